Context: an optimization exercise on an open-source flow, tuned for small area. The choices shown serve that exercise and are no tape-out recipe. Only simulation tests tie the RTL to the original design; equivalence was not proved. Order is by start time. A run may have started before the one above it ended, and the first run may already hold edits. The series may have gaps, and a smaller design here may also do less where the tests do not look. Power figures rest on the tool's default switching activity, not on a simulated workload.

**flow/config.mk**
```make
export PLATFORM = sky130hd
export DESIGN_NAME = bisecur_codec
export DESIGN_NICKNAME = bisecur_codec
export VERILOG_FILES = /design/flow/design.v
export SDC_FILE = /design/flow/constraint.sdc
export NUM_CORES = 4
export LEC_CHECK = 0
export CAP_MARGIN = 20
export CORE_MARGIN = 2
export CORE_UTILIZATION = 40
export SLEW_MARGIN = 20
```
**flow/constraint.sdc**
```tcl
create_clock -name core_clock -period 14.0 [get_ports {clk}]
set_input_delay 2.8000 -clock core_clock [delete_from_list [all_inputs] [get_ports {clk}]]
set_output_delay 2.8000 -clock core_clock [all_outputs]
set_load 0.01 [all_outputs]
```
**flow/design.v**
```verilog
module bisecur_match (
    input  wire [31:0] d,
    input  wire [31:0] n,
    input  wire [31:0] delta,
    output wire        m
);
    wire [31:0] diff = (d >= n) ? (d - n) : (n - d);
    assign m = (diff < delta);
endmodule
module bisecur_codec #(
    parameter [31:0] REPEAT_DEFAULT = 32'd1
) (
    input  wire         clk,
    input  wire         rst,
    input  wire [31:0]  te_short,
    input  wire [31:0]  te_delta,
    input  wire         op_valid,
    input  wire [7:0]   op_code,
    input  wire         op_level,        
    input  wire [31:0]  op_dur,          
    input  wire         op_en,           
    input  wire         op_src,          
    input  wire         op_key_valid,    
    input  wire         op_rep_valid,
    input  wire [15:0]  op_bit_count,    
    input  wire [31:0]  op_repeat,       
    input  wire [175:0] op_key,          
    output reg          rsp_valid,
    output reg  [2:0]   rsp_status,
    output reg          rsp_sym_valid,
    output reg          rsp_sym_level,
    output reg  [31:0]  rsp_sym_dur,
    output reg          pkt_ready,
    output wire         rx_full,
    output wire [175:0] pkt_key,
    output wire [7:0]   pkt_calc,
    output wire         pkt_known,
    output wire         pkt_ok,
    output wire         pkt_valid
);
    localparam [7:0] OP_DEC_RESET     = 8'h30;
    localparam [7:0] OP_DEC_FEED      = 8'h31;
    localparam [7:0] OP_DEC_SETCB     = 8'h32;
    localparam [7:0] OP_PKT_PARSE     = 8'h42;
    localparam [7:0] OP_PKT_SERIALIZE = 8'h43;
    localparam [7:0] OP_ENC_LOAD      = 8'h50;
    localparam [7:0] OP_ENC_YIELD     = 8'h51;
    localparam [7:0] OP_ENC_STOP      = 8'h52;
    localparam [2:0] ST_OK        = 3'd0;
    localparam [2:0] ST_BITCOUNT  = 3'd1;
    localparam [2:0] ST_MISSING   = 3'd2;
    localparam [2:0] ST_NOT_READY = 3'd3;
    localparam [2:0] ST_ILLEGAL   = 3'd4;
    localparam [2:0] S_RST  = 3'd0;
    localparam [2:0] S_PAS  = 3'd1;
    localparam [2:0] S_PHVL = 3'd2;
    localparam [2:0] S_PAL  = 3'd3;
    localparam [2:0] S_FD   = 3'd4;
    localparam [2:0] S_CPL  = 3'd5;
    wire [31:0] te_long    = te_short << 1;
    wire [31:0] n_firstlow = te_short + (te_short >> 1);
    wire [31:0] n_mark     = te_short << 3;
    wire [31:0] n_term     = te_long + te_short + (te_short >> 1);
    wire m_short, m_long, m_firstlow, m_mark, m_term;
    bisecur_match u_m_short    (.d(op_dur), .n(te_short),   .delta(te_delta), .m(m_short));
    bisecur_match u_m_long     (.d(op_dur), .n(te_long),    .delta(te_delta), .m(m_long));
    bisecur_match u_m_firstlow (.d(op_dur), .n(n_firstlow), .delta(te_delta), .m(m_firstlow));
    bisecur_match u_m_mark     (.d(op_dur), .n(n_mark),     .delta(te_delta), .m(m_mark));
    bisecur_match u_m_term     (.d(op_dur), .n(n_term),     .delta(te_delta), .m(m_term));
    reg [2:0]   dstate;
    reg [7:0]   dcnt;
    reg [175:0] dbuf;
    reg         md_pend;
    reg         md_lvl;
    reg         cb_en;
    reg [175:0] pbuf;
    reg [7:0]   p_calc;
    reg         p_known;
    reg         p_ok;
    reg         p_valid;
    reg [175:0] ebuf;
    reg [31:0]  erep;
    reg         eactive;
    reg         e_hdr;       
    reg [5:0]   e_hpos;      
    reg [7:0]   e_dk;        
    reg         e_sub;       
    assign rx_full   = (dstate == S_CPL);
    assign pkt_key   = pbuf;
    assign pkt_calc  = p_calc;
    assign pkt_known = p_known;
    assign pkt_ok    = p_ok;
    assign pkt_valid = p_valid;
    wire [175:0] parse_src = op_src ? op_key : dbuf;
    reg [7:0] crc_a, crc_b, ra, rb;
    integer i, j;
    always @* begin
        ra = 8'h00;
        for (i = 1; i <= 20; i = i + 1) begin
            ra = ra ^ parse_src[175 - 8*i -: 8];
            for (j = 0; j < 8; j = j + 1)
                ra = ra[7] ? ((ra << 1) ^ 8'h07) : (ra << 1);
        end
        crc_a = (~ra) ^ 8'h55;
        rb = 8'hFF;
        for (i = 0; i <= 20; i = i + 1) begin
            rb = rb ^ parse_src[175 - 8*i -: 8];
            for (j = 0; j < 8; j = j + 1)
                rb = rb[0] ? ((rb >> 1) ^ 8'hE0) : (rb >> 1);
        end
        crc_b = rb;
    end
    wire [7:0] src_type = parse_src[175:168];
    wire [7:0] src_crc  = parse_src[7:0];
    wire       src_known = (src_type == 8'h50) || (src_type == 8'h70);
    wire [7:0] src_calc  = (src_type == 8'h50) ? crc_a :
                           (src_type == 8'h70) ? crc_b : 8'h00;
    wire       e_cur_bit  = (e_dk < 8'd176) ? ebuf[8'd175 - e_dk] : 1'b0;
    wire       e_prev_bit = (e_dk != 8'd0)  ? ebuf[8'd176 - e_dk] : 1'b0;
    wire kind_short = m_short || ((dcnt == 8'd175) && m_term);
    wire kind_long  = !kind_short && m_long;
    always @(posedge clk) begin
        if (rst) begin
            dstate        <= S_RST;
            dcnt          <= 8'd0;
            dbuf          <= 176'd0;
            md_pend       <= 1'b0;
            md_lvl        <= 1'b0;
            cb_en         <= 1'b0;
            pbuf          <= 176'd0;
            p_calc        <= 8'h00;
            p_known       <= 1'b0;
            p_ok          <= 1'b0;
            p_valid       <= 1'b0;
            ebuf          <= 176'd0;
            erep          <= 32'd0;
            eactive       <= 1'b0;
            e_hdr         <= 1'b1;
            e_hpos        <= 6'd0;
            e_dk          <= 8'd0;
            e_sub         <= 1'b0;
            rsp_valid     <= 1'b0;
            rsp_status    <= ST_OK;
            rsp_sym_valid <= 1'b0;
            rsp_sym_level <= 1'b0;
            rsp_sym_dur   <= 32'd0;
            pkt_ready     <= 1'b0;
        end else begin
            rsp_valid     <= op_valid;
            rsp_status    <= ST_OK;
            rsp_sym_valid <= 1'b0;
            rsp_sym_level <= 1'b0;
            rsp_sym_dur   <= 32'd0;
            pkt_ready     <= 1'b0;
            if (op_valid) begin
                case (op_code)
                OP_DEC_RESET: begin
                    dstate  <= S_RST;
                    dcnt    <= 8'd0;
                    dbuf    <= 176'd0;
                    md_pend <= 1'b0;
                    md_lvl  <= 1'b0;
                end
                OP_DEC_SETCB: cb_en <= op_en;
                OP_DEC_FEED: begin
                    case (dstate)
                    S_RST: begin
                        if (!op_level && m_firstlow)
                            dstate <= S_PAS;
                    end
                    S_PAS: begin
                        if (op_level && m_mark)
                            dstate <= S_PHVL;
                        else if (!m_short) begin
                            dstate <= S_RST; dcnt <= 8'd0; dbuf <= 176'd0;
                            md_pend <= 1'b0; md_lvl <= 1'b0;
                        end
                    end
                    S_PHVL: begin
                        if (!op_level && m_long)
                            dstate <= S_PAL;
                        else begin
                            dstate <= S_RST; dcnt <= 8'd0; dbuf <= 176'd0;
                            md_pend <= 1'b0; md_lvl <= 1'b0;
                        end
                    end
                    S_PAL: begin
                        if (!op_level && m_short) begin
                            md_pend <= 1'b1;
                            md_lvl  <= 1'b0;
                            dstate  <= S_FD;
                        end else if (!m_long) begin
                            dstate <= S_RST; dcnt <= 8'd0; dbuf <= 176'd0;
                            md_pend <= 1'b0; md_lvl <= 1'b0;
                        end
                    end
                    S_FD: begin
                        if (!kind_short && !kind_long) begin
                            dstate <= S_RST; dcnt <= 8'd0; dbuf <= 176'd0;
                            md_pend <= 1'b0; md_lvl <= 1'b0;
                        end else if (!md_pend) begin
                            if (kind_short) begin
                                md_pend <= 1'b1;
                                md_lvl  <= op_level;
                            end else begin
                                dstate <= S_RST; dcnt <= 8'd0; dbuf <= 176'd0;
                                md_pend <= 1'b0; md_lvl <= 1'b0;
                            end
                        end else if (op_level == md_lvl) begin
                            dstate <= S_RST; dcnt <= 8'd0; dbuf <= 176'd0;
                            md_pend <= 1'b0; md_lvl <= 1'b0;
                        end else begin
                            if (kind_long) begin
                                md_pend <= 1'b1;
                                md_lvl  <= op_level;
                            end else begin
                                md_pend <= 1'b0;
                                md_lvl  <= 1'b0;
                            end
                            dbuf[8'd175 - dcnt] <= md_lvl;
                            dcnt <= dcnt + 8'd1;
                            if (dcnt == 8'd175) begin
                                if (cb_en) begin
                                    dstate    <= S_CPL;
                                    pkt_ready <= 1'b1;
                                end else begin
                                    dstate <= S_RST; dcnt <= 8'd0; dbuf <= 176'd0;
                                    md_pend <= 1'b0; md_lvl <= 1'b0;
                                end
                            end
                        end
                    end
                    default: ;  
                    endcase
                end
                OP_PKT_PARSE: begin
                    if (!op_src && dstate != S_CPL) begin
                        rsp_status <= ST_NOT_READY;
                    end else begin
                        pbuf    <= parse_src;
                        p_known <= src_known;
                        p_calc  <= src_calc;
                        p_ok    <= src_known && (src_calc == src_crc);
                        p_valid <= 1'b1;
                    end
                end
                OP_PKT_SERIALIZE: begin
                    if (!p_valid)
                        rsp_status <= ST_NOT_READY;
                end
                OP_ENC_LOAD: begin
                    if (op_bit_count != 16'd176) begin
                        eactive    <= 1'b0;
                        rsp_status <= ST_BITCOUNT;
                    end else if (!op_key_valid) begin
                        eactive    <= 1'b0;
                        rsp_status <= ST_MISSING;
                    end else begin
                        ebuf    <= op_key;
                        erep    <= op_rep_valid ? op_repeat : REPEAT_DEFAULT;
                        eactive <= 1'b1;
                        e_hdr   <= 1'b1;
                        e_hpos  <= 6'd0;
                        e_dk    <= 8'd0;
                        e_sub   <= 1'b0;
                    end
                end
                OP_ENC_YIELD: begin
                    if (!eactive || erep == 32'd0) begin
                        eactive <= 1'b0;    
                    end else begin
                        rsp_sym_valid <= 1'b1;
                        if (e_hdr) begin
                            rsp_sym_level <= e_hpos[0];
                            if (e_hpos == 6'd0)
                                rsp_sym_dur <= n_firstlow;
                            else if (e_hpos == 6'd41)
                                rsp_sym_dur <= n_mark;
                            else if (e_hpos >= 6'd42)
                                rsp_sym_dur <= te_long;
                            else
                                rsp_sym_dur <= te_short;
                            if (e_hpos == 6'd45) begin
                                e_hdr <= 1'b0;
                                e_dk  <= 8'd0;
                                e_sub <= 1'b0;
                            end else begin
                                e_hpos <= e_hpos + 6'd1;
                            end
                        end else if (e_dk == 8'd0) begin
                            rsp_sym_level <= e_cur_bit;
                            rsp_sym_dur   <= te_short;
                            e_dk          <= 8'd1;
                        end else if (e_dk == 8'd176) begin
                            rsp_sym_level <= ~e_prev_bit;
                            rsp_sym_dur   <= n_term;
                            erep          <= erep - 32'd1;
                            e_hdr         <= 1'b1;
                            e_hpos        <= 6'd0;
                            e_dk          <= 8'd0;
                            e_sub         <= 1'b0;
                        end else if (e_sub) begin
                            rsp_sym_level <= e_cur_bit;
                            rsp_sym_dur   <= te_short;
                            e_sub         <= 1'b0;
                            e_dk          <= e_dk + 8'd1;
                        end else if (e_cur_bit == e_prev_bit) begin
                            rsp_sym_level <= ~e_prev_bit;
                            rsp_sym_dur   <= te_short;
                            e_sub         <= 1'b1;
                        end else begin
                            rsp_sym_level <= ~e_prev_bit;
                            rsp_sym_dur   <= te_long;
                            e_dk          <= e_dk + 8'd1;
                        end
                    end
                end
                OP_ENC_STOP: eactive <= 1'b0;
                default: rsp_status <= ST_ILLEGAL;
                endcase
            end
        end
    end
endmodule
```
**flow/run.sh**
```bash
#!/bin/bash
# synth_recipe.tcl (not shown) runs the flow's synth.tcl, then flattens the netlist and writes it again
# the make line also repeats each setting of config.mk as NAME=value (left out here)
make -C /OpenROAD-flow-scripts/flow DESIGN_CONFIG=/design/flow/config.mk WORK_HOME=/design/flow/orfs CLKGATE_MAP_FILE= SYNTH_SCRIPT=/design/flow/synth_recipe.tcl finish
```
==> results of run 1 <==
logic make-up (layout without fill, tap and decap cells):
group,after synthesis,count (layout)
AOI/OAI and AO/OA,2208,2209
and+or+nand+nor,1834,1841
xor gates and xnor gates,1250,1250
buffers and inverters,780,1519
DFF,641,641
adders and majority gates,582,582
muxes,426,426
other,0,5
layout make-up:
class | instances | share of cell area
Multi-Input combinational cell | 6308 | 0.6223
Sequential cell | 641 | 0.1671
Timing Repair Buffer | 1072 | 0.1269
Tap cell | 2058 | 0.03352
Clock buffer | 112 | 0.02969
Inverter | 307 | 0.01503
Clock inverter | 28 | 0.005179
Antenna cell | 5 | 0.0001629
Yosys cell counts (all sizes together) (51+ instances only):
cell type	number	share of area
mux4	113	0.041
inv	307	0.018
nand4	83	0.0083
dfxtp	641	0.20
nand2b	66	0.0066
a221oi	51	0.0071
clkbuf	402	0.024
ha	540	0.11
a21oi	921	0.074
nand3	98	0.0078
nor3	84	0.0067
xor2	320	0.046
o21bai	138	0.017
a21o	212	0.025
buf	71	0.0052
nor2	486	0.029
nand2	837	0.050
xnor2	883	0.13
a211oi	198	0.024
nor2b	79	0.0079
mux2i	288	0.047
o21ai	466	0.037
stage by stage:
step	worst slack [ps]	instances
floorplan	-20.54	7721
global placement	-1440	10350
detailed placement	-1508	10350
CTS	13.57	10500
global route	-154.2	10530
finish	600.5	10530
state kept, by name (all words and copies together), names as in the netlist, 3 cells and up:
| register | count |
|---|---|
| dbuf | 176 |
| ebuf | 176 |
| pbuf | 176 |
| erep | 32 |
| rsp_sym_dur | 32 |
| dcnt | 8 |
| e_dk | 8 |
| p_calc | 8 |
| e_hpos | 6 |
| dstate | 3 |
| rsp_status | 3 |
worst max-delay path, delay by kind of cell:
family,cells,cell delay (ps)
fa+ha+maj,5,1700
simple gates,13,1600
mux,1,180
buf+inv,8,1360
compound gates,38,5920
xor+xnor,2,360
routing by layer:
metal	up-vias	GRT usage
met5	-	0
met4	16	0.2233
met3	810	0.05493
met2	2717	0.5664
met1	29340	0.4021
li1	28400	-
timing repair:
| item | 4_1_cts | 5_1_grt |
|---|---|---|
| resized for setup | 39 | 133 |
| endpoints found under the setup margin | 187 | 190 |
| pin swaps | 6 | 76 |
| cloned | 0 | 16 |
| setup buffers | 2 | 14 |
how the worst max path moves through the flow:
stage,start,to,slack [ps],cells after the start
after global routing,te_short[1],dbuf[41]$_SDFFE_PP0P_,-150,76
after floorplan,op_src,p_ok$_SDFFE_PP0P_,-20,58
after CTS,te_short[2],dbuf[21]$_SDFFE_PP0P_,10,76
after detailed placement,te_short[1],dbuf[90]$_SDFFE_PP0P_,-1510,75
final,te_short[1],dbuf[67]$_SDFFE_PP0P_,600,67
after global placement,te_short[1],dbuf[29]$_SDFFE_PP0P_,-1440,74
==> impl_metrics.py, run 1 <==
metrics = {
    "clock_network": {
        "root_buffer": "clkbuf_16",
        "clk_pin_slew_ps": 60,
        "cts_hold_buf": 0,
        "htreeDepth": 3,
        "clk_latency_ps": 730,
        "cts_tree": "built",
        "clock-sinks": 641,
        "cts_buffers": 78,
        "clk_path_buf_depth": 3,
    },
    "routing": {
        "ant_nets": 0,
        "post_drt_wl_per_cell_microns": 26.84,
        "via_count": 61280,
        "drt_pass1_iterations": 6,
        "drt_iter0_drc": 5454,
        "drc": 0,
        "wl_met1_mm": 108.4,
        "avgViaCountPerCell": 5.819,
        "met3_length_mm": 19.47,
        "met2_length_mm": 132.3,
        "finalWirelength_mm": 282.7,
        "top_layer": "met5",
    },
    "layout": {
        "finish.utilization": 0.4929,
        "final_common_cell": "a21oi_1",
        "multi_input_comb_area_sq_um": 47810,
        "final-seq-area_sq_um": 12840,
        "layout_common_cells": "a21oi_1, nand2_1, xnor2_1",
        "drive_gt1_frac": 0.1235,
        "fill_cells": 15140,
        "stdcell_area_sq_um": 76820,
        "area_delta_synth_final_pct": 22.66,
        "nNetsFinal": 9326,
    },
    "logic_synthesis": {
        "synth_top_flop_cell": "dfxtp_1",
        "synth-edff-count": 0,
        "synth-simple-area-share": 0.1278,
        "avgSynthCellArea_sq_um": 8.112,
        "synth-adder-area-share": 0.1213,
        "yosys_warnings": 1,
        "synth_mux_area_frac": 0.09200,
        "syn_nets": 8639,
        "synthDistinctLibCells": 81,
        "synth_compound_area_frac": 0.2117,
        "synth_seq_cells": 641,
        "synth_async_sr_flop_share": 0,
        "netlist_instances": 7721,
        "yosysSeqAreaShare": 0.2049,
        "synthXorXnorAreaFrac": 0.1946,
        "synth_area_sq_um": 62630,
        "synth_comb_area_leader": "compound AO/OA/AOI/OAI gates",
    },
    "job": {
        "drv_cap": 0,
    },
    "global_routing": {
        "antenna_found_initial": 13,
        "grt_pass1_wl_mm": 402.0,
        "grt_pass1_vias": 58730,
        "gr-usage-all-layers": 0.3394,
        "grt_max_degree": 115,
        "grt.overflow.total": 0,
    },
    "timing": {
        "holdWs_ps": 454.6,
        "tightest_slew_ps": 1282,
        "hold_viol_final": 0,
        "period_needed_ps": 13400,
        "maxSlewViolCount": 0,
        "fmaxAchievable_ghz": 0.07463,
        "tns_ps": 0,
        "fin_skew_ps": 82.65,
        "maxSlewHeadroom": 0.1447,
        "rsz0062_at_grt": "true",
        "fin_crit_sh": 0.9571,
        "finalSetupViolCount": 0,
    },
    "setup_path": {
        "endpoint_kind": "flop",
        "cp_common_cell": "a21oi_2",
        "reg2reg_from": "dbuf[173]$_SDFFE_PP0P_",
        "worstPathArrival_ps": 13990,
        "r2r_end": "p_calc[4]$_SDFFE_PP0P_",
        "cp.required_ps": 14590,
        "worstRegToRegCells": 34,
        "r2r_slack_ps": 3560,
        "critPathLaunchType": "primary input",
        "critical_path.slowest_cell": "or3_1",
        "crit_type": "in -> reg",
        "crit_fanout": 25,
        "slowest_delay_ps": 500,
    },
    "die": {
        "num_rows": 145,
        "fp.dieH_microns": 399.7,
        "dieArea_sq_um": 159800,
        "core_area_sq_um": 155800,
        "start_util": 0.4019,
        "io_pins": 563,
        "die_x_microns": 399.7,
    },
    "min_path": {
        "min_from": "p_calc[5]$_SDFFE_PP0P_",
        "holdPathStages": 2,
        "min_to": "p_calc[5]$_SDFFE_PP0P_",
        "hp-class": "reg -> reg",
    },
    "place": {
        "hpwl_mm": 226.5,
        "placed_area_sq_um": 73100,
        "port-buffer-count": 562,
        "globalplace.congestion": 0.9788,
    },
    "run_status": {
        "status": "complete, no violations",
    },
}
Power of run 1 is left out: the tool's default activity adds up to more than one toggle a clock period on the data nets, which glitch-free logic cannot reach.
==> run 2: changes to the inputs <==
==> flow/design.v (replaced) <==
module bisecur_codec (
    input  wire         clk,
    input  wire         rst,
    input  wire [31:0]  te_short,
    input  wire [31:0]  te_delta,
    input  wire         op_valid,
    input  wire [7:0]   op_code,
    input  wire         op_level,
    input  wire [31:0]  op_dur,
    input  wire         op_en,
    input  wire         op_src,
    input  wire         op_key_valid,
    input  wire         op_rep_valid,
    input  wire [15:0]  op_bit_count,
    input  wire [31:0]  op_repeat,
    input  wire [175:0] op_key,
    output reg          rsp_valid,
    output reg  [2:0]   rsp_status,
    output reg          rsp_sym_valid,
    output reg          rsp_sym_level,
    output reg  [31:0]  rsp_sym_dur,
    output reg          pkt_ready,
    output wire         rx_full,
    output wire [175:0] pkt_key,
    output wire [7:0]   pkt_calc,
    output wire         pkt_known,
    output wire         pkt_ok,
    output wire         pkt_valid
);
    localparam [2:0] S_RST  = 3'd0;
    localparam [2:0] S_PAS  = 3'd1;
    localparam [2:0] S_PHVL = 3'd2;
    localparam [2:0] S_PAL  = 3'd3;
    localparam [2:0] S_FD0  = 3'd4;    
    localparam [2:0] S_FD1  = 3'd5;    
    localparam [2:0] S_CPL  = 3'd6;
    function [32:0] add32;
        input [31:0] a, b;
        input        ci;
        integer k;
        reg c;
        begin
            c = ci;
            for (k = 0; k < 32; k = k + 1) begin
                add32[k] = a[k] ^ b[k] ^ c;
                c = (a[k] & b[k]) | (a[k] & c) | (b[k] & c);
            end
            add32[32] = c;
        end
    endfunction
    function lt32;
        input [31:0] a, b;
        integer k;
        reg c;
        begin
            c = 1'b0;
            for (k = 0; k < 32; k = k + 1)
                c = (~a[k] & b[k]) | ((~a[k] | b[k]) & c);
            lt32 = c;
        end
    endfunction
    reg [2:0]   dstate;
    reg [7:0]   dcnt;
    reg         md_lvl;
    reg         cb_en;
    reg [175:0] dbuf;
    reg [175:0] pbuf;
    reg         p_valid;
    reg [175:0] eb;         
    reg [31:0]  erep;
    reg         eactive;
    reg         e_hdr;
    reg [7:0]   e_cnt;
    reg         e_sub;
    reg         e_prev;
    wire op_dreset = (op_code == 8'h30);
    wire op_feed   = (op_code == 8'h31);
    wire op_setcb  = (op_code == 8'h32);
    wire op_parse  = (op_code == 8'h42);
    wire op_ser    = (op_code == 8'h43);
    wire op_load   = (op_code == 8'h50);
    wire op_yield  = (op_code == 8'h51);
    wire op_stop   = (op_code == 8'h52);
    wire op_legal  = op_dreset | op_feed | op_setcb | op_parse | op_ser |
                     op_load | op_yield | op_stop;
    wire [32:0] fl_s = add32(te_short, {1'b0, te_short[31:1]}, 1'b0);
    wire [31:0] n_firstlow = fl_s[31:0];
    wire [31:0] te_long = {te_short[30:0], 1'b0};
    wire [31:0] n_mark  = {te_short[28:0], 3'b000};
    reg s1, s2, s8, sf;      
    wire [31:0] x_base = ({32{s1}} & te_short) | ({32{s2}} & te_long) | ({32{s8}} & n_mark);
    wire [32:0] x_s    = add32(x_base, {32{sf}} & n_firstlow, 1'b0);
    wire [31:0] x_nom  = x_s[31:0];
    wire [32:0] d_hi = add32(op_dur, te_delta, 1'b0);      
    wire [32:0] d_lo = add32(op_dur, ~te_delta, 1'b1);     
    wire m_short = (d_hi[32] | lt32(te_short, d_hi[31:0])) & (~d_lo[32] | lt32(d_lo[31:0], te_short));
    wire m_long  = (d_hi[32] | lt32(te_long,  d_hi[31:0])) & (~d_lo[32] | lt32(d_lo[31:0], te_long));
    wire m_x     = (d_hi[32] | lt32(x_nom,    d_hi[31:0])) & (~d_lo[32] | lt32(d_lo[31:0], x_nom));
    wire cx160 = pbuf[108] ^ pbuf[92];
    wire cx161 = pbuf[118] ^ pbuf[113];
    wire cx162 = pbuf[107] ^ pbuf[91];
    wire cx163 = pbuf[109] ^ pbuf[106];
    wire cx164 = pbuf[116] ^ pbuf[110];
    wire cx165 = pbuf[115] ^ pbuf[105];
    wire cx166 = pbuf[119] ^ cx161;
    wire cx167 = pbuf[52] ^ cx163;
    wire cx168 = pbuf[112] ^ pbuf[99];
    wire cx169 = pbuf[95] ^ pbuf[71];
    wire cx170 = pbuf[36] ^ cx160;
    wire cx171 = pbuf[100] ^ pbuf[60];
    wire cx172 = pbuf[148] ^ pbuf[21];
    wire cx173 = pbuf[35] ^ cx162;
    wire cx174 = pbuf[147] ^ pbuf[64];
    wire cx175 = pbuf[163] ^ pbuf[51];
    wire cx176 = pbuf[63] ^ pbuf[59];
    wire cx177 = pbuf[114] ^ pbuf[88];
    wire cx178 = pbuf[56] ^ pbuf[25];
    wire cx179 = pbuf[164] ^ pbuf[66];
    wire cx180 = pbuf[90] ^ pbuf[79];
    wire cx181 = pbuf[94] ^ pbuf[16];
    wire cx182 = pbuf[159] ^ pbuf[30];
    wire cx183 = pbuf[93] ^ pbuf[61];
    wire cx184 = pbuf[149] ^ pbuf[20];
    wire cx185 = pbuf[102] ^ cx165;
    wire cx186 = pbuf[146] ^ pbuf[17];
    wire cx187 = pbuf[97] ^ cx164;
    wire cx188 = pbuf[117] ^ pbuf[23];
    wire cx189 = pbuf[150] ^ cx172;
    wire cx190 = pbuf[153] ^ pbuf[24];
    wire cx191 = pbuf[145] ^ pbuf[18];
    wire cx192 = pbuf[14] ^ cx175;
    wire cx193 = pbuf[89] ^ pbuf[9];
    wire cx194 = pbuf[151] ^ pbuf[22];
    wire cx195 = pbuf[158] ^ pbuf[29];
    wire cx196 = pbuf[144] ^ pbuf[31];
    wire cx197 = pbuf[26] ^ cx176;
    wire cx198 = pbuf[165] ^ pbuf[78];
    wire cx199 = pbuf[85] ^ cx174;
    wire cx200 = pbuf[67] ^ cx173;
    wire cx201 = pbuf[162] ^ pbuf[33];
    wire cx202 = pbuf[103] ^ pbuf[69];
    wire cx203 = pbuf[45] ^ cx168;
    wire cx204 = pbuf[141] ^ pbuf[37];
    wire cx205 = pbuf[124] ^ pbuf[40];
    wire cx206 = pbuf[152] ^ pbuf[54];
    wire cx207 = pbuf[122] ^ pbuf[34];
    wire cx208 = pbuf[98] ^ cx170;
    wire cx209 = pbuf[50] ^ cx185;
    wire cx210 = pbuf[57] ^ cx166;
    wire cx211 = pbuf[104] ^ pbuf[101];
    wire cx212 = pbuf[121] ^ pbuf[77];
    wire cx213 = pbuf[82] ^ cx169;
    wire cx214 = pbuf[125] ^ pbuf[73];
    wire cx215 = pbuf[53] ^ cx187;
    wire cx216 = pbuf[70] ^ cx191;
    wire cx217 = pbuf[126] ^ pbuf[38];
    wire cx218 = pbuf[65] ^ cx182;
    wire cx219 = pbuf[111] ^ pbuf[72];
    wire cx220 = pbuf[47] ^ pbuf[42];
    wire cx221 = pbuf[62] ^ pbuf[58];
    wire cx222 = pbuf[19] ^ cx186;
    wire cx223 = pbuf[156] ^ cx171;
    wire cx224 = pbuf[96] ^ cx167;
    wire cx225 = cx181 ^ cx216;
    wire cx226 = pbuf[138] ^ pbuf[48];
    wire cx227 = pbuf[68] ^ pbuf[8];
    wire cx228 = pbuf[74] ^ pbuf[13];
    wire cx229 = pbuf[10] ^ cx177;
    wire cx230 = cx184 ^ cx223;
    wire cx231 = cx188 ^ cx189;
    wire cx232 = pbuf[155] ^ cx197;
    wire cx233 = pbuf[49] ^ cx179;
    wire cx234 = pbuf[123] ^ cx180;
    wire cx235 = pbuf[157] ^ pbuf[28];
    wire cx236 = cx201 ^ cx205;
    wire cx237 = cx204 ^ cx214;
    wire cx238 = cx194 ^ cx196;
    wire cx239 = pbuf[143] ^ cx192;
    wire cx240 = pbuf[86] ^ cx218;
    wire cx241 = pbuf[39] ^ cx219;
    wire cx242 = pbuf[87] ^ pbuf[55];
    wire cx243 = pbuf[15] ^ cx210;
    wire cx244 = cx195 ^ cx199;
    wire cx245 = pbuf[154] ^ pbuf[27];
    wire cx246 = pbuf[136] ^ cx193;
    wire cx247 = pbuf[140] ^ cx183;
    wire cx248 = pbuf[120] ^ cx213;
    wire cx249 = cx178 ^ cx206;
    wire cx250 = pbuf[84] ^ cx232;
    wire cx251 = cx211 ^ cx234;
    wire cx252 = pbuf[46] ^ cx207;
    wire cx253 = pbuf[80] ^ cx203;
    wire cx254 = pbuf[166] ^ cx241;
    wire cx255 = pbuf[76] ^ pbuf[75];
    wire cx256 = pbuf[12] ^ cx209;
    wire cx257 = cx222 ^ cx236;
    wire cx258 = pbuf[83] ^ cx212;
    wire cx259 = pbuf[81] ^ cx200;
    wire cx260 = pbuf[11] ^ cx198;
    wire cx261 = cx190 ^ cx238;
    wire cx262 = cx221 ^ cx230;
    wire cx263 = pbuf[161] ^ cx260;
    wire cx264 = pbuf[44] ^ pbuf[32];
    wire cx265 = cx217 ^ cx220;
    wire cx266 = pbuf[160] ^ cx224;
    wire cx267 = pbuf[43] ^ cx263;
    wire cx268 = cx235 ^ cx250;
    wire cx269 = pbuf[167] ^ cx215;
    wire cx270 = pbuf[142] ^ cx243;
    wire cx271 = pbuf[137] ^ cx229;
    wire cx272 = cx226 ^ cx252;
    wire cx273 = cx231 ^ cx248;
    wire cx274 = cx244 ^ cx258;
    wire cx275 = cx225 ^ cx249;
    wire cx276 = pbuf[94] ^ cx237;
    wire cx277 = cx247 ^ cx256;
    wire cx278 = pbuf[135] ^ cx239;
    wire cx279 = pbuf[41] ^ cx228;
    wire cx280 = pbuf[139] ^ cx233;
    wire cx281 = cx208 ^ cx227;
    wire cx282 = pbuf[164] ^ cx268;
    wire cx283 = pbuf[68] ^ cx254;
    wire cx284 = pbuf[127] ^ cx255;
    wire cx285 = pbuf[93] ^ cx202;
    wire cx286 = cx276 ^ cx279;
    wire cx287 = pbuf[117] ^ cx253;
    wire cx288 = pbuf[49] ^ cx264;
    wire cx289 = pbuf[123] ^ cx265;
    wire cx290 = cx245 ^ cx262;
    wire cx291 = pbuf[89] ^ cx283;
    wire cx292 = pbuf[41] ^ cx240;
    wire cx293 = pbuf[128] ^ cx246;
    wire cx294 = pbuf[95] ^ pbuf[63];
    wire cx295 = pbuf[138] ^ cx245;
    wire cx296 = pbuf[163] ^ pbuf[54];
    wire cx297 = pbuf[152] ^ cx270;
    wire cx298 = pbuf[83] ^ cx208;
    wire cx299 = pbuf[109] ^ cx273;
    wire cx300 = pbuf[47] ^ cx259;
    wire cx301 = cx244 ^ cx269;
    wire cx302 = cx246 ^ cx266;
    wire cx303 = pbuf[33] ^ cx302;
    wire cx304 = cx170 ^ cx242;
    wire cx305 = pbuf[160] ^ cx277;
    wire cx306 = pbuf[119] ^ cx251;
    wire cx307 = cx171 ^ cx247;
    wire cx308 = pbuf[26] ^ cx190;
    wire cx309 = pbuf[99] ^ cx261;
    wire cx310 = pbuf[121] ^ pbuf[55];
    wire cx311 = cx271 ^ cx292;
    wire cx312 = cx217 ^ cx239;
    wire cx313 = pbuf[46] ^ pbuf[19];
    wire cx314 = pbuf[98] ^ cx188;
    wire cx315 = cx284 ^ cx290;
    wire cx316 = cx202 ^ cx293;
    wire cx317 = cx209 ^ cx278;
    wire cx318 = pbuf[53] ^ cx281;
    wire cx319 = pbuf[129] ^ pbuf[104];
    wire cx320 = pbuf[167] ^ pbuf[133];
    wire cx321 = cx242 ^ cx286;
    wire cx322 = pbuf[108] ^ pbuf[100];
    wire cx323 = pbuf[40] ^ cx167;
    wire cx324 = pbuf[37] ^ cx222;
    wire cx325 = pbuf[105] ^ cx282;
    wire cx326 = pbuf[92] ^ cx307;
    wire cx327 = pbuf[60] ^ cx224;
    wire cx328 = pbuf[56] ^ cx270;
    wire cx329 = cx160 ^ cx184;
    wire cx330 = pbuf[73] ^ pbuf[57];
    wire cx331 = pbuf[88] ^ cx325;
    wire cx332 = pbuf[148] ^ cx257;
    wire cx333 = cx215 ^ cx271;
    wire cx334 = cx275 ^ cx300;
    wire cx335 = pbuf[130] ^ cx272;
    wire cx336 = pbuf[81] ^ cx280;
    wire cx337 = cx164 ^ cx320;
    wire cx338 = cx294 ^ cx312;
    wire cx339 = cx285 ^ cx337;
    wire cx340 = pbuf[91] ^ pbuf[90];
    wire cx341 = pbuf[131] ^ cx306;
    wire cx342 = cx228 ^ cx269;
    wire cx343 = pbuf[165] ^ cx289;
    wire cx344 = cx203 ^ cx212;
    wire cx345 = cx324 ^ cx335;
    wire cx346 = pbuf[78] ^ cx266;
    wire cx347 = cx168 ^ cx326;
    wire cx348 = pbuf[110] ^ pbuf[43];
    wire cx349 = pbuf[59] ^ cx310;
    wire cx350 = pbuf[80] ^ pbuf[42];
    wire cx351 = pbuf[84] ^ cx174;
    wire cx352 = pbuf[67] ^ cx169;
    wire cx353 = cx274 ^ cx348;
    wire cx354 = cx311 ^ cx319;
    wire cx355 = cx267 ^ cx333;
    wire cx356 = pbuf[76] ^ cx220;
    wire cx357 = pbuf[65] ^ pbuf[44];
    wire cx358 = pbuf[107] ^ cx161;
    wire cx359 = pbuf[134] ^ cx313;
    wire cx360 = pbuf[71] ^ cx288;
    wire cx361 = cx316 ^ cx323;
    wire cx362 = cx173 ^ cx296;
    wire cx363 = cx295 ^ cx334;
    wire cx364 = pbuf[127] ^ cx231;
    wire cx365 = cx327 ^ cx351;
    wire cx366 = cx226 ^ cx342;
    wire cx367 = pbuf[96] ^ cx194;
    wire cx368 = cx180 ^ cx227;
    wire cx369 = cx297 ^ cx359;
    wire cx370 = pbuf[101] ^ cx353;
    wire cx371 = pbuf[132] ^ cx257;
    wire cx372 = pbuf[45] ^ cx233;
    wire cx373 = cx322 ^ cx350;
    wire cx374 = cx237 ^ cx240;
    wire cx375 = pbuf[34] ^ cx338;
    wire cx376 = cx177 ^ cx183;
    wire cx377 = pbuf[51] ^ cx352;
    wire cx378 = cx329 ^ cx365;
    wire cx379 = cx259 ^ cx369;
    wire cx380 = pbuf[137] ^ cx195;
    wire cx381 = pbuf[114] ^ cx347;
    wire cx382 = pbuf[126] ^ cx196;
    wire cx383 = pbuf[125] ^ cx193;
    wire cx384 = cx291 ^ cx371;
    wire cx385 = pbuf[52] ^ pbuf[50];
    wire cx386 = cx358 ^ cx368;
    wire cx387 = cx166 ^ cx287;
    wire cx388 = pbuf[32] ^ cx304;
    wire cx389 = pbuf[139] ^ pbuf[58];
    wire cx390 = pbuf[141] ^ pbuf[124];
    wire cx391 = cx340 ^ cx387;
    wire cx392 = cx192 ^ cx249;
    wire cx393 = cx179 ^ cx303;
    wire cx394 = pbuf[112] ^ cx181;
    wire cx395 = cx315 ^ cx318;
    wire cx396 = pbuf[111] ^ cx178;
    wire cx397 = pbuf[11] ^ cx362;
    wire cx398 = pbuf[142] ^ pbuf[62];
    wire cx399 = pbuf[38] ^ cx355;
    wire cx400 = pbuf[103] ^ pbuf[64];
    wire cx401 = pbuf[48] ^ cx390;
    wire cx402 = cx251 ^ cx382;
    wire cx403 = pbuf[74] ^ cx248;
    wire cx404 = cx162 ^ cx377;
    wire cx405 = cx221 ^ cx344;
    wire cx406 = cx165 ^ cx345;
    wire cx407 = cx207 ^ cx363;
    wire cx408 = cx163 ^ cx298;
    wire cx409 = cx330 ^ cx389;
    wire cx410 = pbuf[82] ^ cx301;
    wire cx411 = pbuf[31] ^ cx185;
    wire cx412 = cx411 ^ cx254;
    wire cx413 = cx412 ^ cx278;
    wire cx414 = cx413 ^ cx308;
    wire cx415 = cx414 ^ cx328;
    wire cx416 = cx415 ^ cx343;
    wire cx417 = cx416 ^ cx367;
    wire cx418 = cx417 ^ cx370;
    wire cx419 = cx418 ^ cx376;
    wire cx420 = cx419 ^ cx394;
    wire cx421 = cx420 ^ cx395;
    wire cx422 = cx421 ^ cx401;
    wire cx423 = cx422 ^ cx403;
    wire cx424 = pbuf[135] ^ pbuf[122];
    wire cx425 = cx424 ^ pbuf[118];
    wire cx426 = cx425 ^ pbuf[74];
    wire cx427 = cx426 ^ pbuf[23];
    wire cx428 = cx427 ^ pbuf[17];
    wire cx429 = cx428 ^ cx189;
    wire cx430 = cx429 ^ cx198;
    wire cx431 = cx430 ^ cx230;
    wire cx432 = cx431 ^ cx281;
    wire cx433 = cx432 ^ cx289;
    wire cx434 = cx433 ^ cx309;
    wire cx435 = cx434 ^ cx331;
    wire cx436 = cx435 ^ cx360;
    wire cx437 = cx436 ^ cx361;
    wire cx438 = cx437 ^ cx374;
    wire cx439 = cx438 ^ cx392;
    wire cx440 = cx439 ^ cx410;
    wire cx441 = pbuf[157] ^ pbuf[147];
    wire cx442 = cx441 ^ pbuf[69];
    wire cx443 = cx442 ^ pbuf[20];
    wire cx444 = cx443 ^ cx204;
    wire cx445 = cx444 ^ cx273;
    wire cx446 = cx445 ^ cx275;
    wire cx447 = cx446 ^ cx317;
    wire cx448 = cx447 ^ cx354;
    wire cx449 = cx448 ^ cx356;
    wire cx450 = cx449 ^ cx386;
    wire cx451 = cx450 ^ cx388;
    wire cx452 = cx451 ^ cx393;
    wire cx453 = cx452 ^ cx405;
    wire cx454 = pbuf[158] ^ pbuf[149];
    wire cx455 = cx454 ^ pbuf[90];
    wire cx456 = cx455 ^ pbuf[72];
    wire cx457 = cx456 ^ pbuf[70];
    wire cx458 = cx457 ^ cx172;
    wire cx459 = cx458 ^ cx197;
    wire cx460 = cx459 ^ cx242;
    wire cx461 = cx460 ^ cx258;
    wire cx462 = cx461 ^ cx261;
    wire cx463 = cx462 ^ cx285;
    wire cx464 = cx463 ^ cx328;
    wire cx465 = cx464 ^ cx373;
    wire cx466 = cx465 ^ cx393;
    wire cx467 = cx466 ^ cx399;
    wire cx468 = cx467 ^ cx404;
    wire cx469 = cx468 ^ cx406;
    wire cx470 = pbuf[162] ^ pbuf[159];
    wire cx471 = cx470 ^ pbuf[150];
    wire cx472 = cx471 ^ pbuf[143];
    wire cx473 = cx472 ^ pbuf[120];
    wire cx474 = cx473 ^ pbuf[115];
    wire cx475 = cx474 ^ pbuf[22];
    wire cx476 = cx475 ^ pbuf[12];
    wire cx477 = cx476 ^ cx291;
    wire cx478 = cx477 ^ cx314;
    wire cx479 = cx478 ^ cx341;
    wire cx480 = cx479 ^ cx360;
    wire cx481 = cx480 ^ cx378;
    wire cx482 = cx481 ^ cx399;
    wire cx483 = cx482 ^ cx407;
    wire cx484 = cx483 ^ cx409;
    wire cx485 = pbuf[155] ^ pbuf[151];
    wire cx486 = cx485 ^ pbuf[144];
    wire cx487 = cx486 ^ pbuf[118];
    wire cx488 = cx487 ^ pbuf[85];
    wire cx489 = cx488 ^ pbuf[69];
    wire cx490 = cx489 ^ pbuf[28];
    wire cx491 = cx490 ^ cx208;
    wire cx492 = cx491 ^ cx234;
    wire cx493 = cx492 ^ cx253;
    wire cx494 = cx493 ^ cx299;
    wire cx495 = cx494 ^ cx305;
    wire cx496 = cx495 ^ cx308;
    wire cx497 = cx496 ^ cx349;
    wire cx498 = cx497 ^ cx357;
    wire cx499 = cx498 ^ cx366;
    wire cx500 = cx499 ^ cx384;
    wire cx501 = cx500 ^ cx397;
    wire cx502 = cx501 ^ cx409;
    wire cx503 = pbuf[161] ^ pbuf[147];
    wire cx504 = cx503 ^ pbuf[140];
    wire cx505 = cx504 ^ pbuf[86];
    wire cx506 = cx505 ^ pbuf[75];
    wire cx507 = cx506 ^ pbuf[29];
    wire cx508 = cx507 ^ pbuf[24];
    wire cx509 = cx508 ^ pbuf[12];
    wire cx510 = cx509 ^ cx205;
    wire cx511 = cx510 ^ cx216;
    wire cx512 = cx511 ^ cx219;
    wire cx513 = cx512 ^ cx252;
    wire cx514 = cx513 ^ cx286;
    wire cx515 = cx514 ^ cx290;
    wire cx516 = cx515 ^ cx336;
    wire cx517 = cx516 ^ cx339;
    wire cx518 = cx517 ^ cx349;
    wire cx519 = cx518 ^ cx367;
    wire cx520 = cx519 ^ cx391;
    wire cx521 = cx520 ^ cx392;
    wire cx522 = cx521 ^ cx408;
    wire cx523 = pbuf[162] ^ pbuf[153];
    wire cx524 = cx523 ^ pbuf[146];
    wire cx525 = cx524 ^ pbuf[122];
    wire cx526 = cx525 ^ pbuf[110];
    wire cx527 = cx526 ^ pbuf[97];
    wire cx528 = cx527 ^ pbuf[70];
    wire cx529 = cx528 ^ pbuf[30];
    wire cx530 = cx529 ^ pbuf[14];
    wire cx531 = cx530 ^ cx211;
    wire cx532 = cx531 ^ cx255;
    wire cx533 = cx532 ^ cx282;
    wire cx534 = cx533 ^ cx299;
    wire cx535 = cx534 ^ cx321;
    wire cx536 = cx535 ^ cx343;
    wire cx537 = cx536 ^ cx379;
    wire cx538 = cx537 ^ cx381;
    wire cx539 = cx538 ^ cx385;
    wire cx540 = cx539 ^ cx396;
    wire cx541 = pbuf[139] ^ pbuf[106];
    wire cx542 = cx541 ^ pbuf[105];
    wire cx543 = cx542 ^ pbuf[102];
    wire cx544 = cx543 ^ pbuf[16];
    wire cx545 = cx544 ^ cx175;
    wire cx546 = cx545 ^ cx176;
    wire cx547 = cx546 ^ cx191;
    wire cx548 = cx547 ^ cx198;
    wire cx549 = cx548 ^ cx236;
    wire cx550 = cx549 ^ cx272;
    wire cx551 = cx550 ^ cx274;
    wire cx552 = cx551 ^ cx354;
    wire cx553 = cx552 ^ cx383;
    wire cx554 = cx553 ^ cx391;
    wire cx555 = cx554 ^ cx395;
    wire cx556 = cx555 ^ cx396;
    wire cx557 = pbuf[166] ^ pbuf[87];
    wire cx558 = cx557 ^ pbuf[77];
    wire cx559 = cx558 ^ pbuf[10];
    wire cx560 = cx559 ^ cx189;
    wire cx561 = cx560 ^ cx202;
    wire cx562 = cx561 ^ cx210;
    wire cx563 = cx562 ^ cx268;
    wire cx564 = cx563 ^ cx292;
    wire cx565 = cx564 ^ cx336;
    wire cx566 = cx565 ^ cx346;
    wire cx567 = cx566 ^ cx356;
    wire cx568 = cx567 ^ cx381;
    wire cx569 = cx568 ^ cx383;
    wire cx570 = cx569 ^ cx397;
    wire cx571 = cx570 ^ cx402;
    wire cx572 = cx571 ^ cx406;
    wire cx573 = pbuf[127] ^ pbuf[113];
    wire cx574 = cx573 ^ pbuf[106];
    wire cx575 = cx574 ^ pbuf[77];
    wire cx576 = cx575 ^ pbuf[72];
    wire cx577 = cx576 ^ pbuf[27];
    wire cx578 = cx577 ^ cx200;
    wire cx579 = cx578 ^ cx225;
    wire cx580 = cx579 ^ cx229;
    wire cx581 = cx580 ^ cx238;
    wire cx582 = cx581 ^ cx262;
    wire cx583 = cx582 ^ cx265;
    wire cx584 = cx583 ^ cx267;
    wire cx585 = cx584 ^ cx280;
    wire cx586 = cx585 ^ cx305;
    wire cx587 = cx586 ^ cx341;
    wire cx588 = cx587 ^ cx388;
    wire cx589 = cx588 ^ cx401;
    wire cx590 = cx589 ^ cx410;
    wire cx591 = pbuf[145] ^ pbuf[136];
    wire cx592 = cx591 ^ pbuf[116];
    wire cx593 = cx592 ^ pbuf[114];
    wire cx594 = cx593 ^ pbuf[79];
    wire cx595 = cx594 ^ pbuf[13];
    wire cx596 = cx595 ^ cx176;
    wire cx597 = cx596 ^ cx206;
    wire cx598 = cx597 ^ cx211;
    wire cx599 = cx598 ^ cx235;
    wire cx600 = cx599 ^ cx267;
    wire cx601 = cx600 ^ cx277;
    wire cx602 = cx601 ^ cx288;
    wire cx603 = cx602 ^ cx364;
    wire cx604 = cx603 ^ cx374;
    wire cx605 = cx604 ^ cx384;
    wire cx606 = cx605 ^ cx394;
    wire cx607 = cx606 ^ cx398;
    wire cx608 = cx607 ^ cx400;
    wire cx609 = cx608 ^ cx404;
    wire cx610 = cx609 ^ cx408;
    wire cx611 = pbuf[166] ^ pbuf[88];
    wire cx612 = cx611 ^ pbuf[66];
    wire cx613 = cx612 ^ pbuf[56];
    wire cx614 = cx613 ^ pbuf[48];
    wire cx615 = cx614 ^ pbuf[18];
    wire cx616 = cx615 ^ cx186;
    wire cx617 = cx616 ^ cx201;
    wire cx618 = cx617 ^ cx256;
    wire cx619 = cx618 ^ cx261;
    wire cx620 = cx619 ^ cx287;
    wire cx621 = cx620 ^ cx321;
    wire cx622 = cx621 ^ cx339;
    wire cx623 = cx622 ^ cx357;
    wire cx624 = cx623 ^ cx375;
    wire cx625 = cx624 ^ cx378;
    wire cx626 = cx625 ^ cx380;
    wire cx627 = cx626 ^ cx386;
    wire cx628 = cx627 ^ cx398;
    wire cx629 = pbuf[154] ^ pbuf[75];
    wire cx630 = cx629 ^ pbuf[25];
    wire cx631 = cx630 ^ cx199;
    wire cx632 = cx631 ^ cx218;
    wire cx633 = cx632 ^ cx225;
    wire cx634 = cx633 ^ cx241;
    wire cx635 = cx634 ^ cx361;
    wire cx636 = cx635 ^ cx364;
    wire cx637 = cx636 ^ cx366;
    wire cx638 = cx637 ^ cx372;
    wire cx639 = cx638 ^ cx373;
    wire cx640 = cx639 ^ cx375;
    wire cx641 = cx640 ^ cx376;
    wire cx642 = cx641 ^ cx379;
    wire cx643 = pbuf[128] ^ pbuf[113];
    wire cx644 = cx643 ^ pbuf[39];
    wire cx645 = cx644 ^ pbuf[15];
    wire cx646 = cx645 ^ pbuf[9];
    wire cx647 = cx646 ^ cx182;
    wire cx648 = cx647 ^ cx213;
    wire cx649 = cx648 ^ cx214;
    wire cx650 = cx649 ^ cx223;
    wire cx651 = cx650 ^ cx232;
    wire cx652 = cx651 ^ cx309;
    wire cx653 = cx652 ^ cx317;
    wire cx654 = cx653 ^ cx332;
    wire cx655 = cx654 ^ cx346;
    wire cx656 = cx655 ^ cx370;
    wire cx657 = cx656 ^ cx372;
    wire cx658 = cx657 ^ cx407;
    wire cx659 = pbuf[161] ^ pbuf[138];
    wire cx660 = cx659 ^ pbuf[85];
    wire cx661 = cx660 ^ pbuf[61];
    wire cx662 = cx661 ^ pbuf[55];
    wire cx663 = cx662 ^ pbuf[8];
    wire cx664 = cx663 ^ cx187;
    wire cx665 = cx664 ^ cx190;
    wire cx666 = cx665 ^ cx200;
    wire cx667 = cx666 ^ cx243;
    wire cx668 = cx667 ^ cx264;
    wire cx669 = cx668 ^ cx284;
    wire cx670 = cx669 ^ cx293;
    wire cx671 = cx670 ^ cx314;
    wire cx672 = cx671 ^ cx331;
    wire cx673 = cx672 ^ cx332;
    wire cx674 = cx673 ^ cx380;
    wire cx675 = cx674 ^ cx385;
    wire cx676 = cx675 ^ cx400;
    wire cx677 = cx676 ^ cx402;
    wire cx678 = cx677 ^ cx403;
    wire cx679 = cx678 ^ cx405;
    wire crc_a0 = cx423;
    wire crc_a1 = ~cx440;
    wire crc_a2 = cx453;
    wire crc_a3 = ~cx469;
    wire crc_a4 = cx484;
    wire crc_a5 = ~cx502;
    wire crc_a6 = cx522;
    wire crc_a7 = ~cx540;
    wire crc_b0 = ~cx556;
    wire crc_b1 = ~cx572;
    wire crc_b2 = cx590;
    wire crc_b3 = ~cx610;
    wire crc_b4 = cx628;
    wire crc_b5 = ~cx642;
    wire crc_b6 = ~cx658;
    wire crc_b7 = cx679;
    wire [7:0] crc_a = {crc_a7,crc_a6,crc_a5,crc_a4,crc_a3,crc_a2,crc_a1,crc_a0};
    wire [7:0] crc_b = {crc_b7,crc_b6,crc_b5,crc_b4,crc_b3,crc_b2,crc_b1,crc_b0};
    wire [7:0] p_type = pbuf[175:168];
    assign pkt_known = ({p_type[7:6], p_type[4:0]} == 7'b0110000);
    assign pkt_calc  = pkt_known ? (p_type[5] ? crc_b : crc_a) : 8'h00;
    assign pkt_ok    = pkt_known & (pkt_calc == pbuf[7:0]);
    assign pkt_key   = pbuf;
    assign pkt_valid = p_valid;
    assign rx_full   = (dstate == S_CPL);
    wire e_cur    = eb[e_cnt];
    wire e_h0     = (e_cnt[5:0] == 6'd0);
    wire e_h41    = e_cnt[5] & e_cnt[3] & ~e_cnt[2] & ~e_cnt[1] & e_cnt[0];
    wire e_hsync  = e_cnt[5] & e_cnt[3] & (e_cnt[2] | e_cnt[1]);
    wire e_h45    = e_cnt[5] & e_cnt[3] & e_cnt[2] & e_cnt[0];
    wire e_close  = e_cnt[7] & e_cnt[5] & e_cnt[4];
    wire e_same   = ~e_sub & (e_cur == e_prev);
    wire e_run    = eactive & (erep != 32'd0);
    wire e_level  = e_hdr ? e_cnt[0] : (e_sub ? e_cur : ~e_prev);
    always @* begin
        if (op_code[6]) begin
            if (e_hdr) begin
                s1 = ~e_h0 & ~e_h41 & ~e_hsync;
                s2 = e_hsync;
                s8 = e_h41;
                sf = e_h0;
            end else begin
                s1 = ~e_close & (e_sub | e_same);
                s2 = e_close | ~(e_sub | e_same);
                s8 = 1'b0;
                sf = e_close;
            end
        end else begin
            s1 = 1'b0;
            s2 = dstate[2];
            s8 = (dstate == S_PAS);
            sf = ~(dstate == S_PAS);
        end
    end
    wire d175     = dcnt[7] & dcnt[5] & dcnt[3] & dcnt[2] & dcnt[1] & dcnt[0];
    wire k_short  = m_short | (d175 & m_x);
    wire k_any    = k_short | m_long;
    reg [2:0] dnext;
    reg       d_app;
    always @* begin
        dnext = dstate;
        d_app = 1'b0;
        case (dstate)
        S_RST:  if (!op_level && m_x) dnext = S_PAS;
        S_PAS:  if (op_level && m_x) dnext = S_PHVL;
                else if (!m_short) dnext = S_RST;
        S_PHVL: dnext = (!op_level && m_long) ? S_PAL : S_RST;
        S_PAL:  if (!op_level && m_short) dnext = S_FD1;
                else if (!m_long) dnext = S_RST;
        S_FD0:  dnext = k_short ? S_FD1 : S_RST;
        S_FD1:  if (!k_any || op_level == md_lvl) dnext = S_RST;
                else begin
                    d_app = 1'b1;
                    if (d175) dnext = cb_en ? S_CPL : S_RST;
                    else dnext = k_short ? S_FD0 : S_FD1;
                end
        default: ;
        endcase
    end
    wire ld_ok   = (op_bit_count == 16'd176) & op_key_valid;
    wire parse_go = op_src | (dstate == S_CPL);
    always @(posedge clk) begin
        rsp_sym_dur   <= x_nom;
        rsp_sym_level <= e_level;
        rsp_sym_valid <= e_run;
        rsp_status    <= !op_legal                      ? 3'd4 :
                         (op_parse & ~parse_go)         ? 3'd3 :
                         (op_ser & ~p_valid)            ? 3'd3 :
                         (op_load & (op_bit_count != 16'd176)) ? 3'd1 :
                         (op_load & ~op_key_valid)      ? 3'd2 : 3'd0;
        if (op_valid && op_feed) begin
            if (dstate == S_PAL) dcnt <= 8'd0;
            else if (d_app) dcnt <= dcnt + 8'd1;
            md_lvl <= op_level;
            if (d_app) dbuf <= {dbuf[174:0], md_lvl};
        end
        if (op_valid && op_load && ld_ok) begin
            eb   <= {op_key[0], op_key[1], op_key[2], op_key[3], op_key[4], op_key[5], op_key[6], op_key[7],
                     op_key[8], op_key[9], op_key[10], op_key[11], op_key[12], op_key[13], op_key[14], op_key[15],
                     op_key[16], op_key[17], op_key[18], op_key[19], op_key[20], op_key[21], op_key[22], op_key[23],
                     op_key[24], op_key[25], op_key[26], op_key[27], op_key[28], op_key[29], op_key[30], op_key[31],
                     op_key[32], op_key[33], op_key[34], op_key[35], op_key[36], op_key[37], op_key[38], op_key[39],
                     op_key[40], op_key[41], op_key[42], op_key[43], op_key[44], op_key[45], op_key[46], op_key[47],
                     op_key[48], op_key[49], op_key[50], op_key[51], op_key[52], op_key[53], op_key[54], op_key[55],
                     op_key[56], op_key[57], op_key[58], op_key[59], op_key[60], op_key[61], op_key[62], op_key[63],
                     op_key[64], op_key[65], op_key[66], op_key[67], op_key[68], op_key[69], op_key[70], op_key[71],
                     op_key[72], op_key[73], op_key[74], op_key[75], op_key[76], op_key[77], op_key[78], op_key[79],
                     op_key[80], op_key[81], op_key[82], op_key[83], op_key[84], op_key[85], op_key[86], op_key[87],
                     op_key[88], op_key[89], op_key[90], op_key[91], op_key[92], op_key[93], op_key[94], op_key[95],
                     op_key[96], op_key[97], op_key[98], op_key[99], op_key[100], op_key[101], op_key[102], op_key[103],
                     op_key[104], op_key[105], op_key[106], op_key[107], op_key[108], op_key[109], op_key[110], op_key[111],
                     op_key[112], op_key[113], op_key[114], op_key[115], op_key[116], op_key[117], op_key[118], op_key[119],
                     op_key[120], op_key[121], op_key[122], op_key[123], op_key[124], op_key[125], op_key[126], op_key[127],
                     op_key[128], op_key[129], op_key[130], op_key[131], op_key[132], op_key[133], op_key[134], op_key[135],
                     op_key[136], op_key[137], op_key[138], op_key[139], op_key[140], op_key[141], op_key[142], op_key[143],
                     op_key[144], op_key[145], op_key[146], op_key[147], op_key[148], op_key[149], op_key[150], op_key[151],
                     op_key[152], op_key[153], op_key[154], op_key[155], op_key[156], op_key[157], op_key[158], op_key[159],
                     op_key[160], op_key[161], op_key[162], op_key[163], op_key[164], op_key[165], op_key[166], op_key[167],
                     op_key[168], op_key[169], op_key[170], op_key[171], op_key[172], op_key[173], op_key[174], op_key[175]};
            erep <= op_rep_valid ? op_repeat : 32'd1;
        end else if (op_valid && op_yield && e_run && !e_hdr && e_close) begin
            erep <= erep - 32'd1;
        end
        if (op_valid && op_load && ld_ok) begin
            e_hdr <= 1'b1;
            e_cnt <= 8'd0;
        end else if (op_valid && op_yield && e_run) begin
            if (e_hdr) begin
                if (e_h45) begin
                    e_hdr <= 1'b0;
                    e_sub <= 1'b1;
                    e_cnt <= 8'd0;
                end else
                    e_cnt <= e_cnt + 8'd1;
            end else if (e_close) begin
                e_hdr <= 1'b1;
                e_cnt <= 8'd0;
            end else begin
                e_prev <= e_cur;
                e_sub  <= e_same;
                if (!e_same) e_cnt <= e_cnt + 8'd1;
            end
        end
        if (rst) begin
            dstate    <= S_RST;
            cb_en     <= 1'b0;
            pbuf      <= 176'd0;
            p_valid   <= 1'b0;
            eactive   <= 1'b0;
            rsp_valid <= 1'b0;
            pkt_ready <= 1'b0;
        end else begin
            rsp_valid <= op_valid;
            pkt_ready <= op_valid & op_feed & d_app & d175 & cb_en;
            if (op_valid) begin
                if (op_dreset) dstate <= S_RST;
                if (op_feed) dstate <= dnext;
                if (op_setcb) cb_en <= op_en;
                if (op_parse && parse_go) begin
                    pbuf    <= op_src ? op_key : dbuf;
                    p_valid <= 1'b1;
                end
                if (op_load) eactive <= ld_ok;
                if (op_yield && !e_run) eactive <= 1'b0;
                if (op_stop) eactive <= 1'b0;
            end
        end
    end
endmodule
==> run 2 against run 1 <==
The layout now fails its checks (setup timing). Wire length fell by 52%. Count of clock-buffer cells in the layout fell by 13. Via count fell by 54%. Maximum frequency fell by 19%. Register-to-register slack got worse by 6000 ps. Final area fell by 38%. Utilization rose by 4.7 points. Clock skew fell by 56 ps. Sequential share of layout area rose by 18 points. Synthesized area fell by 43%. Non-clock buffer count fell by 201. Final cell count fell by 52%. Critical path type unchanged. Largest cell class unchanged.
==> impl_metrics.py, run 2 <==
metrics = {
    "run_status": {
        "status": "finished with violations",
        "so_faults": "setup timing",
    },
    "layout": {
        "nNetsFinal": 4339,
        "drive_gt1_frac": 0.1691,
        "reg_top3": "dbuf x176, eb x176, pbuf x176",
        "final-seq-area_sq_um": 16470,
        "stdcell_area_sq_um": 47610,
        "layout_common_cells": "clkdlybuf4s50_1, xnor2_1, edfxtp_1",
        "multi_input_comb_area_sq_um": 18110,
        "final_common_cell": "clkdlybuf4s50_1",
        "fill_cells": 7754,
        "final_cells": 5100,
        "area_delta_synth_final_pct": 34.32,
    },
    "timing": {
        "holdWs_ps": 440.4,
        "maxSlewViolCount": 0,
        "fin_skew_ps": 26.82,
        "maxSlewHeadroom": 0.2290,
        "tightest_slew_ps": 1157,
        "fmaxAchievable_ghz": 0.06028,
        "fin_crit_sh": 1.185,
        "period_needed_ps": 16590,
        "hold_viol_final": 0,
        "fin_ws_ps": -2589,
        "tns_ps": -476320,
        "rsz0062_at_grt": "true",
        "finalSetupViolCount": 190,
    },
    "power": {
        "pwr-share-seq": 0.403,
        "p_switching_w": 0.001284,
        "pwr-share-comb": 0.196,
        "ir_drop_uv": 85.23,
        "p_sw_frac": 0.2617,
        "p_int_w": 0.003624,
        "power_frac_clock": 0.401,
        "p_per_area_nw_per_um2": 103.1,
        "p_leak_nw": 17.26,
    },
    "logic_synthesis": {
        "synth_most_common_cell": "xnor2_1",
        "syn_nets": 3560,
        "synth_area_sq_um": 35440,
        "synth_largest_area_cell": "edfxtp_1",
        "yosys_warnings": 1,
        "synthDistinctLibCells": 97,
        "synth_top_area_share": 0.3347,
        "synth-edff-count": 395,
        "synth_top_flop_cell": "edfxtp_1",
        "synth-simple-area-share": 0.07855,
        "synthXorXnorAreaFrac": 0.1400,
        "yosysSeqAreaShare": 0.4646,
        "synth_comb_area_leader": "XOR/XNOR gates",
        "synth_common_cells": "xnor2_1, edfxtp_1, nor2_1",
        "synth_seq_cells": 625,
        "netlist_instances": 3094,
        "synthTopCellsByArea": "edfxtp_1, dfxtp_1, xnor2_1, fa_1, mux2i_1",
        "avgSynthCellArea_sq_um": 11.45,
        "synth_mux_area_frac": 0.08197,
        "synth_async_sr_flop_share": 0,
        "synth-adder-area-share": 0.08063,
        "synth_compound_area_frac": 0.1148,
    },
    "clock_network": {
        "cts_tree": "built",
        "clk_pin_slew_ps": 70,
        "clock-sinks": 625,
        "root_buffer": "clkbuf_16",
        "clk_latency_ps": 630,
        "htreeDepth": 3,
        "cts_buffers": 73,
        "clk_path_buf_depth": 3,
    },
    "routing": {
        "drc": 0,
        "ant_nets": 0,
        "drt_iter0_drc": 2540,
        "finalWirelength_mm": 134.5,
        "avgViaCountPerCell": 5.502,
        "via_count": 28060,
        "drt_pass1_iterations": 6,
        "post_drt_wl_per_cell_microns": 26.37,
    },
    "setup_path": {
        "cp.required_ps": 14320,
        "critical_path.slowest_cell": "fa_2",
        "endpoint_kind": "flop",
        "crit_fanout": 11,
        "slowest_delay_ps": 580,
        "reg2reg_from": "e_cnt[0]$_SDFFE_PP0P_",
        "cp_common_cell": "fa_2",
        "critPathLaunchType": "primary input",
        "crit_type": "in -> reg",
        "worstPathArrival_ps": 16910,
        "crit_start": "te_short[1]",
    },
    "global_routing": {
        "grt.overflow.total": 0,
        "antenna_found_initial": 5,
        "gr-usage-all-layers": 0.2914,
        "grt_pass1_vias": 28130,
        "grt_max_degree": 177,
        "grt_pass1_wl_mm": 192.8,
    },
    "die": {
        "start_util": 0.4023,
        "core_area_sq_um": 88100,
        "die_x_microns": 301.7,
        "fp.dieH_microns": 301.7,
        "dieArea_sq_um": 91000,
        "num_rows": 109,
        "io_pins": 563,
    },
    "min_path": {
        "min_from": "dbuf[57]$_DFFE_PP_",
        "hp-class": "reg -> reg",
    },
    "place": {
        "globalplace.congestion": 0.9696,
        "port-buffer-count": 562,
        "placed_area_sq_um": 44340,
        "placedCellCount": 4925,
        "hpwl_mm": 104.8,
    },
    "job": {
        "drv_cap": 0,
    },
}
-- run 2: cell types whose count changed in the layout (fill, tap and decap cells not counted), moves of 365 or more --
| cell | change |
|---|---|
| o21ai_0 | -365 |
| edfxtp_1 | +395 |
| a21oi_1 | -798 |
| dfxtp_1 | -410 |
| ha_1 | -528 |
| nand2_1 | -738 |
-- run 2: worst paths after layout --
check                       end  slack, ps  cells after the start
max          dbuf[98]$_DFFE_PP_      -2590                     48
max reg2reg  dbuf[98]$_DFFE_PP_      -2420                     57
min          dbuf[58]$_DFFE_PP_        440                      0
min reg2reg  dbuf[58]$_DFFE_PP_        440                      0
-- run 2: area by class of cell --
class	instances	share of cell area
multi-input cells	2127	0.3805
flip-flops and latches	625	0.3461
repair buffers	871	0.1769
clock buffers	99	0.04342
well taps	1165	0.03062
inverters	175	0.01390
clock inverters	36	0.008516
diodes	2	0.0001051
-- run 2: kinds of logic (layout without fill, tap and decap cells) --
group,Yosys count,in the layout
adders and majority gates,163,163
buffers and inverters,342,1181
xor gates and xnor gates,560,560
AOI/OAI and AO/OA,557,557
other,0,2
muxes,240,240
and+or+nand+nor,607,607
DFF,625,625
-- run 2: critical path, delay by kind of cell --
kind | cells | cell delay (ps)
AND/OR/NAND/NOR | 6 | 900
buffers and inverters | 6 | 700
adder cells (fa/ha/maj) | 31 | 11630
AO/OA/AOI/OAI | 5 | 830
-- run 2: metal layers --
layer	GRT usage	share of wire	wire length [microns]	vias up
li1	-	-	-	12740
met1	0.3840	0.41	55460	13930
met2	0.4764	0.47	63460	1163
met3	0.05698	0.078	10540	229
met4	0.1056	0.037	5004	2
met5	0	0.000082	11	-
-- run 2: repair_timing --
item	4_1_cts	5_1_grt
hold buffers	0	0
resized for setup	96	33
gates cloned	5	3
pin swaps	27	12
setup endpoints to repair	192	191
setup buffers	32	5
-- run 2: power groups by stage --
stage | clock network, W | registers (W) | logic [W]
5_1_grt | 0.00208 | 0.00198 | 0.00104
4_1_cts | 0.00200 | 0.00198 | 0.000948
2_1_floorplan | 0 | 0.00203 | 0.000468
6_report | 0.00197 | 0.00198 | 0.000960
3_3_place_gp | 0 | 0.00202 | 0.000904
3_5_place_dp | 0 | 0.00202 | 0.000902
-- run 2: through the flow --
step	util	setup WS [ps]	total power, W
2_1_floorplan	-	-4756	0.002499
3_3_place_gp	0.5032	-3707	0.002923
3_5_place_dp	0.5032	-3802	0.002922
4_1_cts	0.5382	-2737	0.004929
5_1_grt	0.5403	-2952	0.005096
6_report	0.5403	-2589	0.004908
==> run 3: changes to the inputs <==
--- a/flow/design.v
+++ b/flow/design.v
@@ -39,12 +39,33 @@
         input        ci;
         integer k;
-        reg c;
+        reg c, c0, c1;
+        reg [15:0] s0, s1;
         begin
             c = ci;
-            for (k = 0; k < 32; k = k + 1) begin
+            for (k = 0; k < 16; k = k + 1) begin
                 add32[k] = a[k] ^ b[k] ^ c;
                 c = (a[k] & b[k]) | (a[k] & c) | (b[k] & c);
             end
-            add32[32] = c;
+            c0 = 1'b0;
+            c1 = 1'b1;
+            for (k = 16; k < 32; k = k + 1) begin
+                s0[k-16] = a[k] ^ b[k] ^ c0;
+                c0 = (a[k] & b[k]) | (a[k] & c0) | (b[k] & c0);
+                s1[k-16] = a[k] ^ b[k] ^ c1;
+                c1 = (a[k] & b[k]) | (a[k] & c1) | (b[k] & c1);
+            end
+            add32[31:16] = c ? s1 : s0;
+            add32[32] = c ? c1 : c0;
+        end
+    endfunction
+    function [31:0] add3;
+        input [31:0] a, b, d;
+        reg [31:0] ps, pc;
+        reg [32:0] r;
+        begin
+            ps = a ^ b ^ d;
+            pc = (a & b) | (a & d) | (b & d);
+            r = add32(ps, {pc[30:0], 1'b0}, 1'b0);
+            add3 = r[31:0];
         end
     endfunction
@@ -84,12 +105,9 @@
     wire op_legal  = op_dreset | op_feed | op_setcb | op_parse | op_ser |
                      op_load | op_yield | op_stop;
-    wire [32:0] fl_s = add32(te_short, {1'b0, te_short[31:1]}, 1'b0);
-    wire [31:0] n_firstlow = fl_s[31:0];
     wire [31:0] te_long = {te_short[30:0], 1'b0};
     wire [31:0] n_mark  = {te_short[28:0], 3'b000};
     reg s1, s2, s8, sf;      
     wire [31:0] x_base = ({32{s1}} & te_short) | ({32{s2}} & te_long) | ({32{s8}} & n_mark);
-    wire [32:0] x_s    = add32(x_base, {32{sf}} & n_firstlow, 1'b0);
-    wire [31:0] x_nom  = x_s[31:0];
+    wire [31:0] x_nom  = add3(x_base, {32{sf}} & te_short, {32{sf}} & {1'b0, te_short[31:1]});
     wire [32:0] d_hi = add32(op_dur, te_delta, 1'b0);      
     wire [32:0] d_lo = add32(op_dur, ~te_delta, 1'b1);     
@@ -698,4 +716,10 @@
     wire ld_ok   = (op_bit_count == 16'd176) & op_key_valid;
     wire parse_go = op_src | (dstate == S_CPL);
+    wire p_ld   = ~rst & op_valid & op_parse & parse_go;
+    wire p_ldk  = p_ld & op_src;
+    wire p_ldd  = p_ld & ~op_src;
+    wire p_hold = ~rst & ~p_ld;
+    always @(posedge clk)
+        pbuf <= ({176{p_ldk}} & op_key) | ({176{p_ldd}} & dbuf) | ({176{p_hold}} & pbuf);
     always @(posedge clk) begin
         rsp_sym_dur   <= x_nom;
@@ -763,5 +787,4 @@
             dstate    <= S_RST;
             cb_en     <= 1'b0;
-            pbuf      <= 176'd0;
             p_valid   <= 1'b0;
             eactive   <= 1'b0;
@@ -775,8 +798,5 @@
                 if (op_feed) dstate <= dnext;
                 if (op_setcb) cb_en <= op_en;
-                if (op_parse && parse_go) begin
-                    pbuf    <= op_src ? op_key : dbuf;
-                    p_valid <= 1'b1;
-                end
+                if (op_parse && parse_go) p_valid <= 1'b1;
                 if (op_load) eactive <= ld_ok;
                 if (op_yield && !e_run) eactive <= 1'b0;
==> run 3 against run 2 <==
The run now finishes clean. Wire length increased by 2.4%. Clock skew rose by 13 ps. Combinational power rose by 3.6%. Flip-flop and latch count stayed put. Synthesized area increased by 4.0%. Die area rose by 3.9%. Final cell count increased by 3.8%. Critical path depth down 11. Clock power is essentially flat. Largest cell class unchanged.
==> impl_metrics.py, run 3 <==
metrics = {
    "timing": {
        "period_needed_ps": 13470,
        "fin_skew_ps": 39.62,
        "hold_viol_final": 0,
        "tightest_slew_ps": 1319,
        "rsz0062_at_grt": "false",
        "fmaxAchievable_ghz": 0.07425,
        "maxSlewHeadroom": 0.1150,
        "maxSlewViolCount": 0,
        "finalSetupViolCount": 0,
        "fin_crit_sh": 0.9621,
        "holdWs_ps": 423.9,
        "fin_ws_ps": 531.1,
        "tns_ps": 0,
    },
    "die": {
        "num_rows": 111,
        "dieArea_sq_um": 94600,
        "die_x_microns": 307.6,
        "fp.dieH_microns": 307.6,
        "start_util": 0.4027,
        "io_pins": 563,
        "core_area_sq_um": 91520,
    },
    "place": {
        "port-buffer-count": 562,
        "post-place-ws_ps": -114.0,
        "placedCellCount": 5150,
        "hpwl_mm": 108.1,
        "globalplace.congestion": 1.020,
        "placed_area_sq_um": 44590,
    },
    "layout": {
        "reg_top3": "dbuf x176, eb x176, pbuf x176",
        "nNetsFinal": 4507,
        "area_delta_synth_final_pct": 27.88,
        "final_cells": 5294,
        "stdcell_area_sq_um": 47140,
        "layout_common_cells": "clkdlybuf4s50_1, xnor2_1, edfxtp_1",
        "multi_input_comb_area_sq_um": 19080,
        "fill_cells": 8187,
        "final-seq-area_sq_um": 16470,
        "final_common_cell": "clkdlybuf4s50_1",
        "drive_gt1_frac": 0.08694,
    },
    "logic_synthesis": {
        "syn_nets": 3903,
        "synth_top_flop_cell": "edfxtp_1",
        "avgSynthCellArea_sq_um": 10.73,
        "yosys_warnings": 1,
        "synth_most_common_cell": "xnor2_1",
        "synth_async_sr_flop_share": 0,
        "synthDistinctLibCells": 88,
        "yosysSeqAreaShare": 0.4467,
        "synth_common_cells": "xnor2_1, edfxtp_1, o21ai_0",
        "netlist_instances": 3435,
        "synthTopCellsByArea": "edfxtp_1, dfxtp_1, xnor2_1, mux2i_1, fa_1",
        "synth_seq_cells": 625,
        "synth-edff-count": 395,
        "synth_largest_area_cell": "edfxtp_1",
        "synth_area_sq_um": 36860,
        "synth_top_area_share": 0.3218,
    },
    "clock_network": {
        "clock-sinks": 625,
        "root_buffer": "clkbuf_16",
        "cts_tree": "built",
        "clk_latency_ps": 650,
        "cts_hold_buf": 0,
        "clk_path_buf_depth": 3,
        "htreeDepth": 3,
        "clk_pin_slew_ps": 60,
        "cts_buffers": 71,
    },
    "power": {
        "p_int_w": 0.003601,
        "p_sw_frac": 0.2732,
        "p_switching_w": 0.001353,
        "power_frac_clock": 0.397,
        "p_per_area_nw_per_um2": 105.1,
        "p_leak_nw": 17.16,
        "ir_drop_uv": 90.42,
        "pwr-share-seq": 0.402,
        "pwr-share-comb": 0.201,
    },
    "setup_path": {
        "cp_common_cell": "fa_1",
        "cp_num_buf_inv": 5,
        "slowest_delay_ps": 570,
        "critPathLaunchType": "primary input",
        "crit_fanout": 20,
        "r2r_slack_ps": 670,
        "worstPathArrival_ps": 13840,
        "endpoint_kind": "flop",
        "worstRegToRegCells": 48,
        "cp.required_ps": 14370,
        "reg2reg_from": "e_cnt[0]$_SDFFE_PP0P_",
        "crit_type": "in -> reg",
        "crit_start": "te_delta[0]",
        "critPathTopFamily": "adder cells",
        "critical_path.slowest_cell": "o41ai_1",
        "r2r_end": "dbuf[20]$_DFFE_PP_",
    },
    "min_path": {
        "holdPathStages": 0,
        "hp-class": "reg -> reg",
        "min_from": "dbuf[140]$_DFFE_PP_",
        "min_to": "dbuf[141]$_DFFE_PP_",
    },
    "routing": {
        "ant_nets": 0,
        "drt_pass1_iterations": 8,
        "post_drt_wl_per_cell_microns": 26.01,
        "finalWirelength_mm": 137.7,
        "drt_iter0_drc": 2890,
        "drc": 0,
        "via_count": 29620,
        "avgViaCountPerCell": 5.596,
    },
    "global_routing": {
        "antenna_found_initial": 26,
        "grt_pass1_vias": 28610,
        "grt_pass1_wl_mm": 195.4,
        "grt_max_degree": 219,
        "gr-usage-all-layers": 0.2835,
        "grt.overflow.total": 0,
    },
    "job": {
        "drv_cap": 0,
    },
    "run_status": {
        "status": "complete, no violations",
    },
}
-- run 3: cell count changes in the layout (fill, tap and decap cells not counted), sizes merged, moves of 32 or more --
cell	before	now
o21ai	85	264
nand3	62	246
a211oi	189	24
inv	182	216
buf	313	139
nand2	90	139
fa	120	75
nor2	299	126
ha	10	57
xnor2	445	477
-- run 3: what timing repair did --
action | in CTS | in global routing
setup buffers | 0 | 2
endpoints found under the setup margin | 0 | 175
resized for setup | 0 | 5
-- run 3: per-layer routing --
layer / global-route usage / vias up / share of wire / wire length, microns
met5: 0 / - / 0.00092 / 126
li1: - / 13700 / - / -
met3: 0.07033 / 210 / 0.090 / 12440
met2: 0.4621 / 1282 / 0.47 / 64400
met4: 0.09529 / 20 / 0.033 / 4556
met1: 0.3681 / 14410 / 0.41 / 56180
-- run 3: layout make-up --
cell class,instances,share of cell area
Clock inverter,41,0.01091
Multi-Input combinational cell,2434,0.4048
Sequential cell,625,0.3495
Tap cell,1186,0.03148
Timing Repair Buffer,699,0.1446
Inverter,208,0.01683
Clock buffer,88,0.04120
Antenna cell,13,0.0006901
-- run 3: worst max path at each step --
stage | cells after the start | end | slack [ps]
2_1_floorplan | 39 | dbuf[0]$_DFFE_PP_ | 40
3_3_place_gp | 38 | dbuf[44]$_DFFE_PP_ | -4
3_5_place_dp | 43 | dbuf[24]$_DFFE_PP_ | -110
4_1_cts | 49 | dbuf[114]$_DFFE_PP_ | 470
5_1_grt | 49 | dbuf[114]$_DFFE_PP_ | 9
6_report | 37 | dbuf[114]$_DFFE_PP_ | 530
-- run 3: power by group through the flow --
| stage | Clock (W) | Sequential [W] | Combinational (W) |
|---|---|---|---|
| floorplan | 0 | 0.00204 | 0.000542 |
| global placement | 0 | 0.00203 | 0.000979 |
| detailed placement | 0 | 0.00203 | 0.000985 |
| CTS | 0.00200 | 0.00199 | 0.000989 |
| global route | 0.00207 | 0.00199 | 0.00108 |
| finish | 0.00197 | 0.00199 | 0.000995 |
-- run 3: cells by family after synthesis --
logic type | Yosys count | share of synthesized area
multiplexers | 233 | 0.07522
flip-flops | 625 | 0.4467
XOR/XNOR | 602 | 0.1451
adder cells (fa/ha/maj) | 159 | 0.06748
AO/OA/AOI/OAI | 692 | 0.1248
AND/OR/NAND/NOR | 748 | 0.1015
buffers and inverters | 376 | 0.03914
-- run 3: stage by stage --
step             util  power (W)
2_1_floorplan       -   0.002579
3_3_place_gp   0.4872   0.003010
3_5_place_dp   0.4872   0.003015
4_1_cts        0.5140   0.004978
5_1_grt        0.5147   0.005145
6_report       0.5150   0.004954
==> run 4: changes to the inputs <==
--- a/flow/design.v
+++ b/flow/design.v
@@ -70,4 +70,16 @@
         end
     endfunction
+    function [31:0] dec32;
+        input [31:0] a;
+        integer k;
+        reg b;
+        begin
+            b = 1'b1;
+            for (k = 0; k < 32; k = k + 1) begin
+                dec32[k] = a[k] ^ b;
+                b = b & ~a[k];
+            end
+        end
+    endfunction
     function lt32;
         input [31:0] a, b;
@@ -715,4 +727,5 @@
     end
     wire ld_ok   = (op_bit_count == 16'd176) & op_key_valid;
+    wire d_shift = (dstate == S_FD1) & (op_level != md_lvl);
     wire parse_go = op_src | (dstate == S_CPL);
     wire p_ld   = ~rst & op_valid & op_parse & parse_go;
@@ -733,7 +746,7 @@
         if (op_valid && op_feed) begin
             if (dstate == S_PAL) dcnt <= 8'd0;
-            else if (d_app) dcnt <= dcnt + 8'd1;
+            else if (d_shift) dcnt <= dcnt + 8'd1;
             md_lvl <= op_level;
-            if (d_app) dbuf <= {dbuf[174:0], md_lvl};
+            if (d_shift) dbuf <= {dbuf[174:0], md_lvl};
         end
         if (op_valid && op_load && ld_ok) begin
==> run 4 against run 3 <==
First-iteration DRC count rose by 28%. Largest cell class unchanged. Final cell count decreased by 4.3%. Flip-flop and latch count did not move. Highest routed layer unchanged. Still clean.
==> impl_metrics.py, run 4 <==
metrics = {
    "layout": {
        "final_cells": 5069,
        "layout_common_cells": "clkdlybuf4s50_1, xnor2_1, edfxtp_1",
        "multi_input_comb_area_sq_um": 17780,
        "finish.utilization": 0.5108,
        "reg_top3": "dbuf x176, eb x176, pbuf x176",
        "drive_gt1_frac": 0.07229,
        "area_delta_synth_final_pct": 26.87,
        "final-seq-area_sq_um": 16470,
        "nNetsFinal": 4296,
        "final_common_cell": "clkdlybuf4s50_1",
        "fill_cells": 8040,
    },
    "logic_synthesis": {
        "syn_nets": 3731,
        "netlist_instances": 3263,
        "synth_largest_area_cell": "edfxtp_1",
        "avgSynthCellArea_sq_um": 11.09,
        "synthTopCellsByArea": "edfxtp_1, dfxtp_1, xnor2_1, a222oi_1, fa_1",
        "synth_top_flop_cell": "edfxtp_1",
        "synth_async_sr_flop_share": 0,
        "synth_seq_cells": 625,
        "synth_area_sq_um": 36190,
        "synth_common_cells": "xnor2_1, edfxtp_1, inv_1",
        "synthDistinctLibCells": 109,
        "synth_top_area_share": 0.3278,
        "synth-edff-count": 395,
        "yosys_warnings": 1,
        "yosysSeqAreaShare": 0.4550,
        "synth_most_common_cell": "xnor2_1",
    },
    "routing": {
        "ant_nets": 0,
        "drt_pass1_iterations": 10,
        "drt_iter0_drc": 3710,
        "avgViaCountPerCell": 5.691,
        "drc": 0,
        "finalWirelength_mm": 134.6,
        "via_count": 28850,
        "post_drt_wl_per_cell_microns": 26.56,
    },
    "die": {
        "core_area_sq_um": 89870,
        "io_pins": 563,
        "num_rows": 110,
        "dieArea_sq_um": 92890,
        "die_x_microns": 304.8,
        "start_util": 0.4026,
        "fp.dieH_microns": 304.8,
    },
    "setup_path": {
        "worstPathArrival_ps": 13930,
        "cp_common_cell": "fa_1",
        "cp.required_ps": 14500,
        "crit_fanout": 6,
        "slowest_delay_ps": 480,
        "critPathLaunchType": "primary input",
        "critical_path.slowest_cell": "clkdlybuf4s50_1",
        "endpoint_kind": "flop",
        "crit_type": "in -> reg",
    },
    "clock_network": {
        "clk_path_buf_depth": 3,
        "clk_pin_slew_ps": 60,
        "root_buffer": "clkbuf_16",
        "cts_tree": "built",
        "clock-sinks": 625,
        "clk_latency_ps": 640,
        "htreeDepth": 3,
        "cts_buffers": 72,
    },
    "place": {
        "hpwl_mm": 103.6,
        "globalplace.congestion": 1.028,
        "port-buffer-count": 562,
        "placedCellCount": 4926,
    },
    "min_path": {
        "hp-class": "reg -> reg",
    },
    "timing": {
        "tightest_slew_ps": 1107,
        "maxSlewViolCount": 0,
        "maxSlewHeadroom": 0.2620,
        "period_needed_ps": 13430,
        "fmaxAchievable_ghz": 0.07446,
        "fin_crit_sh": 0.9593,
        "fin_skew_ps": 40.46,
        "finalSetupViolCount": 0,
        "hold_viol_final": 0,
    },
    "global_routing": {
        "grt_pass1_vias": 27970,
        "antenna_found_initial": 9,
        "grt_max_degree": 177,
        "gr-usage-all-layers": 0.2819,
        "grt.overflow.total": 0,
        "grt_pass1_wl_mm": 193.8,
    },
    "power": {
        "ir_drop_uv": 72.97,
        "p_per_area_nw_per_um2": 107.0,
        "p_leak_nw": 17.81,
    },
    "run_status": {
        "status": "complete, no violations",
    },
    "job": {
        "drv_cap": 0,
    },
}
-- run 4: cell types whose count changed after synthesis, sizes merged, moves of 10 or more --
cell | previous run | this run
a21oi | 77 | 67
a222oi | 39 | 211
a22oi | 32 | 21
buf | 36 | 17
inv | 208 | 365
mux2i | 196 | 23
nand3 | 246 | 70
nor3 | 32 | 48
o211ai | 19 | 31
o21ai | 264 | 97
-- run 4: per-layer routing --
metal  GRT usage  up-vias  wire length [microns]
li1            -    13180                      -
met1      0.3710    14160                  54860
met2      0.4662     1317                  64250
met3     0.05243      187                  10850
met4     0.09625        6                   4610
met5           0        -                     43
-- run 4: critical path, delay by kind of cell --
kind,cells,cell delay (ps)
AND/OR/NAND/NOR,4,600
adder cells (fa/ha/maj),19,7140
buffers and inverters,4,750
AO/OA/AOI/OAI,11,2430
XOR/XNOR,1,180
-- run 4: timing repair --
| item | 4_1_cts | 5_1_grt |
|---|---|---|
| setup buffers | 0 | 3 |
| hold endpoints to repair | 0 | 0 |
| endpoints found under the setup margin | 0 | 4 |
| hold buffers | 0 | 0 |
| gates resized for setup | 0 | 6 |
-- run 4: final timing paths --
kind	start	end	slack, ps	cells past startpoint
setup / recovery	op_code[6]	dstate[0]$_SDFFE_PP0P_	570	39
hold / removal	dbuf[142]$_DFFE_PP_	dbuf[143]$_DFFE_PP_	440	0
setup reg to reg	e_cnt[0]$_SDFFE_PP0P_	dstate[0]$_SDFFE_PP0P_	740	45
hold reg to reg	dbuf[142]$_DFFE_PP_	dbuf[143]$_DFFE_PP_	440	0
-- run 4: power by group --
part / switching, W / internal, W
Combinational: 0.000522 / 0.000440
Clock: 0.000834 / 0.00112
Sequential: 0.0000196 / 0.00197
-- run 4: kinds of logic (layout without fill, tap and decap cells) --
| family | count (synthesis) | in the layout | synth area share |
|---|---|---|---|
| adder cells (fa/ha/maj) | 160 | 160 | 0.06895 |
| other | 0 | 6 | 0 |
| AO/OA/AOI/OAI | 695 | 695 | 0.1555 |
| XOR/XNOR | 600 | 600 | 0.1473 |
| flip-flops | 625 | 625 | 0.4550 |
| buffers and inverters | 516 | 1140 | 0.05505 |
| AND/OR/NAND/NOR | 601 | 601 | 0.08506 |
| multiplexers | 66 | 66 | 0.03312 |
-- run 4: metrics by stage --
step	worst slack, ps	setup TNS, ps	power, W	hold slack, ps	area [sq um]
floorplan	526.6	0	0.002578	427.1	36190
global placement	-57.76	-83.75	0.002976	429.9	43330
detailed placement	-113.4	-189.9	0.002979	435.2	43330
CTS	387.1	0	0.004933	436.6	45800
global route	-3.942	-3.942	0.005093	449.5	45900
finish	569.2	0	0.004912	443.0	45910
-- run 4: cell type report --
cell class	count	share of cell area
antenna	6	0.0003270
tap	1176	0.03205
multi-input combinational	2122	0.3873
inverter	366	0.03009
timing repair buffer	641	0.1376
sequential	625	0.3589
clock inverter	37	0.01101
clock buffer	96	0.04273
==> run 5: changes to the inputs <==
--- a/flow/config.mk
+++ b/flow/config.mk
@@ -8,4 +8,5 @@
 export CAP_MARGIN = 20
 export CORE_MARGIN = 2
-export CORE_UTILIZATION = 40
+export CORE_UTILIZATION = 60
+export CTS_BUF_LIST = sky130_fd_sc_hd__clkbuf_4
 export SLEW_MARGIN = 20
==> run 5 against run 4 <==
Still clean on timing, DRC and antenna. Clock skew up 52 ps. First-iteration DRC count up 40%. Final cell count fell by 4.4%. Synthesized area did not move. Utilization up 24 points. Count of clock-buffer cells in the layout increased by 134. Non-clock buffer count grew 9. Global-route usage grew 16 points. Synthesized cell count unchanged. Die area shrank 33%. Sequential share of layout area is 0.63 points higher. Register-to-register slack worse by 130 ps. Critical path type is now reg -> reg. Highest routed layer is now met4.
==> impl_metrics.py, run 5 <==
metrics = {
    "clock_network": {
        "cts_hold_buf": 0,
        "clk_path_buf_depth": 3,
        "root_buffer": "clkbuf_4",
        "clock-sinks": 625,
        "htreeDepth": 4,
        "clk_latency_ps": 1070,
        "clk_pin_slew_ps": 70,
        "cts_buffers": 157,
        "cts_tree": "built",
    },
    "routing": {
        "drc": 0,
        "avgViaCountPerCell": 6.637,
        "finalWirelength_mm": 141.6,
        "post_drt_wl_per_cell_microns": 29.24,
        "ant_nets": 0,
        "drt_iter0_drc": 5203,
        "via_count": 32150,
        "drt_pass1_iterations": 13,
    },
    "place": {
        "placed_area_sq_um": 42890,
        "globalplace.congestion": 1.032,
        "placedCellCount": 4539,
        "hpwl_mm": 102.9,
        "port-buffer-count": 562,
    },
    "timing": {
        "rsz0062_at_grt": "false",
        "tightest_slew_ps": 1173,
        "fin_crit_sh": 0.9562,
        "period_needed_ps": 13390,
        "holdWs_ps": 424.5,
        "fin_skew_ps": 92.55,
        "hold_viol_final": 0,
        "finalSetupViolCount": 0,
        "fmaxAchievable_ghz": 0.07470,
        "maxSlewHeadroom": 0.2181,
        "maxSlewViolCount": 0,
    },
    "die": {
        "start_util": 0.6029,
        "core_area_sq_um": 60020,
        "fp.dieH_microns": 249.6,
        "num_rows": 90,
        "dieArea_sq_um": 62290,
        "die_x_microns": 249.6,
        "io_pins": 563,
    },
    "logic_synthesis": {
        "avgSynthCellArea_sq_um": 11.09,
        "synth_top_area_share": 0.3278,
        "synth_async_sr_flop_share": 0,
        "synth_most_common_cell": "xnor2_1",
        "synth_area_sq_um": 36190,
        "synthDistinctLibCells": 109,
        "synth_common_cells": "xnor2_1, edfxtp_1, inv_1",
        "yosys_warnings": 1,
        "synthTopCellsByArea": "edfxtp_1, dfxtp_1, xnor2_1, a222oi_1, fa_1",
        "yosysSeqAreaShare": 0.4550,
        "synth_largest_area_cell": "edfxtp_1",
        "synth_top_flop_cell": "edfxtp_1",
        "synth_seq_cells": 625,
        "netlist_instances": 3263,
        "syn_nets": 3731,
        "synth-edff-count": 395,
    },
    "global_routing": {
        "grt_max_degree": 140,
        "grt_pass1_wl_mm": 206.8,
        "antenna_found_initial": 5,
        "grt.overflow.total": 0,
        "grt_pass1_vias": 32310,
        "gr-usage-all-layers": 0.4461,
    },
    "layout": {
        "final_cells": 4844,
        "final_common_cell": "clkdlybuf4s50_1",
        "multi_input_comb_area_sq_um": 17810,
        "stdcell_area_sq_um": 45110,
        "area_delta_synth_final_pct": 24.67,
        "reg_top3": "dbuf x176, eb x176, pbuf x176",
        "layout_common_cells": "clkdlybuf4s50_1, xnor2_1, edfxtp_1",
        "drive_gt1_frac": 0.1070,
        "final-seq-area_sq_um": 16470,
        "nNetsFinal": 4390,
        "fill_cells": 3732,
    },
    "power": {
        "p_total_w": 0.004622,
        "p_leak_nw": 17.90,
        "p_per_area_nw_per_um2": 102.5,
        "ir_drop_uv": 119.9,
    },
    "setup_path": {
        "critical_path.slowest_cell": "mux4_2",
        "crit_fanout": 7,
        "worstPathArrival_ps": 14280,
        "slowest_delay_ps": 510,
        "cp.required_ps": 14890,
        "endpoint_kind": "flop",
        "crit_type": "reg -> reg",
        "cp_common_cell": "fa_1",
        "critPathLaunchType": "flop",
    },
    "run_status": {
        "status": "complete, no violations",
    },
    "min_path": {
        "hp-class": "reg -> reg",
    },
    "job": {
        "drv_cap": 0,
    },
}
-- run 5: cell counts after synthesis --
Identical to the previous run, type by type.
-- run 5: critical path, delay by kind of cell (launching register included) --
family,cells,cell delay (ps)
and+or+nand+nor,9,1800
buffers and inverters,8,1280
muxes,2,670
AOI/OAI and AO/OA,13,2690
adders and majority gates,16,6070
xor gates and xnor gates,1,300
DFF,1,420
-- run 5: metal layers --
layer / routed length, microns / track usage / share of wire
met1: 46780 / 0.5090 / 0.33
met2: 67250 / 0.7394 / 0.47
met3: 16300 / 0.1156 / 0.12
met4: 11290 / 0.3040 / 0.080
met5: 0 / 0 / 0
-- run 5: logic make-up after synthesis --
family / count (synthesis) / share of synthesized area
AO/OA/AOI/OAI: 695 / 0.1555
XOR/XNOR: 600 / 0.1473
adder cells (fa/ha/maj): 160 / 0.06895
buffers and inverters: 516 / 0.05505
flip-flops: 625 / 0.4550
multiplexers: 66 / 0.03312
AND/OR/NAND/NOR: 601 / 0.08506
-- run 5: cell type report --
| class | instances | share of cell area |
|---|---|---|
| Multi-Input combinational cell | 2122 | 0.3949 |
| Timing Repair Buffer | 650 | 0.1414 |
| Clock buffer | 230 | 0.03827 |
| Clock inverter | 63 | 0.007627 |
| Inverter | 366 | 0.03062 |
| Tap cell | 782 | 0.02169 |
| Sequential cell | 625 | 0.3652 |
| Antenna cell | 6 | 0.0003328 |
-- run 5: final timing paths --
path,start,to,slack (ps),depth (start not counted)
max reg2reg,e_cnt[0]$_SDFFE_PP0P_,dstate[1]$_SDFFE_PP0P_,610,49
min reg2reg,dbuf[168]$_DFFE_PP_,dbuf[169]$_DFFE_PP_,420,0
max,e_cnt[0]$_SDFFE_PP0P_,dstate[1]$_SDFFE_PP0P_,610,49
min,dbuf[168]$_DFFE_PP_,dbuf[169]$_DFFE_PP_,420,0
-- run 5: report_power, final --
group / switching (W) / total (W) / internal (W) / leakage (nW)
Sequential: 0.0000189 / 0.00199 / 0.00197 / 5.51
Clock: 0.000867 / 0.00166 / 0.000790 / 1.22
Combinational: 0.000531 / 0.000973 / 0.000442 / 11.2
-- run 5: per-stage QoR --
step / worst slack [ps] / TNS [ps] / util
global placement: -97.37 / -136.8 / 0.7146
finish: 613.1 / 0 / 0.7517
floorplan: 526.6 / 0 / -
detailed placement: -301.0 / -866.3 / 0.7146
global route: 31.38 / 0 / 0.7516
CTS: 78.05 / 0 / 0.7491
-- run 5: what timing repair did --
item / CTS / global route
resized for setup: 0 / 12
setup buffers: 0 / 5
endpoints found under the setup margin: 0 / 4
==> run 6: changes to the inputs <==
==> flow/flow/run.sh (new file) <==
#!/bin/bash
# Layout with the standard flow (standard.sh, unchanged synthesis), with two
# placement/CTS choices made through ORFS's own variables:
#  - every input and output port still gets a buffer, but the smallest one
#    (buf_1) instead of the delay cell buffer_ports picks by default;
#  - clock tree synthesis without dummy loads.
# The full output of the ORFS run goes to flow_make.log in this folder; each
# ORFS step also keeps its own log under orfs/logs/.
set -euo pipefail
export BUFFER_PORTS_ARGS="-buffer_cell sky130_fd_sc_hd__buf_1"
export CTS_ARGS="-sink_clustering_enable -repair_clock_nets -dont_use_dummy_load ${FLOW_CTS_BUFS:-}"
bash standard.sh finish > flow_make.log 2>&1
==> flow/standard.sh (new file) <==
#!/bin/bash
# synth_recipe.tcl (not shown) runs the flow's synth.tcl, then flattens the netlist and writes it again
# the make line also repeats each setting of config.mk as NAME=value (left out here)
make -C /OpenROAD-flow-scripts/flow DESIGN_CONFIG=/design/flow/config.mk WORK_HOME=/design/flow/orfs CLKGATE_MAP_FILE= SYNTH_SCRIPT=/design/flow/synth_recipe.tcl "${@:-finish}"
--- a/flow/config.mk
+++ b/flow/config.mk
@@ -8,5 +8,4 @@
 export CAP_MARGIN = 20
 export CORE_MARGIN = 2
-export CORE_UTILIZATION = 60
-export CTS_BUF_LIST = sky130_fd_sc_hd__clkbuf_4
+export CORE_UTILIZATION = 40
 export SLEW_MARGIN = 20
removed: flow/run.sh
==> run 6 against run 5 <==
Flip-flop and latch count unchanged. Critical path depth down 5. Non-clock buffer count shrank 15. Final area shrank 7.6%. Setup slack improved by 29 ps. Synthesized area stayed put. Utilization is 29 points lower. First-iteration DRC count down 26%. Synthesized cell count stayed put. Critical path type unchanged.
==> impl_metrics.py, run 6 <==
metrics = {
    "run_status": {
        "status": "complete, no violations",
    },
    "routing": {
        "drt_iter0_drc": 3832,
        "avgViaCountPerCell": 5.776,
        "drc": 0,
        "post_drt_wl_per_cell_microns": 26.66,
        "drt_pass1_iterations": 12,
        "finalWirelength_mm": 133.6,
        "ant_nets": 0,
        "via_count": 28950,
    },
    "place": {
        "placedCellCount": 4923,
        "port-buffer-count": 562,
        "hpwl_mm": 103.9,
        "globalplace.congestion": 0.9971,
    },
    "logic_synthesis": {
        "synth_top_flop_cell": "edfxtp_1",
        "synth_compound_area_frac": 0.1555,
        "synthTopCellsByArea": "edfxtp_1, dfxtp_1, xnor2_1, a222oi_1, fa_1",
        "yosysSeqAreaShare": 0.4550,
        "synth_top_area_share": 0.3278,
        "netlist_instances": 3263,
        "synth-adder-area-share": 0.06895,
        "synth_comb_area_leader": "compound AO/OA/AOI/OAI gates",
        "synth_most_common_cell": "xnor2_1",
        "synth_common_cells": "xnor2_1, edfxtp_1, inv_1",
        "synthDistinctLibCells": 109,
        "synth_seq_cells": 625,
        "synth_largest_area_cell": "edfxtp_1",
        "syn_nets": 3731,
        "synthXorXnorAreaFrac": 0.1473,
        "synth_area_sq_um": 36190,
        "synth_async_sr_flop_share": 0,
        "synth-simple-area-share": 0.08506,
        "synth-edff-count": 395,
        "yosys_warnings": 1,
        "avgSynthCellArea_sq_um": 11.09,
        "synth_mux_area_frac": 0.03312,
    },
    "setup_path": {
        "critPathLaunchType": "flop",
        "critPathTopFamily": "adder cells",
        "critical_path.slowest_cell": "mux4_1",
        "slowest_delay_ps": 600,
        "cp_common_cell": "fa_1",
        "crit_type": "reg -> reg",
        "worstPathArrival_ps": 13880,
        "crit_fanout": 13,
        "cp.required_ps": 14530,
        "endpoint_kind": "flop",
        "cp_num_buf_inv": 5,
    },
    "timing": {
        "fin_crit_sh": 0.9541,
        "fmaxAchievable_ghz": 0.07486,
        "finalSetupViolCount": 0,
        "tightest_slew_ps": 1292,
        "maxSlewViolCount": 0,
        "period_needed_ps": 13360,
        "maxSlewHeadroom": 0.1387,
        "rsz0062_at_grt": "false",
        "hold_viol_final": 0,
        "fin_skew_ps": 56.28,
        "tns_ps": 0,
    },
    "layout": {
        "finish.utilization": 0.4637,
        "nNetsFinal": 4290,
        "final_common_cell": "buf_1",
        "layout_common_cells": "buf_1, xnor2_1, edfxtp_1",
        "final_cells": 5012,
        "area_delta_synth_final_pct": 15.16,
        "drive_gt1_frac": 0.06204,
        "fill_cells": 8461,
        "reg_top3": "dbuf x176, eb x176, pbuf x176",
    },
    "clock_network": {
        "clk_path_buf_depth": 3,
        "cts_hold_buf": 0,
        "clock-sinks": 625,
        "root_buffer": "clkbuf_16",
        "cts_buffers": 72,
        "cts_tree": "built",
        "clk_pin_slew_ps": 60,
        "htreeDepth": 3,
        "clk_latency_ps": 630,
    },
    "global_routing": {
        "grt_pass1_vias": 27760,
        "antenna_found_initial": 18,
        "grt.overflow.total": 0,
        "grt_pass1_wl_mm": 191.7,
        "gr-usage-all-layers": 0.2799,
        "grt_max_degree": 177,
    },
    "die": {
        "dieArea_sq_um": 92890,
        "num_rows": 110,
        "core_area_sq_um": 89870,
        "fp.dieH_microns": 304.8,
        "io_pins": 563,
        "die_x_microns": 304.8,
        "start_util": 0.4026,
    },
    "min_path": {
        "hp-class": "reg -> reg",
    },
    "power": {
        "ir_drop_uv": 75.81,
        "p_per_area_nw_per_um2": 107.0,
        "p_leak_nw": 16.05,
    },
    "job": {
        "drv_cap": 0,
    },
}
run 6: cell counts after synthesis:
No cell type changed its count.
run 6: worst register-to-register path, delay by kind of cell, from the launching register on:
kind	cells	cell delay, ps
fa+ha+maj	17	6820
simple gates	7	1610
xor+xnor	1	180
flops	1	510
compound gates	13	2760
buf+inv	5	820
mux	1	600
run 6: worst paths after layout:
check                                            from                     end  slack [ps]  cells after the start
worst max-delay path            e_cnt[0]$_SDFFE_PP0P_  dstate[0]$_SDFFE_PP0P_         640                     44
worst min-delay path              dbuf[162]$_DFFE_PP_     dbuf[163]$_DFFE_PP_         420                      0
worst max register to register  e_cnt[0]$_SDFFE_PP0P_  dstate[0]$_SDFFE_PP0P_         640                     44
worst min register to register    dbuf[162]$_DFFE_PP_     dbuf[163]$_DFFE_PP_         420                      0
run 6: cells by family after synthesis:
kind of cell	count (synthesis)
AOI/OAI and AO/OA	695
xor gates and xnor gates	600
adders and majority gates	160
buffers and inverters	516
DFF	625
muxes	66
and+or+nand+nor	601
run 6: repair_timing:
item | 4_1_cts | 5_1_grt
hold endpoints to repair | 0 | 0
setup buffers | 0 | 1
setup endpoints to repair | 0 | 4
gates resized for setup | 0 | 10
run 6: layout make-up:
type / count / area, sq um / area share
multi-input cells: 2122 / 17810 / 0.4273
diodes: 16 / 40.04 / 0.0009608
well taps: 1176 / 1471 / 0.03531
clock buffers: 72 / 1802 / 0.04324
flip-flops and latches: 625 / 16470 / 0.3953
repair buffers: 635 / 2699 / 0.06476
inverters: 366 / 1381 / 0.03315
run 6: where the power goes:
| part | switching, W | internal (W) | leakage, nW | total, W |
|---|---|---|---|---|
| Combinational | 0.000519 | 0.000336 | 9.65 | 0.000855 |
| Sequential | 0.0000177 | 0.00198 | 5.51 | 0.00199 |
| Clock | 0.000711 | 0.000900 | 0.887 | 0.00161 |
run 6: stage by stage:
| stage | hold slack (ps) | setup slack (ps) | power [W] | cell area, sq um |
|---|---|---|---|---|
| finish | 420.5 | 642.1 | 0.004460 | 41670 |
| global route | 423.9 | 4.702 | 0.004635 | 41640 |
| CTS | 411.0 | 166.6 | 0.004471 | 41570 |
| detailed placement | 435.3 | 199.1 | 0.002868 | 39770 |
| global placement | 429.7 | 282.4 | 0.002863 | 39770 |
| floorplan | 427.1 | 526.6 | 0.002578 | 36190 |
run 6: per-layer routing:
metal,wire (microns),vias to the layer above,GRT usage
li1,-,13120,-
met1,52700,14240,0.3545
met2,64340,1379,0.4687
met3,11940,197,0.06432
met4,4579,10,0.09889
met5,71,-,0
==> run 7: changes to the inputs <==
==> flow/flow/run.sh (replaced) <==
#!/bin/bash
# Layout with the standard flow (standard.sh, unchanged synthesis), with two
# placement/CTS choices made through ORFS's own variables:
#  - every input and output port still gets a buffer, but the smallest one
#    (buf_1) instead of the delay cell buffer_ports picks by default;
#  - clock tree synthesis without dummy loads, built from clkbuf_4.
# The full output of the ORFS run goes to flow_make.log in this folder; each
# ORFS step also keeps its own log under orfs/logs/.
set -euo pipefail
export BUFFER_PORTS_ARGS="-buffer_cell sky130_fd_sc_hd__buf_1"
export CTS_ARGS="-sink_clustering_enable -repair_clock_nets -dont_use_dummy_load -buf_list sky130_fd_sc_hd__clkbuf_4"
bash standard.sh finish > flow_make.log 2>&1
==> run 7 against run 6 <==
Critical endpoint unchanged. Maximum frequency barely moved. Hold slack got worse by 35 ps. Final cell count rose by 1.9%. Global-route usage rose by 0.24 points. Largest power group unchanged. Still clean. Clock power fell by 23%. Critical path type unchanged.
==> impl_metrics.py, run 7 <==
metrics = {
    "clock_network": {
        "cts_hold_buf": 0,
        "htreeDepth": 4,
        "cts_tree": "built",
        "cts_buffers": 169,
        "clk_path_buf_depth": 3,
        "clk_pin_slew_ps": 70,
        "clock-sinks": 625,
        "root_buffer": "clkbuf_4",
        "clk_latency_ps": 1020,
    },
    "routing": {
        "via_count": 29460,
        "finalWirelength_mm": 134.4,
        "drt_iter0_drc": 3708,
        "drt_pass1_iterations": 9,
        "post_drt_wl_per_cell_microns": 26.32,
        "avgViaCountPerCell": 5.768,
        "drc": 0,
        "ant_nets": 0,
    },
    "min_path": {
        "min_from": "dbuf[131]$_DFFE_PP_",
        "holdPathStages": 0,
        "hp-class": "reg -> reg",
    },
    "job": {
        "drv_cap": 0,
    },
    "power": {
        "pwr-share-seq": 0.488,
        "p_sw_frac": 0.3005,
        "p_leak_nw": 15.96,
        "p_int_w": 0.002857,
        "ir_drop_uv": 74.58,
        "power_frac_clock": 0.303,
        "pwr-share-comb": 0.209,
        "p_per_area_nw_per_um2": 99.21,
        "p_switching_w": 0.001227,
    },
    "global_routing": {
        "grt_pass1_vias": 28480,
        "grt_max_degree": 177,
        "grt_pass1_wl_mm": 192.8,
        "grt.overflow.total": 0,
        "antenna_found_initial": 17,
        "gr-usage-all-layers": 0.2823,
    },
    "timing": {
        "tns_ps": 0,
        "fin_skew_ps": 104.0,
        "maxSlewViolCount": 0,
        "fin_crit_sh": 0.9547,
        "rsz0062_at_grt": "false",
        "hold_viol_final": 0,
        "maxSlewHeadroom": 0.3036,
        "fin_ws_ps": 634.6,
        "fmaxAchievable_ghz": 0.07482,
        "period_needed_ps": 13370,
        "tightest_slew_ps": 1045,
        "finalSetupViolCount": 0,
    },
    "layout": {
        "reg_top3": "dbuf x176, eb x176, pbuf x176",
        "area_delta_synth_final_pct": 13.75,
        "layout_common_cells": "buf_1, xnor2_1, edfxtp_1",
        "nNetsFinal": 4390,
        "final_common_cell": "buf_1",
        "final_cells": 5107,
        "fill_cells": 8602,
        "drive_gt1_frac": 0.08597,
        "finish.utilization": 0.4580,
    },
    "logic_synthesis": {
        "synth_top_area_share": 0.3278,
        "synth_common_cells": "xnor2_1, edfxtp_1, inv_1",
        "avgSynthCellArea_sq_um": 11.09,
        "synth-edff-count": 395,
        "synth_area_sq_um": 36190,
        "yosysSeqAreaShare": 0.4550,
        "synthTopCellsByArea": "edfxtp_1, dfxtp_1, xnor2_1, a222oi_1, fa_1",
        "synth_top_flop_cell": "edfxtp_1",
        "yosys_warnings": 1,
        "synth_largest_area_cell": "edfxtp_1",
        "syn_nets": 3731,
        "synth_async_sr_flop_share": 0,
        "netlist_instances": 3263,
        "synthDistinctLibCells": 109,
        "synth_most_common_cell": "xnor2_1",
        "synth_seq_cells": 625,
    },
    "setup_path": {
        "worstPathArrival_ps": 14220,
        "critical_path.slowest_cell": "mux4_1",
        "crit_start": "e_cnt[0]$_SDFFE_PP0P_",
        "slowest_delay_ps": 580,
        "cp.required_ps": 14860,
        "critPathLaunchType": "flop",
        "crit_cells": 44,
        "critPathTopFamily": "adder cells",
        "crit_fanout": 9,
        "cp_common_cell": "fa_1",
        "endpoint_kind": "flop",
        "cp_num_buf_inv": 4,
        "worstRegToRegCells": 44,
        "crit_type": "reg -> reg",
        "reg2reg_from": "e_cnt[0]$_SDFFE_PP0P_",
    },
    "die": {
        "core_area_sq_um": 89870,
        "start_util": 0.4026,
        "die_x_microns": 304.8,
        "fp.dieH_microns": 304.8,
        "io_pins": 563,
        "num_rows": 110,
        "dieArea_sq_um": 92890,
    },
    "place": {
        "globalplace.congestion": 0.9971,
        "port-buffer-count": 562,
        "post-place-ws_ps": 199.1,
        "hpwl_mm": 103.9,
        "placedCellCount": 4923,
    },
    "run_status": {
        "status": "complete, no violations",
    },
}
run 7: final cells by class:
cell class	count	area (sq um)	area share
Multi-Input combinational cell	2122	17810	0.4326
Sequential cell	625	16470	0.4002
Timing Repair Buffer	638	2734	0.06642
Tap cell	1176	1471	0.03575
Inverter	366	1381	0.03356
Clock buffer	169	1269	0.03082
Antenna cell	11	27.53	0.0006687
run 7: cells by family after synthesis:
| family | share of synthesized area |
|---|---|
| simple gates | 0.08506 |
| mux | 0.03312 |
| compound gates | 0.1555 |
| fa+ha+maj | 0.06895 |
| xor+xnor | 0.1473 |
| flops | 0.4550 |
| buf+inv | 0.05505 |
run 7: path summary, 6_finish.rpt:
kind,to,slack [ps]
max,dstate[0]$_SDFFE_PP0P_,630
min,dbuf[132]$_DFFE_PP_,390
max reg2reg,dstate[0]$_SDFFE_PP0P_,630
min reg2reg,dbuf[132]$_DFFE_PP_,390
run 7: worst reg2reg max path: cells and delay by family, from the launching register on:
kind                     cells  cell delay (ps)
buffers and inverters        4              590
adder cells (fa/ha/maj)     18             7020
AND/OR/NAND/NOR              7             1500
AO/OA/AOI/OAI               12             2380
XOR/XNOR                     1              180
flip-flops                   1              400
multiplexers                 2             1150
run 7: metrics by stage:
| stage | hold slack (ps) | cell area, sq um | total power, W |
|---|---|---|---|
| CTS | 372.1 | 41040 | 0.004108 |
| global route | 381.1 | 41140 | 0.004287 |
| finish | 386.0 | 41160 | 0.004084 |
| floorplan | 427.1 | 36190 | 0.002578 |
| detailed placement | 435.3 | 39770 | 0.002868 |
| global placement | 429.7 | 39770 | 0.002863 |
run 7: layer usage:
layer | wire length [microns] | track usage
met1 | 52740 | 0.3506
met2 | 64810 | 0.4671
met3 | 11880 | 0.07482
met4 | 4874 | 0.1127
met5 | 119 | 0
run 7: repair_timing:
| item | 4_1_cts | 5_1_grt |
|---|---|---|
| endpoints found under the setup margin | 0 | 4 |
| gates resized for setup | 0 | 10 |
| hold endpoints to repair | 0 | 0 |
| setup buffers | 0 | 4 |
run 7: power groups by stage:
| stage | Sequential, W | Combinational [W] | Clock [W] |
|---|---|---|---|
| after floorplan | 0.00204 | 0.000539 | 0 |
| after global placement | 0.00203 | 0.000831 | 0 |
| after detailed placement | 0.00203 | 0.000836 | 0 |
| after CTS | 0.00199 | 0.000841 | 0.00127 |
| after global routing | 0.00199 | 0.000935 | 0.00136 |
| final | 0.00199 | 0.000855 | 0.00124 |
==> run 8: changes to the inputs <==
==> flow/flow/run.sh (replaced) <==
#!/bin/bash
# Layout flow: the standard synthesis (standard.sh synth, unchanged), then
# the combinational logic of its netlist re-mapped for area by ABC (registers
# and adder cells kept as they are, same names and cell types), then the
# standard ORFS layout (standard.sh finish) on that netlist, with:
#  - every input and output port buffered with buf_1;
#  - clock tree synthesis without dummy loads, built from clkbuf_4.
# Logs in this folder: flow_synth.log (standard synthesis), flow_resyn.log
# (the re-mapping, Yosys and ABC), flow_make.log (the rest of the layout);
# each ORFS step also keeps its own log under orfs/logs/.
set -euo pipefail
HERE=$PWD
F=$HERE/flow
R=$HERE/orfs/results/$FLOW_PLATFORM/bisecur_codec/base
LIB=$FLOW_HOME/platforms/$FLOW_PLATFORM/lib/sky130_fd_sc_hd__tt_025C_1v80.lib
YOSYS=$FLOW_HOME/../tools/install/yosys/bin/yosys
export BUFFER_PORTS_ARGS="-buffer_cell sky130_fd_sc_hd__buf_1"
export CTS_ARGS="-sink_clustering_enable -repair_clock_nets -dont_use_dummy_load -buf_list sky130_fd_sc_hd__clkbuf_4"

bash standard.sh synth > flow_synth.log 2>&1
cp $R/1_2_yosys.v $HERE/std_synth.v
sed -e "s#@LIB@#$LIB#g" -e "s#@IN@#$HERE/std_synth.v#" -e "s#@TOP@#$FLOW_TOP#" \
    -e "s#@DONTUSE@#$(cat $F/dont_use.txt)#" -e "s#@ABC@#$F/abc.script#" \
    -e "s#@STAT@#$HERE/resyn_stat.txt#" -e "s#@OUT@#$HERE/resyn.v#" $F/resyn.ys.in > $HERE/resyn.ys
$YOSYS -s $HERE/resyn.ys > flow_resyn.log 2>&1
cp $HERE/resyn.v $R/1_2_yosys.v
rm -f $R/1_synth.odb $R/1_synth.sdc
bash standard.sh finish > flow_make.log 2>&1
==> flow/flow/abc.script (new file) <==
&get -n
&st
&deepsyn -T 60
&nf -R 1000
&put
==> flow/flow/dont_use.txt (new file) <==
-dont_use sky130_fd_sc_hd__lpflow_bleeder_1 -dont_use sky130_fd_sc_hd__lpflow_clkbufkapwr_1 -dont_use sky130_fd_sc_hd__lpflow_clkbufkapwr_16 -dont_use sky130_fd_sc_hd__lpflow_clkbufkapwr_2 -dont_use sky130_fd_sc_hd__lpflow_clkbufkapwr_4 -dont_use sky130_fd_sc_hd__lpflow_clkbufkapwr_8 -dont_use sky130_fd_sc_hd__lpflow_clkinvkapwr_1 -dont_use sky130_fd_sc_hd__lpflow_clkinvkapwr_16 -dont_use sky130_fd_sc_hd__lpflow_clkinvkapwr_2 -dont_use sky130_fd_sc_hd__lpflow_clkinvkapwr_4 -dont_use sky130_fd_sc_hd__lpflow_clkinvkapwr_8 -dont_use sky130_fd_sc_hd__lpflow_decapkapwr_12 -dont_use sky130_fd_sc_hd__lpflow_decapkapwr_3 -dont_use sky130_fd_sc_hd__lpflow_decapkapwr_4 -dont_use sky130_fd_sc_hd__lpflow_decapkapwr_6 -dont_use sky130_fd_sc_hd__lpflow_decapkapwr_8 -dont_use sky130_fd_sc_hd__lpflow_inputiso0n_1 -dont_use sky130_fd_sc_hd__lpflow_inputiso0p_1 -dont_use sky130_fd_sc_hd__lpflow_inputiso1n_1 -dont_use sky130_fd_sc_hd__lpflow_inputiso1p_1 -dont_use sky130_fd_sc_hd__lpflow_inputisolatch_1 -dont_use sky130_fd_sc_hd__lpflow_isobufsrc_1 -dont_use sky130_fd_sc_hd__lpflow_isobufsrc_16 -dont_use sky130_fd_sc_hd__lpflow_isobufsrc_2 -dont_use sky130_fd_sc_hd__lpflow_isobufsrc_4 -dont_use sky130_fd_sc_hd__lpflow_isobufsrc_8 -dont_use sky130_fd_sc_hd__lpflow_isobufsrckapwr_16 -dont_use sky130_fd_sc_hd__lpflow_lsbuf_lh_hl_isowell_tap_1 -dont_use sky130_fd_sc_hd__lpflow_lsbuf_lh_hl_isowell_tap_2 -dont_use sky130_fd_sc_hd__lpflow_lsbuf_lh_hl_isowell_tap_4 -dont_use sky130_fd_sc_hd__lpflow_lsbuf_lh_isowell_4 -dont_use sky130_fd_sc_hd__lpflow_lsbuf_lh_isowell_tap_1 -dont_use sky130_fd_sc_hd__lpflow_lsbuf_lh_isowell_tap_2 -dont_use sky130_fd_sc_hd__lpflow_lsbuf_lh_isowell_tap_4 -dont_use sky130_fd_sc_hd__probe_p_8 -dont_use sky130_fd_sc_hd__probec_p_8 
==> flow/flow/resyn.ys.in (new file) <==
# Re-map the combinational logic of the standard synthesis netlist for area.
# Registers (and the adder cells) stay as the instances standard synthesis
# made, with their names and cell types.
read_liberty -ignore_miss_func @LIB@
read_verilog @IN@
hierarchy -top @TOP@
setattr -mod -set keep_hierarchy 1 sky130_fd_sc_hd__df* sky130_fd_sc_hd__edf* sky130_fd_sc_hd__fa* sky130_fd_sc_hd__ha*
flatten
opt_clean -purge
abc -liberty @LIB@ @DONTUSE@ -script @ABC@ @TOP@
opt_clean -purge
hilomap -singleton -hicell sky130_fd_sc_hd__conb_1 HI -locell sky130_fd_sc_hd__conb_1 LO
splitnets
opt_clean -purge
blackbox sky130_fd_sc_hd__df* sky130_fd_sc_hd__edf* sky130_fd_sc_hd__fa* sky130_fd_sc_hd__ha*
tee -o @STAT@ stat -liberty @LIB@
write_verilog -noattr -nohex -nodec @OUT@
==> run 8 against run 7 <==
Count of clock-buffer cells in the layout up 1. Final area shrank 4.8%. First-iteration DRC count decreased by 7.2%. Maximum frequency rose by 1.2%. Setup slack better by 160 ps. Critical path depth increased by 23. Global-route usage rose by 1.3 points. Final cell count decreased by 4.9%. Wire length down 4.7%. Critical endpoint unchanged.
==> impl_metrics.py, run 8 <==
metrics = {
    "logic_synthesis": {
        "avgSynthCellArea_sq_um": 11.35,
        "netlist_instances": 2883,
        "synth_area_sq_um": 32710,
        "yosys_warnings": 1,
        "syn_nets": 3351,
    },
    "setup_path": {
        "critical_path.slowest_cell": "nor3_1",
        "worstPathArrival_ps": 14090,
        "slowest_delay_ps": 580,
        "crit_type": "reg -> reg",
        "cp_common_cell": "fa_2",
        "critPathTopFamily": "adder cells",
        "cp.required_ps": 14890,
        "cp_num_buf_inv": 5,
        "critPathLaunchType": "flop",
        "endpoint_kind": "flop",
        "crit_fanout": 10,
    },
    "routing": {
        "drc": 0,
        "drt_iter0_drc": 3440,
        "drt_pass1_iterations": 13,
        "post_drt_wl_per_cell_microns": 26.38,
        "via_count": 27630,
        "ant_nets": 0,
        "avgViaCountPerCell": 5.686,
        "finalWirelength_mm": 128.2,
    },
    "place": {
        "placed_area_sq_um": 37630,
        "placedCellCount": 4670,
        "hpwl_mm": 99.17,
        "globalplace.congestion": 0.9943,
        "port-buffer-count": 562,
    },
    "timing": {
        "maxSlewViolCount": 0,
        "maxSlewHeadroom": 0.2430,
        "fin_crit_sh": 0.9430,
        "holdWs_ps": 391.1,
        "fin_skew_ps": 97.36,
        "finalSetupViolCount": 0,
        "hold_viol_final": 0,
        "tightest_slew_ps": 1135,
        "period_needed_ps": 13200,
        "fmaxAchievable_ghz": 0.07574,
    },
    "die": {
        "die_x_microns": 290.0,
        "fp.dieH_microns": 290.0,
        "core_area_sq_um": 80810,
        "start_util": 0.4048,
        "io_pins": 563,
        "dieArea_sq_um": 84090,
        "num_rows": 104,
    },
    "power": {
        "ir_drop_uv": 58.34,
        "p_leak_nw": 13.26,
        "p_total_w": 0.003960,
        "p_per_area_nw_per_um2": 101.0,
    },
    "global_routing": {
        "use_met3": 0.06694,
        "use_met1": 0.3788,
        "antenna_found_initial": 14,
        "globalRouteMet2Util": 0.4825,
        "gr-usage-all-layers": 0.2955,
        "grt_pass1_vias": 26970,
        "grt_max_degree": 177,
        "grt.overflow.total": 0,
        "grt_pass1_wl_mm": 181.9,
        "busiest_layer": "met2",
    },
    "min_path": {
        "hp-class": "reg -> reg",
    },
    "layout": {
        "reg_top3": "dbuf x176, eb x176, pbuf x176",
        "fill_cells": 7617,
        "area_delta_synth_final_pct": 19.83,
        "nNetsFinal": 4260,
        "final-seq-area_sq_um": 16470,
        "layout_common_cells": "buf_1, xnor2_1, edfxtp_1",
        "final_common_cell": "buf_1",
        "final_cells": 4859,
        "finish.utilization": 0.4851,
        "stdcell_area_sq_um": 39200,
        "drive_gt1_frac": 0.1077,
        "multi_input_comb_area_sq_um": 15160,
    },
    "clock_network": {
        "cts_buffers": 170,
        "htreeDepth": 4,
        "root_buffer": "clkbuf_4",
        "cts_tree": "built",
        "clk_latency_ps": 1020,
        "clk_pin_slew_ps": 60,
        "clk_path_buf_depth": 3,
        "clock-sinks": 625,
    },
    "job": {
        "drv_cap": 0,
    },
    "run_status": {
        "status": "complete, no violations",
    },
}
-- run 8: final timing paths --
kind / start / end / slack, ps / cells past startpoint
setup / recovery: e_cnt[3]$_SDFFE_PP0P_ / dstate[0]$_SDFFE_PP0P_ / 800 / 67
setup reg to reg: e_cnt[3]$_SDFFE_PP0P_ / dstate[0]$_SDFFE_PP0P_ / 800 / 67
hold reg to reg: dbuf[124]$_DFFE_PP_ / dbuf[125]$_DFFE_PP_ / 390 / 0
hold / removal: dbuf[124]$_DFFE_PP_ / dbuf[125]$_DFFE_PP_ / 390 / 0
-- run 8: report_power, final --
part	switching, W	internal [W]
clock network	0.000683	0.000548
logic	0.000419	0.000308
registers	0.0000181	0.00198
-- run 8: stage by stage --
| stage | TNS (ps) | worst slack (ps) |
|---|---|---|
| floorplan | 0 | 23.40 |
| detailed placement | -2585 | -683.4 |
| finish | 0 | 797.8 |
| CTS | 0 | 29.29 |
| global route | -17.80 | -17.80 |
| global placement | -2020 | -541.9 |
-- run 8: per-layer routing --
layer	vias to the layer above	part of all wire	wire length, microns
met5	-	0.00021	27
li1	12550	-	-
met1	13450	0.40	51370
met3	210	0.087	11140
met4	4	0.039	5002
met2	1413	0.47	60640
-- run 8: repair_timing --
action                     4_1_cts  5_1_grt
gates cloned                     0        1
setup buffers                    0        9
gates resized for setup          6       42
setup endpoints to repair        4        4
pin swaps                        0       37
hold buffers                     0        0
-- run 8: layout make-up --
cell class | instances | share of cell area
flip-flops and latches | 625 | 0.4202
multi-input cells | 1890 | 0.3868
repair buffers | 736 | 0.09074
inverters | 369 | 0.03533
well taps | 1060 | 0.03383
clock buffers | 170 | 0.03255
diodes | 9 | 0.0005745
-- run 8: worst register-to-register path: cells and delay by family (launching register included) --
| family | cells | cell delay, ps |
|---|---|---|
| compound gates | 27 | 3250 |
| xor+xnor | 2 | 310 |
| fa+ha+maj | 15 | 5040 |
| buf+inv | 5 | 820 |
| flops | 1 | 510 |
| mux | 1 | 180 |
| simple gates | 17 | 3040 |
==> run 9: changes to the inputs <==
==> flow/flow/run.sh (replaced) <==
#!/bin/bash
# Layout with the standard flow (standard.sh, unchanged synthesis), with two
# placement/CTS choices made through ORFS's own variables:
#  - every input and output port still gets a buffer, but the smallest one
#    (buf_1) instead of the delay cell buffer_ports picks by default;
#  - clock tree synthesis without dummy loads, built from clkbuf_4 with sink clusters of up to 10.
# The full output of the ORFS run goes to flow_make.log in this folder; each
# ORFS step also keeps its own log under orfs/logs/.
set -euo pipefail
export BUFFER_PORTS_ARGS="-buffer_cell sky130_fd_sc_hd__buf_1"
export CTS_ARGS="-sink_clustering_enable -repair_clock_nets -sink_clustering_size 10 -sink_clustering_max_diameter 50 -dont_use_dummy_load -buf_list sky130_fd_sc_hd__clkbuf_4"
bash standard.sh finish > flow_make.log 2>&1
removed: flow/flow/abc.script
removed: flow/flow/dont_use.txt
removed: flow/flow/resyn.ys.in
==> run 9 against run 8 <==
Via count is 5.6% higher. Setup slack worse by 210 ps. Global-route usage is 1.6 points lower. Non-clock buffer count is 98 lower. Clock power is 25% lower. Utilization is 3.4 points lower. Synthesized area is 11% higher. Sequential share of layout area is 1.4 points lower. Final cell count is 3.5% higher. Register-to-register slack worse by 210 ps. Critical endpoint unchanged. Count of clock-buffer cells in the layout is 78 lower.
==> impl_metrics.py, run 9 <==
metrics = {
    "run_status": {
        "status": "complete, no violations",
    },
    "layout": {
        "multi_input_comb_area_sq_um": 17800,
        "reg_top3": "dbuf x176, eb x176, pbuf x176",
        "finish.utilization": 0.4515,
        "final-seq-area_sq_um": 16470,
        "layout_common_cells": "buf_1, xnor2_1, edfxtp_1",
        "area_delta_synth_final_pct": 12.14,
        "final_common_cell": "buf_1",
        "final_cells": 5031,
        "fill_cells": 8628,
        "drive_gt1_frac": 0.06740,
        "nNetsFinal": 4313,
    },
    "power": {
        "p_int_w": 0.002607,
        "pwr-share-comb": 0.227,
        "p_leak_nw": 15.60,
        "p_sw_frac": 0.3069,
        "p_per_area_nw_per_um2": 92.71,
        "power_frac_clock": 0.244,
        "p_switching_w": 0.001155,
        "pwr-share-seq": 0.529,
        "ir_drop_uv": 72.75,
    },
    "clock_network": {
        "root_buffer": "clkbuf_4",
        "clk_pin_slew_ps": 80,
        "clk_latency_ps": 910,
        "cts_buffers": 92,
        "clk_path_buf_depth": 3,
        "htreeDepth": 3,
        "cts_tree": "built",
        "cts_hold_buf": 0,
        "clock-sinks": 625,
    },
    "timing": {
        "rsz0062_at_grt": "false",
        "fin_skew_ps": 94.47,
        "fin_crit_sh": 0.9581,
        "finalSetupViolCount": 0,
        "maxSlewHeadroom": 0.1347,
        "maxSlewViolCount": 0,
        "tightest_slew_ps": 1298,
        "fmaxAchievable_ghz": 0.07455,
        "period_needed_ps": 13410,
        "hold_viol_final": 0,
        "tns_ps": 0,
    },
    "die": {
        "dieArea_sq_um": 92890,
        "fp.dieH_microns": 304.8,
        "die_x_microns": 304.8,
        "num_rows": 110,
        "io_pins": 563,
        "start_util": 0.4026,
        "core_area_sq_um": 89870,
    },
    "global_routing": {
        "gr-usage-all-layers": 0.2793,
        "grt_max_degree": 177,
        "grt.overflow.total": 0,
        "antenna_found_initial": 18,
        "grt_pass1_vias": 27870,
        "grt_pass1_wl_mm": 191.4,
    },
    "routing": {
        "via_count": 29180,
        "post_drt_wl_per_cell_microns": 26.55,
        "drt_pass1_iterations": 12,
        "finalWirelength_mm": 133.6,
        "drt_iter0_drc": 4003,
        "ant_nets": 0,
        "avgViaCountPerCell": 5.799,
        "drc": 0,
    },
    "logic_synthesis": {
        "synth_most_common_cell": "xnor2_1",
        "synth_common_cells": "xnor2_1, edfxtp_1, inv_1",
        "synth_top_area_share": 0.3278,
        "synth-adder-area-share": 0.06895,
        "synth-simple-area-share": 0.08506,
        "netlist_instances": 3263,
        "synth_seq_cells": 625,
        "synthTopCellsByArea": "edfxtp_1, dfxtp_1, xnor2_1, a222oi_1, fa_1",
        "synth_largest_area_cell": "edfxtp_1",
        "synth_mux_area_frac": 0.03312,
        "synth_async_sr_flop_share": 0,
        "synth_compound_area_frac": 0.1555,
        "synthXorXnorAreaFrac": 0.1473,
        "yosys_warnings": 1,
        "syn_nets": 3731,
        "synthDistinctLibCells": 109,
        "avgSynthCellArea_sq_um": 11.09,
        "synth_comb_area_leader": "compound AO/OA/AOI/OAI gates",
        "yosysSeqAreaShare": 0.4550,
        "synth-edff-count": 395,
        "synth_area_sq_um": 36190,
        "synth_top_flop_cell": "edfxtp_1",
    },
    "setup_path": {
        "crit_fanout": 9,
        "r2r_end": "dstate[0]$_SDFFE_PP0P_",
        "worstPathArrival_ps": 14130,
        "cp.required_ps": 14720,
        "cp_common_cell": "fa_1",
        "slowest_delay_ps": 570,
        "r2r_slack_ps": 590,
        "worstRegToRegCells": 43,
        "critical_path.slowest_cell": "mux4_1",
        "crit_type": "reg -> reg",
        "reg2reg_from": "e_cnt[0]$_SDFFE_PP0P_",
        "critPathLaunchType": "flop",
        "endpoint_kind": "flop",
    },
    "job": {
        "drv_cap": 0,
    },
    "place": {
        "hpwl_mm": 103.9,
        "globalplace.congestion": 0.9971,
        "port-buffer-count": 562,
        "placedCellCount": 4923,
    },
    "min_path": {
        "holdPathStages": 0,
        "hp-class": "reg -> reg",
        "min_to": "dbuf[103]$_DFFE_PP_",
        "min_from": "dbuf[102]$_DFFE_PP_",
    },
}
-- run 9: layer usage --
| metal | part of all wire | GRT usage |
|---|---|---|
| met2 | 0.48 | 0.4699 |
| met5 | 0.00076 | 0 |
| met3 | 0.086 | 0.06251 |
| met4 | 0.033 | 0.09475 |
| met1 | 0.40 | 0.3542 |
-- run 9: kinds of logic after synthesis --
kind of cell / after synthesis
xor+xnor: 600
mux: 66
simple gates: 601
fa+ha+maj: 160
flops: 625
buf+inv: 516
compound gates: 695
-- run 9: cell type report --
class                      count  share of cell area
tap                         1176             0.03626
inverter                     366             0.03404
multi-input combinational   2122              0.4386
clock buffer                  92             0.01702
sequential                   625              0.4060
timing repair buffer         638             0.06737
antenna                       12           0.0007400
-- run 9: through the flow --
step                      cell area, sq um  setup slack [ps]  total power (W)  hold WS, ps
after floorplan                      36190             526.6         0.002578        427.1
after global placement               39770             282.4         0.002863        429.7
after detailed placement             39770             199.1         0.002868        435.3
after CTS                            40460             155.7         0.003776        395.2
after global routing                 40560             2.067         0.003940        403.6
final                                40580             586.4         0.003762        403.3
-- run 9: how the worst max path moves through the flow --
stage | startpoint | to | depth (start not counted)
floorplan | op_code[6] | dstate[0]$_SDFFE_PP0P_ | 39
global placement | e_cnt[0]$_SDFFE_PP0P_ | dstate[0]$_SDFFE_PP0P_ | 44
detailed placement | e_cnt[0]$_SDFFE_PP0P_ | dstate[0]$_SDFFE_PP0P_ | 43
CTS | e_cnt[0]$_SDFFE_PP0P_ | dstate[0]$_SDFFE_PP0P_ | 43
global route | e_cnt[0]$_SDFFE_PP0P_ | dstate[0]$_SDFFE_PP0P_ | 43
finish | e_cnt[0]$_SDFFE_PP0P_ | dstate[0]$_SDFFE_PP0P_ | 43
-- run 9: critical path, delay by kind of cell, from the launching register on --
kind            cells  cell delay, ps
compound gates     12            2690
buf+inv             4             520
fa+ha+maj          17            6820
flops               1             410
mux                 2            1140
xor+xnor            1             180
simple gates        7            1510
-- run 9: power by group through the flow --
stage	registers (W)	logic (W)	clock network, W
after floorplan	0.00204	0.000539	0
after CTS	0.00199	0.000841	0.000945
final	0.00199	0.000855	0.000917
after detailed placement	0.00203	0.000836	0
after global placement	0.00203	0.000831	0
after global routing	0.00199	0.000934	0.00101
-- run 9: what timing repair did --
| action | CTS | global route |
|---|---|---|
| setup buffers | 0 | 4 |
| resized for setup | 0 | 8 |
| setup endpoints to repair | 0 | 4 |
==> run 10: changes to the inputs <==
==> flow/flow/run.sh (replaced) <==
#!/bin/bash
# Layout flow: the standard synthesis (standard.sh synth, unchanged), then
# the combinational logic of its netlist re-mapped for area by ABC (registers
# and adder cells kept as they are, same names and cell types), then the
# standard ORFS layout (standard.sh finish) on that netlist, with:
#  - every input and output port buffered with buf_1;
#  - clock tree synthesis without dummy loads, built from clkbuf_4 with
#    sink clusters of up to 10 flip-flops.
# Logs in this folder: flow_synth.log (standard synthesis), flow_resyn.log
# (the re-mapping, Yosys and ABC), flow_make.log (the rest of the layout);
# each ORFS step also keeps its own log under orfs/logs/.
set -euo pipefail
HERE=$PWD
F=$HERE/flow
R=$HERE/orfs/results/$FLOW_PLATFORM/bisecur_codec/base
LIB=$FLOW_HOME/platforms/$FLOW_PLATFORM/lib/sky130_fd_sc_hd__tt_025C_1v80.lib
YOSYS=$FLOW_HOME/../tools/install/yosys/bin/yosys
export BUFFER_PORTS_ARGS="-buffer_cell sky130_fd_sc_hd__buf_1"
export CTS_ARGS="-sink_clustering_enable -repair_clock_nets -sink_clustering_size 10 -sink_clustering_max_diameter 50 -dont_use_dummy_load -buf_list sky130_fd_sc_hd__clkbuf_4"

bash standard.sh synth > flow_synth.log 2>&1
cp $R/1_2_yosys.v $HERE/std_synth.v
sed -e "s#@LIB@#$LIB#g" -e "s#@IN@#$HERE/std_synth.v#" -e "s#@TOP@#$FLOW_TOP#" \
    -e "s#@DONTUSE@#$(cat $F/dont_use.txt)#" -e "s#@ABC@#$F/abc.script#" \
    -e "s#@STAT@#$HERE/resyn_stat.txt#" -e "s#@OUT@#$HERE/resyn.v#" $F/resyn.ys.in > $HERE/resyn.ys
$YOSYS -s $HERE/resyn.ys > flow_resyn.log 2>&1
cp $HERE/resyn.v $R/1_2_yosys.v
rm -f $R/1_synth.odb $R/1_synth.sdc
bash standard.sh finish > flow_make.log 2>&1
==> flow/flow/abc.script (new file) <==
&get -n
&st
&deepsyn -T 60
&nf -R 1000
&put
==> flow/flow/dont_use.txt (new file) <==
-dont_use sky130_fd_sc_hd__lpflow_bleeder_1 -dont_use sky130_fd_sc_hd__lpflow_clkbufkapwr_1 -dont_use sky130_fd_sc_hd__lpflow_clkbufkapwr_16 -dont_use sky130_fd_sc_hd__lpflow_clkbufkapwr_2 -dont_use sky130_fd_sc_hd__lpflow_clkbufkapwr_4 -dont_use sky130_fd_sc_hd__lpflow_clkbufkapwr_8 -dont_use sky130_fd_sc_hd__lpflow_clkinvkapwr_1 -dont_use sky130_fd_sc_hd__lpflow_clkinvkapwr_16 -dont_use sky130_fd_sc_hd__lpflow_clkinvkapwr_2 -dont_use sky130_fd_sc_hd__lpflow_clkinvkapwr_4 -dont_use sky130_fd_sc_hd__lpflow_clkinvkapwr_8 -dont_use sky130_fd_sc_hd__lpflow_decapkapwr_12 -dont_use sky130_fd_sc_hd__lpflow_decapkapwr_3 -dont_use sky130_fd_sc_hd__lpflow_decapkapwr_4 -dont_use sky130_fd_sc_hd__lpflow_decapkapwr_6 -dont_use sky130_fd_sc_hd__lpflow_decapkapwr_8 -dont_use sky130_fd_sc_hd__lpflow_inputiso0n_1 -dont_use sky130_fd_sc_hd__lpflow_inputiso0p_1 -dont_use sky130_fd_sc_hd__lpflow_inputiso1n_1 -dont_use sky130_fd_sc_hd__lpflow_inputiso1p_1 -dont_use sky130_fd_sc_hd__lpflow_inputisolatch_1 -dont_use sky130_fd_sc_hd__lpflow_isobufsrc_1 -dont_use sky130_fd_sc_hd__lpflow_isobufsrc_16 -dont_use sky130_fd_sc_hd__lpflow_isobufsrc_2 -dont_use sky130_fd_sc_hd__lpflow_isobufsrc_4 -dont_use sky130_fd_sc_hd__lpflow_isobufsrc_8 -dont_use sky130_fd_sc_hd__lpflow_isobufsrckapwr_16 -dont_use sky130_fd_sc_hd__lpflow_lsbuf_lh_hl_isowell_tap_1 -dont_use sky130_fd_sc_hd__lpflow_lsbuf_lh_hl_isowell_tap_2 -dont_use sky130_fd_sc_hd__lpflow_lsbuf_lh_hl_isowell_tap_4 -dont_use sky130_fd_sc_hd__lpflow_lsbuf_lh_isowell_4 -dont_use sky130_fd_sc_hd__lpflow_lsbuf_lh_isowell_tap_1 -dont_use sky130_fd_sc_hd__lpflow_lsbuf_lh_isowell_tap_2 -dont_use sky130_fd_sc_hd__lpflow_lsbuf_lh_isowell_tap_4 -dont_use sky130_fd_sc_hd__probe_p_8 -dont_use sky130_fd_sc_hd__probec_p_8 
==> flow/flow/resyn.ys.in (new file) <==
# Re-map the combinational logic of the standard synthesis netlist for area.
# Registers (and the adder cells) stay as the instances standard synthesis
# made, with their names and cell types.
read_liberty -ignore_miss_func @LIB@
read_verilog @IN@
hierarchy -top @TOP@
setattr -mod -set keep_hierarchy 1 sky130_fd_sc_hd__df* sky130_fd_sc_hd__edf* sky130_fd_sc_hd__fa* sky130_fd_sc_hd__ha*
flatten
opt_clean -purge
abc -liberty @LIB@ @DONTUSE@ -script @ABC@ @TOP@
opt_clean -purge
hilomap -singleton -hicell sky130_fd_sc_hd__conb_1 HI -locell sky130_fd_sc_hd__conb_1 LO
splitnets
opt_clean -purge
blackbox sky130_fd_sc_hd__df* sky130_fd_sc_hd__edf* sky130_fd_sc_hd__fa* sky130_fd_sc_hd__ha*
tee -o @STAT@ stat -liberty @LIB@
write_verilog -noattr -nohex -nodec @OUT@
==> run 10 against run 9 <==
Largest power group unchanged. Clock power is 2% lower. Still clean. Setup slack better by 150 ps. Count of clock-buffer cells in the layout is 5 lower.
==> impl_metrics.py, run 10 <==
metrics = {
    "run_status": {
        "status": "complete, no violations",
    },
    "min_path": {
        "hp-class": "reg -> reg",
    },
    "die": {
        "io_pins": 563,
        "core_area_sq_um": 80810,
        "num_rows": 104,
        "die_x_microns": 290.0,
        "start_util": 0.4048,
        "dieArea_sq_um": 84090,
        "fp.dieH_microns": 290.0,
    },
    "global_routing": {
        "grt.overflow.total": 0,
        "grt_pass1_wl_mm": 180.3,
        "gr-usage-all-layers": 0.2923,
        "grt_max_degree": 177,
        "antenna_found_initial": 14,
        "grt_pass1_vias": 26240,
    },
    "timing": {
        "fin_crit_sh": 0.9473,
        "maxSlewHeadroom": 0.2419,
        "hold_viol_final": 0,
        "period_needed_ps": 13260,
        "finalSetupViolCount": 0,
        "tightest_slew_ps": 1137,
        "fin_ws_ps": 737.1,
        "fmaxAchievable_ghz": 0.07540,
        "fin_skew_ps": 134.7,
        "maxSlewViolCount": 0,
    },
    "setup_path": {
        "slowest_delay_ps": 570,
        "cp.required_ps": 14750,
        "cp_common_cell": "fa_2",
        "critical_path.slowest_cell": "fa_1",
        "cp_num_buf_inv": 7,
        "worstPathArrival_ps": 14010,
        "endpoint_kind": "flop",
        "crit_type": "reg -> reg",
        "crit_fanout": 6,
        "critPathLaunchType": "flop",
        "critPathTopFamily": "adder cells",
    },
    "routing": {
        "drt_pass1_iterations": 13,
        "post_drt_wl_per_cell_microns": 26.66,
        "finalWirelength_mm": 127.4,
        "drc": 0,
        "ant_nets": 0,
        "avgViaCountPerCell": 5.715,
        "via_count": 27300,
        "drt_iter0_drc": 3382,
    },
    "clock_network": {
        "clk_pin_slew_ps": 100,
        "clock-sinks": 625,
        "root_buffer": "clkbuf_4",
        "cts_buffers": 87,
        "cts_tree": "built",
        "cts_hold_buf": 0,
        "clk_path_buf_depth": 3,
        "clk_latency_ps": 950,
        "htreeDepth": 3,
    },
    "layout": {
        "layout_common_cells": "buf_1, xnor2_1, edfxtp_1",
        "drive_gt1_frac": 0.08900,
        "reg_top3": "dbuf x176, eb x176, pbuf x176",
        "final_cells": 4778,
        "area_delta_synth_final_pct": 18.11,
        "nNetsFinal": 4178,
        "final_common_cell": "buf_1",
        "stdcell_area_sq_um": 38640,
        "finish.utilization": 0.4782,
    },
    "place": {
        "globalplace.congestion": 0.9943,
        "placedCellCount": 4670,
        "hpwl_mm": 99.17,
        "port-buffer-count": 562,
        "placed_area_sq_um": 37630,
        "post-place-ws_ps": -683.4,
    },
    "power": {
        "p_leak_nw": 12.89,
        "p_per_area_nw_per_um2": 93.88,
        "ir_drop_uv": 67.17,
    },
    "logic_synthesis": {
        "avgSynthCellArea_sq_um": 11.35,
        "synth_area_sq_um": 32710,
        "syn_nets": 3351,
        "netlist_instances": 2883,
        "yosys_warnings": 1,
    },
    "job": {
        "drv_cap": 0,
    },
}
==> run 10: changes by cell type in the layout (fill, tap and decap cells not counted), sizes merged, moves of 38 or more <==
cell    change
inv       -366
xnor2      -50
buf        +97
a21oi      +68
clkinv    +369
xor2       +42
o22ai      +62
nand3      -57
nor2       +38
==> run 10: through the flow <==
step	hold slack [ps]	TNS, ps	total power, W
after floorplan	424.1	0	0.002465
after global placement	428.8	-2020	0.002745
after detailed placement	432.6	-2585	0.002749
after CTS	341.9	0	0.003636
after global routing	353.0	-103.0	0.003799
final	358.7	0	0.003627
==> run 10: timing repair <==
item                       4_1_cts  5_1_grt
gates resized for setup         11       44
pin swaps                        1       41
gates cloned                     0        2
setup buffers                    0       10
setup endpoints to repair        4        4
==> run 10: area by class of cell <==
| type | instances | area [sq um] |
|---|---|---|
| antenna | 10 | 25.02 |
| clock buffer | 87 | 653.1 |
| fill | 7617 | 42170 |
| inverter | 369 | 1386 |
| multi-input combinational | 1891 | 15200 |
| sequential | 625 | 16470 |
| tap | 1060 | 1326 |
| timing repair buffer | 736 | 3573 |
==> run 10: worst paths after layout <==
kind,from,end,slack [ps],depth (start not counted)
min reg2reg,dbuf[30]$_DFFE_PP_,dbuf[31]$_DFFE_PP_,360,0
max,e_cnt[1]$_SDFFE_PP0P_,dstate[0]$_SDFFE_PP0P_,740,70
max reg2reg,e_cnt[1]$_SDFFE_PP0P_,dstate[0]$_SDFFE_PP0P_,740,70
min,dbuf[30]$_DFFE_PP_,dbuf[31]$_DFFE_PP_,360,0
==> run 10: per-layer routing <==
metal	wire [microns]	global-route usage	vias to the layer above	share of wire
met5	23	0	-	0.00018
met4	5409	0.1216	4	0.042
met3	11650	0.05767	242	0.091
met2	59930	0.4798	1462	0.47
met1	50370	0.3778	13220	0.40
li1	-	-	12380	-
==> run 10: worst register-to-register path, delay by kind of cell (launching register included) <==
kind            cells  cell delay [ps]
xor+xnor            2              190
compound gates     28             4070
flops               1              390
simple gates       17             2300
mux                 1              180
fa+ha+maj          15             5030
buf+inv             7             1000
==> run 10: report_power, final <==
part	total (W)	switching (W)	leakage (nW)	internal, W
clock	0.000901	0.000618	0.400	0.000284
combinational	0.000728	0.000420	7.42	0.000308
sequential	0.00200	0.0000179	5.07	0.00198
==> run 11: changes to the inputs <==
--- a/flow/flow/run.sh
+++ b/flow/flow/run.sh
@@ -2,5 +2,5 @@
 # Layout flow: the standard synthesis (standard.sh synth, unchanged), then
 # the combinational logic of its netlist re-mapped for area by ABC (registers
-# and adder cells kept as they are, same names and cell types), then the
+# and full-adder cells kept as they are, same names and cell types), then the
 # standard ORFS layout (standard.sh finish) on that netlist, with:
 #  - every input and output port buffered with buf_1;
==> flow/flow/resyn.ys.in (replaced) <==
# Re-map the combinational logic of the standard synthesis netlist for area.
# Registers (and the full-adder cells) stay as the instances standard synthesis
# made, with their names and cell types.
read_liberty -ignore_miss_func @LIB@
read_verilog @IN@
hierarchy -top @TOP@
setattr -mod -set keep_hierarchy 1 sky130_fd_sc_hd__df* sky130_fd_sc_hd__edf* sky130_fd_sc_hd__fa*
flatten
opt_clean -purge
abc -liberty @LIB@ @DONTUSE@ -script @ABC@ @TOP@
opt_clean -purge
hilomap -singleton -hicell sky130_fd_sc_hd__conb_1 HI -locell sky130_fd_sc_hd__conb_1 LO
splitnets
opt_clean -purge
blackbox sky130_fd_sc_hd__df* sky130_fd_sc_hd__edf* sky130_fd_sc_hd__fa*
tee -o @STAT@ stat -liberty @LIB@
write_verilog -noattr -nohex -nodec @OUT@
==> run 11 against run 10 <==
Highest routed layer unchanged. Critical path depth decreased by 25. Largest cell class unchanged. Die area is 2.3% lower. Sequential power is essentially flat. Still clean. Global-route usage increased by 0.28 points.
==> impl_metrics.py, run 11 <==
metrics = {
    "place": {
        "placedCellCount": 4505,
        "hpwl_mm": 96.80,
        "placed_area_sq_um": 36920,
        "globalplace.congestion": 0.9979,
        "post-place-ws_ps": -751.6,
        "port-buffer-count": 562,
    },
    "global_routing": {
        "grt_pass1_wl_mm": 175.7,
        "gr-usage-all-layers": 0.2951,
        "antenna_found_initial": 12,
        "grt_max_degree": 176,
        "grt_pass1_vias": 24990,
        "grt.overflow.total": 0,
    },
    "power": {
        "ir_drop_uv": 56.98,
        "p_leak_nw": 12.44,
        "p_per_area_nw_per_um2": 95.73,
    },
    "routing": {
        "top_layer": "met5",
        "drc": 0,
        "post_drt_wl_per_cell_microns": 27.28,
        "met3_length_mm": 12.13,
        "wl_met1_mm": 50.39,
        "met2_length_mm": 57.96,
        "ant_nets": 0,
        "drt_iter0_drc": 3528,
        "drt_pass1_iterations": 10,
        "avgViaCountPerCell": 5.771,
        "via_count": 26590,
        "finalWirelength_mm": 125.7,
    },
    "logic_synthesis": {
        "yosys_warnings": 1,
        "synth_area_sq_um": 31940,
        "avgSynthCellArea_sq_um": 11.68,
        "netlist_instances": 2735,
        "syn_nets": 3146,
    },
    "setup_path": {
        "r2r_end": "dstate[0]$_SDFFE_PP0P_",
        "endpoint_kind": "flop",
        "critPathTopFamily": "adder cells",
        "critical_path.slowest_cell": "fa_2",
        "slowest_delay_ps": 410,
        "cp.required_ps": 14740,
        "reg2reg_from": "e_cnt[3]$_SDFFE_PP0P_",
        "crit_fanout": 5,
        "critPathLaunchType": "primary input",
        "cp_common_cell": "fa_2",
        "crit_type": "in -> reg",
        "r2r_slack_ps": 600,
        "cp_num_buf_inv": 3,
        "worstPathArrival_ps": 14370,
        "worstRegToRegCells": 58,
    },
    "timing": {
        "fmaxAchievable_ghz": 0.07341,
        "hold_viol_final": 0,
        "fin_skew_ps": 103.8,
        "maxSlewHeadroom": 0.2181,
        "maxSlewViolCount": 0,
        "period_needed_ps": 13620,
        "tightest_slew_ps": 1173,
        "finalSetupViolCount": 0,
        "fin_ws_ps": 377.3,
        "fin_crit_sh": 0.9731,
    },
    "clock_network": {
        "htreeDepth": 3,
        "clk_pin_slew_ps": 110,
        "clock-sinks": 625,
        "cts_hold_buf": 0,
        "cts_tree": "built",
        "cts_buffers": 86,
        "clk_latency_ps": 880,
        "clk_path_buf_depth": 3,
        "root_buffer": "clkbuf_4",
    },
    "layout": {
        "reg_top3": "dbuf x176, eb x176, pbuf x176",
        "final_cells": 4608,
        "drive_gt1_frac": 0.1017,
        "final_common_cell": "buf_1",
        "finish.utilization": 0.4795,
        "area_delta_synth_final_pct": 18.61,
        "fill_cells": 7501,
        "stdcell_area_sq_um": 37880,
        "multi_input_comb_area_sq_um": 14740,
        "nNetsFinal": 3962,
        "final-seq-area_sq_um": 16470,
        "layout_common_cells": "buf_1, xnor2_1, edfxtp_1",
    },
    "min_path": {
        "min_from": "dbuf[126]$_DFFE_PP_",
        "hp-class": "reg -> reg",
        "holdPathStages": 0,
        "min_to": "dbuf[127]$_DFFE_PP_",
    },
    "job": {
        "drv_cap": 0,
    },
    "die": {
        "start_util": 0.4043,
        "fp.dieH_microns": 286.6,
        "die_x_microns": 286.6,
        "num_rows": 103,
        "dieArea_sq_um": 82120,
        "io_pins": 563,
        "core_area_sq_um": 79000,
    },
    "run_status": {
        "status": "complete, no violations",
    },
}
-- run 11: power breakdown --
group	switching (W)	total, W	internal, W
Clock	0.000614	0.000895	0.000281
Combinational	0.000415	0.000741	0.000325
Sequential	0.0000131	0.00199	0.00198
-- run 11: worst max path at each step --
stage / cells past startpoint / to / from / slack [ps]
floorplan: 46 / dstate[0]$_SDFFE_PP0P_ / op_dur[0] / 10
global placement: 43 / dstate[0]$_SDFFE_PP0P_ / te_delta[1] / -700
detailed placement: 47 / dstate[0]$_SDFFE_PP0P_ / te_delta[1] / -750
CTS: 58 / dstate[0]$_SDFFE_PP0P_ / e_cnt[3]$_SDFFE_PP0P_ / 30
global route: 61 / dstate[0]$_SDFFE_PP0P_ / e_cnt[0]$_SDFFE_PP0P_ / -40
finish: 45 / dstate[0]$_SDFFE_PP0P_ / te_delta[1] / 380
-- run 11: layout make-up --
type                            instances  area share
Inverter                              315     0.03161
Clock buffer                           86     0.01704
Tap cell                             1050     0.03468
Sequential cell                       625      0.4349
Timing Repair Buffer                  728     0.09215
Antenna cell                            9   0.0005945
Multi-Input combinational cell       1795      0.3890
-- run 11: layer usage --
| metal | vias up | global-route usage |
|---|---|---|
| met1 | 13000 | 0.3951 |
| met4 | 8 | 0.1136 |
| met2 | 1476 | 0.4697 |
| li1 | 11880 | - |
| met5 | - | 0 |
| met3 | 225 | 0.06129 |
-- run 11: through the flow --
stage | hold WS, ps | total power [W] | TNS, ps
after floorplan | 420.1 | 0.002462 | 0
after CTS | 389.3 | 0.003638 | 0
final | 399.4 | 0.003627 | 0
after global routing | 411.8 | 0.003791 | -59.97
after detailed placement | 435.3 | 0.002754 | -2657
after global placement | 430.2 | 0.002750 | -2368
-- run 11: what timing repair did --
| item | CTS | global route |
|---|---|---|
| setup endpoints to repair | 1 | 4 |
| pin swaps | 0 | 23 |
| setup buffers | 0 | 6 |
| cloned | 0 | 2 |
| hold endpoints to repair | 0 | 0 |
| resized for setup | 2 | 54 |
==> run 12: changes to the inputs <==
--- a/flow/flow/run.sh
+++ b/flow/flow/run.sh
@@ -2,5 +2,5 @@
 # Layout flow: the standard synthesis (standard.sh synth, unchanged), then
 # the combinational logic of its netlist re-mapped for area by ABC (registers
-# and full-adder cells kept as they are, same names and cell types), then the
+# and adder cells kept as they are, same names and cell types), then the
 # standard ORFS layout (standard.sh finish) on that netlist, with:
 #  - every input and output port buffered with buf_1;
==> flow/flow/resyn.ys.in (replaced) <==
# Re-map the combinational logic of the standard synthesis netlist for area.
# Registers (and the adder cells) stay as the instances standard synthesis
# made, with their names and cell types.
read_liberty -ignore_miss_func @LIB@
read_verilog @IN@
hierarchy -top @TOP@
setattr -mod -set keep_hierarchy 1 sky130_fd_sc_hd__df* sky130_fd_sc_hd__edf* sky130_fd_sc_hd__fa* sky130_fd_sc_hd__ha*
flatten
opt_clean -purge
abc -liberty @LIB@ @DONTUSE@ -script @ABC@ @TOP@
opt_clean -purge
hilomap -singleton -hicell sky130_fd_sc_hd__conb_1 HI -locell sky130_fd_sc_hd__conb_1 LO
splitnets
opt_clean -purge
blackbox sky130_fd_sc_hd__df* sky130_fd_sc_hd__edf* sky130_fd_sc_hd__fa* sky130_fd_sc_hd__ha*
tee -o @STAT@ stat -liberty @LIB@
write_verilog -noattr -nohex -nodec @OUT@
--- a/flow/config.mk
+++ b/flow/config.mk
@@ -6,6 +6,6 @@
 export NUM_CORES = 4
 export LEC_CHECK = 0
-export CAP_MARGIN = 20
+export CAP_MARGIN = 5
 export CORE_MARGIN = 2
 export CORE_UTILIZATION = 40
-export SLEW_MARGIN = 20
+export SLEW_MARGIN = 5
==> run 12 against run 11 <==
Synthesized cell count is 5.4% higher. Synthesized area increased by 2.4%. Wire length up 1.4%. First-iteration DRC count down 4.1%. Critical path type is now reg -> reg. Utilization fell by 0.14 points. Power hardly changed. Largest cell class unchanged.
==> impl_metrics.py, run 12 <==
metrics = {
    "clock_network": {
        "clock-sinks": 625,
        "cts_buffers": 87,
        "root_buffer": "clkbuf_4",
        "clk_latency_ps": 950,
        "cts_hold_buf": 0,
        "cts_tree": "built",
        "htreeDepth": 3,
        "clk_path_buf_depth": 3,
        "clk_pin_slew_ps": 100,
    },
    "setup_path": {
        "critical_path.slowest_cell": "fa_1",
        "crit_cells": 70,
        "worstRegToRegCells": 70,
        "reg2reg_from": "e_cnt[1]$_SDFFE_PP0P_",
        "crit_type": "reg -> reg",
        "r2r_end": "dstate[0]$_SDFFE_PP0P_",
        "crit_fanout": 6,
        "cp_num_buf_inv": 7,
        "crit_end": "dstate[0]$_SDFFE_PP0P_",
        "crit_start": "e_cnt[1]$_SDFFE_PP0P_",
        "endpoint_kind": "flop",
        "critPathTopFamily": "adder cells",
        "slowest_delay_ps": 570,
        "cp.required_ps": 14750,
        "critPathLaunchType": "flop",
        "r2r_slack_ps": 710,
        "worstPathArrival_ps": 14040,
        "cp_common_cell": "fa_2",
    },
    "layout": {
        "area_delta_synth_final_pct": 18.11,
        "fill_cells": 7618,
        "drive_gt1_frac": 0.08873,
        "final_common_cell": "buf_1",
        "nNetsFinal": 4178,
        "layout_common_cells": "buf_1, xnor2_1, edfxtp_1",
        "finish.utilization": 0.4782,
        "reg_top3": "dbuf x176, eb x176, pbuf x176",
    },
    "routing": {
        "finalWirelength_mm": 127.5,
        "avgViaCountPerCell": 5.718,
        "post_drt_wl_per_cell_microns": 26.69,
        "ant_nets": 0,
        "via_count": 27320,
        "drt_pass1_iterations": 13,
        "drc": 0,
        "drt_iter0_drc": 3382,
    },
    "power": {
        "p_per_area_nw_per_um2": 93.87,
        "p_sw_frac": 0.2909,
        "p_leak_nw": 12.89,
        "pwr-share-seq": 0.551,
        "ir_drop_uv": 67.13,
        "p_switching_w": 0.001055,
        "power_frac_clock": 0.248,
        "pwr-share-comb": 0.201,
        "p_int_w": 0.002572,
    },
    "global_routing": {
        "grt_pass1_wl_mm": 180.3,
        "grt_pass1_vias": 26240,
        "antenna_found_initial": 14,
        "gr-usage-all-layers": 0.2923,
        "grt.overflow.total": 0,
        "grt_max_degree": 177,
    },
    "die": {
        "die_x_microns": 290.0,
        "fp.dieH_microns": 290.0,
        "num_rows": 104,
        "core_area_sq_um": 80810,
        "start_util": 0.4048,
        "dieArea_sq_um": 84090,
        "io_pins": 563,
    },
    "timing": {
        "fin_crit_sh": 0.9492,
        "hold_viol_final": 0,
        "maxSlewViolCount": 0,
        "fin_ws_ps": 711.3,
        "holdWs_ps": 359.1,
        "tns_ps": 0,
        "tightest_slew_ps": 1189,
        "maxSlewHeadroom": 0.2073,
        "period_needed_ps": 13290,
        "fin_skew_ps": 134.3,
        "fmaxAchievable_ghz": 0.07525,
        "finalSetupViolCount": 0,
    },
    "place": {
        "globalplace.congestion": 0.9943,
        "hpwl_mm": 99.17,
        "port-buffer-count": 562,
        "post-place-ws_ps": -683.4,
    },
    "logic_synthesis": {
        "syn_nets": 3351,
        "avgSynthCellArea_sq_um": 11.35,
        "synth_area_sq_um": 32710,
        "yosys_warnings": 1,
        "netlist_instances": 2883,
    },
    "job": {
        "drv_cap": 0,
    },
    "min_path": {
        "hp-class": "reg -> reg",
    },
    "run_status": {
        "status": "complete, no violations",
    },
}
[run 12: worst min-delay path by stage]
stage               cells after the start                start             endpoint  slack (ps)
floorplan                               2  dbuf[175]$_DFFE_PP_    pbuf[175]$_DFF_P_         420
global placement                        0  dbuf[131]$_DFFE_PP_  dbuf[132]$_DFFE_PP_         430
detailed placement                      0   dbuf[29]$_DFFE_PP_   dbuf[30]$_DFFE_PP_         430
CTS                                     0   dbuf[30]$_DFFE_PP_   dbuf[31]$_DFFE_PP_         340
global route                            0   dbuf[30]$_DFFE_PP_   dbuf[31]$_DFFE_PP_         350
finish                                  0   dbuf[30]$_DFFE_PP_   dbuf[31]$_DFFE_PP_         360
[run 12: per-stage QoR]
| stage | instance area [sq um] | total power, W | std cells |
|---|---|---|---|
| 2_1_floorplan | 32800 | 0.002465 | 2883 |
| 3_3_place_gp | 37630 | 0.002745 | 4670 |
| 3_5_place_dp | 37630 | 0.002749 | 4670 |
| 4_1_cts | 38320 | 0.003636 | 4757 |
| 5_1_grt | 38620 | 0.003799 | 4772 |
| 6_report | 38640 | 0.003627 | 4778 |
[run 12: layout make-up]
| cell class | instances | area [sq um] | area share |
|---|---|---|---|
| flip-flops and latches | 625 | 16470 | 0.4263 |
| multi-input cells | 1891 | 15200 | 0.3934 |
| well taps | 1060 | 1326 | 0.03433 |
| repair buffers | 736 | 3573 | 0.09248 |
| diodes | 10 | 25.02 | 0.0006476 |
| clock buffers | 87 | 653.1 | 0.01690 |
| inverters | 369 | 1386 | 0.03588 |
[run 12: per-layer routing]
metal  wire length (microns)  global-route usage  vias to the layer above
li1                        -                   -                    12370
met1                   50380              0.3778                    13240
met2                   60090              0.4798                     1467
met3                   11670             0.05767                      236
met4                    5347              0.1216                        4
met5                      23                   0                        -
[run 12: power by group through the flow]
stage / combinational, W / clock [W] / sequential [W]
finish: 0.000728 / 0.000901 / 0.00200
global route: 0.000807 / 0.000992 / 0.00200
CTS: 0.000714 / 0.000924 / 0.00200
detailed placement: 0.000709 / 0 / 0.00204
global placement: 0.000704 / 0 / 0.00204
floorplan: 0.000412 / 0 / 0.00205
[run 12: timing repair]
item | in CTS | in global routing
cloned | 0 | 2
setup endpoints to repair | 4 | 4
pin swaps | 1 | 41
setup buffers | 0 | 10
gates resized for setup | 11 | 44
==> run 13: changes to the inputs <==
--- a/flow/design.v
+++ b/flow/design.v
@@ -107,4 +107,5 @@
     reg         e_sub;
     reg         e_prev;
+    reg         e_cur;      
     wire op_dreset = (op_code == 8'h30);
     wire op_feed   = (op_code == 8'h31);
@@ -672,5 +673,6 @@
     assign pkt_valid = p_valid;
     assign rx_full   = (dstate == S_CPL);
-    wire e_cur    = eb[e_cnt];
+    wire [7:0] e_inc = e_cnt + 8'd1;
+    wire e_nxt    = (e_inc < 8'd176) ? eb[e_inc] : 1'b0;    
     wire e_h0     = (e_cnt[5:0] == 6'd0);
     wire e_h41    = e_cnt[5] & e_cnt[3] & ~e_cnt[2] & ~e_cnt[1] & e_cnt[0];
@@ -786,6 +788,7 @@
                     e_sub <= 1'b1;
                     e_cnt <= 8'd0;
+                    e_cur <= eb[0];
                 end else
-                    e_cnt <= e_cnt + 8'd1;
+                    e_cnt <= e_inc;
             end else if (e_close) begin
                 e_hdr <= 1'b1;
@@ -794,5 +797,8 @@
                 e_prev <= e_cur;
                 e_sub  <= e_same;
-                if (!e_same) e_cnt <= e_cnt + 8'd1;
+                if (!e_same) begin
+                    e_cnt <= e_inc;
+                    e_cur <= e_nxt;
+                end
             end
         end
--- a/flow/flow/run.sh
+++ b/flow/flow/run.sh
@@ -2,5 +2,5 @@
 # Layout flow: the standard synthesis (standard.sh synth, unchanged), then
 # the combinational logic of its netlist re-mapped for area by ABC (registers
-# and adder cells kept as they are, same names and cell types), then the
+# and full-adder cells kept as they are, same names and cell types), then the
 # standard ORFS layout (standard.sh finish) on that netlist, with:
 #  - every input and output port buffered with buf_1;
==> flow/flow/resyn.ys.in (replaced) <==
# Re-map the combinational logic of the standard synthesis netlist for area.
# Registers (and the full-adder cells) stay as the instances standard synthesis
# made, with their names and cell types.
read_liberty -ignore_miss_func @LIB@
read_verilog @IN@
hierarchy -top @TOP@
setattr -mod -set keep_hierarchy 1 sky130_fd_sc_hd__df* sky130_fd_sc_hd__edf* sky130_fd_sc_hd__fa*
flatten
opt_clean -purge
abc -liberty @LIB@ @DONTUSE@ -script @ABC@ @TOP@
opt_clean -purge
hilomap -singleton -hicell sky130_fd_sc_hd__conb_1 HI -locell sky130_fd_sc_hd__conb_1 LO
splitnets
opt_clean -purge
blackbox sky130_fd_sc_hd__df* sky130_fd_sc_hd__edf* sky130_fd_sc_hd__fa*
tee -o @STAT@ stat -liberty @LIB@
write_verilog -noattr -nohex -nodec @OUT@
--- a/flow/config.mk
+++ b/flow/config.mk
@@ -6,6 +6,6 @@
 export NUM_CORES = 4
 export LEC_CHECK = 0
-export CAP_MARGIN = 5
+export CAP_MARGIN = 20
 export CORE_MARGIN = 2
 export CORE_UTILIZATION = 40
-export SLEW_MARGIN = 5
+export SLEW_MARGIN = 20
==> run 13 against run 12 <==
Synthesized cell count decreased by 5.1%. Sequential power about the same. Flip-flop and latch count increased by 1. Die area decreased by 1.9%. First-iteration DRC count up 3.5%. Combinational power decreased by 2.7%. Register-to-register slack better by 180 ps. Critical endpoint unchanged. Count of clock-buffer cells in the layout is 1 higher.
==> impl_metrics.py, run 13 <==
metrics = {
    "timing": {
        "finalSetupViolCount": 0,
        "period_needed_ps": 13440,
        "tightest_slew_ps": 1322,
        "holdWs_ps": 385.9,
        "maxSlewViolCount": 0,
        "hold_viol_final": 0,
        "fin_ws_ps": 564.9,
        "fin_crit_sh": 0.9596,
        "fmaxAchievable_ghz": 0.07443,
        "tns_ps": 0,
        "maxSlewHeadroom": 0.1096,
        "fin_skew_ps": 134.6,
        "rsz0062_at_grt": "false",
    },
    "setup_path": {
        "worstPathArrival_ps": 14180,
        "r2r_end": "dstate[0]$_SDFFE_PP0P_",
        "endpoint_kind": "flop",
        "crit_type": "in -> reg",
        "critPathLaunchType": "primary input",
        "slowest_delay_ps": 450,
        "critical_path.slowest_cell": "fa_1",
        "crit_fanout": 6,
        "r2r_slack_ps": 890,
        "crit_end": "dstate[0]$_SDFFE_PP0P_",
        "reg2reg_from": "e_cnt[4]$_SDFFE_PP0P_",
        "worstRegToRegCells": 51,
        "cp.required_ps": 14740,
        "crit_start": "te_delta[1]",
    },
    "logic_synthesis": {
        "netlist_instances": 2737,
        "yosys_warnings": 1,
        "avgSynthCellArea_sq_um": 11.73,
        "synth_area_sq_um": 32090,
        "syn_nets": 3148,
    },
    "clock_network": {
        "clk_pin_slew_ps": 100,
        "cts_buffers": 88,
        "clock-sinks": 626,
        "clk_latency_ps": 940,
        "cts_hold_buf": 0,
        "htreeDepth": 3,
        "cts_tree": "built",
        "root_buffer": "clkbuf_4",
        "clk_path_buf_depth": 3,
    },
    "global_routing": {
        "antenna_found_initial": 14,
        "gr-usage-all-layers": 0.2973,
        "grt_pass1_wl_mm": 176.8,
        "grt_max_degree": 95,
        "grt.overflow.total": 0,
        "grt_pass1_vias": 24920,
    },
    "place": {
        "post-place-ws_ps": -709.1,
        "hpwl_mm": 97.67,
        "port-buffer-count": 562,
        "placed_area_sq_um": 36620,
        "globalplace.congestion": 0.9900,
    },
    "power": {
        "p_sw_frac": 0.2886,
        "p_switching_w": 0.001042,
        "pwr-share-seq": 0.554,
        "p_per_area_nw_per_um2": 96.59,
        "ir_drop_uv": 58.31,
        "pwr-share-comb": 0.196,
        "p_leak_nw": 12.08,
        "p_int_w": 0.002570,
        "power_frac_clock": 0.250,
    },
    "routing": {
        "finalWirelength_mm": 126.0,
        "avgViaCountPerCell": 5.754,
        "post_drt_wl_per_cell_microns": 27.61,
        "drt_iter0_drc": 3500,
        "drt_pass1_iterations": 11,
        "drc": 0,
        "via_count": 26270,
        "ant_nets": 0,
    },
    "die": {
        "start_util": 0.4049,
        "dieArea_sq_um": 82510,
        "core_area_sq_um": 79260,
        "num_rows": 103,
        "io_pins": 563,
        "fp.dieH_microns": 287.3,
        "die_x_microns": 287.3,
    },
    "job": {
        "drv_cap": 0,
    },
    "layout": {
        "nNetsFinal": 3920,
        "area_delta_synth_final_pct": 16.53,
        "drive_gt1_frac": 0.08070,
        "reg_top3": "dbuf x176, eb x176, pbuf x176",
        "stdcell_area_sq_um": 37400,
        "layout_common_cells": "buf_1, xnor2_1, edfxtp_1",
        "final_common_cell": "buf_1",
    },
    "min_path": {
        "hp-class": "reg -> reg",
    },
    "run_status": {
        "status": "complete, no violations",
    },
}
run 13: cell count changes in the layout (fill, tap and decap cells not counted), sizes merged, moves of 11 or more:
cell	before	now
clkinv	369	308
o221ai	16	27
nor2	159	79
nand2	119	141
or3	13	1
a222oi	224	212
xor2	162	181
o22ai	85	64
ha	57	0
maj3	4	46
a21oi	135	77
buf	735	682
nor4	22	8
a22oi	53	74
run 13: timing repair:
action                     CTS  global route
setup endpoints to repair    0             4
gates resized for setup      0            26
setup buffers                0             1
run 13: worst min-delay path by stage:
stage / end / startpoint / slack (ps) / cells after the start
6_report: dbuf[67]$_DFFE_PP_ / dbuf[66]$_DFFE_PP_ / 390 / 0
5_1_grt: dbuf[82]$_DFFE_PP_ / dbuf[81]$_DFFE_PP_ / 390 / 0
4_1_cts: dbuf[67]$_DFFE_PP_ / dbuf[66]$_DFFE_PP_ / 390 / 0
3_5_place_dp: dbuf[78]$_DFFE_PP_ / dbuf[77]$_DFFE_PP_ / 430 / 0
3_3_place_gp: dbuf[36]$_DFFE_PP_ / dbuf[35]$_DFFE_PP_ / 430 / 0
2_1_floorplan: dbuf[100]$_DFFE_PP_ / dbuf[99]$_DFFE_PP_ / 430 / 0
run 13: critical path: cells and delay by family:
family,cells,cell delay [ps]
buf+inv,4,500
simple gates,5,540
xor+xnor,1,150
compound gates,12,1910
fa+ha+maj,23,8290
run 13: area by class of cell:
type / instances / area (sq um)
antenna: 8 / 20.02
clock buffer: 88 / 660.6
fill: 7567 / 41860
inverter: 310 / 1171
multi-input combinational: 1801 / 14690
sequential: 626 / 16500
tap: 1050 / 1314
timing repair buffer: 682 / 3043
run 13: power by group through the flow:
stage | sequential (W) | combinational, W | clock (W)
2_1_floorplan | 0.00206 | 0.000414 | 0
3_3_place_gp | 0.00204 | 0.000689 | 0
3_5_place_dp | 0.00204 | 0.000692 | 0
4_1_cts | 0.00200 | 0.000697 | 0.000926
5_1_grt | 0.00200 | 0.000776 | 0.000993
6_report | 0.00200 | 0.000708 | 0.000904
run 13: per-stage QoR:
stage	util	power, W	instances
3_3_place_gp	0.4620	0.002731	4467
6_report	0.4718	0.003612	4565
4_1_cts	0.4704	0.003622	4555
3_5_place_dp	0.4620	0.002734	4467
5_1_grt	0.4717	0.003771	4561
2_1_floorplan	-	0.002469	2737
run 13: per-layer routing:
layer  global-route usage  wire length (microns)
met5                    0                     34
met4               0.1026                   4239
met3              0.06492                  11870
met2               0.4786                  58940
met1               0.3960                  50960
==> run 14: changes to the inputs <==
--- a/flow/design.v
+++ b/flow/design.v
@@ -107,5 +107,4 @@
     reg         e_sub;
     reg         e_prev;
-    reg         e_cur;      
     wire op_dreset = (op_code == 8'h30);
     wire op_feed   = (op_code == 8'h31);
@@ -673,6 +672,5 @@
     assign pkt_valid = p_valid;
     assign rx_full   = (dstate == S_CPL);
-    wire [7:0] e_inc = e_cnt + 8'd1;
-    wire e_nxt    = (e_inc < 8'd176) ? eb[e_inc] : 1'b0;    
+    wire e_cur    = eb[e_cnt];
     wire e_h0     = (e_cnt[5:0] == 6'd0);
     wire e_h41    = e_cnt[5] & e_cnt[3] & ~e_cnt[2] & ~e_cnt[1] & e_cnt[0];
@@ -788,7 +786,6 @@
                     e_sub <= 1'b1;
                     e_cnt <= 8'd0;
-                    e_cur <= eb[0];
                 end else
-                    e_cnt <= e_inc;
+                    e_cnt <= e_cnt + 8'd1;
             end else if (e_close) begin
                 e_hdr <= 1'b1;
@@ -797,8 +794,5 @@
                 e_prev <= e_cur;
                 e_sub  <= e_same;
-                if (!e_same) begin
-                    e_cnt <= e_inc;
-                    e_cur <= e_nxt;
-                end
+                if (!e_same) e_cnt <= e_cnt + 8'd1;
             end
         end
--- a/flow/config.mk
+++ b/flow/config.mk
@@ -9,3 +9,4 @@
 export CORE_MARGIN = 2
 export CORE_UTILIZATION = 40
+export GPL_TIMING_DRIVEN = 0
 export SLEW_MARGIN = 20
==> run 14 against run 13 <==
Register-to-register slack lost 640 ps. Sequential power about the same. Global-route usage is 0.11 points lower. Setup slack lost 340 ps. Critical path type unchanged. Maximum frequency down 2.5%.
==> impl_metrics.py, run 14 <==
metrics = {
    "run_status": {
        "status": "complete, no violations",
    },
    "place": {
        "hpwl_mm": 96.26,
        "port-buffer-count": 562,
        "globalplace.congestion": 0.9848,
        "post-place-ws_ps": -2074,
    },
    "timing": {
        "maxSlewHeadroom": 0.2539,
        "fin_crit_sh": 0.9838,
        "maxSlewViolCount": 0,
        "fmaxAchievable_ghz": 0.07260,
        "tightest_slew_ps": 1107,
        "holdWs_ps": 389.5,
        "rsz0062_at_grt": "true",
        "finalSetupViolCount": 0,
        "fin_ws_ps": 226.4,
        "hold_viol_final": 0,
        "period_needed_ps": 13770,
        "fin_skew_ps": 108.6,
    },
    "routing": {
        "top_layer": "met5",
        "met2_length_mm": 58.81,
        "drt_iter0_drc": 3618,
        "post_drt_wl_per_cell_microns": 27.46,
        "via_count": 26240,
        "drt_pass1_iterations": 11,
        "avgViaCountPerCell": 5.736,
        "ant_nets": 0,
        "drc": 0,
        "wl_met1_mm": 49.57,
        "met3_length_mm": 12.13,
        "finalWirelength_mm": 125.6,
    },
    "layout": {
        "finish.utilization": 0.4852,
        "nNetsFinal": 3922,
        "fill_cells": 7467,
        "layout_common_cells": "buf_1, xnor2_1, edfxtp_1",
        "reg_top3": "dbuf x176, eb x176, pbuf x176",
        "drive_gt1_frac": 0.09632,
        "final-seq-area_sq_um": 16480,
        "final_common_cell": "buf_1",
        "multi_input_comb_area_sq_um": 14890,
        "area_delta_synth_final_pct": 20.03,
    },
    "min_path": {
        "min_from": "dbuf[126]$_DFFE_PP_",
        "min_to": "dbuf[127]$_DFFE_PP_",
        "holdPathStages": 0,
        "hp-class": "reg -> reg",
    },
    "power": {
        "p_total_w": 0.003587,
        "p_leak_nw": 12.50,
        "p_per_area_nw_per_um2": 93.56,
        "ir_drop_uv": 65.36,
    },
    "setup_path": {
        "critPathTopFamily": "adder cells",
        "reg2reg_from": "e_cnt[1]$_SDFFE_PP0P_",
        "r2r_slack_ps": 250,
        "worstRegToRegCells": 58,
        "cp.required_ps": 14750,
        "critical_path.slowest_cell": "fa_1",
        "slowest_delay_ps": 450,
        "worstPathArrival_ps": 14530,
        "cp_common_cell": "fa_2",
        "critPathLaunchType": "primary input",
        "crit_type": "in -> reg",
        "endpoint_kind": "flop",
        "cp_num_buf_inv": 2,
        "crit_fanout": 6,
        "r2r_end": "dstate[0]$_SDFFE_PP0P_",
    },
    "die": {
        "num_rows": 103,
        "core_area_sq_um": 79000,
        "die_x_microns": 286.6,
        "io_pins": 563,
        "dieArea_sq_um": 82120,
        "fp.dieH_microns": 286.6,
        "start_util": 0.4043,
    },
    "logic_synthesis": {
        "yosys_warnings": 1,
        "avgSynthCellArea_sq_um": 11.68,
        "netlist_instances": 2735,
        "syn_nets": 3146,
        "synth_area_sq_um": 31940,
    },
    "global_routing": {
        "antenna_found_initial": 15,
        "grt.overflow.total": 0,
        "grt_pass1_wl_mm": 176.2,
        "gr-usage-all-layers": 0.2961,
        "grt_max_degree": 60,
        "grt_pass1_vias": 25020,
    },
    "clock_network": {
        "clk_pin_slew_ps": 110,
        "cts_tree": "built",
        "cts_hold_buf": 0,
        "clock-sinks": 625,
        "clk_path_buf_depth": 3,
        "clk_latency_ps": 920,
        "cts_buffers": 87,
        "htreeDepth": 3,
        "root_buffer": "clkbuf_4",
    },
    "job": {
        "drv_cap": 0,
    },
}
[run 14: cell types whose count changed in the layout (fill, tap and decap cells not counted), sizes merged, moves of 10 or more]
cell	change
a21oi	+26
a222oi	+25
a22o	-10
a22oi	-34
and2	-14
nand2	-15
nor2	+42
o221ai	-19
[run 14: worst register-to-register path: cells and delay by family (launching register included)]
kind            cells  cell delay [ps]
compound gates     24             4370
xor+xnor            1              130
fa+ha+maj          20             6900
buf+inv             7              940
flops               1              460
simple gates        6              880
[run 14: layout make-up]
cell class / instances / share of cell area
antenna: 15 / 0.0009792
clock buffer: 87 / 0.01704
inverter: 315 / 0.03159
multi-input combinational: 1797 / 0.3884
sequential: 625 / 0.4299
tap: 1050 / 0.03427
timing repair buffer: 685 / 0.09785
[run 14: per-stage QoR]
stage / std cells / area [sq um] / TNS, ps
floorplan: 2735 / 32180 / 0
global placement: 4347 / 35600 / -1390590
detailed placement: 4396 / 36610 / -9155
CTS: 4528 / 37870 / 0
global route: 4566 / 38310 / -537.1
finish: 4574 / 38330 / 0
[run 14: how the worst max path moves through the flow]
stage	start	end	slack (ps)	cells past startpoint
after global routing	e_cnt[1]$_SDFFE_PP0P_	dstate[0]$_SDFFE_PP0P_	-220	60
final	te_delta[1]	dstate[0]$_SDFFE_PP0P_	230	45
after floorplan	op_dur[0]	dstate[0]$_SDFFE_PP0P_	10	46
after detailed placement	e_cnt[3]$_SDFFE_PP0P_	dstate[0]$_SDFFE_PP0P_	-2070	57
after global placement	op_code[6]	e_cnt[5]$_SDFFE_PP0P_	-4870	9
after CTS	e_cnt[1]$_SDFFE_PP0P_	dstate[0]$_SDFFE_PP0P_	4	61
[run 14: where the power goes]
group | leakage [nW] | switching (W) | internal [W] | total, W
sequential | 5.07 | 0.0000123 | 0.00198 | 0.00199
clock | 0.400 | 0.000617 | 0.000284 | 0.000901
combinational | 7.02 | 0.000405 | 0.000290 | 0.000695
total | 12.5 | 0.00103 | 0.00255 | 0.00359
[run 14: routing by layer]
metal,GRT usage,vias up
met3,0.06749,211
met5,0,-
met1,0.3870,12840
li1,-,11820
met2,0.4807,1358
met4,0.1077,4
[run 14: what timing repair did]
item	4_1_cts	5_1_grt
setup buffers	42	28
endpoints found under the setup margin	7	4
pin swaps	47	52
gates cloned	3	3
gates resized for setup	51	33
==> run 15: changes to the inputs <==
--- a/flow/design.v
+++ b/flow/design.v
@@ -107,4 +107,5 @@
     reg         e_sub;
     reg         e_prev;
+    reg         e_cur;      
     wire op_dreset = (op_code == 8'h30);
     wire op_feed   = (op_code == 8'h31);
@@ -672,5 +673,6 @@
     assign pkt_valid = p_valid;
     assign rx_full   = (dstate == S_CPL);
-    wire e_cur    = eb[e_cnt];
+    wire [7:0] e_inc = e_cnt + 8'd1;
+    wire e_nxt    = (e_inc < 8'd176) ? eb[e_inc] : 1'b0;    
     wire e_h0     = (e_cnt[5:0] == 6'd0);
     wire e_h41    = e_cnt[5] & e_cnt[3] & ~e_cnt[2] & ~e_cnt[1] & e_cnt[0];
@@ -786,6 +788,7 @@
                     e_sub <= 1'b1;
                     e_cnt <= 8'd0;
+                    e_cur <= eb[0];
                 end else
-                    e_cnt <= e_cnt + 8'd1;
+                    e_cnt <= e_inc;
             end else if (e_close) begin
                 e_hdr <= 1'b1;
@@ -794,5 +797,8 @@
                 e_prev <= e_cur;
                 e_sub  <= e_same;
-                if (!e_same) e_cnt <= e_cnt + 8'd1;
+                if (!e_same) begin
+                    e_cnt <= e_inc;
+                    e_cur <= e_nxt;
+                end
             end
         end
--- a/flow/config.mk
+++ b/flow/config.mk
@@ -8,5 +8,4 @@
 export CAP_MARGIN = 20
 export CORE_MARGIN = 2
-export CORE_UTILIZATION = 40
-export GPL_TIMING_DRIVEN = 0
+export CORE_UTILIZATION = 55
 export SLEW_MARGIN = 20
==> run 15 against run 14 <==
Still clean on timing, DRC and antenna. Combinational power is 4.3% higher. Synthesized cell count hardly changed. Critical path depth is 2 higher. Flip-flop and latch count is 1 higher. Count of clock-buffer cells in the layout is 8 lower. Utilization is 16 points higher. Power is 0.38% lower. Final cell count is 6.6% lower. Wire length is 5.8% lower. Critical path type unchanged. Largest cell class unchanged. Largest power group unchanged. Highest routed layer unchanged.
==> impl_metrics.py, run 15 <==
metrics = {
    "die": {
        "num_rows": 88,
        "fp.dieH_microns": 245.6,
        "start_util": 0.5562,
        "core_area_sq_um": 57700,
        "die_x_microns": 245.6,
        "dieArea_sq_um": 60300,
        "io_pins": 563,
    },
    "global_routing": {
        "grt.overflow.total": 0,
        "grt_pass1_wl_mm": 169.4,
        "gr-usage-all-layers": 0.3835,
        "grt_max_degree": 143,
        "antenna_found_initial": 7,
        "grt_pass1_vias": 26230,
    },
    "layout": {
        "nNetsFinal": 3910,
        "stdcell_area_sq_um": 37040,
        "area_delta_synth_final_pct": 15.41,
        "layout_common_cells": "buf_1, xnor2_1, edfxtp_1",
        "drive_gt1_frac": 0.08350,
        "reg_top3": "dbuf x176, eb x176, pbuf x176",
        "final_common_cell": "buf_1",
    },
    "routing": {
        "ant_nets": 0,
        "met3_length_mm": 11.10,
        "drc": 0,
        "drt_iter0_drc": 3800,
        "top_layer": "met5",
        "met2_length_mm": 57.27,
        "drt_pass1_iterations": 13,
        "post_drt_wl_per_cell_microns": 27.68,
        "wl_met1_mm": 44.17,
        "finalWirelength_mm": 118.3,
        "avgViaCountPerCell": 6.310,
        "via_count": 26960,
    },
    "logic_synthesis": {
        "netlist_instances": 2737,
        "avgSynthCellArea_sq_um": 11.73,
        "yosys_warnings": 1,
        "synth_area_sq_um": 32090,
        "syn_nets": 3148,
    },
    "place": {
        "globalplace.congestion": 0.9973,
        "port-buffer-count": 562,
        "hpwl_mm": 89.70,
        "placed_area_sq_um": 36130,
    },
    "setup_path": {
        "worstRegToRegCells": 50,
        "slowest_delay_ps": 560,
        "r2r_slack_ps": 580,
        "cp.required_ps": 14750,
        "reg2reg_from": "e_cnt[3]$_SDFFE_PP0P_",
        "crit_start": "op_code[6]",
        "critical_path.slowest_cell": "fa_1",
        "cp_num_buf_inv": 5,
        "r2r_end": "dstate[0]$_SDFFE_PP0P_",
        "critPathLaunchType": "primary input",
        "worstPathArrival_ps": 14360,
        "critPathTopFamily": "adder cells",
        "cp_common_cell": "fa_2",
        "crit_type": "in -> reg",
        "crit_fanout": 8,
        "endpoint_kind": "flop",
    },
    "timing": {
        "hold_viol_final": 0,
        "fin_skew_ps": 105.7,
        "period_needed_ps": 13610,
        "finalSetupViolCount": 0,
        "tightest_slew_ps": 1223,
        "tns_ps": 0,
        "maxSlewHeadroom": 0.1758,
        "fin_crit_sh": 0.9720,
        "maxSlewViolCount": 0,
        "fmaxAchievable_ghz": 0.07349,
    },
    "min_path": {
        "hp-class": "reg -> reg",
        "holdPathStages": 0,
        "min_to": "dbuf[19]$_DFFE_PP_",
        "min_from": "dbuf[18]$_DFFE_PP_",
    },
    "run_status": {
        "status": "complete, no violations",
    },
    "clock_network": {
        "clk_path_buf_depth": 3,
        "root_buffer": "clkbuf_4",
        "clock-sinks": 626,
        "cts_buffers": 79,
        "cts_tree": "built",
        "clk_latency_ps": 870,
        "cts_hold_buf": 0,
        "htreeDepth": 3,
        "clk_pin_slew_ps": 100,
    },
    "job": {
        "drv_cap": 0,
    },
    "power": {
        "p_per_area_nw_per_um2": 96.47,
        "p_leak_nw": 12.05,
        "ir_drop_uv": 82.42,
    },
}
-- run 15: layout make-up --
cell class	instances	area [sq um]
fillers	4688	20660
flip-flops and latches	626	16500
clock buffers	79	593.1
multi-input cells	1802	14790
well taps	765	957.2
diodes	11	27.53
repair buffers	680	3004
inverters	310	1171
-- run 15: metal layers --
| layer | GRT usage | up-vias |
|---|---|---|
| li1 | - | 11800 |
| met1 | 0.4878 | 13190 |
| met2 | 0.6402 | 1676 |
| met3 | 0.06886 | 292 |
| met4 | 0.1724 | 4 |
| met5 | 0 | - |
-- run 15: stage by stage --
| step | setup slack [ps] | hold WS [ps] | instances | utilization | power (W) |
|---|---|---|---|---|---|
| after global routing | -54.09 | 399.5 | 4263 | 0.6415 | 0.003708 |
| final | 392.2 | 394.3 | 4273 | 0.6420 | 0.003573 |
| after floorplan | 2.403 | 427.1 | 2737 | - | 0.002469 |
| after global placement | -477.7 | 429.4 | 4164 | 0.6262 | 0.002713 |
| after CTS | 79.48 | 389.4 | 4243 | 0.6365 | 0.003544 |
| after detailed placement | -769.2 | 434.6 | 4164 | 0.6262 | 0.002726 |
-- run 15: how the worst max path moves through the flow --
| stage | cells past startpoint | end |
|---|---|---|
| after detailed placement | 47 | dstate[0]$_SDFFE_PP0P_ |
| after floorplan | 46 | dstate[0]$_SDFFE_PP0P_ |
| after global placement | 47 | dstate[1]$_SDFFE_PP0P_ |
| after CTS | 47 | dstate[0]$_SDFFE_PP0P_ |
| after global routing | 48 | dstate[0]$_SDFFE_PP0P_ |
| final | 47 | dstate[0]$_SDFFE_PP0P_ |
-- run 15: worst reg2reg max path: cells and delay by family (launching register included) --
| family | cells | cell delay (ps) |
|---|---|---|
| adder cells (fa/ha/maj) | 24 | 8100 |
| AND/OR/NAND/NOR | 11 | 2070 |
| AO/OA/AOI/OAI | 10 | 1740 |
| flip-flops | 1 | 610 |
| buffers and inverters | 3 | 390 |
| XOR/XNOR | 2 | 380 |
-- run 15: what timing repair did --
item                                    CTS  global route
setup buffers                             0            18
gates resized for setup                   0            48
endpoints found under the setup margin    0             4
-- run 15: report_power, final --
group          total, W  internal, W  switching (W)  leakage [nW]
sequential      0.00200      0.00198      0.0000144          5.08
combinational  0.000725     0.000309       0.000416          6.60
clock          0.000850     0.000259       0.000591         0.364
==> run 16: changes to the inputs <==
--- a/flow/design.v
+++ b/flow/design.v
@@ -20,5 +20,5 @@
     output reg          rsp_sym_level,
     output reg  [31:0]  rsp_sym_dur,
-    output reg          pkt_ready,
+    output wire         pkt_ready,
     output wire         rx_full,
     output wire [175:0] pkt_key,
@@ -93,5 +93,12 @@
         end
     endfunction
-    reg [2:0]   dstate;
+    reg [2:0]   dstate;     
+    reg         lz_feed;    
+    reg         lz_s, lz_l, lz_x;    
+    reg         lz_lvl;     
+    reg         lz_eq;      
+    reg         lz_175;     
+    reg [2:0]   d_state;    
+    reg         d_app;      
     reg [7:0]   dcnt;
     reg         md_lvl;
@@ -672,5 +679,5 @@
     assign pkt_key   = pbuf;
     assign pkt_valid = p_valid;
-    assign rx_full   = (dstate == S_CPL);
+    assign rx_full   = (d_state == S_CPL);
     wire [7:0] e_inc = e_cnt + 8'd1;
     wire e_nxt    = (e_inc < 8'd176) ? eb[e_inc] : 1'b0;    
@@ -698,37 +705,38 @@
         end else begin
             s1 = 1'b0;
-            s2 = dstate[2];
-            s8 = (dstate == S_PAS);
-            sf = ~(dstate == S_PAS);
+            s2 = d_state[2];
+            s8 = (d_state == S_PAS);
+            sf = ~(d_state == S_PAS);
         end
     end
     wire d175     = dcnt[7] & dcnt[5] & dcnt[3] & dcnt[2] & dcnt[1] & dcnt[0];
-    wire k_short  = m_short | (d175 & m_x);
-    wire k_any    = k_short | m_long;
-    reg [2:0] dnext;
-    reg       d_app;
+    wire k_short  = lz_s | (lz_175 & lz_x);
+    wire k_any    = k_short | lz_l;
     always @* begin
-        dnext = dstate;
-        d_app = 1'b0;
-        case (dstate)
-        S_RST:  if (!op_level && m_x) dnext = S_PAS;
-        S_PAS:  if (op_level && m_x) dnext = S_PHVL;
-                else if (!m_short) dnext = S_RST;
-        S_PHVL: dnext = (!op_level && m_long) ? S_PAL : S_RST;
-        S_PAL:  if (!op_level && m_short) dnext = S_FD1;
-                else if (!m_long) dnext = S_RST;
-        S_FD0:  dnext = k_short ? S_FD1 : S_RST;
-        S_FD1:  if (!k_any || op_level == md_lvl) dnext = S_RST;
-                else begin
-                    d_app = 1'b1;
-                    if (d175) dnext = cb_en ? S_CPL : S_RST;
-                    else dnext = k_short ? S_FD0 : S_FD1;
-                end
-        default: ;
-        endcase
+        d_state = dstate;
+        d_app   = 1'b0;
+        if (lz_feed) begin
+            case (dstate)
+            S_RST:  if (!lz_lvl && lz_x) d_state = S_PAS;
+            S_PAS:  if (lz_lvl && lz_x) d_state = S_PHVL;
+                    else if (!lz_s) d_state = S_RST;
+            S_PHVL: d_state = (!lz_lvl && lz_l) ? S_PAL : S_RST;
+            S_PAL:  if (!lz_lvl && lz_s) d_state = S_FD1;
+                    else if (!lz_l) d_state = S_RST;
+            S_FD0:  d_state = k_short ? S_FD1 : S_RST;
+            S_FD1:  if (!k_any || lz_eq) d_state = S_RST;
+                    else begin
+                        d_app = 1'b1;
+                        if (lz_175) d_state = cb_en ? S_CPL : S_RST;
+                        else d_state = k_short ? S_FD0 : S_FD1;
+                    end
+            default: ;
+            endcase
+        end
     end
+    assign pkt_ready = d_app & lz_175 & cb_en;
     wire ld_ok   = (op_bit_count == 16'd176) & op_key_valid;
-    wire d_shift = (dstate == S_FD1) & (op_level != md_lvl);
-    wire parse_go = op_src | (dstate == S_CPL);
+    wire d_shift = (d_state == S_FD1) & (op_level != md_lvl);
+    wire parse_go = op_src | (d_state == S_CPL);
     wire p_ld   = ~rst & op_valid & op_parse & parse_go;
     wire p_ldk  = p_ld & op_src;
@@ -746,6 +754,12 @@
                          (op_load & (op_bit_count != 16'd176)) ? 3'd1 :
                          (op_load & ~op_key_valid)      ? 3'd2 : 3'd0;
+        lz_s   <= m_short;
+        lz_l   <= m_long;
+        lz_x   <= m_x;
+        lz_lvl <= op_level;
+        lz_eq  <= (op_level == md_lvl);
+        lz_175 <= d175;
         if (op_valid && op_feed) begin
-            if (dstate == S_PAL) dcnt <= 8'd0;
+            if (d_state == S_PAL) dcnt <= 8'd0;
             else if (d_shift) dcnt <= dcnt + 8'd1;
             md_lvl <= op_level;
@@ -809,11 +823,11 @@
             eactive   <= 1'b0;
             rsp_valid <= 1'b0;
-            pkt_ready <= 1'b0;
+            lz_feed   <= 1'b0;
         end else begin
             rsp_valid <= op_valid;
-            pkt_ready <= op_valid & op_feed & d_app & d175 & cb_en;
+            lz_feed   <= op_valid & op_feed;
+            dstate    <= d_state;
             if (op_valid) begin
                 if (op_dreset) dstate <= S_RST;
-                if (op_feed) dstate <= dnext;
                 if (op_setcb) cb_en <= op_en;
                 if (op_parse && parse_go) p_valid <= 1'b1;
--- a/flow/config.mk
+++ b/flow/config.mk
@@ -8,4 +8,4 @@
 export CAP_MARGIN = 20
 export CORE_MARGIN = 2
-export CORE_UTILIZATION = 55
+export CORE_UTILIZATION = 40
 export SLEW_MARGIN = 20
==> run 16 against run 15 <==
Via count fell by 2.1%. First-iteration DRC count fell by 1.0%. Final area rose by 0.26%. Sequential power barely moved. Clock skew rose by 2.3 ps. Non-clock buffer count fell by 20. Critical path type unchanged. Final cell count rose by 5.6%. Combinational power fell by 2%. Setup slack improved by 34 ps. Clock power rose by 7.5%. Hold slack got worse by 1.1 ps. Die area rose by 37%.
==> impl_metrics.py, run 16 <==
metrics = {
    "timing": {
        "fmaxAchievable_ghz": 0.07367,
        "holdWs_ps": 393.2,
        "period_needed_ps": 13570,
        "hold_viol_final": 0,
        "finalSetupViolCount": 0,
        "maxSlewViolCount": 0,
        "maxSlewHeadroom": 0.2664,
        "fin_crit_sh": 0.9695,
        "tightest_slew_ps": 1100,
        "fin_ws_ps": 426.6,
        "fin_skew_ps": 108.1,
    },
    "setup_path": {
        "cp_common_cell": "fa_1",
        "slowest_delay_ps": 410,
        "crit_type": "in -> reg",
        "critPathLaunchType": "primary input",
        "cp.required_ps": 14750,
        "r2r_slack_ps": 680,
        "endpoint_kind": "flop",
        "critical_path.slowest_cell": "fa_1",
        "worstPathArrival_ps": 14330,
        "crit_fanout": 3,
    },
    "clock_network": {
        "root_buffer": "clkbuf_4",
        "htreeDepth": 3,
        "cts.repair.resized": 0,
        "clk_latency_ps": 930,
        "post-cts-setup-buffers": 0,
        "cts_hold_buf": 0,
        "clk_path_buf_depth": 3,
        "clk_pin_slew_ps": 100,
        "clock-sinks": 632,
        "cts_tree": "built",
        "cts_buffers": 87,
    },
    "die": {
        "start_util": 0.4050,
        "fp.dieH_microns": 287.0,
        "io_pins": 563,
        "core_area_sq_um": 79130,
        "dieArea_sq_um": 82390,
        "die_x_microns": 287.0,
        "num_rows": 103,
    },
    "global_routing": {
        "grt_max_degree": 176,
        "gr-usage-all-layers": 0.2963,
        "antenna_found_initial": 15,
        "grt.overflow.total": 0,
        "grt_pass1_vias": 25060,
        "grt_pass1_wl_mm": 176.4,
    },
    "layout": {
        "final_common_cell": "buf_1",
        "reg_top3": "dbuf x176, eb x176, pbuf x176",
        "nNetsFinal": 3866,
        "area_delta_synth_final_pct": 15.88,
        "layout_common_cells": "buf_1, xnor2_1, edfxtp_1",
        "drive_gt1_frac": 0.07265,
        "finish.utilization": 0.4693,
        "stdcell_area_sq_um": 37130,
    },
    "routing": {
        "drc": 0,
        "ant_nets": 0,
        "via_count": 26390,
        "drt_pass1_iterations": 10,
        "post_drt_wl_per_cell_microns": 27.78,
        "avgViaCountPerCell": 5.849,
        "drt_iter0_drc": 3762,
        "finalWirelength_mm": 125.4,
    },
    "place": {
        "placed_area_sq_um": 36400,
        "hpwl_mm": 95.66,
        "post-place-ws_ps": -722.5,
        "globalplace.congestion": 1.004,
        "port-buffer-count": 562,
    },
    "power": {
        "p_per_area_nw_per_um2": 98.11,
        "pwr-share-comb": 0.194,
        "power_frac_clock": 0.251,
        "p_sw_frac": 0.2921,
        "p_total_w": 0.003643,
        "pwr-share-seq": 0.555,
        "p_int_w": 0.002579,
        "ir_drop_uv": 63.43,
        "p_switching_w": 0.001064,
        "p_leak_nw": 11.81,
    },
    "job": {
        "drv_cap": 0,
    },
    "logic_synthesis": {
        "avgSynthCellArea_sq_um": 11.83,
        "synth_area_sq_um": 32040,
        "syn_nets": 3117,
        "yosys_warnings": 1,
        "netlist_instances": 2708,
    },
    "run_status": {
        "status": "complete, no violations",
    },
    "min_path": {
        "hp-class": "reg -> reg",
    },
}
## run 16: critical path: cells and delay by family
family,cells,cell delay (ps)
compound gates,4,450
buf+inv,1,100
simple gates,4,430
fa+ha+maj,28,10530
## run 16: final cells by class
cell class                      count  area (sq um)
Fill cell                        7571         42000
Sequential cell                   632         16620
Multi-Input combinational cell   1798         14610
Timing Repair Buffer              660          2870
Tap cell                         1050          1314
Inverter                          278          1050
Clock buffer                       87         653.1
Antenna cell                        7         17.52
## run 16: per-stage QoR
| step | TNS [ps] | cells |
|---|---|---|
| after detailed placement | -2349 | 4418 |
| after floorplan | -148.4 | 2708 |
| after CTS | 0 | 4505 |
| after global routing | -34.53 | 4508 |
| after global placement | -2161 | 4418 |
| final | 0 | 4512 |
## run 16: worst paths after layout
path | startpoint | end | depth (start not counted)
setup / recovery | op_dur[0] | lz_s$_DFF_P_ | 37
hold / removal | dbuf[53]$_DFFE_PP_ | dbuf[54]$_DFFE_PP_ | 0
setup reg to reg | lz_x$_DFF_P_ | lz_x$_DFF_P_ | 53
hold reg to reg | dbuf[53]$_DFFE_PP_ | dbuf[54]$_DFFE_PP_ | 0
## run 16: power groups by stage
stage,Sequential (W),Clock [W],Combinational (W)
finish,0.00202,0.000914,0.000707
global route,0.00203,0.00100,0.000770
CTS,0.00202,0.000938,0.000697
detailed placement,0.00206,0,0.000694
global placement,0.00207,0,0.000694
floorplan,0.00208,0,0.000416
## run 16: metal layers
metal  track usage  wire, microns  up-vias
li1              -              -    11700
met1        0.3961          50180    12910
met2        0.4747          58260     1522
met3       0.05619          11660      254
met4        0.1169           5159       10
met5      0.004070            103        -
==> run 17: changes to the inputs <==
--- a/flow/flow/run.sh
+++ b/flow/flow/run.sh
@@ -6,5 +6,5 @@
 #  - every input and output port buffered with buf_1;
 #  - clock tree synthesis without dummy loads, built from clkbuf_4 with
-#    sink clusters of up to 10 flip-flops.
+#    sink clusters of up to 8 flip-flops.
 # Logs in this folder: flow_synth.log (standard synthesis), flow_resyn.log
 # (the re-mapping, Yosys and ABC), flow_make.log (the rest of the layout);
@@ -17,5 +17,5 @@
 YOSYS=$FLOW_HOME/../tools/install/yosys/bin/yosys
 export BUFFER_PORTS_ARGS="-buffer_cell sky130_fd_sc_hd__buf_1"
-export CTS_ARGS="-sink_clustering_enable -repair_clock_nets -sink_clustering_size 10 -sink_clustering_max_diameter 50 -dont_use_dummy_load -buf_list sky130_fd_sc_hd__clkbuf_4"
+export CTS_ARGS="-sink_clustering_enable -repair_clock_nets -sink_clustering_size 8 -sink_clustering_max_diameter 50 -dont_use_dummy_load -buf_list sky130_fd_sc_hd__clkbuf_4"
 
 bash standard.sh synth > flow_synth.log 2>&1
==> run 17 against run 16 <==
Register-to-register slack worse by 40 ps. Critical path type unchanged. Clock power grew 5.4%. Synthesized cell count stayed put. Largest power group unchanged. Global-route usage grew 0.082 points.
==> impl_metrics.py, run 17 <==
metrics = {
    "logic_synthesis": {
        "syn_nets": 3117,
        "avgSynthCellArea_sq_um": 11.83,
        "synth_area_sq_um": 32040,
        "yosys_warnings": 1,
        "netlist_instances": 2708,
    },
    "clock_network": {
        "clk_latency_ps": 950,
        "post-cts-setup-buffers": 0,
        "root_buffer": "clkbuf_4",
        "cts_hold_buf": 0,
        "clk_pin_slew_ps": 100,
        "clk_path_buf_depth": 3,
        "cts_tree": "built",
        "cts_buffers": 98,
        "htreeDepth": 3,
        "clock-sinks": 632,
    },
    "die": {
        "fp.dieH_microns": 287.0,
        "io_pins": 563,
        "dieArea_sq_um": 82390,
        "core_area_sq_um": 79130,
        "num_rows": 103,
        "start_util": 0.4050,
        "die_x_microns": 287.0,
    },
    "routing": {
        "finalWirelength_mm": 125.8,
        "ant_nets": 0,
        "avgViaCountPerCell": 5.857,
        "drt_iter0_drc": 3552,
        "post_drt_wl_per_cell_microns": 27.78,
        "drt_pass1_iterations": 13,
        "via_count": 26520,
        "drc": 0,
    },
    "timing": {
        "maxSlewViolCount": 0,
        "holdWs_ps": 389.3,
        "fin_crit_sh": 0.9723,
        "hold_viol_final": 0,
        "tns_ps": 0,
        "tightest_slew_ps": 1073,
        "maxSlewHeadroom": 0.2850,
        "finalSetupViolCount": 0,
        "period_needed_ps": 13610,
        "fmaxAchievable_ghz": 0.07346,
        "fin_skew_ps": 104.6,
    },
    "place": {
        "globalplace.congestion": 1.004,
        "hpwl_mm": 95.66,
        "port-buffer-count": 562,
    },
    "layout": {
        "final_common_cell": "buf_1",
        "reg_top3": "dbuf x176, eb x176, pbuf x176",
        "finish.utilization": 0.4704,
        "fill_cells": 7572,
        "nNetsFinal": 3877,
        "layout_common_cells": "buf_1, xnor2_1, edfxtp_1",
        "drive_gt1_frac": 0.07530,
        "area_delta_synth_final_pct": 16.15,
    },
    "setup_path": {
        "crit_type": "in -> reg",
        "endpoint_kind": "flop",
        "critPathLaunchType": "primary input",
        "critical_path.slowest_cell": "fa_1",
        "cp_common_cell": "fa_2",
        "cp.required_ps": 14800,
        "crit_fanout": 3,
        "r2r_slack_ps": 640,
        "worstPathArrival_ps": 14410,
        "slowest_delay_ps": 500,
    },
    "global_routing": {
        "grt_max_degree": 176,
        "grt_pass1_vias": 25190,
        "grt_pass1_wl_mm": 177.5,
        "grt.overflow.total": 0,
        "antenna_found_initial": 15,
        "gr-usage-all-layers": 0.2971,
    },
    "run_status": {
        "status": "complete, no violations",
    },
    "job": {
        "drv_cap": 0,
    },
    "power": {
        "ir_drop_uv": 69.41,
        "p_per_area_nw_per_um2": 99.23,
        "p_leak_nw": 11.86,
    },
    "min_path": {
        "hp-class": "reg -> reg",
    },
}
==> run 17: cell type report <==
type                       count  area (sq um)  share of cell area
inverter                     278          1050             0.02821
multi-input combinational   1798         14610              0.3925
sequential                   632         16620              0.4464
timing repair buffer         660          2868             0.07705
clock buffer                  98         735.7             0.01977
tap                         1050          1314             0.03530
antenna                       11         27.53           0.0007396
==> run 17: timing repair <==
| item | 4_1_cts | 5_1_grt |
|---|---|---|
| gates resized for setup | 0 | 15 |
| setup endpoints to repair | 0 | 3 |
| endpoints found under the hold margin | 0 | 0 |
==> run 17: critical path, delay by kind of cell <==
kind | cells | cell delay, ps
compound gates | 5 | 660
simple gates | 6 | 900
fa+ha+maj | 27 | 8900
xor+xnor | 4 | 580
buf+inv | 6 | 570
==> run 17: per-stage QoR <==
stage | power [W] | worst slack (ps) | instances | instance area (sq um)
6_report | 0.003693 | 387.5 | 4527 | 37220
5_1_grt | 0.003850 | -22.71 | 4523 | 37210
3_3_place_gp | 0.002760 | -667.9 | 4418 | 36400
2_1_floorplan | 0.002494 | -148.4 | 2708 | 32170
3_5_place_dp | 0.002758 | -722.5 | 4418 | 36400
4_1_cts | 0.003710 | 128.2 | 4516 | 37140
==> run 17: per-layer routing <==
| metal | up-vias | wire (microns) | GRT usage | part of all wire |
|---|---|---|---|---|
| met2 | 1522 | 58000 | 0.4740 | 0.46 |
| met1 | 12990 | 50400 | 0.3961 | 0.40 |
| met3 | 256 | 11980 | 0.06056 | 0.095 |
| li1 | 11740 | - | - | - |
| met5 | - | 59 | 0 | 0.00047 |
| met4 | 8 | 5336 | 0.1184 | 0.042 |
==> run 17: path summary, 6_finish.rpt <==
kind | from | endpoint | cells past startpoint
min reg2reg | dbuf[53]$_DFFE_PP_ | dbuf[54]$_DFFE_PP_ | 0
min | dbuf[53]$_DFFE_PP_ | dbuf[54]$_DFFE_PP_ | 0
max reg2reg | lz_x$_DFF_P_ | lz_x$_DFF_P_ | 53
max | op_code[6] | lz_x$_DFF_P_ | 48
==> run 17: where the power goes <==
| group | switching, W | leakage [nW] | internal [W] |
|---|---|---|---|
| Sequential | 0.0000185 | 5.04 | 0.00200 |
| Combinational | 0.000416 | 6.36 | 0.000292 |
| Clock | 0.000645 | 0.451 | 0.000318 |
| Total | 0.00108 | 11.9 | 0.00261 |
==> run 18: changes to the inputs <==
--- a/flow/flow/run.sh
+++ b/flow/flow/run.sh
@@ -6,5 +6,5 @@
 #  - every input and output port buffered with buf_1;
 #  - clock tree synthesis without dummy loads, built from clkbuf_4 with
-#    sink clusters of up to 8 flip-flops.
+#    sink clusters of up to 10 flip-flops (35 um across).
 # Logs in this folder: flow_synth.log (standard synthesis), flow_resyn.log
 # (the re-mapping, Yosys and ABC), flow_make.log (the rest of the layout);
@@ -17,5 +17,5 @@
 YOSYS=$FLOW_HOME/../tools/install/yosys/bin/yosys
 export BUFFER_PORTS_ARGS="-buffer_cell sky130_fd_sc_hd__buf_1"
-export CTS_ARGS="-sink_clustering_enable -repair_clock_nets -sink_clustering_size 8 -sink_clustering_max_diameter 50 -dont_use_dummy_load -buf_list sky130_fd_sc_hd__clkbuf_4"
+export CTS_ARGS="-sink_clustering_enable -repair_clock_nets -sink_clustering_size 10 -sink_clustering_max_diameter 35 -dont_use_dummy_load -buf_list sky130_fd_sc_hd__clkbuf_4"
 
 bash standard.sh synth > flow_synth.log 2>&1
==> run 18 against run 17 <==
Flip-flop and latch count unchanged. Final area up 0.27%. Largest cell class unchanged. Critical path type unchanged. Critical endpoint unchanged. Utilization up 0.12 points. Final cell count up 0.33%. Synthesized area unchanged. Power up 1.1%. Setup slack better by 27 ps. Non-clock buffer count unchanged.
==> impl_metrics.py, run 18 <==
metrics = {
    "setup_path": {
        "worstRegToRegCells": 52,
        "r2r_end": "lz_x$_DFF_P_",
        "worstPathArrival_ps": 14390,
        "crit_type": "in -> reg",
        "slowest_delay_ps": 420,
        "critPathTopFamily": "adder cells",
        "cp_common_cell": "fa_1",
        "critical_path.slowest_cell": "fa_1",
        "critPathLaunchType": "primary input",
        "cp_num_buf_inv": 1,
        "cp.required_ps": 14800,
        "crit_fanout": 6,
        "r2r_slack_ps": 630,
        "reg2reg_from": "dstate[1]$_SDFF_PP0_",
        "endpoint_kind": "flop",
    },
    "die": {
        "num_rows": 103,
        "start_util": 0.4050,
        "die_x_microns": 287.0,
        "dieArea_sq_um": 82390,
        "core_area_sq_um": 79130,
        "io_pins": 563,
        "fp.dieH_microns": 287.0,
    },
    "routing": {
        "ant_nets": 0,
        "avgViaCountPerCell": 5.856,
        "drt_iter0_drc": 3439,
        "finalWirelength_mm": 125.5,
        "post_drt_wl_per_cell_microns": 27.63,
        "drc": 0,
        "drt_pass1_iterations": 15,
        "via_count": 26600,
    },
    "power": {
        "pwr-share-seq": 0.542,
        "p_leak_nw": 11.92,
        "p_total_w": 0.003735,
        "ir_drop_uv": 66.88,
        "p_switching_w": 0.001078,
        "p_per_area_nw_per_um2": 100.1,
        "power_frac_clock": 0.269,
        "p_sw_frac": 0.2887,
        "pwr-share-comb": 0.190,
        "p_int_w": 0.002656,
    },
    "timing": {
        "maxSlewHeadroom": 0.2776,
        "hold_viol_final": 0,
        "fin_skew_ps": 134.3,
        "fmaxAchievable_ghz": 0.07361,
        "tightest_slew_ps": 1084,
        "maxSlewViolCount": 0,
        "finalSetupViolCount": 0,
        "period_needed_ps": 13590,
        "fin_crit_sh": 0.9704,
    },
    "layout": {
        "nNetsFinal": 3891,
        "fill_cells": 7545,
        "reg_top3": "dbuf x176, eb x176, pbuf x176",
        "final_cells": 4542,
        "final-seq-area_sq_um": 16620,
        "area_delta_synth_final_pct": 16.45,
        "drive_gt1_frac": 0.07874,
        "multi_input_comb_area_sq_um": 14600,
        "layout_common_cells": "buf_1, xnor2_1, edfxtp_1",
        "final_common_cell": "buf_1",
    },
    "logic_synthesis": {
        "syn_nets": 3117,
        "avgSynthCellArea_sq_um": 11.83,
        "synth_area_sq_um": 32040,
        "netlist_instances": 2708,
        "yosys_warnings": 1,
    },
    "clock_network": {
        "clk_pin_slew_ps": 110,
        "clk_path_buf_depth": 3,
        "cts_buffers": 112,
        "clk_latency_ps": 980,
        "clock-sinks": 632,
        "cts_tree": "built",
        "htreeDepth": 3,
        "post-cts-setup-buffers": 0,
        "cts.repair.resized": 0,
        "cts_hold_buf": 0,
        "root_buffer": "clkbuf_4",
    },
    "global_routing": {
        "grt.overflow.total": 0,
        "grt_pass1_wl_mm": 175.9,
        "gr-usage-all-layers": 0.2957,
        "grt_max_degree": 176,
        "grt_pass1_vias": 25300,
        "antenna_found_initial": 20,
    },
    "min_path": {
        "holdPathStages": 0,
        "hp-class": "reg -> reg",
        "min_to": "dbuf[161]$_DFFE_PP_",
        "min_from": "dbuf[160]$_DFFE_PP_",
    },
    "place": {
        "globalplace.congestion": 1.004,
        "placedCellCount": 4418,
        "port-buffer-count": 562,
        "hpwl_mm": 95.66,
    },
    "job": {
        "drv_cap": 0,
    },
    "run_status": {
        "status": "complete, no violations",
    },
}
run 18: how the worst max path moves through the flow:
| stage | cells past startpoint | from | slack [ps] | endpoint |
|---|---|---|---|---|
| after CTS | 37 | op_dur[0] | 160 | lz_s$_DFF_P_ |
| after detailed placement | 37 | op_dur[0] | -720 | lz_x$_DFF_P_ |
| after global placement | 37 | op_dur[0] | -670 | lz_x$_DFF_P_ |
| final | 38 | op_dur[0] | 410 | lz_x$_DFF_P_ |
| after global routing | 51 | op_code[6] | -30 | lz_x$_DFF_P_ |
| after floorplan | 46 | op_code[6] | -150 | lz_x$_DFF_P_ |
run 18: routing by layer:
metal | part of all wire | vias up | GRT usage
li1 | - | 11770 | -
met1 | 0.40 | 12960 | 0.3858
met2 | 0.46 | 1585 | 0.4631
met3 | 0.10 | 280 | 0.07286
met4 | 0.048 | 12 | 0.1372
met5 | 0.00063 | - | 0
run 18: layout make-up:
| class | instances | area share |
|---|---|---|
| repair buffers | 660 | 0.07675 |
| flip-flops and latches | 632 | 0.4453 |
| multi-input cells | 1798 | 0.3913 |
| diodes | 12 | 0.0008047 |
| clock buffers | 112 | 0.02253 |
| well taps | 1050 | 0.03521 |
| inverters | 278 | 0.02813 |
run 18: per-stage QoR:
stage | setup WS, ps | cell area (sq um) | setup TNS, ps | util | hold WS, ps
after floorplan | -148.4 | 32170 | -148.4 | - | 425.2
after global placement | -667.9 | 36400 | -2161 | 0.4601 | 430.1
after detailed placement | -722.5 | 36400 | -2349 | 0.4601 | 433.9
after CTS | 156.9 | 37240 | 0 | 0.4707 | 392.9
after global routing | -28.85 | 37310 | -28.85 | 0.4715 | 403.8
final | 414.7 | 37320 | 0 | 0.4716 | 392.9
run 18: power groups by stage:
| stage | clock network [W] | logic (W) | registers [W] |
|---|---|---|---|
| after global routing | 0.00110 | 0.000769 | 0.00203 |
| after floorplan | 0 | 0.000416 | 0.00208 |
| final | 0.00100 | 0.000709 | 0.00202 |
| after detailed placement | 0 | 0.000694 | 0.00206 |
| after global placement | 0 | 0.000694 | 0.00207 |
| after CTS | 0.00103 | 0.000698 | 0.00202 |
==> run 19: changes to the inputs <==
--- a/flow/design.v
+++ b/flow/design.v
@@ -59,15 +59,4 @@
         end
     endfunction
-    function [31:0] add3;
-        input [31:0] a, b, d;
-        reg [31:0] ps, pc;
-        reg [32:0] r;
-        begin
-            ps = a ^ b ^ d;
-            pc = (a & b) | (a & d) | (b & d);
-            r = add32(ps, {pc[30:0], 1'b0}, 1'b0);
-            add3 = r[31:0];
-        end
-    endfunction
     function [31:0] dec32;
         input [31:0] a;
@@ -126,8 +115,11 @@
                      op_load | op_yield | op_stop;
     wire [31:0] te_long = {te_short[30:0], 1'b0};
+    wire [31:0] te_4    = {te_short[29:0], 2'b00};
     wire [31:0] n_mark  = {te_short[28:0], 3'b000};
-    reg s1, s2, s8, sf;      
-    wire [31:0] x_base = ({32{s1}} & te_short) | ({32{s2}} & te_long) | ({32{s8}} & n_mark);
-    wire [31:0] x_nom  = add3(x_base, {32{sf}} & te_short, {32{sf}} & {1'b0, te_short[31:1]});
+    reg s1, s2, s4, s8, sf;      
+    wire [31:0] x_base = ({32{s1}} & te_short) | ({32{s2}} & te_long) |
+                         ({32{s4}} & te_4) | ({32{s8}} & n_mark);
+    wire [32:0] x_s    = add32(x_base, {32{sf}} & ~{1'b0, te_short[31:1]}, sf & ~te_short[0]);
+    wire [31:0] x_nom  = x_s[31:0];
     wire [32:0] d_hi = add32(op_dur, te_delta, 1'b0);      
     wire [32:0] d_lo = add32(op_dur, ~te_delta, 1'b1);     
@@ -694,10 +686,12 @@
             if (e_hdr) begin
                 s1 = ~e_h0 & ~e_h41 & ~e_hsync;
-                s2 = e_hsync;
+                s2 = e_hsync | e_h0;
+                s4 = 1'b0;
                 s8 = e_h41;
                 sf = e_h0;
             end else begin
                 s1 = ~e_close & (e_sub | e_same);
-                s2 = e_close | ~(e_sub | e_same);
+                s2 = ~e_close & ~(e_sub | e_same);
+                s4 = e_close;
                 s8 = 1'b0;
                 sf = e_close;
@@ -705,5 +699,6 @@
         end else begin
             s1 = 1'b0;
-            s2 = d_state[2];
+            s2 = ~d_state[2] & ~(d_state == S_PAS);
+            s4 = d_state[2];
             s8 = (d_state == S_PAS);
             sf = ~(d_state == S_PAS);
--- a/flow/flow/run.sh
+++ b/flow/flow/run.sh
@@ -6,5 +6,5 @@
 #  - every input and output port buffered with buf_1;
 #  - clock tree synthesis without dummy loads, built from clkbuf_4 with
-#    sink clusters of up to 10 flip-flops (35 um across).
+#    sink clusters of up to 8 flip-flops.
 # Logs in this folder: flow_synth.log (standard synthesis), flow_resyn.log
 # (the re-mapping, Yosys and ABC), flow_make.log (the rest of the layout);
@@ -17,5 +17,5 @@
 YOSYS=$FLOW_HOME/../tools/install/yosys/bin/yosys
 export BUFFER_PORTS_ARGS="-buffer_cell sky130_fd_sc_hd__buf_1"
-export CTS_ARGS="-sink_clustering_enable -repair_clock_nets -sink_clustering_size 10 -sink_clustering_max_diameter 35 -dont_use_dummy_load -buf_list sky130_fd_sc_hd__clkbuf_4"
+export CTS_ARGS="-sink_clustering_enable -repair_clock_nets -sink_clustering_size 8 -sink_clustering_max_diameter 50 -dont_use_dummy_load -buf_list sky130_fd_sc_hd__clkbuf_4"
 
 bash standard.sh synth > flow_synth.log 2>&1
==> run 19 against run 18 <==
Sequential share of layout area is 0.053 points lower. Setup slack improved by 81 ps. Flip-flop and latch count did not move. Die area shrank 0.89%.
==> impl_metrics.py, run 19 <==
metrics = {
    "run_status": {
        "status": "complete, no violations",
    },
    "place": {
        "post-place-ws_ps": -704.4,
        "port-buffer-count": 562,
        "placed_area_sq_um": 36440,
        "hpwl_mm": 95.42,
        "globalplace.congestion": 1.015,
    },
    "clock_network": {
        "clk_pin_slew_ps": 100,
        "cts_buffers": 100,
        "clock-sinks": 632,
        "htreeDepth": 3,
        "cts_tree": "built",
        "root_buffer": "clkbuf_4",
        "clk_latency_ps": 940,
        "clk_path_buf_depth": 3,
        "cts_hold_buf": 0,
    },
    "setup_path": {
        "crit_fanout": 3,
        "critPathTopFamily": "adder cells",
        "slowest_delay_ps": 540,
        "critPathLaunchType": "primary input",
        "cp_num_buf_inv": 2,
        "cp.required_ps": 14720,
        "cp_common_cell": "maj3_1",
        "worstPathArrival_ps": 14230,
        "critical_path.slowest_cell": "fa_2",
        "crit_type": "in -> reg",
        "endpoint_kind": "flop",
    },
    "power": {
        "p_leak_nw": 12.45,
        "ir_drop_uv": 56.09,
        "p_per_area_nw_per_um2": 100.7,
    },
    "routing": {
        "via_count": 26600,
        "ant_nets": 0,
        "drt_iter0_drc": 3440,
        "post_drt_wl_per_cell_microns": 27.42,
        "finalWirelength_mm": 126.1,
        "avgViaCountPerCell": 5.783,
        "drt_pass1_iterations": 14,
        "drc": 0,
    },
    "layout": {
        "stdcell_area_sq_um": 37360,
        "drive_gt1_frac": 0.09042,
        "final_common_cell": "buf_1",
        "nNetsFinal": 3923,
        "reg_top3": "dbuf x176, eb x176, pbuf x176",
        "layout_common_cells": "buf_1, xnor2_1, edfxtp_1",
        "area_delta_synth_final_pct": 17.66,
        "fill_cells": 7527,
    },
    "global_routing": {
        "grt_pass1_vias": 25250,
        "grt_max_degree": 177,
        "use_met1": 0.3822,
        "use_met3": 0.06124,
        "grt.overflow.total": 0,
        "busiest_layer": "met2",
        "gr-usage-all-layers": 0.2981,
        "globalRouteMet2Util": 0.4885,
        "grt_pass1_wl_mm": 176.6,
        "antenna_found_initial": 11,
    },
    "timing": {
        "fmaxAchievable_ghz": 0.07405,
        "fin_crit_sh": 0.9646,
        "maxSlewViolCount": 0,
        "maxSlewHeadroom": 0.1236,
        "tightest_slew_ps": 1315,
        "fin_ws_ps": 496.0,
        "period_needed_ps": 13500,
        "finalSetupViolCount": 0,
        "fin_skew_ps": 130.2,
        "hold_viol_final": 0,
    },
    "logic_synthesis": {
        "synth_area_sq_um": 31760,
        "yosys_warnings": 1,
        "avgSynthCellArea_sq_um": 11.59,
        "syn_nets": 3122,
        "netlist_instances": 2740,
    },
    "die": {
        "num_rows": 103,
        "fp.dieH_microns": 285.8,
        "io_pins": 563,
        "start_util": 0.4033,
        "dieArea_sq_um": 81660,
        "core_area_sq_um": 78740,
        "die_x_microns": 285.8,
    },
    "min_path": {
        "hp-class": "reg -> reg",
    },
    "job": {
        "drv_cap": 0,
    },
}
## run 19: power breakdown
part	switching [W]	internal [W]	total, W
clock network	0.000639	0.000324	0.000964
logic	0.000406	0.000365	0.000771
registers	0.0000240	0.00200	0.00203
## run 19: path summary, 6_finish.rpt
kind | from | to | slack, ps | cells after the start
worst min register to register | dbuf[77]$_DFFE_PP_ | dbuf[78]$_DFFE_PP_ | 380 | 0
worst max register to register | e_cnt[1]$_SDFFE_PP0P_ | lz_x$_DFF_P_ | 700 | 46
worst min-delay path | dbuf[77]$_DFFE_PP_ | dbuf[78]$_DFFE_PP_ | 380 | 0
worst max-delay path | op_dur[0] | lz_x$_DFF_P_ | 500 | 37
## run 19: metal layers
metal | up-vias | share of wire
li1 | 11890 | -
met1 | 12950 | 0.39
met2 | 1517 | 0.47
met3 | 234 | 0.091
met4 | 6 | 0.043
met5 | - | 0.00027
## run 19: stage by stage
stage	hold WS (ps)	util	power, W	setup TNS (ps)	instances
after global routing	369.9	0.4743	0.003930	-45.28	4593
after CTS	341.0	0.4723	0.003758	0	4583
final	375.9	0.4745	0.003761	0	4599
after global placement	428.9	0.4627	0.002805	-1369	4483
after detailed placement	432.0	0.4627	0.002809	-1908	4483
after floorplan	425.2	-	0.002504	-133.0	2740
## run 19: layout make-up
type	instances	area (sq um)	share of cell area
Sequential cell	632	16620	0.4447
Multi-Input combinational cell	1832	14450	0.3866
Timing Repair Buffer	699	3166	0.08472
Tap cell	1050	1314	0.03516
Inverter	276	1047	0.02803
Clock buffer	100	750.7	0.02009
Antenna cell	10	25.02	0.0006697
## run 19: what timing repair did
action / 4_1_cts / 5_1_grt
setup buffers: 0 / 6
endpoints found under the setup margin: 0 / 4
resized for setup: 0 / 36
## run 19: worst reg2reg max path, delay by kind of cell, from the launching register on
kind,cells,cell delay [ps]
buffers and inverters,4,530
AND/OR/NAND/NOR,6,1320
adder cells (fa/ha/maj),28,9500
flip-flops,1,590
AO/OA/AOI/OAI,8,1230

[re-timing with driven ports]
No port has a modelled driver above. Below, the same layouts with a new extraction and two added sets of constraints. Step 1 assumes that a clkbuf_16 drives the clock port and a buf_2 every other input. Step 2, shift: input delay + t, output delay - t, t = (earliest + latest rising clock arrival at the registers) / 2. This alone moves slack from input paths to output paths. Three values: ideal, step 1, step 2; two values: the first two.
run	shift t [ns]	slack for setup (ns)	worst setup path after step 2
run 1	0.778	0.600 / 0.669 / -0.110	input to register
run 2	0.691	-2.589 / -2.578 / -3.269	input to register
run 3	0.696	0.531 / 0.549 / -0.147	input to register
run 4	0.693	0.569 / 0.571 / -0.122	input to register
run 5	1.079	0.613 / 0.613 / -0.371	input to register
run 6	0.671	0.642 / 0.642 / 0.287	input to register
run 7	1.037	0.635 / 0.635 / 0.238	input to register
run 8	1.036	0.798 / 0.798 / -0.031	input to register
run 9	0.917	0.586 / 0.586 / 0.196	input to register
run 10	0.936	0.737 / 0.737 / -0.127	input to register
run 11	0.903	0.377 / 0.415 / -0.488	input to register
run 12	0.937	0.711 / 0.711 / -0.128	input to register
run 13	0.935	0.565 / 0.599 / -0.337	input to register
run 14	0.926	0.226 / 0.250 / -0.659	input to register
run 15	0.895	0.392 / 0.412 / -0.483	input to register
run 16	0.935	0.427 / 0.465 / -0.471	input to register
run 17	0.948	0.387 / 0.426 / -0.522	input to register
run 18	0.971	0.415 / 0.456 / -0.515	input to register
run 19	0.933	0.496 / 0.541 / -0.392	input to register
With both steps, setup timing fails in 15 of these runs, where it was met with ideal ports. The setup slack of run 5, which loses most, moves by 0.000 ns with the drivers and by -0.984 ns with both steps.
